What follows belongs to an exercise in optimizing a design on an open flow for small area, a short achievable clock period and few clock cycles; a production flow would make more cautious choices. Where RTL was checked, it was by simulation tests only, not by an equivalence proof against the original. The runs stand in the order in which they began. Some may have run side by side, so a run need not build on the results above it, and the first need not be the original design. Some runs may be left out. An edit can pass the tests and still lose a function that they never use. Only the layout flow was run in run 3; the RTL was not checked for function there.

==> design.v <==
module crc16_step (
    input  wire [15:0] crc_in,
    input  wire [7:0]  data,
    output wire [15:0] crc_out
);
    wire [7:0] idx = crc_in[15:8] ^ data;
    reg  [15:0] crc_table;
    always @(*) begin
        case (idx)
        8'h00: crc_table = 16'h0000;
        8'h01: crc_table = 16'h8005;
        8'h02: crc_table = 16'h800F;
        8'h03: crc_table = 16'h000A;
        8'h04: crc_table = 16'h801B;
        8'h05: crc_table = 16'h001E;
        8'h06: crc_table = 16'h0014;
        8'h07: crc_table = 16'h8011;
        8'h08: crc_table = 16'h8033;
        8'h09: crc_table = 16'h0036;
        8'h0A: crc_table = 16'h003C;
        8'h0B: crc_table = 16'h8039;
        8'h0C: crc_table = 16'h0028;
        8'h0D: crc_table = 16'h802D;
        8'h0E: crc_table = 16'h8027;
        8'h0F: crc_table = 16'h0022;
        8'h10: crc_table = 16'h8063;
        8'h11: crc_table = 16'h0066;
        8'h12: crc_table = 16'h006C;
        8'h13: crc_table = 16'h8069;
        8'h14: crc_table = 16'h0078;
        8'h15: crc_table = 16'h807D;
        8'h16: crc_table = 16'h8077;
        8'h17: crc_table = 16'h0072;
        8'h18: crc_table = 16'h0050;
        8'h19: crc_table = 16'h8055;
        8'h1A: crc_table = 16'h805F;
        8'h1B: crc_table = 16'h005A;
        8'h1C: crc_table = 16'h804B;
        8'h1D: crc_table = 16'h004E;
        8'h1E: crc_table = 16'h0044;
        8'h1F: crc_table = 16'h8041;
        8'h20: crc_table = 16'h80C3;
        8'h21: crc_table = 16'h00C6;
        8'h22: crc_table = 16'h00CC;
        8'h23: crc_table = 16'h80C9;
        8'h24: crc_table = 16'h00D8;
        8'h25: crc_table = 16'h80DD;
        8'h26: crc_table = 16'h80D7;
        8'h27: crc_table = 16'h00D2;
        8'h28: crc_table = 16'h00F0;
        8'h29: crc_table = 16'h80F5;
        8'h2A: crc_table = 16'h80FF;
        8'h2B: crc_table = 16'h00FA;
        8'h2C: crc_table = 16'h80EB;
        8'h2D: crc_table = 16'h00EE;
        8'h2E: crc_table = 16'h00E4;
        8'h2F: crc_table = 16'h80E1;
        8'h30: crc_table = 16'h00A0;
        8'h31: crc_table = 16'h80A5;
        8'h32: crc_table = 16'h80AF;
        8'h33: crc_table = 16'h00AA;
        8'h34: crc_table = 16'h80BB;
        8'h35: crc_table = 16'h00BE;
        8'h36: crc_table = 16'h00B4;
        8'h37: crc_table = 16'h80B1;
        8'h38: crc_table = 16'h8093;
        8'h39: crc_table = 16'h0096;
        8'h3A: crc_table = 16'h009C;
        8'h3B: crc_table = 16'h8099;
        8'h3C: crc_table = 16'h0088;
        8'h3D: crc_table = 16'h808D;
        8'h3E: crc_table = 16'h8087;
        8'h3F: crc_table = 16'h0082;
        8'h40: crc_table = 16'h8183;
        8'h41: crc_table = 16'h0186;
        8'h42: crc_table = 16'h018C;
        8'h43: crc_table = 16'h8189;
        8'h44: crc_table = 16'h0198;
        8'h45: crc_table = 16'h819D;
        8'h46: crc_table = 16'h8197;
        8'h47: crc_table = 16'h0192;
        8'h48: crc_table = 16'h01B0;
        8'h49: crc_table = 16'h81B5;
        8'h4A: crc_table = 16'h81BF;
        8'h4B: crc_table = 16'h01BA;
        8'h4C: crc_table = 16'h81AB;
        8'h4D: crc_table = 16'h01AE;
        8'h4E: crc_table = 16'h01A4;
        8'h4F: crc_table = 16'h81A1;
        8'h50: crc_table = 16'h01E0;
        8'h51: crc_table = 16'h81E5;
        8'h52: crc_table = 16'h81EF;
        8'h53: crc_table = 16'h01EA;
        8'h54: crc_table = 16'h81FB;
        8'h55: crc_table = 16'h01FE;
        8'h56: crc_table = 16'h01F4;
        8'h57: crc_table = 16'h81F1;
        8'h58: crc_table = 16'h81D3;
        8'h59: crc_table = 16'h01D6;
        8'h5A: crc_table = 16'h01DC;
        8'h5B: crc_table = 16'h81D9;
        8'h5C: crc_table = 16'h01C8;
        8'h5D: crc_table = 16'h81CD;
        8'h5E: crc_table = 16'h81C7;
        8'h5F: crc_table = 16'h01C2;
        8'h60: crc_table = 16'h0140;
        8'h61: crc_table = 16'h8145;
        8'h62: crc_table = 16'h814F;
        8'h63: crc_table = 16'h014A;
        8'h64: crc_table = 16'h815B;
        8'h65: crc_table = 16'h015E;
        8'h66: crc_table = 16'h0154;
        8'h67: crc_table = 16'h8151;
        8'h68: crc_table = 16'h8173;
        8'h69: crc_table = 16'h0176;
        8'h6A: crc_table = 16'h017C;
        8'h6B: crc_table = 16'h8179;
        8'h6C: crc_table = 16'h0168;
        8'h6D: crc_table = 16'h816D;
        8'h6E: crc_table = 16'h8167;
        8'h6F: crc_table = 16'h0162;
        8'h70: crc_table = 16'h8123;
        8'h71: crc_table = 16'h0126;
        8'h72: crc_table = 16'h012C;
        8'h73: crc_table = 16'h8129;
        8'h74: crc_table = 16'h0138;
        8'h75: crc_table = 16'h813D;
        8'h76: crc_table = 16'h8137;
        8'h77: crc_table = 16'h0132;
        8'h78: crc_table = 16'h0110;
        8'h79: crc_table = 16'h8115;
        8'h7A: crc_table = 16'h811F;
        8'h7B: crc_table = 16'h011A;
        8'h7C: crc_table = 16'h810B;
        8'h7D: crc_table = 16'h010E;
        8'h7E: crc_table = 16'h0104;
        8'h7F: crc_table = 16'h8101;
        8'h80: crc_table = 16'h8303;
        8'h81: crc_table = 16'h0306;
        8'h82: crc_table = 16'h030C;
        8'h83: crc_table = 16'h8309;
        8'h84: crc_table = 16'h0318;
        8'h85: crc_table = 16'h831D;
        8'h86: crc_table = 16'h8317;
        8'h87: crc_table = 16'h0312;
        8'h88: crc_table = 16'h0330;
        8'h89: crc_table = 16'h8335;
        8'h8A: crc_table = 16'h833F;
        8'h8B: crc_table = 16'h033A;
        8'h8C: crc_table = 16'h832B;
        8'h8D: crc_table = 16'h032E;
        8'h8E: crc_table = 16'h0324;
        8'h8F: crc_table = 16'h8321;
        8'h90: crc_table = 16'h0360;
        8'h91: crc_table = 16'h8365;
        8'h92: crc_table = 16'h836F;
        8'h93: crc_table = 16'h036A;
        8'h94: crc_table = 16'h837B;
        8'h95: crc_table = 16'h037E;
        8'h96: crc_table = 16'h0374;
        8'h97: crc_table = 16'h8371;
        8'h98: crc_table = 16'h8353;
        8'h99: crc_table = 16'h0356;
        8'h9A: crc_table = 16'h035C;
        8'h9B: crc_table = 16'h8359;
        8'h9C: crc_table = 16'h0348;
        8'h9D: crc_table = 16'h834D;
        8'h9E: crc_table = 16'h8347;
        8'h9F: crc_table = 16'h0342;
        8'hA0: crc_table = 16'h03C0;
        8'hA1: crc_table = 16'h83C5;
        8'hA2: crc_table = 16'h83CF;
        8'hA3: crc_table = 16'h03CA;
        8'hA4: crc_table = 16'h83DB;
        8'hA5: crc_table = 16'h03DE;
        8'hA6: crc_table = 16'h03D4;
        8'hA7: crc_table = 16'h83D1;
        8'hA8: crc_table = 16'h83F3;
        8'hA9: crc_table = 16'h03F6;
        8'hAA: crc_table = 16'h03FC;
        8'hAB: crc_table = 16'h83F9;
        8'hAC: crc_table = 16'h03E8;
        8'hAD: crc_table = 16'h83ED;
        8'hAE: crc_table = 16'h83E7;
        8'hAF: crc_table = 16'h03E2;
        8'hB0: crc_table = 16'h83A3;
        8'hB1: crc_table = 16'h03A6;
        8'hB2: crc_table = 16'h03AC;
        8'hB3: crc_table = 16'h83A9;
        8'hB4: crc_table = 16'h03B8;
        8'hB5: crc_table = 16'h83BD;
        8'hB6: crc_table = 16'h83B7;
        8'hB7: crc_table = 16'h03B2;
        8'hB8: crc_table = 16'h0390;
        8'hB9: crc_table = 16'h8395;
        8'hBA: crc_table = 16'h839F;
        8'hBB: crc_table = 16'h039A;
        8'hBC: crc_table = 16'h838B;
        8'hBD: crc_table = 16'h038E;
        8'hBE: crc_table = 16'h0384;
        8'hBF: crc_table = 16'h8381;
        8'hC0: crc_table = 16'h0280;
        8'hC1: crc_table = 16'h8285;
        8'hC2: crc_table = 16'h828F;
        8'hC3: crc_table = 16'h028A;
        8'hC4: crc_table = 16'h829B;
        8'hC5: crc_table = 16'h029E;
        8'hC6: crc_table = 16'h0294;
        8'hC7: crc_table = 16'h8291;
        8'hC8: crc_table = 16'h82B3;
        8'hC9: crc_table = 16'h02B6;
        8'hCA: crc_table = 16'h02BC;
        8'hCB: crc_table = 16'h82B9;
        8'hCC: crc_table = 16'h02A8;
        8'hCD: crc_table = 16'h82AD;
        8'hCE: crc_table = 16'h82A7;
        8'hCF: crc_table = 16'h02A2;
        8'hD0: crc_table = 16'h82E3;
        8'hD1: crc_table = 16'h02E6;
        8'hD2: crc_table = 16'h02EC;
        8'hD3: crc_table = 16'h82E9;
        8'hD4: crc_table = 16'h02F8;
        8'hD5: crc_table = 16'h82FD;
        8'hD6: crc_table = 16'h82F7;
        8'hD7: crc_table = 16'h02F2;
        8'hD8: crc_table = 16'h02D0;
        8'hD9: crc_table = 16'h82D5;
        8'hDA: crc_table = 16'h82DF;
        8'hDB: crc_table = 16'h02DA;
        8'hDC: crc_table = 16'h82CB;
        8'hDD: crc_table = 16'h02CE;
        8'hDE: crc_table = 16'h02C4;
        8'hDF: crc_table = 16'h82C1;
        8'hE0: crc_table = 16'h8243;
        8'hE1: crc_table = 16'h0246;
        8'hE2: crc_table = 16'h024C;
        8'hE3: crc_table = 16'h8249;
        8'hE4: crc_table = 16'h0258;
        8'hE5: crc_table = 16'h825D;
        8'hE6: crc_table = 16'h8257;
        8'hE7: crc_table = 16'h0252;
        8'hE8: crc_table = 16'h0270;
        8'hE9: crc_table = 16'h8275;
        8'hEA: crc_table = 16'h827F;
        8'hEB: crc_table = 16'h027A;
        8'hEC: crc_table = 16'h826B;
        8'hED: crc_table = 16'h026E;
        8'hEE: crc_table = 16'h0264;
        8'hEF: crc_table = 16'h8261;
        8'hF0: crc_table = 16'h0220;
        8'hF1: crc_table = 16'h8225;
        8'hF2: crc_table = 16'h822F;
        8'hF3: crc_table = 16'h022A;
        8'hF4: crc_table = 16'h823B;
        8'hF5: crc_table = 16'h023E;
        8'hF6: crc_table = 16'h0234;
        8'hF7: crc_table = 16'h8231;
        8'hF8: crc_table = 16'h8213;
        8'hF9: crc_table = 16'h0216;
        8'hFA: crc_table = 16'h021C;
        8'hFB: crc_table = 16'h8219;
        8'hFC: crc_table = 16'h0208;
        8'hFD: crc_table = 16'h820D;
        8'hFE: crc_table = 16'h8207;
        8'hFF: crc_table = 16'h0202;
        default: crc_table = 16'h0000;
        endcase
    end
    assign crc_out = {crc_in[7:0], 8'h00} ^ crc_table;
endmodule
module frm_unpack (
    input  wire        clk,
    input  wire        rst,
    input  wire        start,
    input  wire [7:0]  exp_ft,
    input  wire [7:0]  exp_sub,
    input  wire [15:0] exp_cmd,      
    input  wire [7:0]  exp_dlen,
    input  wire [8:0]  nframes,
    output wire        idle,
    input  wire        fr_valid,
    output wire        fr_ready,
    input  wire [28:0] fr_id,
    input  wire [3:0]  fr_len,
    input  wire [63:0] fr_data,      
    output reg         pb_valid,
    output reg  [3:0]  pb_count,
    output reg  [63:0] pb_data,      
    output reg         done,
    output reg  [7:0]  status,
    output reg  [7:0]  subcode,
    output reg  [8:0]  diag_frame,
    output reg  [15:0] diag_exp,
    output reg  [15:0] diag_act
);
    localparam [7:0] RESPONDER_ID = 8'h01;
    localparam [7:0] ST_OK       = 8'h00;
    localparam [7:0] ST_FRAMING  = 8'h02;
    localparam [7:0] ST_CHECKSUM = 8'h03;
    localparam [7:0] ST_HEADER   = 8'h04;
    localparam [7:0] FE_FCNT      = 8'h01;
    localparam [7:0] FE_FTYPE     = 8'h02;
    localparam [7:0] FE_SRC       = 8'h03;
    localparam [7:0] FE_DST       = 8'h04;
    localparam [7:0] FE_NO_FRAMES = 8'h05;
    localparam [7:0] FE_BAD_LEN   = 8'h06;
    localparam [7:0] FE_TOO_SHORT = 8'h07;
    localparam [7:0] HE_FRAME_TYPE = 8'h01;
    localparam [7:0] HE_COMMAND_ID = 8'h02;
    localparam [7:0] HE_LENGTH     = 8'h03;
    localparam [1:0] S_IDLE  = 2'd0;
    localparam [1:0] S_FRAME = 2'd1;
    localparam [1:0] S_BYTES = 2'd2;
    localparam [1:0] S_FINAL = 2'd3;
    reg [1:0]  state;
    reg [7:0]  op_ft;
    reg [7:0]  op_sub;
    reg [15:0] op_cmd;
    reg [7:0]  op_dlen;
    reg [8:0]  op_n;
    reg [8:0]  frame_idx;    
    reg [63:0] shreg;        
    reg [3:0]  bytes_left;   
    reg [15:0] hold;
    reg [1:0]  hold_cnt;
    reg [11:0] plen;         
    reg [15:0] crc;          
    reg [7:0]  hdr_ft;
    reg [15:0] hdr_cmd;
    reg [7:0]  hdr_dlen;
    assign idle     = (state == S_IDLE);
    assign fr_ready = (state == S_FRAME);
    wire [7:0] id_src   = fr_id[28:21];
    wire [7:0] id_dst   = fr_id[20:13];
    wire       id_ftype = fr_id[12];
    wire [7:0] id_fcnt  = fr_id[11:4];
    wire [8:0] exp_fcnt  = op_n - frame_idx - 9'd1;
    wire       exp_ftype = (op_n > 9'd1);
    wire [7:0]  cur_byte  = shreg[63:56];
    wire [7:0]  push_byte = hold[15:8];
    wire [15:0] crc_next;
    crc16_step u_crc (
        .crc_in  (crc),
        .data    (push_byte),
        .crc_out (crc_next)
    );
    wire [12:0] acc_len = {1'b0, plen} + {11'd0, hold_cnt};
    reg        chk_err;
    reg [7:0]  chk_sub;
    reg [15:0] chk_exp;
    reg [15:0] chk_act;
    always @(*) begin
        chk_err = 1'b1;
        chk_sub = 8'h00;
        chk_exp = 16'd0;
        chk_act = 16'd0;
        if ({1'b0, id_fcnt} != exp_fcnt) begin
            chk_sub = FE_FCNT;
            chk_exp = {7'd0, exp_fcnt};
            chk_act = {8'd0, id_fcnt};
        end else if (id_ftype != exp_ftype) begin
            chk_sub = FE_FTYPE;
            chk_exp = {15'd0, exp_ftype};
            chk_act = {15'd0, id_ftype};
        end else if (id_src != RESPONDER_ID) begin
            chk_sub = FE_SRC;
            chk_exp = {8'd0, RESPONDER_ID};
            chk_act = {8'd0, id_src};
        end else if (id_dst != op_sub) begin
            chk_sub = FE_DST;
            chk_exp = {8'd0, op_sub};
            chk_act = {8'd0, id_dst};
        end else if (fr_len == 4'd0 || fr_len > 4'd8) begin
            chk_sub = FE_BAD_LEN;
            chk_exp = 16'd8;
            chk_act = {12'd0, fr_len};
        end else begin
            chk_err = 1'b0;
        end
    end
    reg [7:0]  fin_st;
    reg [7:0]  fin_sub;
    reg [8:0]  fin_frame;
    reg [15:0] fin_exp;
    reg [15:0] fin_act;
    always @(*) begin
        fin_frame = 9'd0;
        fin_exp   = 16'd0;
        fin_act   = 16'd0;
        if (op_n == 9'd0) begin
            fin_st  = ST_FRAMING;
            fin_sub = FE_NO_FRAMES;
            fin_exp = 16'd1;
        end else if (acc_len < 13'd2) begin
            fin_st    = ST_FRAMING;
            fin_sub   = FE_TOO_SHORT;
            fin_frame = op_n - 9'd1;
            fin_exp   = 16'd2;
            fin_act   = {3'd0, acc_len};
        end else if (crc != hold) begin
            fin_st  = ST_CHECKSUM;
            fin_sub = 8'h00;
            fin_exp = crc;
            fin_act = hold;
        end else if (plen < 12'd1 || hdr_ft != op_ft) begin
            fin_st  = ST_HEADER;
            fin_sub = HE_FRAME_TYPE;
            fin_exp = {8'd0, op_ft};
            fin_act = (plen < 12'd1) ? 16'd0 : {8'd0, hdr_ft};
        end else if (plen < 12'd3 || hdr_cmd != op_cmd) begin
            fin_st  = ST_HEADER;
            fin_sub = HE_COMMAND_ID;
            fin_exp = op_cmd;
            fin_act = (plen < 12'd3) ? 16'd0 : hdr_cmd;
        end else if (plen < 12'd4 || hdr_dlen != op_dlen) begin
            fin_st  = ST_HEADER;
            fin_sub = HE_LENGTH;
            fin_exp = {8'd0, op_dlen};
            fin_act = (plen < 12'd4) ? 16'd0 : {8'd0, hdr_dlen};
        end else begin
            fin_st  = ST_OK;
            fin_sub = 8'h00;
        end
    end
    always @(posedge clk) begin
        if (rst) begin
            state    <= S_IDLE;
            done     <= 1'b0;
            pb_valid <= 1'b0;
        end else begin
            done     <= 1'b0;
            pb_valid <= 1'b0;
            case (state)
            S_IDLE: begin
                if (start) begin
                    op_ft     <= exp_ft;
                    op_sub    <= exp_sub;
                    op_cmd    <= exp_cmd;
                    op_dlen   <= exp_dlen;
                    op_n      <= nframes;
                    frame_idx <= 9'd0;
                    hold_cnt  <= 2'd0;
                    plen      <= 12'd0;
                    crc       <= 16'h0000;
                    state     <= (nframes == 9'd0) ? S_FINAL : S_FRAME;
                end
            end
            S_FRAME: begin
                if (fr_valid) begin
                    if (chk_err) begin
                        done       <= 1'b1;
                        status     <= ST_FRAMING;
                        subcode    <= chk_sub;
                        diag_frame <= frame_idx;
                        diag_exp   <= chk_exp;
                        diag_act   <= chk_act;
                        state      <= S_IDLE;
                    end else begin
                        shreg      <= fr_data;
                        bytes_left <= fr_len;
                        state      <= S_BYTES;
                    end
                end
            end
            S_BYTES: begin
                hold <= {hold[7:0], cur_byte};
                if (hold_cnt != 2'd2) begin
                    hold_cnt <= hold_cnt + 2'd1;
                end else begin
                    crc  <= crc_next;
                    plen <= plen + 12'd1;
                    case (plen)
                    12'd0: hdr_ft        <= push_byte;
                    12'd1: hdr_cmd[15:8] <= push_byte;
                    12'd2: hdr_cmd[7:0]  <= push_byte;
                    12'd3: hdr_dlen      <= push_byte;
                    default: begin
                        pb_valid <= 1'b1;
                        pb_count <= 4'd1;
                        pb_data  <= {push_byte, 56'd0};
                    end
                    endcase
                end
                shreg      <= {shreg[55:0], 8'h00};
                bytes_left <= bytes_left - 4'd1;
                if (bytes_left == 4'd1) begin
                    frame_idx <= frame_idx + 9'd1;
                    state     <= (frame_idx + 9'd1 == op_n) ? S_FINAL : S_FRAME;
                end
            end
            S_FINAL: begin
                done       <= 1'b1;
                status     <= fin_st;
                subcode    <= fin_sub;
                diag_frame <= fin_frame;
                diag_exp   <= fin_exp;
                diag_act   <= fin_act;
                state      <= S_IDLE;
            end
            endcase
        end
    end
endmodule
==> run.sh <==
#!/bin/bash
# synth_recipe.tcl (not shown) runs the flow's synth.tcl, then flattens the netlist and writes it again
# the make line also repeats each setting of config.mk as NAME=value (left out here)
make -C /OpenROAD-flow-scripts/flow DESIGN_CONFIG=/design/flow/config.mk WORK_HOME=/design/flow/orfs CLKGATE_MAP_FILE= SYNTH_SCRIPT=/design/flow/synth_recipe.tcl finish
==> config.mk <==
export PLATFORM = sky130hd
export DESIGN_NAME = frm_unpack
export DESIGN_NICKNAME = frm_unpack
export VERILOG_FILES = /design/flow/design.v
export SDC_FILE = /design/flow/constraint.sdc
export NUM_CORES = 4
export LEC_CHECK = 0
export CAP_MARGIN = 20
export CORE_MARGIN = 2
export CORE_UTILIZATION = 40
export PLACE_DENSITY = 0.6
export SLEW_MARGIN = 20
==> constraint.sdc <==
create_clock -name core_clock -period 10.0 [get_ports {clk}]
set_input_delay 2.0000 -clock core_clock [delete_from_list [all_inputs] [get_ports {clk}]]
set_output_delay 2.0000 -clock core_clock [all_outputs]
set_load 0.01 [all_outputs]
==> results of run 1 <==
[area by class of cell]
type                            count  area [um^2]  share of cell area [%]
Sequential cell                   263         7860                    46.7
Tap cell                          448          561                    3.33
Clock inverter                     16          160                   0.951
Inverter                           29          109                   0.646
Clock buffer                       36          752                    4.47
Timing Repair Buffer              215         2120                    12.6
Multi-Input combinational cell    864         5280                    31.3
[placed cells by master, fill, tap and decap left out, types with 28 or more instances in the layout]
cell type,Yosys,layout
inv_1,28,28
xnor2_1,46,46
nand3_1,42,42
clkdlybuf4s50_1,0,204
edfxtp_1,259,259
xor2_1,64,64
conb_1,2,70
nand2_1,209,208
nor2_1,78,78
clkbuf_16,0,29
[flip-flops by register name (all words and copies together), names as in the netlist]
| signal | cells |
|---|---|
| bytes_left | 4 |
| crc | 16 |
| diag_act | 16 |
| diag_exp | 16 |
| diag_frame | 9 |
| done | 1 |
| frame_idx | 9 |
| hdr_cmd | 16 |
| hdr_dlen | 8 |
| hdr_ft | 8 |
| hold | 16 |
| hold_cnt | 2 |
| op_cmd | 16 |
| op_dlen | 8 |
| op_ft | 8 |
| op_n | 9 |
| op_sub | 8 |
| pb_data | 8 |
| pb_valid | 1 |
| plen | 12 |
| shreg | 64 |
| state | 2 |
| status | 3 |
| subcode | 3 |
[Yosys cell counts, types with 3 or more instances]
| cell type | count | area [um^2] |
|---|---|---|
| edfxtp_1 | 259 | 7780 |
| nand2_1 | 209 | 785 |
| nor2_1 | 78 | 293 |
| buf_4 | 72 | 541 |
| xor2_1 | 64 | 561 |
| xnor2_1 | 46 | 403 |
| nand3_1 | 42 | 210 |
| clkbuf_1 | 34 | 128 |
| inv_1 | 28 | 105 |
| a21oi_1 | 27 | 135 |
| ha_1 | 24 | 300 |
| o21ai_0 | 22 | 110 |
| nor4_1 | 19 | 119 |
| and2_1 | 18 | 113 |
| nor3_1 | 18 | 90.1 |
| a21o_1 | 17 | 128 |
| and3_1 | 17 | 106 |
| nand4_1 | 16 | 100 |
| a21boi_0 | 13 | 97.6 |
| a22o_1 | 13 | 114 |
| buf_2 | 13 | 65.1 |
| a211oi_1 | 12 | 90.1 |
| and4_1 | 12 | 105 |
| a22oi_1 | 11 | 82.6 |
| nor2b_1 | 10 | 62.6 |
| o22ai_1 | 9 | 56.3 |
| a211o_1 | 8 | 70.1 |
| o2111ai_1 | 6 | 52.6 |
| mux2i_1 | 5 | 50.1 |
| dfxtp_1 | 4 | 80.1 |
| nand2b_1 | 4 | 25.0 |
| o211ai_1 | 4 | 30.0 |
| o221ai_1 | 4 | 35.0 |
| o311ai_0 | 4 | 35.0 |
| or2_2 | 4 | 25.0 |
| or3_1 | 4 | 25.0 |
| a311o_1 | 3 | 30.0 |
| a31oi_1 | 3 | 18.8 |
| nor3b_1 | 3 | 22.5 |
| nor4b_1 | 3 | 26.3 |
[kinds of logic after synthesis]
logic type                 share of synthesized area (%)
muxes                                              0.529
other                                             0.0548
DFF                                                 57.3
buffers and inverters                               6.31
adders and majority gates                           2.48
and+or+nand+nor                                     16.3
AOI/OAI and AO/OA                                   9.73
xor gates and xnor gates                            7.26
[worst paths after layout]
path,cells past startpoint,from,slack [ps],end
setup / recovery,9,fr_id[10],4660,shreg[44]$_DFFE_PP_
hold / removal,0,shreg[57]$_DFFE_PP_,420,hold[1]$_DFFE_PP_
setup reg to reg,11,frame_idx[0]$_SDFFCE_PN0P_,5340,shreg[44]$_DFFE_PP_
hold reg to reg,0,shreg[57]$_DFFE_PP_,420,hold[1]$_DFFE_PP_
[stage by stage]
step	utilization, %	hold WS [ps]
detailed placement	47.4	406
CTS	50.1	421
global placement	47.4	407
finish	50.1	420
floorplan	-	400
global route	50.1	438
[worst reg2reg max path, cell delays in order (launching register included)]
cell and delay, ps:
edfxtp_1 470, inv_1 100, ha_1 230, fa_1 440, xnor2_1 320, xnor2_1 160, o311ai_1 130, nor4_2 380
and4b_1 620, nand3_1 410, a21oi_4 250, buf_4 680
[layer usage]
metal | track usage [%] | vias up
li1 | - | 4641
met1 | 27.9 | 4709
met2 | 30.2 | 426
met3 | 3.65 | 59
met4 | 6.91 | 0
met5 | 0 | -
==> metrics.yaml, run 1 <==
worst-endpoint-arrival_ps: 5510
setup_viol: 0
cts_buffer_depth: 3
rsz0062_at_grt: "false"
pin_count: 279
clkSinkCount: 263
cp_max_fo: 68
synth_area_um2: 13700
portBuffers: 204
hold_class: "flop to flop"
die_y_um: 189
dpl_worst_slack_ps: 4150
cts_tree: "built"
cp-end-kind: "flop"
status: "complete, no violations"
grt_max_degree: 90
initial_core_util_pct: 40.8
vias_per_cell: 5.26
synth_area_per_cell_um2: 11.3
drc: 0
dr_wl_met3_um: 2770
drive_above_1_share_pct: 5.34
skew_ps: 10.1
worst_pin_slew_ps: 1030
async_flop_share_pct: 0
fin_ws_ps: 4660
routed.top_layer: "met4"
wl_per_cell_um: 19.4
final_antenna_net_count: 0
period_minus_slack_ps: 5340
die_area_um2: 35800
core-area_um2: 33600
synth_cell_types: 78
drt-total-wl_um: 36300
synthesis.instances: 1211
fin_setup_tns_ps: 0
crit_path_start_kind: "input pin"
hold_viol_final: 0
antenna_cells: 0
cts-root-buf: "clkbuf_16"
synth_seq_cells: 263
wl_met2_um: 16100
ys_seq_area_share_pct: 57.3
placed_cell_area_um2: 15900
cts_setup_buffers: 0
clkTransAtPathRegs_ps: 60
gp_congestion: 0.910
post_cts_resized: 0
maxCapViolCount: 0
fillCellCount: 3023
std_cell_rows: 67
die_x_um: 189
cts_buffers: 28
cp_top_family: "simple AND/OR/NAND/NOR gates"
nets: 1577
dr.pass1.iters: 5
num_vias: 9835
critical_path_class: "input pin to flop"
dp_cells: 1819
clkLatencyLatePin_ps: 550
synth-main-ff-cell: "edfxtp_1"
grt_pass1_wl_um: 54500
cp_num_buf_inv: 2
instances_no_fill: 1871
finalInstanceArea_um2: 16800
required_ps: 10170
slew_headroom_pct: 31.0
drt_iter0_drc: 706
fmax_mhz: 187
finalCritPeriodShare_pct: 53.4
dp_hpwl_um: 26400
cp_slowest_cell: "buf_4"
grt_pass1_vias: 9336
htree_levels: 1
hold_buffers: 0
synth-edff-count: 259
crit_chain: "clkdlybuf4s50_1, xnor2_1, or3_1, o221ai_1, nor4_2, and4b_1, nand3_1, a21oi_4, buf_4"
yosysWarningCount: 2
antenna_found_initial: 0
area_delta_synth_final_pct: 22.8
grt_usage_pct: 19.7
grt.overflow.total: 0
cpPeakStageDelay_ps: 680
wl_met1_um: 16200
drv_slew: 0
Testbench counts, summed over its fixed seeds: cycles 85,699.
Power of run 1 is not shown: the default activity estimate is doubtful for this run.
==> run 2, diff against run 1 <==
==> design.v (replaced) <==
module crc16_blk (
    input  wire [15:0] crc_in,
    input  wire [63:0] blk,
    input  wire [2:0]  m,
    output reg  [15:0] crc_out
);
    function [15:0] fwd_bit;            
        input [15:0] c;
        input        b;
        begin
            fwd_bit = (c[15] ^ b) ? ({c[14:0], 1'b0} ^ 16'h8005) : {c[14:0], 1'b0};
        end
    endfunction
    function [15:0] inv_bit;            
        input [15:0] c;
        begin
            inv_bit = c[0] ? ({1'b1, c[15:1]} ^ 16'h4002) : {1'b0, c[15:1]};
        end
    endfunction
    function [15:0] inv_bytes;
        input [15:0] c;
        input integer nb;
        integer i;
        begin
            inv_bytes = c;
            for (i = 0; i < 8 * nb; i = i + 1)
                inv_bytes = inv_bit(inv_bytes);
        end
    endfunction
    reg [63:0] masked;
    reg [15:0] full;
    integer j;
    always @(*) begin
        for (j = 0; j < 8; j = j + 1)
            masked[63-8*j -: 8] = (j < 8 - m) ? blk[63-8*j -: 8] : 8'h00;
        full = crc_in;
        for (j = 63; j >= 0; j = j - 1)
            full = fwd_bit(full, masked[j]);
        case (m)
        3'd0: crc_out = full;
        3'd1: crc_out = inv_bytes(full, 1);
        3'd2: crc_out = inv_bytes(full, 2);
        3'd3: crc_out = inv_bytes(full, 3);
        3'd4: crc_out = inv_bytes(full, 4);
        3'd5: crc_out = inv_bytes(full, 5);
        3'd6: crc_out = inv_bytes(full, 6);
        default: crc_out = inv_bytes(full, 7);
        endcase
    end
endmodule
module frm_unpack (
    input  wire        clk,
    input  wire        rst,
    input  wire        start,
    input  wire [7:0]  exp_ft,
    input  wire [7:0]  exp_sub,
    input  wire [15:0] exp_cmd,      
    input  wire [7:0]  exp_dlen,
    input  wire [8:0]  nframes,
    output wire        idle,
    input  wire        fr_valid,
    output wire        fr_ready,
    input  wire [28:0] fr_id,
    input  wire [3:0]  fr_len,
    input  wire [63:0] fr_data,      
    output reg         pb_valid,
    output reg  [3:0]  pb_count,
    output reg  [63:0] pb_data,      
    output reg         done,
    output reg  [7:0]  status,
    output reg  [7:0]  subcode,
    output reg  [8:0]  diag_frame,
    output reg  [15:0] diag_exp,
    output reg  [15:0] diag_act
);
    localparam [7:0] RESPONDER_ID = 8'h01;
    localparam [7:0] ST_OK       = 8'h00;
    localparam [7:0] ST_FRAMING  = 8'h02;
    localparam [7:0] ST_CHECKSUM = 8'h03;
    localparam [7:0] ST_HEADER   = 8'h04;
    localparam [2:0] FE_FCNT      = 3'd1;
    localparam [2:0] FE_FTYPE     = 3'd2;
    localparam [2:0] FE_SRC       = 3'd3;
    localparam [2:0] FE_DST       = 3'd4;
    localparam [2:0] FE_NO_FRAMES = 3'd5;
    localparam [2:0] FE_BAD_LEN   = 3'd6;
    localparam [7:0] HE_FRAME_TYPE = 8'h01;
    localparam [7:0] HE_COMMAND_ID = 8'h02;
    localparam [7:0] HE_LENGTH     = 8'h03;
    reg        busy;         
    reg [7:0]  op_ft;
    reg [7:0]  op_sub;
    reg [15:0] op_cmd;
    reg [7:0]  op_dlen;
    reg        op_multi;     
    reg [8:0]  idx;          
    reg [8:0]  rem;          
    reg [15:0] hold;         
    reg [2:0]  acc;          
    reg [15:0] crc;          
    reg [7:0]  hdr_ft;
    reg [15:0] hdr_cmd;
    reg [7:0]  hdr_dlen;
    reg        fe;
    reg [2:0]  fe_sub;
    reg [7:0]  fe_act;
    assign idle     = ~busy;
    assign fr_ready = busy;
    wire [7:0] id_src   = fr_id[28:21];
    wire [7:0] id_dst   = fr_id[20:13];
    wire       id_ftype = fr_id[12];
    wire [7:0] id_fcnt  = fr_id[11:4];
    reg        chk_err;
    reg [2:0]  chk_sub;
    reg [7:0]  chk_act;
    always @(*) begin
        chk_err = 1'b1;
        chk_sub = 3'd0;
        chk_act = 8'd0;
        if ({1'b0, id_fcnt} != rem) begin
            chk_sub = FE_FCNT;
            chk_act = id_fcnt;
        end else if (id_ftype != op_multi) begin
            chk_sub = FE_FTYPE;
            chk_act = {7'd0, id_ftype};
        end else if (id_src != RESPONDER_ID) begin
            chk_sub = FE_SRC;
            chk_act = id_src;
        end else if (id_dst != op_sub) begin
            chk_sub = FE_DST;
            chk_act = id_dst;
        end else if (fr_len == 4'd0 || fr_len > 4'd8) begin
            chk_sub = FE_BAD_LEN;
            chk_act = {4'd0, fr_len};
        end else begin
            chk_err = 1'b0;
        end
    end
    wire [79:0] cat = {hold, fr_data};
    wire [2:0]  m   = 3'd0 - fr_len[2:0];    
    wire [15:0] crc_next;
    crc16_blk u_crc (
        .crc_in  (crc),
        .blk     (cat[79:16]),
        .m       (m),
        .crc_out (crc_next)
    );
    reg [15:0] hold_next;
    always @(*) begin
        case (fr_len[2:0])
        3'd1: hold_next = cat[71:56];
        3'd2: hold_next = cat[63:48];
        3'd3: hold_next = cat[55:40];
        3'd4: hold_next = cat[47:32];
        3'd5: hold_next = cat[39:24];
        3'd6: hold_next = cat[31:16];
        3'd7: hold_next = cat[23:8];
        default: hold_next = cat[15:0];
        endcase
    end
    wire [4:0] acc_sum  = {2'd0, acc} + {1'b0, fr_len};
    wire [2:0] acc_next = (acc_sum > 5'd6) ? 3'd6 : acc_sum[2:0];
    wire [2:0] pb_skip = 3'd6 - acc;
    reg [63:0] pb_shift;
    always @(*) begin
        case (pb_skip)
        3'd0: pb_shift = cat[79:16];
        3'd1: pb_shift = cat[71:8];
        3'd2: pb_shift = cat[63:0];
        3'd3: pb_shift = {cat[55:0], 8'd0};
        3'd4: pb_shift = {cat[47:0], 16'd0};
        3'd5: pb_shift = {cat[39:0], 24'd0};
        default: pb_shift = {cat[31:0], 32'd0};
        endcase
    end
    wire [4:0] pb_num = {1'b0, fr_len} - {2'd0, pb_skip};
    function [7:0] fbyte;
        input [63:0] d;
        input [2:0]  i;
        begin
            fbyte = d[63 - 8 * i -: 8];
        end
    endfunction
    wire take = busy & fr_valid;
    always @(posedge clk) begin
        if (rst) begin
            busy     <= 1'b0;
            done     <= 1'b0;
            pb_valid <= 1'b0;
        end else begin
            done     <= 1'b0;
            pb_valid <= 1'b0;
            if (!busy) begin
                if (start) begin
                    op_ft    <= exp_ft;
                    op_sub   <= exp_sub;
                    op_cmd   <= exp_cmd;
                    op_dlen  <= exp_dlen;
                    op_multi <= (nframes > 9'd1);
                    idx      <= 9'd0;
                    rem      <= nframes - 9'd1;
                    hold     <= 16'd0;
                    acc      <= 3'd0;
                    crc      <= 16'd0;
                    fe       <= 1'b1;
                    fe_sub   <= FE_NO_FRAMES;
                    fe_act   <= 8'd0;
                    if (nframes == 9'd0)
                        done <= 1'b1;
                    else
                        busy <= 1'b1;
                end
            end else if (fr_valid) begin
                if (chk_err) begin
                    busy   <= 1'b0;
                    done   <= 1'b1;
                    fe_sub <= chk_sub;
                    fe_act <= chk_act;
                end else begin
                    crc  <= crc_next;
                    hold <= hold_next;
                    acc  <= acc_next;
                    if (acc == 3'd0)
                        hdr_ft <= fr_data[63:56];
                    if (acc <= 3'd1 && acc_sum > 5'd1)
                        hdr_cmd[15:8] <= fbyte(fr_data, 3'd1 - acc);
                    if (acc <= 3'd2 && acc_sum > 5'd2)
                        hdr_cmd[7:0] <= fbyte(fr_data, 3'd2 - acc);
                    if (acc <= 3'd3 && acc_sum > 5'd3)
                        hdr_dlen <= fbyte(fr_data, 3'd3 - acc);
                    if (!pb_num[4] && pb_num != 5'd0) begin
                        pb_valid <= 1'b1;
                        pb_count <= pb_num[3:0];
                        pb_data  <= pb_shift;
                    end
                    if (rem == 9'd0) begin
                        busy <= 1'b0;
                        done <= 1'b1;
                        fe   <= 1'b0;
                    end else begin
                        idx <= idx + 9'd1;
                        rem <= rem - 9'd1;
                    end
                end
            end
        end
    end
    always @(*) begin
        diag_frame = idx;
        diag_exp   = 16'd0;
        diag_act   = 16'd0;
        subcode    = 8'h00;
        if (fe) begin
            status   = ST_FRAMING;
            subcode  = {5'd0, fe_sub};
            diag_act = {8'd0, fe_act};
            case (fe_sub)
            FE_FCNT:  diag_exp = {7'd0, rem};
            FE_FTYPE: diag_exp = {15'd0, op_multi};
            FE_SRC:   diag_exp = {8'd0, RESPONDER_ID};
            FE_DST:   diag_exp = {8'd0, op_sub};
            FE_NO_FRAMES: diag_exp = 16'd1;
            default:  diag_exp = 16'd8;
            endcase
        end else if (acc < 3'd2) begin
            status   = ST_FRAMING;
            subcode  = 8'h07;
            diag_exp = 16'd2;
            diag_act = {13'd0, acc};
        end else if (crc != hold) begin
            status   = ST_CHECKSUM;
            diag_exp = crc;
            diag_act = hold;
        end else if (acc < 3'd3 || hdr_ft != op_ft) begin
            status   = ST_HEADER;
            subcode  = HE_FRAME_TYPE;
            diag_exp = {8'd0, op_ft};
            diag_act = (acc < 3'd3) ? 16'd0 : {8'd0, hdr_ft};
        end else if (acc < 3'd5 || hdr_cmd != op_cmd) begin
            status   = ST_HEADER;
            subcode  = HE_COMMAND_ID;
            diag_exp = op_cmd;
            diag_act = (acc < 3'd5) ? 16'd0 : hdr_cmd;
        end else if (acc < 3'd6 || hdr_dlen != op_dlen) begin
            status   = ST_HEADER;
            subcode  = HE_LENGTH;
            diag_exp = {8'd0, op_dlen};
            diag_act = (acc < 3'd6) ? 16'd0 : {8'd0, hdr_dlen};
        end else begin
            status   = ST_OK;
        end
    end
endmodule
==> run 2 against run 1 <==
Still clean on timing, DRC and antenna; design area up 39%; via count rose by 83%; non-clock buffer count rose by 118; fmax is 40% lower; final cell count is 49% higher; die area rose by 40%; wire length is 120% higher; sequential share of layout area down 20 points; worst hold slack improved by 220 ps; critical path depth rose by 9; area after synthesis increased by 41%; highest routed layer is now met5.
==> metrics.yaml, run 2 <==
status: "complete, no violations"
grt.overflow.total: 0  # unchanged
die_x_um: 224  # +18%
die_area_um2: 50000  # +40%
yosysWarningCount: 2  # unchanged
drt-total-wl_um: 80000  # +120%
hold_viol_final: 0  # unchanged
cts_tree: "built"
hold_buffers: 0  # unchanged
synthesis.instances: 2000  # +65%
nets: 2341  # +48%
pin_count: 279  # unchanged
clkLatencyLatePin_ps: 560  # about the same
hold_class: "flop to flop"
area_delta_synth_final_pct: 20.9
grt_usage_pct: 30.9  # +11 points
maxCapViolCount: 0  # unchanged
initial_core_util_pct: 40.5  # -0.28 points
r2r_slack_ps: 4430  # -910 ps
wl_per_cell_um: 28.7  # +48%
grt_pass1_vias: 17065  # +83%
synth_top_area_share_pct: 32.1  # -25 points
synth-main-ff-cell: "edfxtp_1"
synth_area_um2: 19300  # +41%
grt_pass1_wl_um: 115000  # +110%
cts_setup_buffers: 0  # unchanged
clkTransAtPathRegs_ps: 60  # about the same
drc: 0  # unchanged
die_y_um: 224  # +18%
dr.pass1.iters: 13  # +8
cpPeakStageDelay_ps: 760  # +80 ps
num_vias: 18025  # +83%
clkSinkCount: 209  # -21%
core-area_um2: 47600  # +42%
setup_viol: 0  # unchanged
async_flop_share_pct: 0  # unchanged
finalInstanceArea_um2: 23300  # +39%
cp_slowest_cell: "clkdlybuf4s50_1"
dp_hpwl_um: 56500  # +110%
cp_num_buf_inv: 2  # unchanged
critical_path_class: "input pin to flop"
placed_cell_area_um2: 22500  # +41%
synth_area_per_cell_um2: 9.65  # -15%
ys_top_cells_by_count: "nand2_1, edfxtp_1, xnor2_1, clkbuf_1, nor2_1"
cts-root-buf: "clkbuf_16"
antenna_found_initial: 3  # +3
cp_top_family: "XOR/XNOR gates"
cp_max_fo: 17  # -75%
finalCritPeriodShare_pct: 89.3  # +36 points
std_cell_rows: 80  # +19%
gp_congestion: 0.941  # +3.4%
synth.area.top_cells: "edfxtp_1, xnor2_1, xor2_1, nand2_1, xnor3_1"
grt_max_degree: 67  # -26%
post_cts_resized: 0  # unchanged
skew_ps: 27.5  # +17.3 ps
cp-end-kind: "flop"
crit_chain: "clkdlybuf4s50_1, inv_1, ha_1, ha_1, ha_1, nand2b_1, o21ai_1, a221oi_1, xnor2_1, xnor2_2, xnor3_1, xnor3_1, xor3_2, xnor2_1, xnor2_2, xor2_1, a221oi_1, a221oi_1"
final_common_cell: "clkdlybuf4s50_1"
synth_compound_area_share_pct: 20.8  # +11 points
synth_comb_area_leader: "compound AO/OA/AOI/OAI gates"
regMostFlops: "pb_data"
required_ps: 10320  # +150 ps
slew_headroom_pct: 26.0  # -5.0 points
final_antenna_net_count: 0  # unchanged
ys_seq_area_share_pct: 32.4  # -25 points
fin_setup_tns_ps: 0  # unchanged
layout_common_cells: "clkdlybuf4s50_1, nand2_1, edfxtp_1"
fin_hold_ws_ps: 642  # +222 ps
cts_buffers: 26  # -7.1%
synth_top_cell_by_area: "edfxtp_1"
portBuffers: 264  # +29%
worst_pin_slew_ps: 1100  # +74.5 ps
fmax_mhz: 112  # -40%
synth_mux_area_share_pct: 7.07  # +6.5 points
largest_register_ffs: 64  # unchanged
fillCellCount: 4409  # +46%
drt_iter0_drc: 2935  # +320%
synth_cell_types: 80  # +2.6%
rsz0062_at_grt: "false"
yosysMostFrequentCell: "nand2_1"
period_minus_slack_ps: 8930  # +3590 ps
final_core_util_pct: 49.0  # -1.1 points
synth_xor_area_share_pct: 20.6  # +13 points
vias_per_cell: 6.45  # +23%
drv_slew: 0  # unchanged
synth-edff-count: 206  # -20%
synthSimpleGateAreaFrac_pct: 11.8  # -4.5 points
worst-endpoint-arrival_ps: 9250  # +3740 ps
drive_above_1_share_pct: 12.0  # +6.7 points
synth_fa_ha_area_share_pct: 2.33  # -0.15 points
synth_seq_cells: 209  # -21%
cts_buffer_depth: 3  # unchanged
crit_path_start_kind: "input pin"
htree_levels: 1  # unchanged
==> run 2: cell count changes after synthesis, moves of 33 or more <==
cell / delta
xnor2_1: +139
a21oi_1: +77
xor2_1: +38
a221oi_1: +36
clkbuf_1: +143
a31oi_1: +33
mux2_2: +61
a22oi_1: +74
edfxtp_1: -53
a222oi_1: +68
nor2_1: +48
buf_4: -59
o21ai_0: +71
==> run 2: final timing paths <==
path / startpoint / depth (start not counted) / to
worst min-delay path: idx[0]$_SDFFCE_PN0P_ / 1 / idx[0]$_SDFFCE_PN0P_
worst min register to register: idx[0]$_SDFFCE_PN0P_ / 1 / idx[0]$_SDFFCE_PN0P_
worst max-delay path: fr_len[1] / 18 / crc[0]$_SDFFCE_PN0P_
worst max register to register: hold[15]$_SDFFCE_PN0P_ / 12 / crc[0]$_SDFFCE_PN0P_
==> run 2: layer usage <==
layer / part of all wire [%] / track usage (%) / vias up
met5: 0.016 / 0 / -
met4: 4.9 / 13.4 / 2
met3: 11 / 5.84 / 236
met2: 46 / 49.0 / 1233
met1: 38 / 41.2 / 8752
li1: - / - / 7802
==> run 2: area by class of cell <==
class | count | area (um^2) | share of cell area, %
antenna | 2 | 5.00 | 0.0215
clock buffer | 28 | 658 | 2.82
clock inverter | 19 | 146 | 0.627
inverter | 27 | 101 | 0.434
multi-input combinational | 1560 | 12200 | 52.4
sequential | 209 | 6250 | 26.8
tap | 615 | 769 | 3.30
timing repair buffer | 333 | 3180 | 13.6
==> run 2: worst register-to-register path, cell delays in order, from the launching register on <==
cell	delay (ps)
edfxtp_1	710
o21ai_1	240
a221oi_1	560
xnor2_1	250
xnor2_2	290
xnor3_1	440
xnor3_1	530
xor3_2	490
xnor2_1	560
xnor2_2	240
xor2_1	380
a221oi_1	160
a221oi_1	460
==> run 2: stage by stage <==
stage	std cells	worst slack (ps)
finish	2793	1070
global route	2793	757
CTS	2789	1310
detailed placement	2742	778
global placement	2741	885
floorplan	2009	951
==> run 2: cells by family after synthesis <==
| logic type | after synthesis |
|---|---|
| buffers and inverters | 240 |
| AND/OR/NAND/NOR | 498 |
| multiplexers | 98 |
| XOR/XNOR | 356 |
| flip-flops | 209 |
| AO/OA/AOI/OAI | 563 |
| adder cells (fa/ha/maj) | 35 |
| other | 1 |
Testbench counts for the RTL of run 2, summed over its fixed seeds: cycles 12,356.
Power of run 2 is not shown: default switching activity piles up to over one toggle a cycle in this logic, so the estimate is an artifact.
==> run 3, diff against run 2 <==
--- a/design.v
+++ b/design.v
@@ -1,50 +1,50 @@
 module crc16_blk (
-    input  wire [15:0] crc_in,
     input  wire [63:0] blk,
-    input  wire [2:0]  m,
+    input  wire [3:0]  len,          
     output reg  [15:0] crc_out
 );
-    function [15:0] fwd_bit;            
-        input [15:0] c;
-        input        b;
-        begin
-            fwd_bit = (c[15] ^ b) ? ({c[14:0], 1'b0} ^ 16'h8005) : {c[14:0], 1'b0};
-        end
-    endfunction
-    function [15:0] inv_bit;            
-        input [15:0] c;
-        begin
-            inv_bit = c[0] ? ({1'b1, c[15:1]} ^ 16'h4002) : {1'b0, c[15:1]};
-        end
-    endfunction
-    function [15:0] inv_bytes;
-        input [15:0] c;
+    reg [63:0] masked;
+    integer j;
+    always @(*) begin
+        for (j = 0; j < 8; j = j + 1)
+            masked[63-8*j -: 8] = (len[3] || len[2:0] > j) ? blk[63-8*j -: 8] : 8'h00;
+        crc_out = 16'h0000;
+        for (j = 63; j >= 0; j = j - 1)
+            crc_out = (crc_out[15] ^ masked[j]) ? ({crc_out[14:0], 1'b0} ^ 16'h8005)
+                                                 : {crc_out[14:0], 1'b0};
+    end
+endmodule
+module crc16_fwd (
+    input  wire [15:0] c,
+    input  wire [2:0]  k1,
+    output reg  [15:0] y
+);
+    function [15:0] fwd_bytes;
+        input [15:0] v;
         input integer nb;
         integer i;
         begin
-            inv_bytes = c;
+            fwd_bytes = v;
             for (i = 0; i < 8 * nb; i = i + 1)
-                inv_bytes = inv_bit(inv_bytes);
+                fwd_bytes = fwd_bytes[15] ? ({fwd_bytes[14:0], 1'b0} ^ 16'h8005)
+                                          : {fwd_bytes[14:0], 1'b0};
         end
     endfunction
-    reg [63:0] masked;
-    reg [15:0] full;
-    integer j;
     always @(*) begin
-        for (j = 0; j < 8; j = j + 1)
-            masked[63-8*j -: 8] = (j < 8 - m) ? blk[63-8*j -: 8] : 8'h00;
-        full = crc_in;
-        for (j = 63; j >= 0; j = j - 1)
-            full = fwd_bit(full, masked[j]);
-        case (m)
-        3'd0: crc_out = full;
-        3'd1: crc_out = inv_bytes(full, 1);
-        3'd2: crc_out = inv_bytes(full, 2);
-        3'd3: crc_out = inv_bytes(full, 3);
-        3'd4: crc_out = inv_bytes(full, 4);
-        3'd5: crc_out = inv_bytes(full, 5);
-        3'd6: crc_out = inv_bytes(full, 6);
-        default: crc_out = inv_bytes(full, 7);
-        endcase
+        y = fwd_bytes(c, 1);
+        if (k1[0]) y = fwd_bytes(y, 1);
+        if (k1[1]) y = fwd_bytes(y, 2);
+        if (k1[2]) y = fwd_bytes(y, 4);
+    end
+endmodule
+module crc16_inv8 (
+    input  wire [15:0] c,
+    output reg  [15:0] y
+);
+    integer i;
+    always @(*) begin
+        y = c;
+        for (i = 0; i < 8; i = i + 1)
+            y = y[0] ? ({1'b1, y[15:1]} ^ 16'h4002) : {1'b0, y[15:1]};
     end
 endmodule
@@ -89,4 +89,6 @@
     localparam [7:0] HE_LENGTH     = 8'h03;
     reg        busy;         
+    reg        fin;          
+    reg        chk;          
     reg [7:0]  op_ft;
     reg [7:0]  op_sub;
@@ -99,4 +101,7 @@
     reg [2:0]  acc;          
     reg [15:0] crc;          
+    reg [2:0]  crc_k1;       
+    reg [3:0]  cnt;          
+    reg        first;        
     reg [7:0]  hdr_ft;
     reg [15:0] hdr_cmd;
@@ -105,6 +110,4 @@
     reg [2:0]  fe_sub;
     reg [7:0]  fe_act;
-    assign idle     = ~busy;
-    assign fr_ready = busy;
     wire [7:0] id_src   = fr_id[28:21];
     wire [7:0] id_dst   = fr_id[20:13];
@@ -137,13 +140,9 @@
         end
     end
+    wire [15:0] crc_frame, crc_moved, crc_back;
+    crc16_blk u_blk (.blk(fr_data), .len(fr_len), .crc_out(crc_frame));
+    crc16_fwd u_fwd (.c(first ? 16'h0000 : crc), .k1(crc_k1), .y(crc_moved));
+    crc16_inv8 u_inv (.c(crc), .y(crc_back));
     wire [79:0] cat = {hold, fr_data};
-    wire [2:0]  m   = 3'd0 - fr_len[2:0];    
-    wire [15:0] crc_next;
-    crc16_blk u_crc (
-        .crc_in  (crc),
-        .blk     (cat[79:16]),
-        .m       (m),
-        .crc_out (crc_next)
-    );
     reg [15:0] hold_next;
     always @(*) begin
@@ -182,64 +181,81 @@
         end
     endfunction
+    wire crc_ok   = (crc == 16'h0000);
+    wire too_short = (acc < 3'd2);
+    wire fin_done = fe | too_short | crc_ok;
+    always @(*) begin
+        done = (fin & fin_done) | (chk & (cnt == 4'd0));
+    end
+    assign idle     = ~busy & (~(fin | chk) | done);
+    assign fr_ready = busy;
     wire take = busy & fr_valid;
     always @(posedge clk) begin
+        if (take | fin | chk)
+            crc <= take ? (crc_moved ^ crc_frame) : crc_back;
+        if (take) begin
+            first  <= 1'b0;
+            hold   <= hold_next;
+            acc    <= acc_next;
+            crc_k1 <= fr_len[2:0] - 3'd1;
+            if (acc == 3'd0)
+                hdr_ft <= fr_data[63:56];
+            if (acc <= 3'd1 && acc_sum > 5'd1)
+                hdr_cmd[15:8] <= fbyte(fr_data, 3'd1 - acc);
+            if (acc <= 3'd2 && acc_sum > 5'd2)
+                hdr_cmd[7:0] <= fbyte(fr_data, 3'd2 - acc);
+            if (acc <= 3'd3 && acc_sum > 5'd3)
+                hdr_dlen <= fbyte(fr_data, 3'd3 - acc);
+        end else if (idle & start) begin
+            first  <= 1'b1;
+            acc    <= 3'd0;
+        end else if (fin | chk) begin
+            cnt <= fin ? (4'd8 - {1'b0, crc_k1}) : (cnt - 4'd1);
+        end
+    end
+    always @(posedge clk) begin
+        pb_count <= pb_num[3:0];
+        pb_data  <= pb_shift;
+    end
+    always @(posedge clk) begin
         if (rst) begin
             busy     <= 1'b0;
-            done     <= 1'b0;
+            fin      <= 1'b0;
+            chk      <= 1'b0;
             pb_valid <= 1'b0;
         end else begin
-            done     <= 1'b0;
-            pb_valid <= 1'b0;
-            if (!busy) begin
-                if (start) begin
-                    op_ft    <= exp_ft;
-                    op_sub   <= exp_sub;
-                    op_cmd   <= exp_cmd;
-                    op_dlen  <= exp_dlen;
-                    op_multi <= (nframes > 9'd1);
-                    idx      <= 9'd0;
-                    rem      <= nframes - 9'd1;
-                    hold     <= 16'd0;
-                    acc      <= 3'd0;
-                    crc      <= 16'd0;
-                    fe       <= 1'b1;
-                    fe_sub   <= FE_NO_FRAMES;
-                    fe_act   <= 8'd0;
-                    if (nframes == 9'd0)
-                        done <= 1'b1;
-                    else
-                        busy <= 1'b1;
-                end
-            end else if (fr_valid) begin
+            pb_valid <= take && (!fr_len[3] || fr_len[2:0] == 3'd0) && !pb_num[4] && pb_num != 5'd0;
+            if (fin & ~fin_done)
+                chk <= 1'b1;
+            else if (done)
+                chk <= 1'b0;
+            fin <= 1'b0;
+            if (idle & start) begin
+                op_ft    <= exp_ft;
+                op_sub   <= exp_sub;
+                op_cmd   <= exp_cmd;
+                op_dlen  <= exp_dlen;
+                op_multi <= (nframes > 9'd1);
+                idx      <= 9'd0;
+                rem      <= nframes - 9'd1;
+                fe       <= 1'b1;
+                fe_sub   <= FE_NO_FRAMES;
+                fe_act   <= 8'd0;
+                if (nframes == 9'd0)
+                    fin  <= 1'b1;
+                else
+                    busy <= 1'b1;
+            end else if (take) begin
                 if (chk_err) begin
                     busy   <= 1'b0;
-                    done   <= 1'b1;
+                    fin    <= 1'b1;
                     fe_sub <= chk_sub;
                     fe_act <= chk_act;
+                end else if (rem == 9'd0) begin
+                    busy <= 1'b0;
+                    fin  <= 1'b1;
+                    fe   <= 1'b0;
                 end else begin
-                    crc  <= crc_next;
-                    hold <= hold_next;
-                    acc  <= acc_next;
-                    if (acc == 3'd0)
-                        hdr_ft <= fr_data[63:56];
-                    if (acc <= 3'd1 && acc_sum > 5'd1)
-                        hdr_cmd[15:8] <= fbyte(fr_data, 3'd1 - acc);
-                    if (acc <= 3'd2 && acc_sum > 5'd2)
-                        hdr_cmd[7:0] <= fbyte(fr_data, 3'd2 - acc);
-                    if (acc <= 3'd3 && acc_sum > 5'd3)
-                        hdr_dlen <= fbyte(fr_data, 3'd3 - acc);
-                    if (!pb_num[4] && pb_num != 5'd0) begin
-                        pb_valid <= 1'b1;
-                        pb_count <= pb_num[3:0];
-                        pb_data  <= pb_shift;
-                    end
-                    if (rem == 9'd0) begin
-                        busy <= 1'b0;
-                        done <= 1'b1;
-                        fe   <= 1'b0;
-                    end else begin
-                        idx <= idx + 9'd1;
-                        rem <= rem - 9'd1;
-                    end
+                    idx <= idx + 9'd1;
+                    rem <= rem - 9'd1;
                 end
             end
@@ -251,5 +267,9 @@
         diag_act   = 16'd0;
         subcode    = 8'h00;
-        if (fe) begin
+        if (chk) begin
+            status   = ST_CHECKSUM;
+            diag_exp = crc ^ hold;
+            diag_act = hold;
+        end else if (fe) begin
             status   = ST_FRAMING;
             subcode  = {5'd0, fe_sub};
@@ -263,13 +283,9 @@
             default:  diag_exp = 16'd8;
             endcase
-        end else if (acc < 3'd2) begin
+        end else if (too_short) begin
             status   = ST_FRAMING;
             subcode  = 8'h07;
             diag_exp = 16'd2;
             diag_act = {13'd0, acc};
-        end else if (crc != hold) begin
-            status   = ST_CHECKSUM;
-            diag_exp = crc;
-            diag_act = hold;
         end else if (acc < 3'd3 || hdr_ft != op_ft) begin
             status   = ST_HEADER;
--- a/config.mk
+++ b/config.mk
@@ -8,5 +8,6 @@
 export CAP_MARGIN = 20
 export CORE_MARGIN = 2
-export CORE_UTILIZATION = 40
-export PLACE_DENSITY = 0.6
+export CORE_UTILIZATION = 30
+export PLACE_DENSITY = 0.5
+export SETUP_SLACK_MARGIN = 5
 export SLEW_MARGIN = 20
==> run 3 against run 2 <==
Final cell count is 14% higher; non-clock buffer count increased by 118; flip-flop and latch count rose by 9; critical endpoint is now diag_act[0].
==> metrics.yaml, run 3 <==
cp_top_family: "compound AO/OA/AOI/OAI gates"
worst_pin_slew_ps: 1080  # -21.6 ps
worstHoldEndpoint: "busy$_SDFFE_PP0P_"
skew_ps: 8.94  # -18.5 ps
cts_buffers: 27  # +3.8%
cp-end-kind: "output port"
crit_path_start_kind: "flop"
clkLatencyLatePin_ps: 580  # +20 ps
clkTransAtPathRegs_ps: 60  # about the same
slew_headroom_pct: 28.0  # +2.0 points
rr_endpoint: "hdr_cmd[4]$_DFFE_PP_"
final_antenna_net_count: 0  # unchanged
die_x_um: 251  # +12%
cts_buffer_depth: 3  # unchanged
drc: 0  # unchanged
hold_buffers: 0  # unchanged
drt-total-wl_um: 84200  # +5.2%
required_ps: 8000  # -2320 ps
clkSinkCount: 218  # +4.3%
synth_cell_types: 82  # +2.5%
synth-main-ff-cell: "edfxtp_1"
fmax_mhz: 181  # +62%
critical_path_class: "flop to output port"
r2r_slack_ps: 4990  # +560 ps
synthesis.instances: 2105  # +5.3%
initial_core_util_pct: 30.4  # -10 points
nets: 2556  # +9.2%
drt_iter0_drc: 2242  # -24%
die_y_um: 251  # +12%
fin_setup_tns_ps: 0  # unchanged
layout_common_cells: "nand2_1, xnor2_1, clkdlybuf4s50_1"
worstSetupPathDepth: 14  # -4
synth_area_per_cell_um2: 8.72  # -9.6%
rr_worst_depth: 38  # +26
ys_top_cells_by_count: "nand2_1, xnor2_1, nor2_1, clkbuf_1, edfxtp_1"
fin_hold_ws_ps: 562  # -79.6 ps
ys_seq_area_share_pct: 31.7  # -0.69 points
maxCapViolCount: 0  # unchanged
cp_max_fo: 6  # -11
yosysWarningCount: 4  # +2
area_delta_synth_final_pct: 34.2
regMostFlops: "pb_data"
grt_pass1_vias: 17514  # +2.6%
synth_area_um2: 18400  # -4.9%
status: "complete, no violations"
fillCellCount: 5868  # +33%
final_common_cell: "nand2_1"
setup_viol: 0  # unchanged
num_vias: 18138  # +0.63%
synth_top_area_share_pct: 23.7  # -8.3 points
hold_viol_final: 0  # unchanged
vias_per_cell: 5.71  # -12%
async_flop_share_pct: 0  # unchanged
finalCritPeriodShare_pct: 55.2  # -34 points
worst-endpoint-arrival_ps: 3520  # -5730 ps
yosysMostFrequentCell: "nand2_1"
drive_above_1_share_pct: 21.5  # +9.5 points
gp_congestion: 0.922  # -2.0%
die_area_um2: 63200  # +26%
synth_seq_cells: 218  # +4.3%
dp_hpwl_um: 56400  # -0.14%
cpPeakStageDelay_ps: 530  # -230 ps
antenna_found_initial: 0  # -3
cp_num_buf_inv: 4  # +2
core-area_um2: 60500  # +27%
std_cell_rows: 90  # +13%
grt_max_degree: 66  # -1.5%
cp_slowest_cell: "a222oi_1"
htree_levels: 1  # unchanged
pin_count: 279  # unchanged
hold_class: "flop to flop"
min-delay-start: "busy$_SDFFE_PP0P_"
grt_pass1_wl_um: 119000  # +3.0%
min_path_cells: 2  # +1
regArea_um2: 5820  # -6.9%
synth.area.top_cells: "edfxtp_1, xnor2_1, dfxtp_1, xor2_1, nand2_1"
wl_per_cell_um: 26.5  # -7.5%
synth-edff-count: 145  # -30%
portBuffers: 264  # unchanged
grt_usage_pct: 25.3  # -5.6 points
rsz0062_at_grt: "true"
largest_register_ffs: 64  # unchanged
period_minus_slack_ps: 5520  # -3410 ps
dr.pass1.iters: 9  # -4
regToRegStartpoint: "acc[1]$_SDFFCE_PN0P_"
synth_top_cell_by_area: "edfxtp_1"
cts-root-buf: "clkbuf_16"
drv_slew: 0  # unchanged
cts_tree: "built"
crit_chain: "buf_6, buf_6, ha_4, buf_12, a22oi_2, nor4_2, nand4_1, nand2_2, nor2_4, a22oi_2, o21ai_2, a222oi_1, mux2i_1, buf_2"
grt.overflow.total: 0  # unchanged
multi_input_area_um2: 12400  # +1.2%
==> run 3: worst max-delay path by stage <==
stage | start | end
2_1_floorplan | fr_len[0] | crc[15]$_DFFE_PP_
3_3_place_gp | fr_len[1] | crc[0]$_DFFE_PP_
3_5_place_dp | fr_len[1] | crc[0]$_DFFE_PP_
4_1_cts | hdr_cmd[1]$_DFFE_PP_ | diag_act[0]
5_1_grt | hdr_cmd[1]$_DFFE_PP_ | diag_act[1]
6_report | acc[1]$_SDFFCE_PN0P_ | diag_act[0]
==> run 3: metrics by stage <==
step / util [%] / cell area [um^2] / cells / setup WS [ps]
floorplan: - / 18500 / 2114 / 5000
global placement: 35.8 / 21600 / 2997 / 3360
detailed placement: 35.8 / 21600 / 2997 / 3250
CTS: 39.7 / 24000 / 3155 / 4490
global route: 40.7 / 24600 / 3177 / 4430
finish: 40.7 / 24600 / 3178 / 4480
==> run 3: cell families (layout without fill, tap and decap cells) <==
kind of cell | after synthesis | after routing | share of synthesized area (%)
mux | 133 | 133 | 8.59
buf+inv | 256 | 537 | 5.76
other cells | 1 | 11 | 0.0204
xor+xnor | 365 | 365 | 19.0
fa+ha+maj | 30 | 30 | 2.13
flops | 218 | 218 | 31.7
simple gates | 585 | 585 | 13.9
compound gates | 517 | 517 | 19.0
==> run 3: layout make-up <==
class	count	share of cell area [%]
antenna	1	0.0102
timing repair inverter	1	0.0152
tap	782	3.97
timing repair buffer	451	18.0
sequential	218	23.6
multi-input combinational	1640	50.2
clock buffer	37	3.07
clock inverter	11	0.391
inverter	37	0.686
==> run 3: timing repair <==
action,in CTS,in global routing
setup endpoints to repair,83,51
setup buffers,103,21
pin swaps,71,47
cloned,7,1
resized for setup,363,118
==> run 3: worst min-delay path, delay by kind of cell (launching register included) <==
family / cells / cell delay, ps
AO/OA/AOI/OAI: 1 / 80
flip-flops: 1 / 380
AND/OR/NAND/NOR: 1 / 70
==> run 3: routing by layer <==
layer	track usage, %	wire length, um	vias to the layer above
li1	-	-	8085
met1	33.4	34900	8710
met2	39.8	36700	1118
met3	5.81	8550	225
met4	10.3	4010	0
met5	0	0	-
Power of run 3 is not shown: the default activity estimate is doubtful for this run.
==> run 4, diff against run 3 <==
==> design.v (replaced) <==
module crc16_x2 (
    input  wire a,
    input  wire b,
    output wire y
);
    assign y = a ^ b;
endmodule
module crc16_frame (
    input  wire [63:0] d,
    input  wire [7:0]  en,
    input  wire [15:0] x,
    output wire [15:0] y
);
    wire [15:0] xc = x ^ 16'h4538;
    wire b1_0;
    wire b1_1;
    wire b2_0;
    wire m0_0;
    wire b1_4;
    wire b1_5;
    wire b2_2;
    wire b1_6;
    wire b1_7;
    wire b2_3;
    wire b3_1;
    wire m1_1;
    wire b1_8;
    wire b1_11;
    wire p_0;
    wire p_1;
    wire p_2;
    wire m2_2;
    wire b1_12;
    wire b1_13;
    wire b2_6;
    wire b1_14;
    wire b1_15;
    wire b2_7;
    wire b3_3;
    wire m3_3;
    wire b1_16;
    wire b1_18;
    wire b1_19;
    wire b2_9;
    wire p_3;
    wire m4_4;
    wire b1_20;
    wire b1_21;
    wire b2_10;
    wire b1_22;
    wire b1_23;
    wire b2_11;
    wire b3_5;
    wire m5_5;
    wire b1_25;
    wire b1_26;
    wire b1_27;
    wire b2_13;
    wire p_4;
    wire p_5;
    wire m6_6;
    wire b1_28;
    wire b1_29;
    wire b2_14;
    wire b1_30;
    wire b1_31;
    wire b2_15;
    wire b3_7;
    wire m7_7;
    wire r0_6;
    wire r0_7;
    wire r0_8;
    wire r0_9;
    wire r0_10;
    wire r0_11;
    wire r0_12;
    wire p_13;
    wire p_14;
    wire m0_8;
    wire p_15;
    wire p_16;
    wire p_17;
    wire m2_9;
    wire p_18;
    wire p_19;
    wire m4_10;
    wire p_20;
    wire p_21;
    wire m6_11;
    wire p_22;
    wire p_23;
    wire m7_12;
    wire r1_24;
    wire r1_25;
    wire r1_26;
    wire r1_27;
    wire r1_28;
    wire r1_29;
    wire r1_30;
    wire b1_3;
    wire p_31;
    wire m0_13;
    wire p_32;
    wire m2_14;
    wire b1_17;
    wire b2_8;
    wire m4_15;
    wire m5_16;
    wire m6_17;
    wire m7_18;
    wire r2_33;
    wire r2_34;
    wire r2_35;
    wire r2_36;
    wire r2_37;
    wire p_38;
    wire p_39;
    wire p_40;
    wire m0_19;
    wire p_41;
    wire m2_20;
    wire m3_21;
    wire p_42;
    wire m4_22;
    wire m5_23;
    wire m6_24;
    wire p_43;
    wire m7_25;
    wire r3_44;
    wire r3_45;
    wire r3_46;
    wire r3_47;
    wire r3_48;
    wire r3_49;
    wire b1_2;
    wire p_50;
    wire m0_26;
    wire m1_27;
    wire m2_28;
    wire m3_29;
    wire m4_30;
    wire p_51;
    wire m5_31;
    wire m7_32;
    wire r4_52;
    wire r4_53;
    wire r4_54;
    wire r4_55;
    wire r4_56;
    wire r4_57;
    wire p_58;
    wire p_59;
    wire m0_33;
    wire m1_34;
    wire m2_35;
    wire p_60;
    wire m3_36;
    wire m4_37;
    wire p_61;
    wire m5_38;
    wire p_62;
    wire m7_39;
    wire r5_63;
    wire r5_64;
    wire r5_65;
    wire r5_66;
    wire r5_67;
    wire r5_68;
    wire m0_40;
    wire m1_41;
    wire m2_42;
    wire m3_43;
    wire p_69;
    wire m5_44;
    wire m7_45;
    wire r6_70;
    wire r6_71;
    wire r6_72;
    wire r6_73;
    wire r6_74;
    wire p_75;
    wire m0_46;
    wire m1_47;
    wire m2_48;
    wire p_76;
    wire p_77;
    wire m3_49;
    wire p_78;
    wire m5_50;
    wire p_79;
    wire m7_51;
    wire r7_80;
    wire r7_81;
    wire r7_82;
    wire r7_83;
    wire r7_84;
    wire m0_52;
    wire p_85;
    wire m1_53;
    wire p_86;
    wire m3_54;
    wire p_87;
    wire m5_55;
    wire m7_56;
    wire r8_88;
    wire r8_89;
    wire r8_90;
    wire r8_91;
    wire m0_57;
    wire p_92;
    wire m1_58;
    wire p_93;
    wire p_94;
    wire m3_59;
    wire p_95;
    wire m5_60;
    wire m6_61;
    wire m7_62;
    wire r9_96;
    wire r9_97;
    wire r9_98;
    wire r9_99;
    wire r9_100;
    wire p_101;
    wire m1_63;
    wire m3_64;
    wire m4_65;
    wire m5_66;
    wire m6_67;
    wire r10_102;
    wire r10_103;
    wire r10_104;
    wire r10_105;
    wire p_106;
    wire m1_68;
    wire m2_69;
    wire p_107;
    wire m3_70;
    wire m4_71;
    wire m5_72;
    wire p_108;
    wire m6_73;
    wire r11_109;
    wire r11_110;
    wire r11_111;
    wire r11_112;
    wire r11_113;
    wire m0_74;
    wire m1_75;
    wire m2_76;
    wire m3_77;
    wire p_114;
    wire m4_78;
    wire m6_79;
    wire r12_115;
    wire r12_116;
    wire r12_117;
    wire r12_118;
    wire r12_119;
    wire m0_80;
    wire m1_81;
    wire p_120;
    wire m2_82;
    wire m3_83;
    wire p_121;
    wire m4_84;
    wire p_122;
    wire m6_85;
    wire r13_123;
    wire r13_124;
    wire r13_125;
    wire r13_126;
    wire r13_127;
    wire m0_86;
    wire m1_87;
    wire b1_10;
    wire b2_5;
    wire m2_88;
    wire p_128;
    wire m4_89;
    wire m6_90;
    wire r14_129;
    wire r14_130;
    wire r14_131;
    wire r14_132;
    wire p_133;
    wire m0_91;
    wire p_134;
    wire p_135;
    wire m1_92;
    wire b1_9;
    wire b2_4;
    wire p_136;
    wire p_137;
    wire m2_93;
    wire p_138;
    wire p_139;
    wire p_140;
    wire m4_94;
    wire b1_24;
    wire p_141;
    wire p_142;
    wire m6_95;
    wire r15_143;
    wire r15_144;
    wire r15_145;
    wire r15_146;
    wire r15_147;
    wire r15_148;
    wire r15_149;
    crc16_x2 g0 (.a(d[63]), .b(d[62]), .y(b1_0));
    crc16_x2 g1 (.a(d[61]), .b(d[60]), .y(b1_1));
    crc16_x2 g2 (.a(b1_0), .b(b1_1), .y(b2_0));
    assign m0_0 = ~(b2_0 & en[7]);
    crc16_x2 g3 (.a(d[55]), .b(d[54]), .y(b1_4));
    crc16_x2 g4 (.a(d[53]), .b(d[52]), .y(b1_5));
    crc16_x2 g5 (.a(b1_4), .b(b1_5), .y(b2_2));
    crc16_x2 g6 (.a(d[51]), .b(d[50]), .y(b1_6));
    crc16_x2 g7 (.a(d[49]), .b(d[48]), .y(b1_7));
    crc16_x2 g8 (.a(b1_6), .b(b1_7), .y(b2_3));
    crc16_x2 g9 (.a(b2_2), .b(b2_3), .y(b3_1));
    assign m1_1 = ~(b3_1 & en[6]);
    crc16_x2 g10 (.a(d[47]), .b(d[46]), .y(b1_8));
    crc16_x2 g11 (.a(d[41]), .b(d[40]), .y(b1_11));
    crc16_x2 g12 (.a(d[45]), .b(d[43]), .y(p_0));
    crc16_x2 g13 (.a(b1_8), .b(b1_11), .y(p_1));
    crc16_x2 g14 (.a(p_0), .b(p_1), .y(p_2));
    assign m2_2 = ~(p_2 & en[5]);
    crc16_x2 g15 (.a(d[39]), .b(d[38]), .y(b1_12));
    crc16_x2 g16 (.a(d[37]), .b(d[36]), .y(b1_13));
    crc16_x2 g17 (.a(b1_12), .b(b1_13), .y(b2_6));
    crc16_x2 g18 (.a(d[35]), .b(d[34]), .y(b1_14));
    crc16_x2 g19 (.a(d[33]), .b(d[32]), .y(b1_15));
    crc16_x2 g20 (.a(b1_14), .b(b1_15), .y(b2_7));
    crc16_x2 g21 (.a(b2_6), .b(b2_7), .y(b3_3));
    assign m3_3 = ~(b3_3 & en[4]);
    crc16_x2 g22 (.a(d[31]), .b(d[30]), .y(b1_16));
    crc16_x2 g23 (.a(d[27]), .b(d[26]), .y(b1_18));
    crc16_x2 g24 (.a(d[25]), .b(d[24]), .y(b1_19));
    crc16_x2 g25 (.a(b1_18), .b(b1_19), .y(b2_9));
    crc16_x2 g26 (.a(b1_16), .b(b2_9), .y(p_3));
    assign m4_4 = ~(p_3 & en[3]);
    crc16_x2 g27 (.a(d[23]), .b(d[22]), .y(b1_20));
    crc16_x2 g28 (.a(d[21]), .b(d[20]), .y(b1_21));
    crc16_x2 g29 (.a(b1_20), .b(b1_21), .y(b2_10));
    crc16_x2 g30 (.a(d[19]), .b(d[18]), .y(b1_22));
    crc16_x2 g31 (.a(d[17]), .b(d[16]), .y(b1_23));
    crc16_x2 g32 (.a(b1_22), .b(b1_23), .y(b2_11));
    crc16_x2 g33 (.a(b2_10), .b(b2_11), .y(b3_5));
    assign m5_5 = ~(b3_5 & en[2]);
    crc16_x2 g34 (.a(d[13]), .b(d[12]), .y(b1_25));
    crc16_x2 g35 (.a(d[11]), .b(d[10]), .y(b1_26));
    crc16_x2 g36 (.a(d[9]), .b(d[8]), .y(b1_27));
    crc16_x2 g37 (.a(b1_26), .b(b1_27), .y(b2_13));
    crc16_x2 g38 (.a(d[15]), .b(b1_25), .y(p_4));
    crc16_x2 g39 (.a(b2_13), .b(p_4), .y(p_5));
    assign m6_6 = ~(p_5 & en[1]);
    crc16_x2 g40 (.a(d[7]), .b(d[6]), .y(b1_28));
    crc16_x2 g41 (.a(d[5]), .b(d[4]), .y(b1_29));
    crc16_x2 g42 (.a(b1_28), .b(b1_29), .y(b2_14));
    crc16_x2 g43 (.a(d[3]), .b(d[2]), .y(b1_30));
    crc16_x2 g44 (.a(d[1]), .b(d[0]), .y(b1_31));
    crc16_x2 g45 (.a(b1_30), .b(b1_31), .y(b2_15));
    crc16_x2 g46 (.a(b2_14), .b(b2_15), .y(b3_7));
    assign m7_7 = ~(b3_7 & en[0]);
    crc16_x2 g47 (.a(m0_0), .b(m1_1), .y(r0_6));
    crc16_x2 g48 (.a(m2_2), .b(m3_3), .y(r0_7));
    crc16_x2 g49 (.a(m4_4), .b(m5_5), .y(r0_8));
    crc16_x2 g50 (.a(m6_6), .b(m7_7), .y(r0_9));
    crc16_x2 g51 (.a(r0_6), .b(r0_7), .y(r0_10));
    crc16_x2 g52 (.a(r0_8), .b(r0_9), .y(r0_11));
    crc16_x2 g53 (.a(xc[0]), .b(r0_10), .y(r0_12));
    crc16_x2 g54 (.a(r0_11), .b(r0_12), .y(y[0]));
    crc16_x2 g55 (.a(d[61]), .b(d[56]), .y(p_13));
    crc16_x2 g56 (.a(b1_0), .b(p_13), .y(p_14));
    assign m0_8 = ~(p_14 & en[7]);
    crc16_x2 g57 (.a(d[44]), .b(d[42]), .y(p_15));
    crc16_x2 g58 (.a(b1_8), .b(b1_11), .y(p_16));
    crc16_x2 g59 (.a(p_15), .b(p_16), .y(p_17));
    assign m2_9 = ~(p_17 & en[5]);
    crc16_x2 g60 (.a(d[31]), .b(d[28]), .y(p_18));
    crc16_x2 g61 (.a(p_18), .b(b2_9), .y(p_19));
    assign m4_10 = ~(p_19 & en[3]);
    crc16_x2 g62 (.a(d[14]), .b(b1_25), .y(p_20));
    crc16_x2 g63 (.a(b2_13), .b(p_20), .y(p_21));
    assign m6_11 = ~(p_21 & en[1]);
    crc16_x2 g64 (.a(d[1]), .b(b1_30), .y(p_22));
    crc16_x2 g65 (.a(b2_14), .b(p_22), .y(p_23));
    assign m7_12 = ~(p_23 & en[0]);
    crc16_x2 g66 (.a(m0_8), .b(m1_1), .y(r1_24));
    crc16_x2 g67 (.a(m2_9), .b(m3_3), .y(r1_25));
    crc16_x2 g68 (.a(m4_10), .b(m5_5), .y(r1_26));
    crc16_x2 g69 (.a(m6_11), .b(m7_12), .y(r1_27));
    crc16_x2 g70 (.a(r1_24), .b(r1_25), .y(r1_28));
    crc16_x2 g71 (.a(r1_26), .b(r1_27), .y(r1_29));
    crc16_x2 g72 (.a(xc[1]), .b(r1_28), .y(r1_30));
    crc16_x2 g73 (.a(r1_29), .b(r1_30), .y(y[1]));
    crc16_x2 g74 (.a(d[57]), .b(d[56]), .y(b1_3));
    crc16_x2 g75 (.a(b1_1), .b(b1_3), .y(p_31));
    assign m0_13 = ~(p_31 & en[7]);
    crc16_x2 g76 (.a(d[46]), .b(d[42]), .y(p_32));
    assign m2_14 = ~(p_32 & en[5]);
    crc16_x2 g77 (.a(d[29]), .b(d[28]), .y(b1_17));
    crc16_x2 g78 (.a(b1_16), .b(b1_17), .y(b2_8));
    assign m4_15 = ~(b2_8 & en[3]);
    assign m5_16 = ~(d[16] & en[2]);
    assign m6_17 = ~(d[14] & en[1]);
    assign m7_18 = ~(b1_31 & en[0]);
    crc16_x2 g79 (.a(m0_13), .b(m2_14), .y(r2_33));
    crc16_x2 g80 (.a(m4_15), .b(m5_16), .y(r2_34));
    crc16_x2 g81 (.a(m6_17), .b(m7_18), .y(r2_35));
    crc16_x2 g82 (.a(r2_33), .b(r2_34), .y(r2_36));
    crc16_x2 g83 (.a(r2_35), .b(r2_36), .y(r2_37));
    crc16_x2 g84 (.a(xc[2]), .b(r2_37), .y(y[2]));
    crc16_x2 g85 (.a(d[62]), .b(d[61]), .y(p_38));
    crc16_x2 g86 (.a(d[58]), .b(d[57]), .y(p_39));
    crc16_x2 g87 (.a(p_38), .b(p_39), .y(p_40));
    assign m0_19 = ~(p_40 & en[7]);
    crc16_x2 g88 (.a(d[47]), .b(d[43]), .y(p_41));
    assign m2_20 = ~(p_41 & en[5]);
    assign m3_21 = ~(d[32] & en[4]);
    crc16_x2 g89 (.a(d[29]), .b(b1_16), .y(p_42));
    assign m4_22 = ~(p_42 & en[3]);
    assign m5_23 = ~(d[17] & en[2]);
    assign m6_24 = ~(d[15] & en[1]);
    crc16_x2 g90 (.a(d[2]), .b(d[1]), .y(p_43));
    assign m7_25 = ~(p_43 & en[0]);
    crc16_x2 g91 (.a(m0_19), .b(m2_20), .y(r3_44));
    crc16_x2 g92 (.a(m3_21), .b(m4_22), .y(r3_45));
    crc16_x2 g93 (.a(m5_23), .b(m6_24), .y(r3_46));
    crc16_x2 g94 (.a(m7_25), .b(r3_44), .y(r3_47));
    crc16_x2 g95 (.a(r3_45), .b(r3_46), .y(r3_48));
    crc16_x2 g96 (.a(r3_47), .b(r3_48), .y(r3_49));
    crc16_x2 g97 (.a(xc[3]), .b(r3_49), .y(y[3]));
    crc16_x2 g98 (.a(d[59]), .b(d[58]), .y(b1_2));
    crc16_x2 g99 (.a(b1_0), .b(b1_2), .y(p_50));
    assign m0_26 = ~(p_50 & en[7]);
    assign m1_27 = ~(d[48] & en[6]);
    assign m2_28 = ~(d[44] & en[5]);
    assign m3_29 = ~(b1_15 & en[4]);
    assign m4_30 = ~(b1_16 & en[3]);
    crc16_x2 g100 (.a(d[18]), .b(d[16]), .y(p_51));
    assign m5_31 = ~(p_51 & en[2]);
    assign m7_32 = ~(b1_30 & en[0]);
    crc16_x2 g101 (.a(m0_26), .b(m1_27), .y(r4_52));
    crc16_x2 g102 (.a(m2_28), .b(m3_29), .y(r4_53));
    crc16_x2 g103 (.a(m4_30), .b(m5_31), .y(r4_54));
    crc16_x2 g104 (.a(m7_32), .b(r4_52), .y(r4_55));
    crc16_x2 g105 (.a(r4_53), .b(r4_54), .y(r4_56));
    crc16_x2 g106 (.a(r4_55), .b(r4_56), .y(r4_57));
    crc16_x2 g107 (.a(xc[4]), .b(r4_57), .y(y[4]));
    crc16_x2 g108 (.a(d[63]), .b(d[60]), .y(p_58));
    crc16_x2 g109 (.a(d[59]), .b(p_58), .y(p_59));
    assign m0_33 = ~(p_59 & en[7]);
    assign m1_34 = ~(d[49] & en[6]);
    assign m2_35 = ~(d[45] & en[5]);
    crc16_x2 g110 (.a(d[34]), .b(b1_15), .y(p_60));
    assign m3_36 = ~(p_60 & en[4]);
    assign m4_37 = ~(d[31] & en[3]);
    crc16_x2 g111 (.a(d[19]), .b(d[17]), .y(p_61));
    assign m5_38 = ~(p_61 & en[2]);
    crc16_x2 g112 (.a(d[4]), .b(d[3]), .y(p_62));
    assign m7_39 = ~(p_62 & en[0]);
    crc16_x2 g113 (.a(m0_33), .b(m1_34), .y(r5_63));
    crc16_x2 g114 (.a(m2_35), .b(m3_36), .y(r5_64));
    crc16_x2 g115 (.a(m4_37), .b(m5_38), .y(r5_65));
    crc16_x2 g116 (.a(m7_39), .b(r5_63), .y(r5_66));
    crc16_x2 g117 (.a(r5_64), .b(r5_65), .y(r5_67));
    crc16_x2 g118 (.a(r5_66), .b(r5_67), .y(r5_68));
    crc16_x2 g119 (.a(xc[5]), .b(r5_68), .y(y[5]));
    assign m0_40 = ~(b1_1 & en[7]);
    assign m1_41 = ~(d[50] & en[6]);
    assign m2_42 = ~(d[46] & en[5]);
    assign m3_43 = ~(b2_7 & en[4]);
    crc16_x2 g120 (.a(d[20]), .b(d[18]), .y(p_69));
    assign m5_44 = ~(p_69 & en[2]);
    assign m7_45 = ~(b1_29 & en[0]);
    crc16_x2 g121 (.a(m0_40), .b(m1_41), .y(r6_70));
    crc16_x2 g122 (.a(m2_42), .b(m3_43), .y(r6_71));
    crc16_x2 g123 (.a(m5_44), .b(m7_45), .y(r6_72));
    crc16_x2 g124 (.a(r6_70), .b(r6_71), .y(r6_73));
    crc16_x2 g125 (.a(r6_72), .b(r6_73), .y(r6_74));
    crc16_x2 g126 (.a(xc[6]), .b(r6_74), .y(y[6]));
    crc16_x2 g127 (.a(d[62]), .b(d[61]), .y(p_75));
    assign m0_46 = ~(p_75 & en[7]);
    assign m1_47 = ~(d[51] & en[6]);
    assign m2_48 = ~(d[47] & en[5]);
    crc16_x2 g128 (.a(d[36]), .b(d[33]), .y(p_76));
    crc16_x2 g129 (.a(b1_14), .b(p_76), .y(p_77));
    assign m3_49 = ~(p_77 & en[4]);
    crc16_x2 g130 (.a(d[21]), .b(d[19]), .y(p_78));
    assign m5_50 = ~(p_78 & en[2]);
    crc16_x2 g131 (.a(d[6]), .b(d[5]), .y(p_79));
    assign m7_51 = ~(p_79 & en[0]);
    crc16_x2 g132 (.a(m0_46), .b(m1_47), .y(r7_80));
    crc16_x2 g133 (.a(m2_48), .b(m3_49), .y(r7_81));
    crc16_x2 g134 (.a(m5_50), .b(m7_51), .y(r7_82));
    crc16_x2 g135 (.a(r7_80), .b(r7_81), .y(r7_83));
    crc16_x2 g136 (.a(r7_82), .b(r7_83), .y(r7_84));
    crc16_x2 g137 (.a(xc[7]), .b(r7_84), .y(y[7]));
    assign m0_52 = ~(b1_0 & en[7]);
    crc16_x2 g138 (.a(d[52]), .b(d[48]), .y(p_85));
    assign m1_53 = ~(p_85 & en[6]);
    crc16_x2 g139 (.a(b1_13), .b(b1_14), .y(p_86));
    assign m3_54 = ~(p_86 & en[4]);
    crc16_x2 g140 (.a(d[22]), .b(d[20]), .y(p_87));
    assign m5_55 = ~(p_87 & en[2]);
    assign m7_56 = ~(b1_28 & en[0]);
    crc16_x2 g141 (.a(m0_52), .b(m1_53), .y(r8_88));
    crc16_x2 g142 (.a(m3_54), .b(m5_55), .y(r8_89));
    crc16_x2 g143 (.a(m7_56), .b(r8_88), .y(r8_90));
    crc16_x2 g144 (.a(r8_89), .b(r8_90), .y(r8_91));
    crc16_x2 g145 (.a(xc[8]), .b(r8_91), .y(y[8]));
    assign m0_57 = ~(d[63] & en[7]);
    crc16_x2 g146 (.a(d[53]), .b(d[49]), .y(p_92));
    assign m1_58 = ~(p_92 & en[6]);
    crc16_x2 g147 (.a(d[38]), .b(d[35]), .y(p_93));
    crc16_x2 g148 (.a(b1_13), .b(p_93), .y(p_94));
    assign m3_59 = ~(p_94 & en[4]);
    crc16_x2 g149 (.a(d[23]), .b(d[21]), .y(p_95));
    assign m5_60 = ~(p_95 & en[2]);
    assign m6_61 = ~(d[8] & en[1]);
    assign m7_62 = ~(d[7] & en[0]);
    crc16_x2 g150 (.a(m0_57), .b(m1_58), .y(r9_96));
    crc16_x2 g151 (.a(m3_59), .b(m5_60), .y(r9_97));
    crc16_x2 g152 (.a(m6_61), .b(m7_62), .y(r9_98));
    crc16_x2 g153 (.a(r9_96), .b(r9_97), .y(r9_99));
    crc16_x2 g154 (.a(r9_98), .b(r9_99), .y(r9_100));
    crc16_x2 g155 (.a(xc[9]), .b(r9_100), .y(y[9]));
    crc16_x2 g156 (.a(d[54]), .b(d[50]), .y(p_101));
    assign m1_63 = ~(p_101 & en[6]);
    assign m3_64 = ~(b2_6 & en[4]);
    assign m4_65 = ~(d[24] & en[3]);
    assign m5_66 = ~(d[22] & en[2]);
    assign m6_67 = ~(b1_27 & en[1]);
    crc16_x2 g157 (.a(m1_63), .b(m3_64), .y(r10_102));
    crc16_x2 g158 (.a(m4_65), .b(m5_66), .y(r10_103));
    crc16_x2 g159 (.a(m6_67), .b(r10_102), .y(r10_104));
    crc16_x2 g160 (.a(r10_103), .b(r10_104), .y(r10_105));
    crc16_x2 g161 (.a(xc[10]), .b(r10_105), .y(y[10]));
    crc16_x2 g162 (.a(d[55]), .b(d[51]), .y(p_106));
    assign m1_68 = ~(p_106 & en[6]);
    assign m2_69 = ~(d[40] & en[5]);
    crc16_x2 g163 (.a(d[37]), .b(b1_12), .y(p_107));
    assign m3_70 = ~(p_107 & en[4]);
    assign m4_71 = ~(d[25] & en[3]);
    assign m5_72 = ~(d[23] & en[2]);
    crc16_x2 g164 (.a(d[10]), .b(d[9]), .y(p_108));
    assign m6_73 = ~(p_108 & en[1]);
    crc16_x2 g165 (.a(m1_68), .b(m2_69), .y(r11_109));
    crc16_x2 g166 (.a(m3_70), .b(m4_71), .y(r11_110));
    crc16_x2 g167 (.a(m5_72), .b(m6_73), .y(r11_111));
    crc16_x2 g168 (.a(r11_109), .b(r11_110), .y(r11_112));
    crc16_x2 g169 (.a(r11_111), .b(r11_112), .y(r11_113));
    crc16_x2 g170 (.a(xc[11]), .b(r11_113), .y(y[11]));
    assign m0_74 = ~(d[56] & en[7]);
    assign m1_75 = ~(d[52] & en[6]);
    assign m2_76 = ~(b1_11 & en[5]);
    assign m3_77 = ~(b1_12 & en[4]);
    crc16_x2 g171 (.a(d[26]), .b(d[24]), .y(p_114));
    assign m4_78 = ~(p_114 & en[3]);
    assign m6_79 = ~(b1_26 & en[1]);
    crc16_x2 g172 (.a(m0_74), .b(m1_75), .y(r12_115));
    crc16_x2 g173 (.a(m2_76), .b(m3_77), .y(r12_116));
    crc16_x2 g174 (.a(m4_78), .b(m6_79), .y(r12_117));
    crc16_x2 g175 (.a(r12_115), .b(r12_116), .y(r12_118));
    crc16_x2 g176 (.a(r12_117), .b(r12_118), .y(r12_119));
    crc16_x2 g177 (.a(xc[12]), .b(r12_119), .y(y[12]));
    assign m0_80 = ~(d[57] & en[7]);
    assign m1_81 = ~(d[53] & en[6]);
    crc16_x2 g178 (.a(d[42]), .b(b1_11), .y(p_120));
    assign m2_82 = ~(p_120 & en[5]);
    assign m3_83 = ~(d[39] & en[4]);
    crc16_x2 g179 (.a(d[27]), .b(d[25]), .y(p_121));
    assign m4_84 = ~(p_121 & en[3]);
    crc16_x2 g180 (.a(d[12]), .b(d[11]), .y(p_122));
    assign m6_85 = ~(p_122 & en[1]);
    crc16_x2 g181 (.a(m0_80), .b(m1_81), .y(r13_123));
    crc16_x2 g182 (.a(m2_82), .b(m3_83), .y(r13_124));
    crc16_x2 g183 (.a(m4_84), .b(m6_85), .y(r13_125));
    crc16_x2 g184 (.a(r13_123), .b(r13_124), .y(r13_126));
    crc16_x2 g185 (.a(r13_125), .b(r13_126), .y(r13_127));
    crc16_x2 g186 (.a(xc[13]), .b(r13_127), .y(y[13]));
    assign m0_86 = ~(d[58] & en[7]);
    assign m1_87 = ~(d[54] & en[6]);
    crc16_x2 g187 (.a(d[43]), .b(d[42]), .y(b1_10));
    crc16_x2 g188 (.a(b1_10), .b(b1_11), .y(b2_5));
    assign m2_88 = ~(b2_5 & en[5]);
    crc16_x2 g189 (.a(d[28]), .b(d[26]), .y(p_128));
    assign m4_89 = ~(p_128 & en[3]);
    assign m6_90 = ~(b1_25 & en[1]);
    crc16_x2 g190 (.a(m0_86), .b(m1_87), .y(r14_129));
    crc16_x2 g191 (.a(m2_88), .b(m4_89), .y(r14_130));
    crc16_x2 g192 (.a(m6_90), .b(r14_129), .y(r14_131));
    crc16_x2 g193 (.a(r14_130), .b(r14_131), .y(r14_132));
    crc16_x2 g194 (.a(xc[14]), .b(r14_132), .y(y[14]));
    crc16_x2 g195 (.a(d[59]), .b(b2_0), .y(p_133));
    assign m0_91 = ~(p_133 & en[7]);
    crc16_x2 g196 (.a(d[54]), .b(b1_5), .y(p_134));
    crc16_x2 g197 (.a(b2_3), .b(p_134), .y(p_135));
    assign m1_92 = ~(p_135 & en[6]);
    crc16_x2 g198 (.a(d[45]), .b(d[44]), .y(b1_9));
    crc16_x2 g199 (.a(b1_8), .b(b1_9), .y(b2_4));
    crc16_x2 g200 (.a(d[42]), .b(d[40]), .y(p_136));
    crc16_x2 g201 (.a(p_136), .b(b2_4), .y(p_137));
    assign m2_93 = ~(p_137 & en[5]);
    crc16_x2 g202 (.a(d[29]), .b(d[26]), .y(p_138));
    crc16_x2 g203 (.a(b1_16), .b(b1_19), .y(p_139));
    crc16_x2 g204 (.a(p_138), .b(p_139), .y(p_140));
    assign m4_94 = ~(p_140 & en[3]);
    crc16_x2 g205 (.a(d[15]), .b(d[14]), .y(b1_24));
    crc16_x2 g206 (.a(d[12]), .b(b1_24), .y(p_141));
    crc16_x2 g207 (.a(b2_13), .b(p_141), .y(p_142));
    assign m6_95 = ~(p_142 & en[1]);
    crc16_x2 g208 (.a(m0_91), .b(m1_92), .y(r15_143));
    crc16_x2 g209 (.a(m2_93), .b(m3_3), .y(r15_144));
    crc16_x2 g210 (.a(m4_94), .b(m5_5), .y(r15_145));
    crc16_x2 g211 (.a(m6_95), .b(m7_7), .y(r15_146));
    crc16_x2 g212 (.a(r15_143), .b(r15_144), .y(r15_147));
    crc16_x2 g213 (.a(r15_145), .b(r15_146), .y(r15_148));
    crc16_x2 g214 (.a(xc[15]), .b(r15_147), .y(r15_149));
    crc16_x2 g215 (.a(r15_148), .b(r15_149), .y(y[15]));
endmodule
module crc16_fwd (
    input  wire [15:0] c,
    input  wire [2:0]  k1,
    output reg  [15:0] y
);
    function [15:0] fwd_bytes;
        input [15:0] v;
        input integer nb;
        integer i;
        begin
            fwd_bytes = v;
            for (i = 0; i < 8 * nb; i = i + 1)
                fwd_bytes = fwd_bytes[15] ? ({fwd_bytes[14:0], 1'b0} ^ 16'h8005)
                                          : {fwd_bytes[14:0], 1'b0};
        end
    endfunction
    always @(*) begin
        y = fwd_bytes(c, 1);
        if (k1[0]) y = fwd_bytes(y, 1);
        if (k1[1]) y = fwd_bytes(y, 2);
        if (k1[2]) y = fwd_bytes(y, 4);
    end
endmodule
module crc16_inv8 (
    input  wire [15:0] c,
    output reg  [15:0] y
);
    integer i;
    always @(*) begin
        y = c;
        for (i = 0; i < 8; i = i + 1)
            y = y[0] ? ({1'b1, y[15:1]} ^ 16'h4002) : {1'b0, y[15:1]};
    end
endmodule
module frm_unpack (
    input  wire        clk,
    input  wire        rst,
    input  wire        start,
    input  wire [7:0]  exp_ft,
    input  wire [7:0]  exp_sub,
    input  wire [15:0] exp_cmd,      
    input  wire [7:0]  exp_dlen,
    input  wire [8:0]  nframes,
    output wire        idle,
    input  wire        fr_valid,
    output wire        fr_ready,
    input  wire [28:0] fr_id,
    input  wire [3:0]  fr_len,
    input  wire [63:0] fr_data,      
    output reg         pb_valid,
    output reg  [3:0]  pb_count,
    output reg  [63:0] pb_data,      
    output wire        done,
    output wire [7:0]  status,
    output wire [7:0]  subcode,
    output wire [8:0]  diag_frame,
    output wire [15:0] diag_exp,
    output wire [15:0] diag_act
);
    localparam [7:0] RESPONDER_ID = 8'h01;
    localparam [2:0] ST_OK       = 3'd0;
    localparam [2:0] ST_FRAMING  = 3'd2;
    localparam [2:0] ST_CHECKSUM = 3'd3;
    localparam [2:0] ST_HEADER   = 3'd4;
    localparam [2:0] FE_FCNT      = 3'd1;
    localparam [2:0] FE_FTYPE     = 3'd2;
    localparam [2:0] FE_SRC       = 3'd3;
    localparam [2:0] FE_DST       = 3'd4;
    localparam [2:0] FE_NO_FRAMES = 3'd5;
    localparam [2:0] FE_BAD_LEN   = 3'd6;
    localparam [2:0] FE_TOO_SHORT = 3'd7;
    localparam [2:0] HE_FRAME_TYPE = 3'd1;
    localparam [2:0] HE_COMMAND_ID = 3'd2;
    localparam [2:0] HE_LENGTH     = 3'd3;
    reg        busy;         
    reg        fin;          
    reg        fin_x;        
    reg        fin2;         
    reg        chk;          
    reg        hdr_pend;     
    reg [7:0]  op_ft;
    reg [7:0]  op_sub;
    reg [15:0] op_cmd;
    reg [7:0]  op_dlen;
    reg        op_multi;     
    reg [8:0]  idx;          
    reg [8:0]  rem;          
    reg [15:0] hold;         
    reg [2:0]  acc;          
    reg [15:0] crc;          
    reg [2:0]  crc_k1;       
    reg        first;        
    reg [3:0]  cnt;          
    reg        crc_ok;       
    reg [2:0]  res_st;
    reg [2:0]  res_sub;
    reg [15:0] res_exp;
    reg [15:0] res_act;
    reg        ft_ne, cmd_hi_ne, cmd_lo_ne, dlen_ne;    
    assign status     = {5'd0, res_st};
    assign subcode    = {5'd0, res_sub};
    assign diag_frame = idx;
    assign diag_exp   = res_exp;
    assign diag_act   = res_act;
    wire [7:0] id_src   = fr_id[28:21];
    wire [7:0] id_dst   = fr_id[20:13];
    wire       id_ftype = fr_id[12];
    wire [7:0] id_fcnt  = fr_id[11:4];
    wire bad_fcnt  = ({1'b0, id_fcnt} != rem);
    wire bad_ftype = (id_ftype != op_multi);
    wire bad_src   = (id_src != RESPONDER_ID);
    wire bad_dst   = (id_dst != op_sub);
    wire len_ok    = (fr_len[3] == 1'b0) ? (fr_len[2:0] != 3'd0) : (fr_len[2:0] == 3'd0);
    wire chk_err   = bad_fcnt | bad_ftype | bad_src | bad_dst | ~len_ok;
    reg [2:0]  chk_sub;
    reg [15:0] chk_exp;
    reg [7:0]  chk_act;
    always @(*) begin
        if (bad_fcnt) begin
            chk_sub = FE_FCNT;
            chk_exp = {7'd0, rem};
            chk_act = id_fcnt;
        end else if (bad_ftype) begin
            chk_sub = FE_FTYPE;
            chk_exp = {15'd0, op_multi};
            chk_act = {7'd0, id_ftype};
        end else if (bad_src) begin
            chk_sub = FE_SRC;
            chk_exp = {8'd0, RESPONDER_ID};
            chk_act = id_src;
        end else if (bad_dst) begin
            chk_sub = FE_DST;
            chk_exp = {8'd0, op_sub};
            chk_act = id_dst;
        end else begin
            chk_sub = FE_BAD_LEN;
            chk_exp = 16'd8;
            chk_act = {4'd0, fr_len};
        end
    end
    wire take = busy & fr_valid;
    wire [7:0] byte_en;
    frm_en u_en (.busy(busy), .valid(fr_valid), .len(fr_len), .en(byte_en));
    wire [15:0] crc_moved, crc_back, crc_base, crc_next;
    crc16_fwd  u_fwd (.c(crc), .k1(crc_k1), .y(crc_moved));
    crc16_inv8 u_inv (.c(crc), .y(crc_back));
    assign crc_base = busy ? (fr_valid ? (first ? 16'h0000 : crc_moved) : crc)
                           : crc_back;
    crc16_frame u_frame (.d(fr_data), .en(byte_en), .x(crc_base), .y(crc_next));
    wire [79:0] cat = {hold, fr_data};
    reg [15:0] hold_next;
    always @(*) begin
        case (fr_len[2:0])
        3'd1: hold_next = cat[71:56];
        3'd2: hold_next = cat[63:48];
        3'd3: hold_next = cat[55:40];
        3'd4: hold_next = cat[47:32];
        3'd5: hold_next = cat[39:24];
        3'd6: hold_next = cat[31:16];
        3'd7: hold_next = cat[23:8];
        default: hold_next = cat[15:0];
        endcase
    end
    wire [4:0] acc_sum  = {2'd0, acc} + {1'b0, fr_len};
    wire       one_byte = (acc == 3'd0) & (fr_len[2:0] == 3'd1);
    wire [2:0] acc_next = (acc_sum > 5'd6) ? 3'd6 : acc_sum[2:0];
    wire [2:0] pb_skip = 3'd6 - acc;
    function [7:0] cbyte;
        input [79:0] c;
        input integer i;
        begin
            cbyte = c[79 - 8 * i -: 8];
        end
    endfunction
    reg [63:0] pb_shift;
    integer b;
    always @(*) begin
        for (b = 0; b < 8; b = b + 1) begin
            case (pb_skip)
            3'd0: pb_shift[63-8*b -: 8] = cbyte(cat, b);
            3'd1: pb_shift[63-8*b -: 8] = cbyte(cat, (b + 1 > 7) ? 7 : b + 1);
            3'd2: pb_shift[63-8*b -: 8] = cbyte(cat, (b + 2 > 7) ? 7 : b + 2);
            3'd3: pb_shift[63-8*b -: 8] = cbyte(cat, (b + 3 > 7) ? 7 : b + 3);
            3'd4: pb_shift[63-8*b -: 8] = cbyte(cat, (b + 4 > 7) ? 7 : b + 4);
            3'd5: pb_shift[63-8*b -: 8] = cbyte(cat, (b + 5 > 7) ? 7 : b + 5);
            default: pb_shift[63-8*b -: 8] = cbyte(cat, (b + 6 > 7) ? 7 : b + 6);
            endcase
        end
    end
    wire [4:0] pb_num = {1'b0, fr_len} - {2'd0, pb_skip};
    function [7:0] fbyte;
        input [63:0] d;
        input [2:0]  i;
        begin
            fbyte = d[63 - 8 * i -: 8];
        end
    endfunction
    wire [7:0] h_ft   = fr_data[63:56];
    wire [7:0] h_cmd1 = fbyte(fr_data, 3'd1 - acc);
    wire [7:0] h_cmd2 = fbyte(fr_data, 3'd2 - acc);
    wire [7:0] h_dlen = fbyte(fr_data, 3'd3 - acc);
    reg [2:0]  hdr_st, hdr_sub;
    reg [15:0] hdr_exp, hdr_act;
    always @(*) begin
        hdr_st  = ST_HEADER;
        hdr_exp = 16'd0;
        hdr_act = 16'd0;
        if (acc < 3'd3 || ft_ne) begin
            hdr_sub = HE_FRAME_TYPE;
            hdr_exp = {8'd0, op_ft};
            hdr_act = (acc < 3'd3) ? 16'd0 : {8'd0, res_exp[15:8]};
        end else if (acc < 3'd5 || cmd_hi_ne || cmd_lo_ne) begin
            hdr_sub = HE_COMMAND_ID;
            hdr_exp = op_cmd;
            hdr_act = (acc < 3'd5) ? 16'd0 : res_act;
        end else if (acc < 3'd6 || dlen_ne) begin
            hdr_sub = HE_LENGTH;
            hdr_exp = {8'd0, op_dlen};
            hdr_act = (acc < 3'd6) ? 16'd0 : {8'd0, res_exp[7:0]};
        end else begin
            hdr_st  = ST_OK;
            hdr_sub = 3'd0;
        end
    end
    wire hdr_fire = hdr_pend & ~fin_x & (fin | (acc == 3'd6));
    assign done = (fin & (fin_x | (~hdr_pend & crc_ok))) | fin2 | (chk & (cnt == 4'd0));
    assign idle = ~busy & ~((fin | chk) & ~done);
    assign fr_ready = busy;
    always @(posedge clk) begin
        crc    <= crc_next;
        crc_ok <= (crc_next == 16'h0000);
        if (take) begin
            first  <= 1'b0;
            hold   <= hold_next;
            acc    <= acc_next;
            crc_k1 <= fr_len[2:0] - 3'd1;
        end else if (idle & start) begin
            first  <= 1'b1;
            acc    <= 3'd0;
        end
        if (fin | chk)
            cnt <= fin ? (4'd8 - {1'b0, crc_k1}) : (cnt - 4'd1);
    end
    always @(posedge clk) begin
        pb_count <= pb_num[3:0];
        pb_data  <= pb_shift;
    end
    always @(posedge clk) begin
        if (take) begin
            if (acc == 3'd0) begin
                res_exp[15:8] <= h_ft;
                ft_ne         <= (h_ft != op_ft);
            end
            if (acc <= 3'd1 && acc_sum > 5'd1) begin
                res_act[15:8] <= h_cmd1;
                cmd_hi_ne     <= (h_cmd1 != op_cmd[15:8]);
            end
            if (acc <= 3'd2 && acc_sum > 5'd2) begin
                res_act[7:0]  <= h_cmd2;
                cmd_lo_ne     <= (h_cmd2 != op_cmd[7:0]);
            end
            if (acc <= 3'd3 && acc_sum > 5'd3) begin
                res_exp[7:0]  <= h_dlen;
                dlen_ne       <= (h_dlen != op_dlen);
            end
        end
        if (hdr_fire) begin
            res_st  <= hdr_st;
            res_sub <= hdr_sub;
            res_exp <= hdr_exp;
            res_act <= hdr_act;
        end
        if (fin & ~fin_x & ~crc_ok) begin
            res_st  <= ST_CHECKSUM;
            res_sub <= 3'd0;
            res_act <= hold;
        end
        if (chk)
            res_exp <= crc_back ^ hold;
        if (take & chk_err) begin
            res_st  <= ST_FRAMING;
            res_sub <= chk_sub;
            res_exp <= chk_exp;
            res_act <= {8'd0, chk_act};
        end else if (take & (rem == 9'd0) & one_byte) begin
            res_st  <= ST_FRAMING;
            res_sub <= FE_TOO_SHORT;
            res_exp <= 16'd2;
            res_act <= 16'd1;
        end
        if (idle & start) begin
            res_st  <= ST_FRAMING;
            res_sub <= FE_NO_FRAMES;
            res_exp <= 16'd1;
            res_act <= 16'd0;
        end
    end
    always @(posedge clk) begin
        if (rst) begin
            busy     <= 1'b0;
            fin      <= 1'b0;
            fin_x    <= 1'b0;
            fin2     <= 1'b0;
            chk      <= 1'b0;
            pb_valid <= 1'b0;
        end else begin
            pb_valid <= take && len_ok && !pb_num[4] && pb_num != 5'd0;
            if (fin & ~fin_x & ~crc_ok)
                chk <= 1'b1;
            else if (done)
                chk <= 1'b0;
            fin2  <= fin & ~fin_x & crc_ok & hdr_pend;
            fin   <= 1'b0;
            fin_x <= 1'b0;
            if (hdr_fire)
                hdr_pend <= 1'b0;
            if (idle & start) begin
                op_ft    <= exp_ft;
                op_sub   <= exp_sub;
                op_cmd   <= exp_cmd;
                op_dlen  <= exp_dlen;
                op_multi <= (nframes > 9'd1);
                idx      <= 9'd0;
                rem      <= nframes - 9'd1;
                hdr_pend <= 1'b1;
                if (nframes == 9'd0) begin
                    fin   <= 1'b1;
                    fin_x <= 1'b1;
                end else begin
                    busy  <= 1'b1;
                end
            end else if (take) begin
                if (chk_err) begin
                    busy  <= 1'b0;
                    fin   <= 1'b1;
                    fin_x <= 1'b1;
                end else if (rem == 9'd0) begin
                    busy  <= 1'b0;
                    fin   <= 1'b1;
                    fin_x <= one_byte;
                end else begin
                    idx <= idx + 9'd1;
                    rem <= rem - 9'd1;
                end
            end
        end
    end
endmodule
module frm_en (
    input  wire       busy,
    input  wire       valid,
    input  wire [3:0] len,
    output wire [7:0] en
);
    wire [2:0] ln = len[2:0];
    wire       tk = busy & valid;
    assign en = {
        tk,                                              
        tk & (len[3] | ln[2] | ln[1]),                   
        tk & (len[3] | ln[2] | (ln[1] & ln[0])),         
        tk & (len[3] | ln[2]),                           
        tk & (len[3] | (ln[2] & (ln[1] | ln[0]))),       
        tk & (len[3] | (ln[2] & ln[1])),                 
        tk & (len[3] | (ln[2] & ln[1] & ln[0])),         
        tk & len[3] & (ln == 3'd0)                       
    };
endmodule
==> flow/run.sh (new file) <==
#!/bin/bash
set -euo pipefail
export BUFFER_PORTS_ARGS="-buffer_cell sky130_fd_sc_hd__buf_1"
export SETUP_SLACK_MARGIN="${FLOW_SETUP_MARGIN:-6}"
bash standard.sh > standard.log 2>&1
==> standard.sh (new file) <==
#!/bin/bash
# synth_recipe.tcl (not shown) runs the flow's synth.tcl, then flattens the netlist and writes it again
# the make line also repeats each setting of config.mk as NAME=value (left out here)
make -C /OpenROAD-flow-scripts/flow DESIGN_CONFIG=/design/flow/config.mk WORK_HOME=/design/flow/orfs CLKGATE_MAP_FILE= SYNTH_SCRIPT=/design/flow/synth_recipe.tcl "${@:-finish}"
--- a/config.mk
+++ b/config.mk
@@ -8,6 +8,6 @@
 export CAP_MARGIN = 20
 export CORE_MARGIN = 2
-export CORE_UTILIZATION = 30
-export PLACE_DENSITY = 0.5
-export SETUP_SLACK_MARGIN = 5
+export CORE_UTILIZATION = 35
+export PLACE_DENSITY = 0.55
 export SLEW_MARGIN = 20
+export SYNTH_HIERARCHICAL = 1
removed: run.sh
==> run 4 against run 3 <==
Final cell count fell by 3.3%; sequential share of layout area increased by 0.35 points; wire length shrank 8.2%; global-route usage up 1.3 points; area after synthesis is 2.0% higher; core utilization is 1.6 points higher; die area fell by 12%; critical path type is now flop to flop; worst hold slack worse by 110 ps; non-clock buffer count is 80 lower.
==> metrics.yaml, run 4 <==
status: "complete, no violations"
wl_per_cell_um: 25.2  # -5.1%
area_delta_synth_final_pct: 19.3
htree_levels: 1  # unchanged
synth_area_um2: 18700  # +2.0%
die_x_um: 235  # -6.4%
grt_usage_pct: 26.5  # +1.3 points
worst-endpoint-arrival_ps: 4760  # +1240 ps
fin_setup_tns_ps: 0  # unchanged
gp_congestion: 0.948  # +2.9%
hold_viol_final: 0  # unchanged
required_ps: 10540  # +2540 ps
synth-main-ff-cell: "dfxtp_1"
nets: 2543  # -0.51%
min_path_cells: 1  # -1
synthesis.instances: 2147  # +2.0%
pin_count: 279  # unchanged
std_cell_rows: 84  # -6.7%
hold_class: "flop to flop"
synth-edff-count: 90  # -38%
rsz0062_at_grt: "true"
antenna_found_initial: 3  # +3
synth_area_per_cell_um2: 8.72  # about the same
grt_max_degree: 57  # -14%
cts_buffers: 28  # +3.7%
clkSinkCount: 220  # +0.92%
maxCapViolCount: 0  # unchanged
finalCritPeriodShare_pct: 42.2  # -13 points
final_common_cell: "xor2_1"
drt_iter0_drc: 2612  # +17%
grt_pass1_wl_um: 112000  # -5.5%
grt.overflow.total: 0  # unchanged
rr_worst_depth: 19  # -50%
clkTransAtPathRegs_ps: 60  # about the same
cp_max_fo: 7  # +1
min-delay-start: "res_st[1]$_SDFFE_PP1P_"
finalInstanceArea_um2: 22300  # -9.3%
die_y_um: 235  # -6.4%
period_minus_slack_ps: 4220  # -1300 ps
drive_above_1_share_pct: 16.6  # -4.9 points
cts-root-buf: "clkbuf_16"
worst_pin_slew_ps: 1060  # -24.2 ps
dp_cells: 2977  # -0.67%
fillCellCount: 5299  # -9.7%
async_flop_share_pct: 0  # unchanged
critical_path_class: "flop to flop"
synth_top_cell_by_area: "edfxtp_1"
regArea_um2: 5350  # -8.0%
portBuffers: 264  # unchanged
dr.pass1.iters: 11  # +2
yosysWarningCount: 9  # +5
slew_headroom_pct: 29.6  # +1.6 points
ys_top_cells_by_count: "xor2_1, nand2_1, nor2_1, a21oi_1, dfxtp_1"
skew_ps: 44.8  # +35.8 ps
regMostFlops: "pb_data"
yosysMostFrequentCell: "xor2_1"
ys_seq_area_share_pct: 28.3  # -3.3 points
synth.area.top_cells: "edfxtp_1, dfxtp_1, xor2_1, xnor2_1, nand2_1"
setup.worst_path.start: "crc_k1[0]$_DFFE_PP_"
clkLatencyLatePin_ps: 620  # +40 ps
layout_common_cells: "xor2_1, buf_1, nand2_1"
regToRegStartpoint: "crc_k1[0]$_DFFE_PP_"
num_vias: 18017  # -0.67%
multi_input_area_um2: 13000  # +4.7%
cts_tree: "built"
drv_slew: 0  # unchanged
vias_per_cell: 5.86  # +2.7%
synth_seq_cells: 220  # +0.92%
drt-total-wl_um: 77300  # -8.2%
cts_buffer_depth: 3  # unchanged
crit_path_start_kind: "flop"
core-area_um2: 52800  # -13%
drc: 0  # unchanged
initial_core_util_pct: 35.5  # +5.1 points
instances_no_fill: 3074  # -3.3%
placed_cell_area_um2: 20300  # -6.0%
die_area_um2: 55400  # -12%
synth_cell_types: 99  # +21%
dp_hpwl_um: 54600  # -3.2%
final_antenna_net_count: 0  # unchanged
grt_pass1_vias: 17116  # -2.3%
r2r_slack_ps: 5780  # +790 ps
setup_viol: 0  # unchanged
fmax_mhz: 237  # +31%
synth_top_area_share_pct: 14.4  # -9.3 points
cp-end-kind: "flop"
largest_register_ffs: 64  # unchanged
-- run 4: cell types whose count changed in the layout (fill, tap and decap cells not counted), sizes merged, moves of 22 or more --
| cell | delta |
|---|---|
| xor2 | +163 |
| a221oi | +24 |
| buf | +144 |
| xnor2 | -102 |
| dfxtp | +57 |
| o21ai | -24 |
| edfxtp | -55 |
| a222oi | -22 |
| clkdlybuf4s50 | -199 |
| nand2 | -42 |
-- run 4: cell type report --
type / instances / share of cell area [%]
clock buffer: 38 / 3.72
sequential: 220 / 24.0
multi-input combinational: 1693 / 58.0
clock inverter: 14 / 0.655
tap: 688 / 3.85
timing repair inverter: 1 / 0.0336
inverter: 47 / 0.857
timing repair buffer: 371 / 8.88
antenna: 2 / 0.0224
-- run 4: through the flow --
| stage | utilization, % | worst slack [ps] | hold slack (ps) |
|---|---|---|---|
| floorplan | - | 5820 | 431 |
| global placement | 38.5 | 4710 | 441 |
| detailed placement | 38.5 | 4650 | 447 |
| CTS | 41.7 | 5820 | 462 |
| global route | 42.3 | 5590 | 499 |
| finish | 42.3 | 5780 | 453 |
-- run 4: Yosys stat by module (local to each module, per instance) --
| module | cells inside | copies in the design | cell area, um^2 | flip-flops and latches |
|---|---|---|---|---|
| crc16_fwd | 198 | 1 | 1740 | 0 |
| frm_unpack | 1582 | 1 | 14300 | 220 |
| crc16_x2 | 1 | 216 | 8.76 | 0 |
| crc16_frame | 110 | 1 | 439 | 0 |
| crc16_inv8 | 23 | 1 | 235 | 0 |
| frm_en | 18 | 1 | 91.3 | 0 |
-- run 4: cell families after synthesis --
kind of cell,after synthesis,share of synthesized area [%]
AO/OA/AOI/OAI,556,20.6
XOR/XNOR,423,21.5
adder cells (fa/ha/maj),31,2.15
buffers and inverters,244,5.74
flip-flops,220,28.3
multiplexers,114,7.55
other,1,0.0200
AND/OR/NAND/NOR,558,14.0
-- run 4: final timing paths --
check	to
worst max-delay path	crc_ok$_DFF_P_
worst min-delay path	res_st[1]$_SDFFE_PP1P_
worst max register to register	crc_ok$_DFF_P_
worst min register to register	res_st[1]$_SDFFE_PP1P_
-- run 4: per-layer routing --
| metal | vias up | global-route usage [%] | share of wire (%) |
|---|---|---|---|
| li1 | 8141 | - | - |
| met1 | 8750 | 35.1 | 41 |
| met2 | 936 | 43.3 | 46 |
| met3 | 190 | 4.42 | 9.0 |
| met4 | 0 | 10.2 | 4.3 |
| met5 | - | 0 | 0 |
-- run 4: critical path: stages, from the launching register on --
cell and delay, ps:
edfxtp_1 460, buf_6 170, buf_16 130, mux2i_1 130, xnor2_1 260, xnor2_2 180, xnor3_1 270, xnor3_2 410
xnor2_2 180, nor2_2 60, xnor2_2 270, xnor2_4 130, xnor2_1 140, mux2i_1 260, a21oi_1 130, a21oi_2 210
xor2_1 180, xor2_1 120, nor4_2 180, and4_1 290
-- run 4: timing repair --
item / 4_1_cts / 5_1_grt
setup buffers: 26 / 13
endpoints found under the setup margin: 86 / 58
cloned: 2 / 2
gates resized for setup: 112 / 40
pin swaps: 22 / 12
hold buffers: 0 / 0
Testbench counts for the RTL of run 4, summed over its fixed seeds: cycles 12,908.
Power of run 4 is not shown: the default activity estimate is doubtful for this run.
==> run 5, diff against run 4 <==
==> design.v (replaced) <==
module crc16_x2 (
    input  wire a,
    input  wire b,
    output wire y
);
    assign y = a ^ b;
endmodule
module crc16_frame (
    input  wire [63:0] d,
    input  wire [7:0]  en,
    input  wire [15:0] x,
    output wire [15:0] y
);
    wire [15:0] xc = x ^ 16'hF1B3;
    wire b1_0;
    wire b1_2;
    wire b1_3;
    wire b2_1;
    wire p_0;
    wire m0_0;
    wire b1_4;
    wire b1_5;
    wire b2_2;
    wire b1_6;
    wire b1_7;
    wire b2_3;
    wire b3_1;
    wire m1_1;
    wire b1_9;
    wire b1_10;
    wire b1_11;
    wire b2_5;
    wire p_1;
    wire p_2;
    wire m2_2;
    wire b1_12;
    wire b1_13;
    wire b2_6;
    wire b1_14;
    wire b1_15;
    wire b2_7;
    wire b3_3;
    wire m3_3;
    wire m5_4;
    wire p_3;
    wire p_4;
    wire p_5;
    wire m6_5;
    wire p_6;
    wire p_7;
    wire p_8;
    wire m7_6;
    wire r0_9;
    wire r0_10;
    wire r0_11;
    wire r0_12;
    wire r0_13;
    wire r0_14;
    wire p_15;
    wire p_16;
    wire m0_7;
    wire p_17;
    wire p_18;
    wire m2_8;
    wire p_19;
    wire p_20;
    wire m3_9;
    wire m5_10;
    wire p_21;
    wire p_22;
    wire p_23;
    wire m6_11;
    wire b1_30;
    wire p_24;
    wire p_25;
    wire m7_12;
    wire r1_26;
    wire r1_27;
    wire r1_28;
    wire r1_29;
    wire r1_30;
    wire r1_31;
    wire b1_1;
    wire b2_0;
    wire m0_13;
    wire m1_14;
    wire m2_15;
    wire m3_16;
    wire m5_17;
    wire b1_31;
    wire b2_15;
    wire m7_18;
    wire r2_32;
    wire r2_33;
    wire r2_34;
    wire r2_35;
    wire r2_36;
    wire p_37;
    wire m0_19;
    wire m1_20;
    wire m2_21;
    wire p_38;
    wire m3_22;
    wire m5_23;
    wire p_39;
    wire m7_24;
    wire r3_40;
    wire r3_41;
    wire r3_42;
    wire r3_43;
    wire r3_44;
    wire m0_25;
    wire p_45;
    wire m1_26;
    wire m3_27;
    wire m5_28;
    wire b1_29;
    wire p_46;
    wire m7_29;
    wire r4_47;
    wire r4_48;
    wire r4_49;
    wire r4_50;
    wire m0_30;
    wire p_51;
    wire m1_31;
    wire p_52;
    wire m3_32;
    wire m5_33;
    wire p_53;
    wire p_54;
    wire m7_34;
    wire r5_55;
    wire r5_56;
    wire r5_57;
    wire r5_58;
    wire p_59;
    wire m1_35;
    wire m3_36;
    wire m5_37;
    wire b1_28;
    wire b2_14;
    wire b3_7;
    wire m7_38;
    wire r6_60;
    wire r6_61;
    wire r6_62;
    wire p_63;
    wire m1_39;
    wire p_64;
    wire m3_40;
    wire m5_41;
    wire m6_42;
    wire r7_65;
    wire r7_66;
    wire r7_67;
    wire r7_68;
    wire p_69;
    wire m1_43;
    wire m3_44;
    wire m4_45;
    wire b1_27;
    wire m6_46;
    wire r8_70;
    wire r8_71;
    wire r8_72;
    wire r8_73;
    wire p_74;
    wire m1_47;
    wire m2_48;
    wire m3_49;
    wire m4_50;
    wire p_75;
    wire m6_51;
    wire r9_76;
    wire r9_77;
    wire r9_78;
    wire r9_79;
    wire r9_80;
    wire m0_52;
    wire m1_53;
    wire m2_54;
    wire m4_55;
    wire b1_26;
    wire b2_13;
    wire m6_56;
    wire r10_81;
    wire r10_82;
    wire r10_83;
    wire r10_84;
    wire r10_85;
    wire m0_57;
    wire m1_58;
    wire p_86;
    wire m2_59;
    wire m4_60;
    wire p_87;
    wire m6_61;
    wire r11_88;
    wire r11_89;
    wire r11_90;
    wire r11_91;
    wire r11_92;
    wire p_93;
    wire m0_62;
    wire m2_63;
    wire m4_64;
    wire b1_25;
    wire p_94;
    wire m6_65;
    wire r12_95;
    wire r12_96;
    wire r12_97;
    wire r12_98;
    wire p_99;
    wire m0_66;
    wire p_100;
    wire m2_67;
    wire m4_68;
    wire p_101;
    wire p_102;
    wire m6_69;
    wire r13_103;
    wire r13_104;
    wire r13_105;
    wire r13_106;
    wire p_107;
    wire m0_70;
    wire m2_71;
    wire m4_72;
    wire b1_24;
    wire b2_12;
    wire b3_6;
    wire m6_73;
    wire p_108;
    wire p_109;
    wire m7_74;
    wire r14_110;
    wire r14_111;
    wire r14_112;
    wire r14_113;
    wire p_114;
    wire p_115;
    wire p_116;
    wire m0_75;
    wire b1_8;
    wire p_117;
    wire p_118;
    wire m2_76;
    wire m4_77;
    wire p_119;
    wire p_120;
    wire p_121;
    wire m7_78;
    wire r15_122;
    wire r15_123;
    wire r15_124;
    wire r15_125;
    wire r15_126;
    wire r15_127;
    crc16_x2 g0 (.a(d[63]), .b(d[62]), .y(b1_0));
    crc16_x2 g1 (.a(d[59]), .b(d[58]), .y(b1_2));
    crc16_x2 g2 (.a(d[57]), .b(d[56]), .y(b1_3));
    crc16_x2 g3 (.a(b1_2), .b(b1_3), .y(b2_1));
    crc16_x2 g4 (.a(b1_0), .b(b2_1), .y(p_0));
    assign m0_0 = ~(p_0 & en[7]);
    crc16_x2 g5 (.a(d[55]), .b(d[54]), .y(b1_4));
    crc16_x2 g6 (.a(d[53]), .b(d[52]), .y(b1_5));
    crc16_x2 g7 (.a(b1_4), .b(b1_5), .y(b2_2));
    crc16_x2 g8 (.a(d[51]), .b(d[50]), .y(b1_6));
    crc16_x2 g9 (.a(d[49]), .b(d[48]), .y(b1_7));
    crc16_x2 g10 (.a(b1_6), .b(b1_7), .y(b2_3));
    crc16_x2 g11 (.a(b2_2), .b(b2_3), .y(b3_1));
    assign m1_1 = ~(b3_1 & en[6]);
    crc16_x2 g12 (.a(d[45]), .b(d[44]), .y(b1_9));
    crc16_x2 g13 (.a(d[43]), .b(d[42]), .y(b1_10));
    crc16_x2 g14 (.a(d[41]), .b(d[40]), .y(b1_11));
    crc16_x2 g15 (.a(b1_10), .b(b1_11), .y(b2_5));
    crc16_x2 g16 (.a(d[47]), .b(b1_9), .y(p_1));
    crc16_x2 g17 (.a(b2_5), .b(p_1), .y(p_2));
    assign m2_2 = ~(p_2 & en[5]);
    crc16_x2 g18 (.a(d[39]), .b(d[38]), .y(b1_12));
    crc16_x2 g19 (.a(d[37]), .b(d[36]), .y(b1_13));
    crc16_x2 g20 (.a(b1_12), .b(b1_13), .y(b2_6));
    crc16_x2 g21 (.a(d[35]), .b(d[34]), .y(b1_14));
    crc16_x2 g22 (.a(d[33]), .b(d[32]), .y(b1_15));
    crc16_x2 g23 (.a(b1_14), .b(b1_15), .y(b2_7));
    crc16_x2 g24 (.a(b2_6), .b(b2_7), .y(b3_3));
    assign m3_3 = ~(b3_3 & en[4]);
    assign m5_4 = ~(d[16] & en[2]);
    crc16_x2 g25 (.a(d[14]), .b(d[12]), .y(p_3));
    crc16_x2 g26 (.a(d[10]), .b(d[8]), .y(p_4));
    crc16_x2 g27 (.a(p_3), .b(p_4), .y(p_5));
    assign m6_5 = ~(p_5 & en[1]);
    crc16_x2 g28 (.a(d[6]), .b(d[4]), .y(p_6));
    crc16_x2 g29 (.a(d[2]), .b(d[1]), .y(p_7));
    crc16_x2 g30 (.a(p_6), .b(p_7), .y(p_8));
    assign m7_6 = ~(p_8 & en[0]);
    crc16_x2 g31 (.a(m5_4), .b(m6_5), .y(r0_9));
    crc16_x2 g32 (.a(m7_6), .b(m0_0), .y(r0_10));
    crc16_x2 g33 (.a(m1_1), .b(m2_2), .y(r0_11));
    crc16_x2 g34 (.a(m3_3), .b(r0_9), .y(r0_12));
    crc16_x2 g35 (.a(r0_10), .b(r0_11), .y(r0_13));
    crc16_x2 g36 (.a(r0_12), .b(xc[0]), .y(r0_14));
    crc16_x2 g37 (.a(r0_13), .b(r0_14), .y(y[0]));
    crc16_x2 g38 (.a(d[63]), .b(d[60]), .y(p_15));
    crc16_x2 g39 (.a(p_15), .b(b2_1), .y(p_16));
    assign m0_7 = ~(p_16 & en[7]);
    crc16_x2 g40 (.a(d[46]), .b(b1_9), .y(p_17));
    crc16_x2 g41 (.a(b2_5), .b(p_17), .y(p_18));
    assign m2_8 = ~(p_18 & en[5]);
    crc16_x2 g42 (.a(d[33]), .b(b1_14), .y(p_19));
    crc16_x2 g43 (.a(b2_6), .b(p_19), .y(p_20));
    assign m3_9 = ~(p_20 & en[4]);
    assign m5_10 = ~(d[17] & en[2]);
    crc16_x2 g44 (.a(d[15]), .b(d[13]), .y(p_21));
    crc16_x2 g45 (.a(d[11]), .b(d[9]), .y(p_22));
    crc16_x2 g46 (.a(p_21), .b(p_22), .y(p_23));
    assign m6_11 = ~(p_23 & en[1]);
    crc16_x2 g47 (.a(d[3]), .b(d[2]), .y(b1_30));
    crc16_x2 g48 (.a(d[7]), .b(d[5]), .y(p_24));
    crc16_x2 g49 (.a(b1_30), .b(p_24), .y(p_25));
    assign m7_12 = ~(p_25 & en[0]);
    crc16_x2 g50 (.a(m5_10), .b(m6_11), .y(r1_26));
    crc16_x2 g51 (.a(m7_12), .b(m0_7), .y(r1_27));
    crc16_x2 g52 (.a(m1_1), .b(m2_8), .y(r1_28));
    crc16_x2 g53 (.a(m3_9), .b(r1_26), .y(r1_29));
    crc16_x2 g54 (.a(r1_27), .b(r1_28), .y(r1_30));
    crc16_x2 g55 (.a(r1_29), .b(xc[1]), .y(r1_31));
    crc16_x2 g56 (.a(r1_30), .b(r1_31), .y(y[1]));
    crc16_x2 g57 (.a(d[61]), .b(d[60]), .y(b1_1));
    crc16_x2 g58 (.a(b1_0), .b(b1_1), .y(b2_0));
    assign m0_13 = ~(b2_0 & en[7]);
    assign m1_14 = ~(d[48] & en[6]);
    assign m2_15 = ~(d[46] & en[5]);
    assign m3_16 = ~(b1_15 & en[4]);
    assign m5_17 = ~(d[18] & en[2]);
    crc16_x2 g59 (.a(d[1]), .b(d[0]), .y(b1_31));
    crc16_x2 g60 (.a(b1_30), .b(b1_31), .y(b2_15));
    assign m7_18 = ~(b2_15 & en[0]);
    crc16_x2 g61 (.a(m0_13), .b(m1_14), .y(r2_32));
    crc16_x2 g62 (.a(m2_15), .b(m3_16), .y(r2_33));
    crc16_x2 g63 (.a(m5_17), .b(m7_18), .y(r2_34));
    crc16_x2 g64 (.a(r2_32), .b(r2_33), .y(r2_35));
    crc16_x2 g65 (.a(r2_34), .b(r2_35), .y(r2_36));
    crc16_x2 g66 (.a(xc[2]), .b(r2_36), .y(y[2]));
    crc16_x2 g67 (.a(d[61]), .b(b1_0), .y(p_37));
    assign m0_19 = ~(p_37 & en[7]);
    assign m1_20 = ~(d[49] & en[6]);
    assign m2_21 = ~(d[47] & en[5]);
    crc16_x2 g68 (.a(d[34]), .b(d[33]), .y(p_38));
    assign m3_22 = ~(p_38 & en[4]);
    assign m5_23 = ~(d[19] & en[2]);
    crc16_x2 g69 (.a(d[4]), .b(b2_15), .y(p_39));
    assign m7_24 = ~(p_39 & en[0]);
    crc16_x2 g70 (.a(m0_19), .b(m1_20), .y(r3_40));
    crc16_x2 g71 (.a(m2_21), .b(m3_22), .y(r3_41));
    crc16_x2 g72 (.a(m5_23), .b(m7_24), .y(r3_42));
    crc16_x2 g73 (.a(r3_40), .b(r3_41), .y(r3_43));
    crc16_x2 g74 (.a(r3_42), .b(r3_43), .y(r3_44));
    crc16_x2 g75 (.a(xc[3]), .b(r3_44), .y(y[3]));
    assign m0_25 = ~(b1_0 & en[7]);
    crc16_x2 g76 (.a(d[50]), .b(d[48]), .y(p_45));
    assign m1_26 = ~(p_45 & en[6]);
    assign m3_27 = ~(b1_14 & en[4]);
    assign m5_28 = ~(d[20] & en[2]);
    crc16_x2 g77 (.a(d[5]), .b(d[4]), .y(b1_29));
    crc16_x2 g78 (.a(b1_29), .b(b2_15), .y(p_46));
    assign m7_29 = ~(p_46 & en[0]);
    crc16_x2 g79 (.a(m0_25), .b(m1_26), .y(r4_47));
    crc16_x2 g80 (.a(m3_27), .b(m5_28), .y(r4_48));
    crc16_x2 g81 (.a(m7_29), .b(r4_47), .y(r4_49));
    crc16_x2 g82 (.a(r4_48), .b(r4_49), .y(r4_50));
    crc16_x2 g83 (.a(xc[4]), .b(r4_50), .y(y[4]));
    assign m0_30 = ~(d[63] & en[7]);
    crc16_x2 g84 (.a(d[51]), .b(d[49]), .y(p_51));
    assign m1_31 = ~(p_51 & en[6]);
    crc16_x2 g85 (.a(d[36]), .b(d[35]), .y(p_52));
    assign m3_32 = ~(p_52 & en[4]);
    assign m5_33 = ~(d[21] & en[2]);
    crc16_x2 g86 (.a(d[6]), .b(b1_29), .y(p_53));
    crc16_x2 g87 (.a(b2_15), .b(p_53), .y(p_54));
    assign m7_34 = ~(p_54 & en[0]);
    crc16_x2 g88 (.a(m0_30), .b(m1_31), .y(r5_55));
    crc16_x2 g89 (.a(m3_32), .b(m5_33), .y(r5_56));
    crc16_x2 g90 (.a(m7_34), .b(r5_55), .y(r5_57));
    crc16_x2 g91 (.a(r5_56), .b(r5_57), .y(r5_58));
    crc16_x2 g92 (.a(xc[5]), .b(r5_58), .y(y[5]));
    crc16_x2 g93 (.a(d[52]), .b(d[50]), .y(p_59));
    assign m1_35 = ~(p_59 & en[6]);
    assign m3_36 = ~(b1_13 & en[4]);
    assign m5_37 = ~(d[22] & en[2]);
    crc16_x2 g94 (.a(d[7]), .b(d[6]), .y(b1_28));
    crc16_x2 g95 (.a(b1_28), .b(b1_29), .y(b2_14));
    crc16_x2 g96 (.a(b2_14), .b(b2_15), .y(b3_7));
    assign m7_38 = ~(b3_7 & en[0]);
    crc16_x2 g97 (.a(m1_35), .b(m3_36), .y(r6_60));
    crc16_x2 g98 (.a(m5_37), .b(m7_38), .y(r6_61));
    crc16_x2 g99 (.a(r6_60), .b(r6_61), .y(r6_62));
    crc16_x2 g100 (.a(xc[6]), .b(r6_62), .y(y[6]));
    crc16_x2 g101 (.a(d[53]), .b(d[51]), .y(p_63));
    assign m1_39 = ~(p_63 & en[6]);
    crc16_x2 g102 (.a(d[38]), .b(d[37]), .y(p_64));
    assign m3_40 = ~(p_64 & en[4]);
    assign m5_41 = ~(d[23] & en[2]);
    assign m6_42 = ~(d[8] & en[1]);
    crc16_x2 g103 (.a(m1_39), .b(m3_40), .y(r7_65));
    crc16_x2 g104 (.a(m5_41), .b(m6_42), .y(r7_66));
    crc16_x2 g105 (.a(m7_38), .b(r7_65), .y(r7_67));
    crc16_x2 g106 (.a(r7_66), .b(r7_67), .y(r7_68));
    crc16_x2 g107 (.a(xc[7]), .b(r7_68), .y(y[7]));
    crc16_x2 g108 (.a(d[54]), .b(d[52]), .y(p_69));
    assign m1_43 = ~(p_69 & en[6]);
    assign m3_44 = ~(b1_12 & en[4]);
    assign m4_45 = ~(d[24] & en[3]);
    crc16_x2 g109 (.a(d[9]), .b(d[8]), .y(b1_27));
    assign m6_46 = ~(b1_27 & en[1]);
    crc16_x2 g110 (.a(m1_43), .b(m3_44), .y(r8_70));
    crc16_x2 g111 (.a(m4_45), .b(m6_46), .y(r8_71));
    crc16_x2 g112 (.a(m7_38), .b(r8_70), .y(r8_72));
    crc16_x2 g113 (.a(r8_71), .b(r8_72), .y(r8_73));
    crc16_x2 g114 (.a(xc[8]), .b(r8_73), .y(y[8]));
    crc16_x2 g115 (.a(d[55]), .b(d[53]), .y(p_74));
    assign m1_47 = ~(p_74 & en[6]);
    assign m2_48 = ~(d[40] & en[5]);
    assign m3_49 = ~(d[39] & en[4]);
    assign m4_50 = ~(d[25] & en[3]);
    crc16_x2 g116 (.a(d[10]), .b(b1_27), .y(p_75));
    assign m6_51 = ~(p_75 & en[1]);
    crc16_x2 g117 (.a(m1_47), .b(m2_48), .y(r9_76));
    crc16_x2 g118 (.a(m3_49), .b(m4_50), .y(r9_77));
    crc16_x2 g119 (.a(m6_51), .b(m7_38), .y(r9_78));
    crc16_x2 g120 (.a(r9_76), .b(r9_77), .y(r9_79));
    crc16_x2 g121 (.a(r9_78), .b(r9_79), .y(r9_80));
    crc16_x2 g122 (.a(xc[9]), .b(r9_80), .y(y[9]));
    assign m0_52 = ~(d[56] & en[7]);
    assign m1_53 = ~(d[54] & en[6]);
    assign m2_54 = ~(b1_11 & en[5]);
    assign m4_55 = ~(d[26] & en[3]);
    crc16_x2 g123 (.a(d[11]), .b(d[10]), .y(b1_26));
    crc16_x2 g124 (.a(b1_26), .b(b1_27), .y(b2_13));
    assign m6_56 = ~(b2_13 & en[1]);
    crc16_x2 g125 (.a(m0_52), .b(m1_53), .y(r10_81));
    crc16_x2 g126 (.a(m2_54), .b(m4_55), .y(r10_82));
    crc16_x2 g127 (.a(m6_56), .b(m7_38), .y(r10_83));
    crc16_x2 g128 (.a(r10_81), .b(r10_82), .y(r10_84));
    crc16_x2 g129 (.a(r10_83), .b(r10_84), .y(r10_85));
    crc16_x2 g130 (.a(xc[10]), .b(r10_85), .y(y[10]));
    assign m0_57 = ~(d[57] & en[7]);
    assign m1_58 = ~(d[55] & en[6]);
    crc16_x2 g131 (.a(d[42]), .b(d[41]), .y(p_86));
    assign m2_59 = ~(p_86 & en[5]);
    assign m4_60 = ~(d[27] & en[3]);
    crc16_x2 g132 (.a(d[12]), .b(b2_13), .y(p_87));
    assign m6_61 = ~(p_87 & en[1]);
    crc16_x2 g133 (.a(m0_57), .b(m1_58), .y(r11_88));
    crc16_x2 g134 (.a(m2_59), .b(m4_60), .y(r11_89));
    crc16_x2 g135 (.a(m6_61), .b(m7_38), .y(r11_90));
    crc16_x2 g136 (.a(r11_88), .b(r11_89), .y(r11_91));
    crc16_x2 g137 (.a(r11_90), .b(r11_91), .y(r11_92));
    crc16_x2 g138 (.a(xc[11]), .b(r11_92), .y(y[11]));
    crc16_x2 g139 (.a(d[58]), .b(d[56]), .y(p_93));
    assign m0_62 = ~(p_93 & en[7]);
    assign m2_63 = ~(b1_10 & en[5]);
    assign m4_64 = ~(d[28] & en[3]);
    crc16_x2 g140 (.a(d[13]), .b(d[12]), .y(b1_25));
    crc16_x2 g141 (.a(b1_25), .b(b2_13), .y(p_94));
    assign m6_65 = ~(p_94 & en[1]);
    crc16_x2 g142 (.a(m0_62), .b(m2_63), .y(r12_95));
    crc16_x2 g143 (.a(m4_64), .b(m6_65), .y(r12_96));
    crc16_x2 g144 (.a(m7_38), .b(r12_95), .y(r12_97));
    crc16_x2 g145 (.a(r12_96), .b(r12_97), .y(r12_98));
    crc16_x2 g146 (.a(xc[12]), .b(r12_98), .y(y[12]));
    crc16_x2 g147 (.a(d[59]), .b(d[57]), .y(p_99));
    assign m0_66 = ~(p_99 & en[7]);
    crc16_x2 g148 (.a(d[44]), .b(d[43]), .y(p_100));
    assign m2_67 = ~(p_100 & en[5]);
    assign m4_68 = ~(d[29] & en[3]);
    crc16_x2 g149 (.a(d[14]), .b(b1_25), .y(p_101));
    crc16_x2 g150 (.a(b2_13), .b(p_101), .y(p_102));
    assign m6_69 = ~(p_102 & en[1]);
    crc16_x2 g151 (.a(m0_66), .b(m2_67), .y(r13_103));
    crc16_x2 g152 (.a(m4_68), .b(m6_69), .y(r13_104));
    crc16_x2 g153 (.a(m7_38), .b(r13_103), .y(r13_105));
    crc16_x2 g154 (.a(r13_104), .b(r13_105), .y(r13_106));
    crc16_x2 g155 (.a(xc[13]), .b(r13_106), .y(y[13]));
    crc16_x2 g156 (.a(d[60]), .b(d[58]), .y(p_107));
    assign m0_70 = ~(p_107 & en[7]);
    assign m2_71 = ~(b1_9 & en[5]);
    assign m4_72 = ~(d[30] & en[3]);
    crc16_x2 g157 (.a(d[15]), .b(d[14]), .y(b1_24));
    crc16_x2 g158 (.a(b1_24), .b(b1_25), .y(b2_12));
    crc16_x2 g159 (.a(b2_12), .b(b2_13), .y(b3_6));
    assign m6_73 = ~(b3_6 & en[1]);
    crc16_x2 g160 (.a(d[1]), .b(b1_30), .y(p_108));
    crc16_x2 g161 (.a(b2_14), .b(p_108), .y(p_109));
    assign m7_74 = ~(p_109 & en[0]);
    crc16_x2 g162 (.a(m0_70), .b(m2_71), .y(r14_110));
    crc16_x2 g163 (.a(m4_72), .b(m6_73), .y(r14_111));
    crc16_x2 g164 (.a(m7_74), .b(r14_110), .y(r14_112));
    crc16_x2 g165 (.a(r14_111), .b(r14_112), .y(r14_113));
    crc16_x2 g166 (.a(xc[14]), .b(r14_113), .y(y[14]));
    crc16_x2 g167 (.a(d[61]), .b(d[58]), .y(p_114));
    crc16_x2 g168 (.a(b1_0), .b(b1_3), .y(p_115));
    crc16_x2 g169 (.a(p_114), .b(p_115), .y(p_116));
    assign m0_75 = ~(p_116 & en[7]);
    crc16_x2 g170 (.a(d[47]), .b(d[46]), .y(b1_8));
    crc16_x2 g171 (.a(d[44]), .b(b1_8), .y(p_117));
    crc16_x2 g172 (.a(b2_5), .b(p_117), .y(p_118));
    assign m2_76 = ~(p_118 & en[5]);
    assign m4_77 = ~(d[31] & en[3]);
    crc16_x2 g173 (.a(d[7]), .b(d[5]), .y(p_119));
    crc16_x2 g174 (.a(d[3]), .b(b1_31), .y(p_120));
    crc16_x2 g175 (.a(p_119), .b(p_120), .y(p_121));
    assign m7_78 = ~(p_121 & en[0]);
    crc16_x2 g176 (.a(m4_77), .b(m6_11), .y(r15_122));
    crc16_x2 g177 (.a(m0_75), .b(m1_1), .y(r15_123));
    crc16_x2 g178 (.a(m2_76), .b(m3_3), .y(r15_124));
    crc16_x2 g179 (.a(m7_78), .b(r15_122), .y(r15_125));
    crc16_x2 g180 (.a(r15_123), .b(r15_124), .y(r15_126));
    crc16_x2 g181 (.a(r15_125), .b(xc[15]), .y(r15_127));
    crc16_x2 g182 (.a(r15_126), .b(r15_127), .y(y[15]));
endmodule
module crc16_fwd (
    input  wire [15:0] c,
    input  wire [2:0]  k1,
    output reg  [15:0] y
);
    function [15:0] fwd_bytes;
        input [15:0] v;
        input integer nb;
        integer i;
        begin
            fwd_bytes = v;
            for (i = 0; i < 8 * nb; i = i + 1)
                fwd_bytes = fwd_bytes[15] ? ({fwd_bytes[14:0], 1'b0} ^ 16'h8005)
                                          : {fwd_bytes[14:0], 1'b0};
        end
    endfunction
    always @(*) begin
        y = fwd_bytes(c, 1);
        if (k1[0]) y = fwd_bytes(y, 1);
        if (k1[1]) y = fwd_bytes(y, 2);
        if (k1[2]) y = fwd_bytes(y, 4);
    end
endmodule
module crc16_inv8 (
    input  wire [15:0] c,
    output reg  [15:0] y
);
    integer i;
    always @(*) begin
        y = c;
        for (i = 0; i < 8; i = i + 1)
            y = y[0] ? ({1'b1, y[15:1]} ^ 16'h4002) : {1'b0, y[15:1]};
    end
endmodule
module frm_unpack (
    input  wire        clk,
    input  wire        rst,
    input  wire        start,
    input  wire [7:0]  exp_ft,
    input  wire [7:0]  exp_sub,
    input  wire [15:0] exp_cmd,      
    input  wire [7:0]  exp_dlen,
    input  wire [8:0]  nframes,
    output wire        idle,
    input  wire        fr_valid,
    output wire        fr_ready,
    input  wire [28:0] fr_id,
    input  wire [3:0]  fr_len,
    input  wire [63:0] fr_data,      
    output reg         pb_valid,
    output reg  [3:0]  pb_count,
    output reg  [63:0] pb_data,      
    output wire        done,
    output wire [7:0]  status,
    output wire [7:0]  subcode,
    output wire [8:0]  diag_frame,
    output wire [15:0] diag_exp,
    output wire [15:0] diag_act
);
    localparam [7:0] RESPONDER_ID = 8'h01;
    localparam [2:0] ST_OK       = 3'd0;
    localparam [2:0] ST_FRAMING  = 3'd2;
    localparam [2:0] ST_CHECKSUM = 3'd3;
    localparam [2:0] ST_HEADER   = 3'd4;
    localparam [2:0] FE_FCNT      = 3'd1;
    localparam [2:0] FE_FTYPE     = 3'd2;
    localparam [2:0] FE_SRC       = 3'd3;
    localparam [2:0] FE_DST       = 3'd4;
    localparam [2:0] FE_NO_FRAMES = 3'd5;
    localparam [2:0] FE_BAD_LEN   = 3'd6;
    localparam [2:0] FE_TOO_SHORT = 3'd7;
    localparam [2:0] HE_FRAME_TYPE = 3'd1;
    localparam [2:0] HE_COMMAND_ID = 3'd2;
    localparam [2:0] HE_LENGTH     = 3'd3;
    reg        busy;         
    reg        fin;          
    reg        fin_x;        
    reg        fin2;         
    reg        chk;          
    reg        hdr_pend;     
    reg        act;          
    reg        fh;           
    reg        cz;           
    reg [7:0]  op_ft;
    reg [7:0]  op_sub;
    reg [15:0] op_cmd;
    reg [7:0]  op_dlen;
    reg        op_multi;     
    reg [8:0]  idx;          
    reg [8:0]  rem;          
    reg [15:0] hold;         
    reg [2:0]  acc;          
    reg [15:0] crc;          
    reg [2:0]  fwd_k1;       
    reg [2:0]  crc_k1;       
    reg        first;        
    reg [3:0]  cnt;          
    reg [3:0]  crc_z;        
    reg [2:0]  res_st;
    reg [2:0]  res_sub;
    reg [15:0] res_exp;
    reg [15:0] res_act;
    reg        ft_ne, cmd_hi_ne, cmd_lo_ne, dlen_ne;    
    assign status     = {5'd0, res_st};
    assign subcode    = {5'd0, res_sub};
    assign diag_frame = idx;
    assign diag_exp   = chk ? (crc ^ hold) : res_exp;
    assign diag_act   = chk ? hold : res_act;
    wire [7:0] id_src   = fr_id[28:21];
    wire [7:0] id_dst   = fr_id[20:13];
    wire       id_ftype = fr_id[12];
    wire [7:0] id_fcnt  = fr_id[11:4];
    wire bad_fcnt  = ({1'b0, id_fcnt} != rem);
    wire bad_ftype = (id_ftype != op_multi);
    wire bad_src   = (id_src != RESPONDER_ID);
    wire bad_dst   = (id_dst != op_sub);
    wire len_ok    = (fr_len[3] == 1'b0) ? (fr_len[2:0] != 3'd0) : (fr_len[2:0] == 3'd0);
    wire chk_err   = bad_fcnt | bad_ftype | bad_src | bad_dst | ~len_ok;
    reg [2:0]  chk_sub;
    reg [15:0] chk_exp;
    reg [7:0]  chk_act;
    always @(*) begin
        if (bad_fcnt) begin
            chk_sub = FE_FCNT;
            chk_exp = {7'd0, rem};
            chk_act = id_fcnt;
        end else if (bad_ftype) begin
            chk_sub = FE_FTYPE;
            chk_exp = {15'd0, op_multi};
            chk_act = {7'd0, id_ftype};
        end else if (bad_src) begin
            chk_sub = FE_SRC;
            chk_exp = {8'd0, RESPONDER_ID};
            chk_act = id_src;
        end else if (bad_dst) begin
            chk_sub = FE_DST;
            chk_exp = {8'd0, op_sub};
            chk_act = id_dst;
        end else begin
            chk_sub = FE_BAD_LEN;
            chk_exp = 16'd8;
            chk_act = {4'd0, fr_len};
        end
    end
    wire take = busy & fr_valid;
    wire [7:0] byte_en;
    frm_en u_en (.busy(busy), .len(fr_len), .en(byte_en));
    wire [15:0] crc_moved, crc_back, crc_base, crc_next;
    crc16_fwd  u_fwd (.c(crc), .k1(fwd_k1), .y(crc_moved));
    crc16_inv8 u_inv (.c(crc), .y(crc_back));
    wire        fin_fwd = crc_k1[2] & crc_k1[1];               
    wire        fin_as  = crc_k1 == 3'd5;                      
    assign crc_base = busy ? (first ? 16'h0000 : crc_moved)
                    : (fin & fin_fwd) ? crc_moved
                    : (fin & fin_as) ? crc
                    : crc_back;
    crc16_frame u_frame (.d(fr_data), .en(byte_en), .x(crc_base), .y(crc_next));
    wire [79:0] cat = {hold, fr_data};
    reg [15:0] hold_next;
    always @(*) begin
        case (fr_len[2:0])
        3'd1: hold_next = cat[71:56];
        3'd2: hold_next = cat[63:48];
        3'd3: hold_next = cat[55:40];
        3'd4: hold_next = cat[47:32];
        3'd5: hold_next = cat[39:24];
        3'd6: hold_next = cat[31:16];
        3'd7: hold_next = cat[23:8];
        default: hold_next = cat[15:0];
        endcase
    end
    wire [4:0] acc_sum  = {2'd0, acc} + {1'b0, fr_len};
    wire cap1, cap2, cap3, pb_in;
    frm_pos u_pos (.len(fr_len), .acc(acc), .cap1(cap1), .cap2(cap2), .cap3(cap3),
                   .pb_in(pb_in));
    wire a6 = (acc == 3'd6);
    wire       one_byte = (acc == 3'd0) & (fr_len[2:0] == 3'd1);
    wire [2:0] acc_next = (acc_sum > 5'd6) ? 3'd6 : acc_sum[2:0];
    wire [2:0] pb_skip = 3'd6 - acc;
    function [7:0] cbyte;
        input [79:0] c;
        input integer i;
        begin
            cbyte = c[79 - 8 * i -: 8];
        end
    endfunction
    reg [63:0] pb_shift;
    integer b;
    always @(*) begin
        for (b = 0; b < 8; b = b + 1) begin
            case (pb_skip)
            3'd0: pb_shift[63-8*b -: 8] = cbyte(cat, b);
            3'd1: pb_shift[63-8*b -: 8] = cbyte(cat, (b + 1 > 7) ? 7 : b + 1);
            3'd2: pb_shift[63-8*b -: 8] = cbyte(cat, (b + 2 > 7) ? 7 : b + 2);
            3'd3: pb_shift[63-8*b -: 8] = cbyte(cat, (b + 3 > 7) ? 7 : b + 3);
            3'd4: pb_shift[63-8*b -: 8] = cbyte(cat, (b + 4 > 7) ? 7 : b + 4);
            3'd5: pb_shift[63-8*b -: 8] = cbyte(cat, (b + 5 > 7) ? 7 : b + 5);
            default: pb_shift[63-8*b -: 8] = cbyte(cat, (b + 6 > 7) ? 7 : b + 6);
            endcase
        end
    end
    wire [4:0] pb_num = {1'b0, fr_len} - {2'd0, pb_skip};
    wire pb_has = len_ok & pb_in;
    function [7:0] fbyte;
        input [63:0] d;
        input [2:0]  i;
        begin
            fbyte = d[63 - 8 * i -: 8];
        end
    endfunction
    wire [7:0] h_ft   = fr_data[63:56];
    wire [7:0] h_cmd1 = fbyte(fr_data, 3'd1 - acc);
    wire [7:0] h_cmd2 = fbyte(fr_data, 3'd2 - acc);
    wire [7:0] h_dlen = fbyte(fr_data, 3'd3 - acc);
    reg [2:0]  hdr_st, hdr_sub;
    reg [15:0] hdr_exp, hdr_act;
    always @(*) begin
        hdr_st  = ST_HEADER;
        hdr_exp = 16'd0;
        hdr_act = 16'd0;
        if (acc < 3'd3 || ft_ne) begin
            hdr_sub = HE_FRAME_TYPE;
            hdr_exp = {8'd0, op_ft};
            hdr_act = (acc < 3'd3) ? 16'd0 : {8'd0, res_exp[15:8]};
        end else if (acc < 3'd5 || cmd_hi_ne || cmd_lo_ne) begin
            hdr_sub = HE_COMMAND_ID;
            hdr_exp = op_cmd;
            hdr_act = (acc < 3'd5) ? 16'd0 : res_act;
        end else if (acc < 3'd6 || dlen_ne) begin
            hdr_sub = HE_LENGTH;
            hdr_exp = {8'd0, op_dlen};
            hdr_act = (acc < 3'd6) ? 16'd0 : {8'd0, res_exp[7:0]};
        end else begin
            hdr_st  = ST_OK;
            hdr_sub = 3'd0;
        end
    end
    wire crc_ok   = &crc_z;
    wire hdr_fire = hdr_pend & ~fin_x & (fin | (acc == 3'd6));
    assign done = fin_x | fin2 | cz | (fh & crc_ok);
    assign idle = ~act | done;
    assign fr_ready = busy;
    always @(posedge clk) begin
        if (fr_valid | ~busy) begin
            crc    <= crc_next;
            crc_z  <= {crc_next[15:12] == 4'd0, crc_next[11:8] == 4'd0,
                       crc_next[7:4] == 4'd0, crc_next[3:0] == 4'd0};
        end
        if (take) begin
            first  <= 1'b0;
            hold   <= hold_next;
            acc    <= acc_next;
            crc_k1 <= fr_len[2:0] - 3'd1;
            fwd_k1 <= (rem == 9'd0) ? {2'b00, fr_len[3]} : fr_len[2:0] - 3'd1;
        end else if (idle & start) begin
            first  <= 1'b1;
            acc    <= 3'd0;
        end
        if (fin | chk)
            cnt <= fin ? (crc_k1[2] ? 4'd0 : 4'd4 - {1'b0, crc_k1})
                       : (cnt - 4'd1);
    end
    always @(posedge clk) begin
        pb_count <= pb_num[3:0];
        pb_data  <= pb_shift;
    end
    always @(posedge clk) begin
        if (take) begin
            if (acc == 3'd0) begin
                res_exp[15:8] <= h_ft;
                ft_ne         <= (h_ft != op_ft);
            end
            if (cap1) begin
                res_act[15:8] <= h_cmd1;
                cmd_hi_ne     <= (h_cmd1 != op_cmd[15:8]);
            end
            if (cap2) begin
                res_act[7:0]  <= h_cmd2;
                cmd_lo_ne     <= (h_cmd2 != op_cmd[7:0]);
            end
            if (cap3) begin
                res_exp[7:0]  <= h_dlen;
                dlen_ne       <= (h_dlen != op_dlen);
            end
        end
        if (hdr_fire) begin
            res_st  <= hdr_st;
            res_sub <= hdr_sub;
            res_exp <= hdr_exp;
            res_act <= hdr_act;
        end
        if (fin & ~fin_x & ~crc_ok) begin
            res_st  <= ST_CHECKSUM;
            res_sub <= 3'd0;
        end
        if (take & chk_err) begin
            res_st  <= ST_FRAMING;
            res_sub <= chk_sub;
            res_exp <= chk_exp;
            res_act <= {8'd0, chk_act};
        end else if (take & (rem == 9'd0) & one_byte) begin
            res_st  <= ST_FRAMING;
            res_sub <= FE_TOO_SHORT;
            res_exp <= 16'd2;
            res_act <= 16'd1;
        end
        if (idle & start) begin
            res_st  <= ST_FRAMING;
            res_sub <= FE_NO_FRAMES;
            res_exp <= 16'd1;
            res_act <= 16'd0;
        end
    end
    always @(posedge clk) begin
        if (rst) begin
            busy     <= 1'b0;
            fin      <= 1'b0;
            fin_x    <= 1'b0;
            fin2     <= 1'b0;
            chk      <= 1'b0;
            act      <= 1'b0;
            fh       <= 1'b0;
            cz       <= 1'b0;
            pb_valid <= 1'b0;
        end else begin
            act <= (idle & start) | (act & ~done);
            fh  <= take & ~chk_err & (rem == 9'd0) & ~one_byte & ~(hdr_pend & ~a6);
            cz  <= chk ? (cnt == 4'd1)
                       : (fin & ~fin_x & ~crc_ok & crc_k1[2]);    
            pb_valid <= take & pb_has;
            if (fin & ~fin_x & ~crc_ok)
                chk <= 1'b1;
            else if (done)
                chk <= 1'b0;
            fin2  <= fin & ~fin_x & crc_ok & hdr_pend;
            fin   <= 1'b0;
            fin_x <= 1'b0;
            if (hdr_fire)
                hdr_pend <= 1'b0;
            if (idle & start) begin
                hdr_pend <= 1'b1;
                if (nframes == 9'd0) begin
                    fin   <= 1'b1;
                    fin_x <= 1'b1;
                end else begin
                    busy  <= 1'b1;
                end
            end else if (take) begin
                if (chk_err) begin
                    busy  <= 1'b0;
                    fin   <= 1'b1;
                    fin_x <= 1'b1;
                end else if (rem == 9'd0) begin
                    busy  <= 1'b0;
                    fin   <= 1'b1;
                    fin_x <= one_byte;
                end
            end
            if (~busy) begin
                op_ft    <= exp_ft;
                op_sub   <= exp_sub;
                op_cmd   <= exp_cmd;
                op_dlen  <= exp_dlen;
                op_multi <= (nframes > 9'd1);
                idx      <= 9'd0;
                rem      <= nframes - 9'd1;
            end else if (take) begin
                if (~first)
                    idx <= idx + 9'd1;
                rem <= rem - 9'd1;
            end
        end
    end
endmodule
module frm_en (
    input  wire       busy,
    input  wire [3:0] len,
    output wire [7:0] en
);
    wire [2:0] ln = len[2:0];
    assign en = {
        busy,                                            
        busy & (len[3] | ln[2] | ln[1]),                 
        busy & (len[3] | ln[2] | (ln[1] & ln[0])),       
        busy & (len[3] | ln[2]),                         
        busy & (len[3] | (ln[2] & (ln[1] | ln[0]))),     
        busy & (len[3] | (ln[2] & ln[1])),               
        busy & (len[3] | (ln[2] & ln[1] & ln[0])),       
        busy & len[3] & (ln == 3'd0)                     
    };
endmodule
module frm_pos (
    input  wire [3:0] len,
    input  wire [2:0] acc,
    output wire       cap1,      
    output wire       cap2,      
    output wire       cap3,      
    output wire       pb_in      
);                               
    wire [2:0] ln = len[2:0];
    wire [6:0] gt = {
        len[3],
        len[3] | (ln[2] & ln[1] & ln[0]),
        len[3] | (ln[2] & ln[1]),
        len[3] | (ln[2] & (ln[1] | ln[0])),
        len[3] | ln[2],
        len[3] | ln[2] | (ln[1] & ln[0]),
        len[3] | ln[2] | ln[1]
    };
    wire a0 = (acc == 3'd0), a1 = (acc == 3'd1), a2 = (acc == 3'd2);
    wire a3 = (acc == 3'd3), a4 = (acc == 3'd4), a5 = (acc == 3'd5);
    wire a6 = (acc == 3'd6);
    assign cap1  = (a0 & gt[0]) | a1;
    assign cap2  = (a0 & gt[1]) | (a1 & gt[0]) | a2;
    assign cap3  = (a0 & gt[2]) | (a1 & gt[1]) | (a2 & gt[0]) | a3;
    assign pb_in = a6 | (a5 & gt[0]) | (a4 & gt[1]) | (a3 & gt[2]) |
                   (a2 & gt[3]) | (a1 & gt[4]) | (a0 & gt[5]);
endmodule
==> flow/run.sh (replaced) <==
#!/bin/bash
# Layout flow: the standard flow (standard.sh, ORFS from synthesis to the
# final layout) with these changes:
#  - the port buffers that buffer_ports inserts are sky130_fd_sc_hd__buf_1
#    (every port still gets its own buffer; timing repair resizes them),
#  - and it may resize cells to other footprints (MATCH_CELL_FOOTPRINT=0).
# Each tool's output is kept in ORFS's logs (orfs/logs/...); standard.sh's own
# output goes to standard.log here.
set -euo pipefail
export BUFFER_PORTS_ARGS="-buffer_cell sky130_fd_sc_hd__buf_1"
bash standard.sh SETUP_SLACK_MARGIN=6 MATCH_CELL_FOOTPRINT=0 finish > standard.log 2>&1
==> run 5 against run 4 <==
Still clean; clock skew down 9.0 ps; clock-buffer cell count shrank 7; first-iteration DRC count fell by 9.1%; global-route usage is 0.34 points higher; critical path type is now input pin to flop; highest routed layer is now met5.
==> metrics.yaml, run 5 <==
fin_ws_ps: 5860  # +84.7 ps
gp_congestion: 0.922  # -2.8%
synth_area_um2: 19100  # +2.2%
die_area_um2: 56500  # +2.1%
hold_buffers: 0  # unchanged
grt.overflow.total: 0  # unchanged
clkLatencyLatePin_ps: 590  # -30 ps
wl_per_cell_um: 25.7  # +2.2%
drt_iter0_drc: 2374  # -9.1%
synth_seq_cells: 229  # +4.1%
hold_viol_final: 0  # unchanged
drive_above_1_share_pct: 18.3  # +1.7 points
skew_ps: 35.8  # -8.96 ps
synth.area.top_cells: "edfxtp_1, dfxtp_1, xor2_1, nand2_1, xnor2_1"
synth_area_per_cell_um2: 8.96  # +2.8%
worst-endpoint-arrival_ps: 4450  # -310 ps
cts_buffer_depth: 3  # unchanged
maxCapViolCount: 0  # unchanged
ys_top_cells_by_count: "nand2_1, xor2_1, clkbuf_1, nor2_1, dfxtp_1"
crit_chain: "buf_1, xor2_1, xor2_1, xor2_1, nand2_1, xor2_1, xor2_1, xor2_1, nor4_1"
synth_top_area_share_pct: 17.7  # +3.3 points
fillCellCount: 5293  # -0.11%
slew_headroom_pct: 11.3  # -18 points
nets: 2582  # +1.5%
initial_core_util_pct: 35.5  # about the same
synth-edff-count: 113  # +26%
synth-main-ff-cell: "dfxtp_1"
fmax_mhz: 242  # +2.0%
cts-root-buf: "clkbuf_16"
setup_viol: 0  # unchanged
status: "complete, no violations"
crit_path_start_kind: "input pin"
synth_cell_types: 102  # +3.0%
cts_buffers: 28  # unchanged
required_ps: 10310  # -230 ps
die_y_um: 238  # +1.1%
grt_max_degree: 53  # -7.0%
cts_tree: "built"
antenna_found_initial: 3  # unchanged
worst_pin_slew_ps: 1330  # +275 ps
synthesis.instances: 2134  # -0.61%
dr.pass1.iters: 10  # -1
path_common_cell: "xor2_1"
num_vias: 18640  # +3.5%
clkSinkCount: 229  # +4.1%
hold_class: "flop to flop"
synth_top_cell_by_area: "edfxtp_1"
cp_max_fo: 12  # +5
layout_common_cells: "nand2_1, buf_1, xor2_1"
grt_pass1_vias: 17488  # +2.2%
pin_count: 279  # unchanged
dp_hpwl_um: 55900  # +2.4%
yosysMostFrequentCell: "nand2_1"
cp_slowest_cell: "buf_1"
area_delta_synth_final_pct: 20.4
std_cell_rows: 85  # +1.2%
rsz0062_at_grt: "true"
yosysWarningCount: 9  # unchanged
core-area_um2: 53900  # +2.2%
portBuffers: 264  # unchanged
final_antenna_net_count: 0  # unchanged
drc: 0  # unchanged
die_x_um: 238  # +1.1%
drv_slew: 0  # unchanged
grt_usage_pct: 26.9  # +0.34 points
drt-total-wl_um: 80200  # +3.7%
fin_setup_tns_ps: 0  # unchanged
regMostFlops: "pb_data"
largest_register_ffs: 64  # unchanged
fin_hold_ws_ps: 470  # +16.2 ps
ys_seq_area_share_pct: 29.9  # +1.5 points
vias_per_cell: 5.98  # +2.0%
async_flop_share_pct: 0  # unchanged
grt_pass1_wl_um: 114000  # +1.6%
clkTransAtPathRegs_ps: 60  # about the same
dpl_worst_slack_ps: 4630  # -21.9 ps
period_minus_slack_ps: 4140  # -84.7 ps
cpPeakStageDelay_ps: 830  # +370 ps
critical_path_class: "input pin to flop"
cp-end-kind: "flop"
htree_levels: 1  # unchanged
finalCritPeriodShare_pct: 41.4  # -0.85 points
final_common_cell: "nand2_1"
-- run 5: cell types whose count changed after synthesis, sizes merged, moves of 14 or more --
cell and change:
xor2 -45, nor2 -27, dfxtp -14, mux2i +27, edfxtp +23, a221oi -14, o22ai +20, nand2 +48
a21oi -38
-- run 5: final cells by class --
class	instances	area (um^2)	area share, %
Clock buffer	31	722	3.14
Tap cell	696	871	3.78
Inverter	42	174	0.756
Antenna cell	2	5.00	0.0217
Sequential cell	229	5720	24.9
Multi-Input combinational cell	1668	12900	55.9
Timing Repair inverter	1	5.00	0.0217
Timing Repair Buffer	430	2430	10.6
Clock inverter	20	214	0.929
-- run 5: stage by stage --
step	utilization [%]	cell area (um^2)	instances
2_1_floorplan	-	19200	2143
3_3_place_gp	38.1	20500	2949
3_5_place_dp	38.1	20500	2950
4_1_cts	41.5	22400	3068
5_1_grt	42.7	23000	3119
6_report	42.7	23000	3119
-- run 5: final timing paths --
path	from	to	slack (ps)	cells past startpoint
min reg2reg	res_sub[1]$_SDFFE_PP0P_	res_sub[1]$_SDFFE_PP0P_	470	2
max	fr_data[43]	crc_z[3]$_DFFE_PP_	5860	9
min	res_sub[1]$_SDFFE_PP0P_	res_sub[1]$_SDFFE_PP0P_	470	2
max reg2reg	crc[15]$_DFFE_PP_	crc_z[0]$_DFFE_PP_	5970	19
-- run 5: timing repair --
item	4_1_cts	5_1_grt
pin swaps	25	27
setup buffers	66	45
cloned	1	2
endpoints found under the setup margin	91	43
resized for setup	80	47
endpoints found under the hold margin	0	0
-- run 5: layer usage --
layer	global-route usage (%)	routed length [um]
met4	12.4	4700
met3	5.28	8180
met5	0	13
met2	42.1	35300
met1	35.7	32000
-- run 5: per-module statistics from Yosys (local to each module, per instance) --
module | cell area (um^2) | flops+latches | cells
frm_pos | 115 | 0 | 19
frm_unpack | 14900 | 229 | 1600
crc16_inv8 | 235 | 0 | 23
crc16_fwd | 1740 | 0 | 198
crc16_frame | 398 | 0 | 97
crc16_x2 | 8.76 | 0 | 1
frm_en | 87.6 | 0 | 14
-- run 5: cells by family after synthesis --
family                   share of synthesized area [%]
AND/OR/NAND/NOR                                   14.1
AO/OA/AOI/OAI                                     19.0
XOR/XNOR                                          19.3
multiplexers                                      9.80
other                                           0.0196
buffers and inverters                             5.74
adder cells (fa/ha/maj)                           2.17
flip-flops                                        29.9
-- run 5: critical path, delay by kind of cell --
kind,cells,cell delay [ps]
XOR/XNOR,6,1470
AND/OR/NAND/NOR,2,150
buffers and inverters,1,830
Testbench counts for the RTL of run 5, summed over its fixed seeds: cycles 12,622.
Power of run 5 is not shown: the default activity estimate is doubtful for this run.
==> run 6, diff against run 5 <==
==> flow/run.sh (replaced) <==
#!/bin/bash
# Layout flow: the standard flow (standard.sh, ORFS from synthesis to the
# final layout) with these changes:
#  - the port buffers that buffer_ports inserts are sky130_fd_sc_hd__buf_1,
#    and after global placement those of the frame's data, length and valid
#    inputs become sky130_fd_sc_hd__buf_4 (flow/post_gpl.tcl); every port
#    still has its own buffer, and timing repair may resize them,
#  - and it may resize cells to other footprints (MATCH_CELL_FOOTPRINT=0).
# Each tool's output is kept in ORFS's logs (orfs/logs/...); standard.sh's own
# output goes to standard.log here.
set -euo pipefail
export BUFFER_PORTS_ARGS="-buffer_cell sky130_fd_sc_hd__buf_1"
export POST_GLOBAL_PLACE_TCL="$PWD/flow/post_gpl.tcl"
bash standard.sh SETUP_SLACK_MARGIN=6 MATCH_CELL_FOOTPRINT=0 finish > standard.log 2>&1
==> flow/post_gpl.tcl (new file) <==
# After global placement: the port buffers of the frame's data, length and
# valid inputs, which fan out widely, become sky130_fd_sc_hd__buf_4 (the
# other ports keep their sky130_fd_sc_hd__buf_1). Every port keeps its own
# buffer.
set n 0
foreach port [get_ports {fr_data[*] fr_len[*] fr_valid}] {
  set net [get_nets -of_objects $port]
  foreach pin [get_pins -of_objects $net -filter "direction==input"] {
    set inst [get_cells -of_objects $pin]
    if { [get_property $inst ref_name] eq "sky130_fd_sc_hd__buf_1" } {
      replace_cell $inst sky130_fd_sc_hd__buf_4
      incr n
    }
  }
}
puts "post_gpl.tcl: $n port buffers made sky130_fd_sc_hd__buf_4"
==> run 6 against run 5 <==
Synthesized cell count unchanged; the run now fails in global placement (3_3_place_gp); area after synthesis stayed put.
==> metrics.yaml, run 6 <==
status: "stopped before the end"
haltStage: "global placement (3_3_place_gp)"
firstError: "[ERROR STA-0100] unsupported object type Port."
pin_count: 279  # unchanged
synth.area.top_cells: "edfxtp_1, dfxtp_1, xor2_1, nand2_1, xnor2_1"
synth_top_area_share_pct: 17.7  # unchanged
synth-main-ff-cell: "dfxtp_1"
synth_cell_types: 102  # unchanged
std_cell_rows: 85  # unchanged
synth_top_cell_by_area: "edfxtp_1"
synth_seq_cells: 229  # unchanged
ys_seq_area_share_pct: 29.9  # unchanged
async_flop_share_pct: 0  # unchanged
synth_area_per_cell_um2: 8.96  # unchanged
die_y_um: 238  # unchanged
yosysMostFrequentCell: "nand2_1"
ys_top_cells_by_count: "nand2_1, xor2_1, clkbuf_1, nor2_1, dfxtp_1"
synth_area_um2: 19100  # unchanged
synth-edff-count: 113  # unchanged
initial_core_util_pct: 35.5  # unchanged
synthesis.instances: 2134  # unchanged
portBuffers: 264  # unchanged
die_x_um: 238  # unchanged
yosysWarningCount: 9  # unchanged
run 6: cell counts after synthesis:
Identical to the previous run, type by type.
run 6: kinds of logic after synthesis:
| kind of cell | synth area share (%) |
|---|---|
| simple gates | 14.1 |
| compound gates | 19.0 |
| xor+xnor | 19.3 |
| buf+inv | 5.74 |
| flops | 29.9 |
| mux | 9.80 |
| fa+ha+maj | 2.17 |
| other cells | 0.0196 |
run 6: per-module statistics from Yosys, one instance, submodules excluded:
module	copies in the design	cell area, um^2	cells
crc16_fwd	1	1740	198
frm_unpack	1	14900	1600
frm_pos	1	115	19
crc16_inv8	1	235	23
crc16_x2	183	8.76	1
crc16_frame	1	398	97
frm_en	1	87.6	14
==> run 7, diff against run 6 <==
--- a/design.v
+++ b/design.v
@@ -674,8 +674,7 @@
     wire        fin_fwd = crc_k1[2] & crc_k1[1];               
     wire        fin_as  = crc_k1 == 3'd5;                      
-    assign crc_base = busy ? (first ? 16'h0000 : crc_moved)
-                    : (fin & fin_fwd) ? crc_moved
-                    : (fin & fin_as) ? crc
-                    : crc_back;
+    wire        use_moved = busy ? ~first : (fin & fin_fwd);
+    wire [15:0] crc_other = busy ? 16'h0000 : (fin & fin_as) ? crc : crc_back;
+    crc16_sel u_sel (.s(use_moved), .a(crc_moved), .b(crc_other), .y(crc_base));
     crc16_frame u_frame (.d(fr_data), .en(byte_en), .x(crc_base), .y(crc_next));
     wire [79:0] cat = {hold, fr_data};
@@ -765,9 +764,8 @@
     assign fr_ready = busy;
     always @(posedge clk) begin
-        if (fr_valid | ~busy) begin
-            crc    <= crc_next;
-            crc_z  <= {crc_next[15:12] == 4'd0, crc_next[11:8] == 4'd0,
-                       crc_next[7:4] == 4'd0, crc_next[3:0] == 4'd0};
-        end
+        if (fr_valid | ~busy)
+            crc <= crc_next;
+        crc_z <= {crc_next[15:12] == 4'd0, crc_next[11:8] == 4'd0,
+                  crc_next[7:4] == 4'd0, crc_next[3:0] == 4'd0};
         if (take) begin
             first  <= 1'b0;
@@ -896,4 +894,12 @@
     end
 endmodule
+module crc16_sel (
+    input  wire        s,
+    input  wire [15:0] a,
+    input  wire [15:0] b,
+    output wire [15:0] y
+);
+    assign y = s ? a : b;
+endmodule
 module frm_en (
     input  wire       busy,
==> flow/post_gpl.tcl (replaced) <==
# After global placement: the port buffers of the frame's data, length and
# valid inputs, which fan out widely, become sky130_fd_sc_hd__buf_4 (the
# other ports keep their sky130_fd_sc_hd__buf_1). Every port keeps its own
# buffer.
set n 0
foreach inst [get_cells -quiet input*] {
  if { [get_property $inst ref_name] ne "sky130_fd_sc_hd__buf_1" } { continue }
  set net [get_full_name [get_nets -of_objects [get_pins [get_full_name $inst]/A]]]
  if { [string match "fr_data*" $net] || [string match "fr_len*" $net] || $net eq "fr_valid" } {
    replace_cell $inst sky130_fd_sc_hd__buf_4
    incr n
  }
}
puts "post_gpl.tcl: $n port buffers made sky130_fd_sc_hd__buf_4"
==> run 7 against run 6 <==
The run now finishes clean; area after synthesis decreased by 0.73%; synthesized cell count about the same.
==> metrics.yaml, run 7 <==
r2r_slack_ps: 5960
synth_top_cell_by_area: "edfxtp_1"
final_core_util_pct: 43.5
finalInstanceArea_um2: 23400
required_ps: 10510
vias_per_cell: 5.81
final_common_cell: "nand2_1"
synth_top_area_share_pct: 17.2  # -0.50 points
setup.worst_path.start: "crc[6]$_DFFE_PP_"
area_delta_synth_final_pct: 23.1
dp_cells: 2974
min-delay-start: "res_act[0]$_SDFFE_PP0P_"
status: "complete, no violations"
ys_top_cells_by_count: "nand2_1, xor2_1, nor2_1, dfxtp_1, a21oi_1"
final_antenna_net_count: 0
fmax_mhz: 248
layout_common_cells: "nand2_1, xor2_1, buf_4"
synthesis.instances: 2136  # +0.094%
grt.overflow.total: 0
portBuffers: 264  # unchanged
die_x_um: 237  # -0.36%
grt_pass1_wl_um: 114000
rr_worst_depth: 17
regToRegStartpoint: "crc[6]$_DFFE_PP_"
cts-root-buf: "clkbuf_16"
clkLatencyLatePin_ps: 610
finalCritPeriodShare_pct: 40.4
htree_levels: 1
period_minus_slack_ps: 4040
wl_per_cell_um: 25.1
initial_core_util_pct: 35.4  # -0.12 points
hold_viol_final: 0
regMostFlops: "pb_data"
synth-edff-count: 109  # -3.5%
clkTransAtPathRegs_ps: 60
die_area_um2: 56100
cts_buffer_depth: 3
ys_seq_area_share_pct: 29.9  # about the same
fin_setup_tns_ps: 0
instances_no_fill: 3142
synth_area_um2: 19000  # -0.73%
worstHoldEndpoint: "res_act[0]$_SDFFE_PP0P_"
yosysMostFrequentCell: "nand2_1"
synth_cell_types: 100  # -2.0%
skew_ps: 15.1
async_flop_share_pct: 0  # unchanged
largest_register_ffs: 64
cp-end-kind: "flop"
core-area_um2: 53700
slew_headroom_pct: 39.4
cts_buffers: 31
cts_tree: "built"
crit_path_start_kind: "flop"
grt_max_degree: 69
worst-endpoint-arrival_ps: 4550
drt_iter0_drc: 2204
antenna_found_initial: 0
critical_path_class: "flop to flop"
rr_endpoint: "crc_z[0]$_DFF_P_"
clkSinkCount: 229
rsz0062_at_grt: "true"
worst_pin_slew_ps: 910
synth_area_per_cell_um2: 8.89  # -0.83%
dp_hpwl_um: 54200
grt_usage_pct: 27.0
setup_viol: 0
std_cell_rows: 85  # unchanged
drive_above_1_share_pct: 21.3
placed_cell_area_um2: 20700
pin_count: 279  # unchanged
yosysWarningCount: 9  # unchanged
min_path_cells: 2
grt_pass1_vias: 17516
drt-total-wl_um: 78800
nets: 2603
cp_max_fo: 3
hold_class: "flop to flop"
drc: 0
drv_slew: 0
num_vias: 18241
maxCapViolCount: 0
die_y_um: 237  # -0.36%
synth.area.top_cells: "edfxtp_1, dfxtp_1, xor2_1, nand2_1, xnor2_1"
synth_seq_cells: 229  # unchanged
dr.pass1.iters: 7
synth-main-ff-cell: "dfxtp_1"
==> run 7: worst max-delay path by stage <==
stage                               to  slack (ps)
2_1_floorplan         crc_z[3]$_DFF_P_        6030
3_3_place_gp   res_exp[8]$_SDFFE_PP0P_        4550
3_5_place_dp   res_exp[8]$_SDFFE_PP0P_        4500
4_1_cts        res_exp[7]$_SDFFE_PP0P_        5950
5_1_grt               crc_z[0]$_DFF_P_        5750
6_report              crc_z[0]$_DFF_P_        5960
==> run 7: per-layer routing <==
metal  wire (um)  track usage, %
met1       31700            35.2
met2       35100            42.2
met3        7020            4.92
met4        4900            14.8
met5           0               0
==> run 7: critical path, cell delays in order, from the launching register on <==
cell and delay [ps]:
edfxtp_1 540, xnor2_4 230, xnor2_2 210, xnor3_2 400, a21oi_4 230, buf_6 150, xor2_4 160, xnor3_2 300
a21oi_4 210, xnor2_1 160, xnor2_1 130, nand2_1 100, xnor2_2 210, mux2_2 290, inv_1 70, xor2_1 160
xor2_1 100, nor4_1 280
==> run 7: area by class of cell <==
type,instances,area [um^2]
inverters,45,184
repair buffers,435,2710
well taps,696,871
diodes,1,2.50
multi-input cells,1678,12800
clock inverters,18,225
flip-flops and latches,229,5680
repair inverters,1,5.00
fillers,5280,30300
clock buffers,39,900
==> run 7: per-stage QoR <==
stage               setup WS [ps]  hold slack, ps
finish                       5960             458
global route                 5750             491
CTS                          5950             459
detailed placement           4500             451
global placement             4550             445
floorplan                    6030             429
==> run 7: cell families after synthesis <==
kind of cell	count (synthesis)	share of synthesized area (%)
buffers and inverters	239	5.90
AOI/OAI and AO/OA	507	18.7
xor gates and xnor gates	384	19.5
muxes	153	9.54
adders and majority gates	32	2.19
DFF	229	29.9
and+or+nand+nor	591	14.3
other	1	0.0198
==> run 7: per-module statistics from Yosys, one instance, submodules excluded, excerpt <==
module,flops+latches,area [um^2],copies in the design,cells inside
crc16_fwd,0,1740,1,198
crc16_inv8,0,235,1,23
crc16_sel,0,249,1,18
crc16_x2,0,8.76,183,1
frm_en,0,87.6,1,14
frm_pos,0,115,1,19
==> run 7: repair_timing <==
| action | CTS | global route |
|---|---|---|
| pin swaps | 29 | 21 |
| endpoints found under the setup margin | 114 | 52 |
| gates cloned | 2 | 1 |
| resized for setup | 78 | 48 |
| hold buffers | 0 | 0 |
| setup buffers | 79 | 26 |
Testbench counts for the RTL of run 7, summed over its fixed seeds: cycles 12,622.
Power of run 7 is not shown: the default activity estimate is doubtful for this run.
==> run 8, diff against run 7 <==
--- a/design.v
+++ b/design.v
@@ -619,5 +619,5 @@
     reg        first;        
     reg [3:0]  cnt;          
-    reg [3:0]  crc_z;        
+    reg [7:0]  crc_z;        
     reg [2:0]  res_st;
     reg [2:0]  res_sub;
@@ -766,6 +766,5 @@
         if (fr_valid | ~busy)
             crc <= crc_next;
-        crc_z <= {crc_next[15:12] == 4'd0, crc_next[11:8] == 4'd0,
-                  crc_next[7:4] == 4'd0, crc_next[3:0] == 4'd0};
+        crc_z <= ~(crc_next[15:8] | crc_next[7:0]);
         if (take) begin
             first  <= 1'b0;
--- a/config.mk
+++ b/config.mk
@@ -8,6 +8,7 @@
 export CAP_MARGIN = 20
 export CORE_MARGIN = 2
-export CORE_UTILIZATION = 35
-export PLACE_DENSITY = 0.55
+export CORE_UTILIZATION = 45
+export CTS_CLUSTER_SIZE = 30
+export PLACE_DENSITY = 0.65
 export SLEW_MARGIN = 20
 export SYNTH_HIERARCHICAL = 1
==> run 8 against run 7 <==
Worst setup slack worse by 100 ps; sequential share of layout area grew 1.0 points; worst hold slack is essentially flat; fmax fell by 2.4%; global-route usage up 4.5 points; design area decreased by 2.6%; critical path depth down 2; die area shrank 21%; area after synthesis up 1.3%; synthesized cell count is 0.89% higher.
==> metrics.yaml, run 8 <==
grt_max_degree: 69  # unchanged
required_ps: 10290  # -220 ps
grt_pass1_wl_um: 106000  # -7.0%
cp_max_fo: 4  # +1
status: "complete, no violations"
drive_above_1_share_pct: 19.4  # -1.9 points
clkSinkCount: 233  # +1.7%
antenna_found_initial: 0  # unchanged
synth_seq_cells: 233  # +1.7%
die_area_um2: 44400  # -21%
regToRegStartpoint: "crc[8]$_DFFE_PP_"
r2r_slack_ps: 5860  # -100 ps
largest_register_ffs: 64  # unchanged
drv_slew: 0  # unchanged
worst-endpoint-arrival_ps: 4430  # -120 ps
cts_tree: "built"
min_path_cells: 2  # unchanged
yosysMostFrequentCell: "nand2_1"
rsz0062_at_grt: "true"
num_vias: 18450  # +1.1%
async_flop_share_pct: 0  # unchanged
worstHoldEndpoint: "res_act[0]$_SDFFE_PP0P_"
initial_core_util_pct: 45.7  # +10 points
grt_usage_pct: 31.5  # +4.5 points
critical_path_class: "flop to flop"
fin_ws_ps: 5860  # -101 ps
synth_top_cell_by_area: "edfxtp_1"
crit_path_start_kind: "flop"
rr_worst_depth: 15  # -2
finalCritPeriodShare_pct: 41.4  # +1.0 points
worst_pin_slew_ps: 1140  # +231 ps
rr_endpoint: "crc[15]$_DFFE_PP_"
cp-end-kind: "flop"
setup_viol: 0  # unchanged
cts_buffer_depth: 3  # unchanged
drc: 0  # unchanged
synthesis.instances: 2155  # +0.89%
hold_viol_final: 0  # unchanged
synth-edff-count: 109  # unchanged
core-area_um2: 42000  # -22%
synth_area_um2: 19200  # +1.3%
yosysWarningCount: 9  # unchanged
dr.pass1.iters: 10  # +3
regMostFlops: "pb_data"
slew_headroom_pct: 23.9  # -16 points
dp_hpwl_um: 50400  # -7.1%
clkTransAtPathRegs_ps: 60  # about the same
vias_per_cell: 6.23  # +7.3%
clkLatencyLatePin_ps: 580  # -30 ps
layout_common_cells: "nand2_1, xor2_1, buf_1"
ys_seq_area_share_pct: 29.9  # +0.037 points
synth_top_area_share_pct: 17.0  # -0.22 points
die_y_um: 211  # -11%
synth_cell_types: 107  # +7.0%
area_delta_synth_final_pct: 18.3
grt_pass1_vias: 17038  # -2.7%
nets: 2582  # -0.81%
dpl_worst_slack_ps: 4490  # -14.1 ps
period_minus_slack_ps: 4140  # +101 ps
synth.area.top_cells: "edfxtp_1, dfxtp_1, xor2_1, xnor2_1, nand2_1"
fin_hold_ws_ps: 458  # -0.352 ps
htree_levels: 1  # unchanged
cts_buffers: 28  # -9.7%
wl_per_cell_um: 24.8  # -1.3%
skew_ps: 27.1  # +11.9 ps
drt-total-wl_um: 73300  # -7.0%
final_common_cell: "nand2_1"
dp_cells: 2835  # -4.7%
fin_setup_tns_ps: 0  # unchanged
grt.overflow.total: 0  # unchanged
synth_area_per_cell_um2: 8.92  # +0.39%
cts-root-buf: "clkbuf_16"
ys_top_cells_by_count: "nand2_1, xor2_1, a21oi_1, nor2_1, dfxtp_1"
synth-main-ff-cell: "dfxtp_1"
hold_buffers: 0  # unchanged
fmax_mhz: 241  # -2.4%
drt_iter0_drc: 2727  # +24%
instances_no_fill: 2961  # -5.8%
die_x_um: 211  # -11%
maxCapViolCount: 0  # unchanged
std_cell_rows: 75  # -12%
pin_count: 279  # unchanged
portBuffers: 264  # unchanged
hold_class: "flop to flop"
min-delay-start: "res_act[0]$_SDFFE_PP0P_"
antenna_cells: 0  # -1
final_antenna_net_count: 0  # unchanged
run 8: stage by stage:
stage	cell area (um^2)	utilization (%)
2_1_floorplan	19300	-
3_3_place_gp	20500	48.7
3_5_place_dp	20700	49.3
4_1_cts	22300	53.0
5_1_grt	22800	54.1
6_report	22800	54.1
run 8: worst max-delay path, cell delays in order, from the launching register on:
cell and delay (ps):
edfxtp_1 540, xnor2_2 330, xnor2_2 180, xnor3_1 410, nor2b_4 190, xnor2_4 160
xnor3_2 410, a21oi_4 230, xor2_2 220, xnor2_1 170, xnor2_1 100, mux2i_1 310
mux2_4 230, inv_2 40, xor2_1 160, xor2_1 180
run 8: routing by layer:
metal	up-vias	wire (um)	part of all wire, %	track usage, %
li1	8196	-	-	-
met1	8744	29100	40	42.7
met2	1262	32100	44	48.7
met3	248	8230	11	5.68
met4	0	3940	5.4	14.6
met5	-	0	0	0
run 8: cell families after synthesis:
family / count (synthesis) / share of synthesized area [%]
and+or+nand+nor: 604 / 14.7
DFF: 233 / 29.9
adders and majority gates: 32 / 2.16
buffers and inverters: 229 / 5.61
AOI/OAI and AO/OA: 508 / 18.3
xor gates and xnor gates: 392 / 19.6
muxes: 156 / 9.70
other: 1 / 0.0195
run 8: cell type report:
type                    instances  area (um^2)
fillers                      3868        19300
flip-flops and latches        233         5760
well taps                     539          674
repair buffers                394         2320
multi-input cells            1703        12900
inverters                      40          161
clock buffers                  42          868
clock inverters                10          110
run 8: worst max-delay path by stage:
stage,start,to,slack (ps),depth (start not counted)
floorplan,fr_len[0],res_exp[2]$_SDFFE_PP0P_,6030,10
CTS,crc[1]$_DFFE_PP_,crc_z[7]$_DFF_P_,6000,16
global placement,fr_len[1],res_exp[12]$_SDFFE_PP0P_,4600,10
global route,crc[1]$_DFFE_PP_,crc_z[7]$_DFF_P_,5750,17
finish,crc[8]$_DFFE_PP_,crc[15]$_DFFE_PP_,5860,15
detailed placement,fr_len[1],res_exp[14]$_SDFFE_PP0P_,4490,10
run 8: repair_timing:
action | 4_1_cts | 5_1_grt
setup endpoints to repair | 115 | 59
hold endpoints to repair | 0 | 0
setup buffers | 40 | 31
gates resized for setup | 53 | 38
pin swaps | 8 | 25
gates cloned | 1 | 1
run 8: per-module statistics from Yosys, one instance, submodules excluded:
module	times used	cells inside	flip-flops and latches
crc16_frame	1	97	0
frm_unpack	1	1603	233
crc16_sel	1	18	0
frm_en	1	14	0
frm_pos	1	19	0
crc16_inv8	1	23	0
crc16_x2	183	1	0
crc16_fwd	1	198	0
Testbench counts for the RTL of run 8, summed over its fixed seeds: cycles 12,622.
Power of run 8 is not shown: the default activity estimate is doubtful for this run.
==> run 9, diff against run 8 <==
==> design.v (replaced) <==
module crc16_x2 (
    input  wire a,
    input  wire b,
    output wire y
);
    assign y = a ^ b;
endmodule
module crc16_frame (
    input  wire [63:0] d,
    input  wire [7:0]  en,
    input  wire [15:0] x,
    output wire [15:0] y
);
    wire [15:0] xc = x;
    wire b1_0;
    wire b1_1;
    wire b2_0;
    wire b1_2;
    wire b1_3;
    wire b2_1;
    wire b3_0;
    wire m0_0;
    wire b1_4;
    wire b1_5;
    wire b2_2;
    wire b1_6;
    wire b1_7;
    wire b2_3;
    wire b3_1;
    wire m1_1;
    wire b1_8;
    wire b1_9;
    wire b2_4;
    wire b1_10;
    wire b1_11;
    wire b2_5;
    wire b3_2;
    wire m2_2;
    wire b1_12;
    wire b1_13;
    wire b2_6;
    wire b1_14;
    wire b1_15;
    wire b2_7;
    wire b3_3;
    wire m3_3;
    wire b1_16;
    wire b1_17;
    wire b2_8;
    wire b1_18;
    wire b1_19;
    wire b2_9;
    wire b3_4;
    wire m4_4;
    wire b1_20;
    wire b1_21;
    wire b2_10;
    wire b1_22;
    wire b1_23;
    wire b2_11;
    wire b3_5;
    wire m5_5;
    wire b1_24;
    wire b1_25;
    wire b2_12;
    wire b1_26;
    wire b1_27;
    wire b2_13;
    wire b3_6;
    wire m6_6;
    wire b1_28;
    wire b1_29;
    wire b2_14;
    wire b1_30;
    wire b1_31;
    wire b2_15;
    wire b3_7;
    wire m7_7;
    wire r0_0;
    wire r0_1;
    wire r0_2;
    wire r0_3;
    wire r0_4;
    wire r0_5;
    wire r0_6;
    wire p_7;
    wire m0_8;
    wire p_8;
    wire m2_9;
    wire m4_10;
    wire m5_11;
    wire p_9;
    wire p_10;
    wire m7_12;
    wire r1_11;
    wire r1_12;
    wire r1_13;
    wire r1_14;
    wire r1_15;
    wire p_16;
    wire p_17;
    wire m0_13;
    wire p_18;
    wire m2_14;
    wire m3_15;
    wire m5_16;
    wire p_19;
    wire m7_17;
    wire r2_20;
    wire r2_21;
    wire r2_22;
    wire r2_23;
    wire r2_24;
    wire m0_18;
    wire m1_19;
    wire m2_20;
    wire m3_21;
    wire m5_22;
    wire m7_23;
    wire r3_25;
    wire r3_26;
    wire r3_27;
    wire r3_28;
    wire r3_29;
    wire p_30;
    wire m0_24;
    wire m1_25;
    wire m2_26;
    wire p_31;
    wire m3_27;
    wire m5_28;
    wire p_32;
    wire m7_29;
    wire r4_33;
    wire r4_34;
    wire r4_35;
    wire r4_36;
    wire r4_37;
    wire m0_30;
    wire p_38;
    wire m1_31;
    wire m3_32;
    wire m5_33;
    wire p_39;
    wire m7_34;
    wire r5_40;
    wire r5_41;
    wire r5_42;
    wire r5_43;
    wire m0_35;
    wire p_44;
    wire m1_36;
    wire p_45;
    wire m3_37;
    wire m5_38;
    wire p_46;
    wire p_47;
    wire m7_39;
    wire r6_48;
    wire r6_49;
    wire r6_50;
    wire r6_51;
    wire p_52;
    wire m1_40;
    wire m3_41;
    wire m5_42;
    wire r7_53;
    wire r7_54;
    wire r7_55;
    wire p_56;
    wire m1_43;
    wire p_57;
    wire m3_44;
    wire m5_45;
    wire m6_46;
    wire r8_58;
    wire r8_59;
    wire r8_60;
    wire r8_61;
    wire p_62;
    wire m1_47;
    wire m3_48;
    wire m4_49;
    wire m6_50;
    wire r9_63;
    wire r9_64;
    wire r9_65;
    wire r9_66;
    wire p_67;
    wire m1_51;
    wire m2_52;
    wire m3_53;
    wire m4_54;
    wire p_68;
    wire m6_55;
    wire r10_69;
    wire r10_70;
    wire r10_71;
    wire r10_72;
    wire r10_73;
    wire m0_56;
    wire m1_57;
    wire m2_58;
    wire m4_59;
    wire m6_60;
    wire r11_74;
    wire r11_75;
    wire r11_76;
    wire r11_77;
    wire r11_78;
    wire m0_61;
    wire m1_62;
    wire p_79;
    wire m2_63;
    wire m4_64;
    wire p_80;
    wire m6_65;
    wire r12_81;
    wire r12_82;
    wire r12_83;
    wire r12_84;
    wire r12_85;
    wire p_86;
    wire m0_66;
    wire m2_67;
    wire m4_68;
    wire p_87;
    wire m6_69;
    wire r13_88;
    wire r13_89;
    wire r13_90;
    wire r13_91;
    wire p_92;
    wire m0_70;
    wire p_93;
    wire m2_71;
    wire m4_72;
    wire p_94;
    wire p_95;
    wire m6_73;
    wire r14_96;
    wire r14_97;
    wire r14_98;
    wire r14_99;
    wire p_100;
    wire m0_74;
    wire m2_75;
    wire m4_76;
    wire p_101;
    wire p_102;
    wire m7_77;
    wire r15_103;
    wire r15_104;
    wire r15_105;
    wire r15_106;
    crc16_x2 g0 (.a(d[63]), .b(d[62]), .y(b1_0));
    crc16_x2 g1 (.a(d[61]), .b(d[60]), .y(b1_1));
    crc16_x2 g2 (.a(b1_0), .b(b1_1), .y(b2_0));
    crc16_x2 g3 (.a(d[59]), .b(d[58]), .y(b1_2));
    crc16_x2 g4 (.a(d[57]), .b(d[56]), .y(b1_3));
    crc16_x2 g5 (.a(b1_2), .b(b1_3), .y(b2_1));
    crc16_x2 g6 (.a(b2_0), .b(b2_1), .y(b3_0));
    assign m0_0 = ~(b3_0 & en[7]);
    crc16_x2 g7 (.a(d[55]), .b(d[54]), .y(b1_4));
    crc16_x2 g8 (.a(d[53]), .b(d[52]), .y(b1_5));
    crc16_x2 g9 (.a(b1_4), .b(b1_5), .y(b2_2));
    crc16_x2 g10 (.a(d[51]), .b(d[50]), .y(b1_6));
    crc16_x2 g11 (.a(d[49]), .b(d[48]), .y(b1_7));
    crc16_x2 g12 (.a(b1_6), .b(b1_7), .y(b2_3));
    crc16_x2 g13 (.a(b2_2), .b(b2_3), .y(b3_1));
    assign m1_1 = ~(b3_1 & en[6]);
    crc16_x2 g14 (.a(d[47]), .b(d[46]), .y(b1_8));
    crc16_x2 g15 (.a(d[45]), .b(d[44]), .y(b1_9));
    crc16_x2 g16 (.a(b1_8), .b(b1_9), .y(b2_4));
    crc16_x2 g17 (.a(d[43]), .b(d[42]), .y(b1_10));
    crc16_x2 g18 (.a(d[41]), .b(d[40]), .y(b1_11));
    crc16_x2 g19 (.a(b1_10), .b(b1_11), .y(b2_5));
    crc16_x2 g20 (.a(b2_4), .b(b2_5), .y(b3_2));
    assign m2_2 = ~(b3_2 & en[5]);
    crc16_x2 g21 (.a(d[39]), .b(d[38]), .y(b1_12));
    crc16_x2 g22 (.a(d[37]), .b(d[36]), .y(b1_13));
    crc16_x2 g23 (.a(b1_12), .b(b1_13), .y(b2_6));
    crc16_x2 g24 (.a(d[35]), .b(d[34]), .y(b1_14));
    crc16_x2 g25 (.a(d[33]), .b(d[32]), .y(b1_15));
    crc16_x2 g26 (.a(b1_14), .b(b1_15), .y(b2_7));
    crc16_x2 g27 (.a(b2_6), .b(b2_7), .y(b3_3));
    assign m3_3 = ~(b3_3 & en[4]);
    crc16_x2 g28 (.a(d[31]), .b(d[30]), .y(b1_16));
    crc16_x2 g29 (.a(d[29]), .b(d[28]), .y(b1_17));
    crc16_x2 g30 (.a(b1_16), .b(b1_17), .y(b2_8));
    crc16_x2 g31 (.a(d[27]), .b(d[26]), .y(b1_18));
    crc16_x2 g32 (.a(d[25]), .b(d[24]), .y(b1_19));
    crc16_x2 g33 (.a(b1_18), .b(b1_19), .y(b2_9));
    crc16_x2 g34 (.a(b2_8), .b(b2_9), .y(b3_4));
    assign m4_4 = ~(b3_4 & en[3]);
    crc16_x2 g35 (.a(d[23]), .b(d[22]), .y(b1_20));
    crc16_x2 g36 (.a(d[21]), .b(d[20]), .y(b1_21));
    crc16_x2 g37 (.a(b1_20), .b(b1_21), .y(b2_10));
    crc16_x2 g38 (.a(d[19]), .b(d[18]), .y(b1_22));
    crc16_x2 g39 (.a(d[17]), .b(d[16]), .y(b1_23));
    crc16_x2 g40 (.a(b1_22), .b(b1_23), .y(b2_11));
    crc16_x2 g41 (.a(b2_10), .b(b2_11), .y(b3_5));
    assign m5_5 = ~(b3_5 & en[2]);
    crc16_x2 g42 (.a(d[15]), .b(d[14]), .y(b1_24));
    crc16_x2 g43 (.a(d[13]), .b(d[12]), .y(b1_25));
    crc16_x2 g44 (.a(b1_24), .b(b1_25), .y(b2_12));
    crc16_x2 g45 (.a(d[11]), .b(d[10]), .y(b1_26));
    crc16_x2 g46 (.a(d[9]), .b(d[8]), .y(b1_27));
    crc16_x2 g47 (.a(b1_26), .b(b1_27), .y(b2_13));
    crc16_x2 g48 (.a(b2_12), .b(b2_13), .y(b3_6));
    assign m6_6 = ~(b3_6 & en[1]);
    crc16_x2 g49 (.a(d[7]), .b(d[6]), .y(b1_28));
    crc16_x2 g50 (.a(d[5]), .b(d[4]), .y(b1_29));
    crc16_x2 g51 (.a(b1_28), .b(b1_29), .y(b2_14));
    crc16_x2 g52 (.a(d[3]), .b(d[2]), .y(b1_30));
    crc16_x2 g53 (.a(d[1]), .b(d[0]), .y(b1_31));
    crc16_x2 g54 (.a(b1_30), .b(b1_31), .y(b2_15));
    crc16_x2 g55 (.a(b2_14), .b(b2_15), .y(b3_7));
    assign m7_7 = ~(b3_7 & en[0]);
    crc16_x2 g56 (.a(m0_0), .b(m1_1), .y(r0_0));
    crc16_x2 g57 (.a(m2_2), .b(m3_3), .y(r0_1));
    crc16_x2 g58 (.a(m4_4), .b(m5_5), .y(r0_2));
    crc16_x2 g59 (.a(m6_6), .b(m7_7), .y(r0_3));
    crc16_x2 g60 (.a(r0_0), .b(r0_1), .y(r0_4));
    crc16_x2 g61 (.a(r0_2), .b(r0_3), .y(r0_5));
    crc16_x2 g62 (.a(xc[0]), .b(r0_4), .y(r0_6));
    crc16_x2 g63 (.a(r0_5), .b(r0_6), .y(y[0]));
    crc16_x2 g64 (.a(d[61]), .b(d[59]), .y(p_7));
    assign m0_8 = ~(p_7 & en[7]);
    crc16_x2 g65 (.a(d[46]), .b(d[45]), .y(p_8));
    assign m2_9 = ~(p_8 & en[5]);
    assign m4_10 = ~(d[31] & en[3]);
    assign m5_11 = ~(d[16] & en[2]);
    crc16_x2 g66 (.a(d[0]), .b(b1_30), .y(p_9));
    crc16_x2 g67 (.a(b2_14), .b(p_9), .y(p_10));
    assign m7_12 = ~(p_10 & en[0]);
    crc16_x2 g68 (.a(m0_8), .b(m2_9), .y(r1_11));
    crc16_x2 g69 (.a(m4_10), .b(m5_11), .y(r1_12));
    crc16_x2 g70 (.a(m6_6), .b(m7_12), .y(r1_13));
    crc16_x2 g71 (.a(r1_11), .b(r1_12), .y(r1_14));
    crc16_x2 g72 (.a(r1_13), .b(r1_14), .y(r1_15));
    crc16_x2 g73 (.a(xc[1]), .b(r1_15), .y(y[1]));
    crc16_x2 g74 (.a(d[62]), .b(d[59]), .y(p_16));
    crc16_x2 g75 (.a(b1_1), .b(p_16), .y(p_17));
    assign m0_13 = ~(p_17 & en[7]);
    crc16_x2 g76 (.a(d[47]), .b(d[45]), .y(p_18));
    assign m2_14 = ~(p_18 & en[5]);
    assign m3_15 = ~(d[32] & en[4]);
    assign m5_16 = ~(d[17] & en[2]);
    crc16_x2 g77 (.a(d[2]), .b(b1_31), .y(p_19));
    assign m7_17 = ~(p_19 & en[0]);
    crc16_x2 g78 (.a(m0_13), .b(m2_14), .y(r2_20));
    crc16_x2 g79 (.a(m3_15), .b(m4_10), .y(r2_21));
    crc16_x2 g80 (.a(m5_16), .b(m7_17), .y(r2_22));
    crc16_x2 g81 (.a(r2_20), .b(r2_21), .y(r2_23));
    crc16_x2 g82 (.a(r2_22), .b(r2_23), .y(r2_24));
    crc16_x2 g83 (.a(xc[2]), .b(r2_24), .y(y[2]));
    assign m0_18 = ~(b2_0 & en[7]);
    assign m1_19 = ~(d[48] & en[6]);
    assign m2_20 = ~(d[46] & en[5]);
    assign m3_21 = ~(b1_15 & en[4]);
    assign m5_22 = ~(d[18] & en[2]);
    assign m7_23 = ~(b2_15 & en[0]);
    crc16_x2 g84 (.a(m0_18), .b(m1_19), .y(r3_25));
    crc16_x2 g85 (.a(m2_20), .b(m3_21), .y(r3_26));
    crc16_x2 g86 (.a(m5_22), .b(m7_23), .y(r3_27));
    crc16_x2 g87 (.a(r3_25), .b(r3_26), .y(r3_28));
    crc16_x2 g88 (.a(r3_27), .b(r3_28), .y(r3_29));
    crc16_x2 g89 (.a(xc[3]), .b(r3_29), .y(y[3]));
    crc16_x2 g90 (.a(d[61]), .b(b1_0), .y(p_30));
    assign m0_24 = ~(p_30 & en[7]);
    assign m1_25 = ~(d[49] & en[6]);
    assign m2_26 = ~(d[47] & en[5]);
    crc16_x2 g91 (.a(d[34]), .b(d[33]), .y(p_31));
    assign m3_27 = ~(p_31 & en[4]);
    assign m5_28 = ~(d[19] & en[2]);
    crc16_x2 g92 (.a(d[4]), .b(b2_15), .y(p_32));
    assign m7_29 = ~(p_32 & en[0]);
    crc16_x2 g93 (.a(m0_24), .b(m1_25), .y(r4_33));
    crc16_x2 g94 (.a(m2_26), .b(m3_27), .y(r4_34));
    crc16_x2 g95 (.a(m5_28), .b(m7_29), .y(r4_35));
    crc16_x2 g96 (.a(r4_33), .b(r4_34), .y(r4_36));
    crc16_x2 g97 (.a(r4_35), .b(r4_36), .y(r4_37));
    crc16_x2 g98 (.a(xc[4]), .b(r4_37), .y(y[4]));
    assign m0_30 = ~(b1_0 & en[7]);
    crc16_x2 g99 (.a(d[50]), .b(d[48]), .y(p_38));
    assign m1_31 = ~(p_38 & en[6]);
    assign m3_32 = ~(b1_14 & en[4]);
    assign m5_33 = ~(d[20] & en[2]);
    crc16_x2 g100 (.a(b1_29), .b(b2_15), .y(p_39));
    assign m7_34 = ~(p_39 & en[0]);
    crc16_x2 g101 (.a(m0_30), .b(m1_31), .y(r5_40));
    crc16_x2 g102 (.a(m3_32), .b(m5_33), .y(r5_41));
    crc16_x2 g103 (.a(m7_34), .b(r5_40), .y(r5_42));
    crc16_x2 g104 (.a(r5_41), .b(r5_42), .y(r5_43));
    crc16_x2 g105 (.a(xc[5]), .b(r5_43), .y(y[5]));
    assign m0_35 = ~(d[63] & en[7]);
    crc16_x2 g106 (.a(d[51]), .b(d[49]), .y(p_44));
    assign m1_36 = ~(p_44 & en[6]);
    crc16_x2 g107 (.a(d[36]), .b(d[35]), .y(p_45));
    assign m3_37 = ~(p_45 & en[4]);
    assign m5_38 = ~(d[21] & en[2]);
    crc16_x2 g108 (.a(d[6]), .b(b1_29), .y(p_46));
    crc16_x2 g109 (.a(b2_15), .b(p_46), .y(p_47));
    assign m7_39 = ~(p_47 & en[0]);
    crc16_x2 g110 (.a(m0_35), .b(m1_36), .y(r6_48));
    crc16_x2 g111 (.a(m3_37), .b(m5_38), .y(r6_49));
    crc16_x2 g112 (.a(m7_39), .b(r6_48), .y(r6_50));
    crc16_x2 g113 (.a(r6_49), .b(r6_50), .y(r6_51));
    crc16_x2 g114 (.a(xc[6]), .b(r6_51), .y(y[6]));
    crc16_x2 g115 (.a(d[52]), .b(d[50]), .y(p_52));
    assign m1_40 = ~(p_52 & en[6]);
    assign m3_41 = ~(b1_13 & en[4]);
    assign m5_42 = ~(d[22] & en[2]);
    crc16_x2 g116 (.a(m1_40), .b(m3_41), .y(r7_53));
    crc16_x2 g117 (.a(m5_42), .b(m7_7), .y(r7_54));
    crc16_x2 g118 (.a(r7_53), .b(r7_54), .y(r7_55));
    crc16_x2 g119 (.a(xc[7]), .b(r7_55), .y(y[7]));
    crc16_x2 g120 (.a(d[53]), .b(d[51]), .y(p_56));
    assign m1_43 = ~(p_56 & en[6]);
    crc16_x2 g121 (.a(d[38]), .b(d[37]), .y(p_57));
    assign m3_44 = ~(p_57 & en[4]);
    assign m5_45 = ~(d[23] & en[2]);
    assign m6_46 = ~(d[8] & en[1]);
    crc16_x2 g122 (.a(m1_43), .b(m3_44), .y(r8_58));
    crc16_x2 g123 (.a(m5_45), .b(m6_46), .y(r8_59));
    crc16_x2 g124 (.a(m7_7), .b(r8_58), .y(r8_60));
    crc16_x2 g125 (.a(r8_59), .b(r8_60), .y(r8_61));
    crc16_x2 g126 (.a(xc[8]), .b(r8_61), .y(y[8]));
    crc16_x2 g127 (.a(d[54]), .b(d[52]), .y(p_62));
    assign m1_47 = ~(p_62 & en[6]);
    assign m3_48 = ~(b1_12 & en[4]);
    assign m4_49 = ~(d[24] & en[3]);
    assign m6_50 = ~(b1_27 & en[1]);
    crc16_x2 g128 (.a(m1_47), .b(m3_48), .y(r9_63));
    crc16_x2 g129 (.a(m4_49), .b(m6_50), .y(r9_64));
    crc16_x2 g130 (.a(m7_7), .b(r9_63), .y(r9_65));
    crc16_x2 g131 (.a(r9_64), .b(r9_65), .y(r9_66));
    crc16_x2 g132 (.a(xc[9]), .b(r9_66), .y(y[9]));
    crc16_x2 g133 (.a(d[55]), .b(d[53]), .y(p_67));
    assign m1_51 = ~(p_67 & en[6]);
    assign m2_52 = ~(d[40] & en[5]);
    assign m3_53 = ~(d[39] & en[4]);
    assign m4_54 = ~(d[25] & en[3]);
    crc16_x2 g134 (.a(d[10]), .b(b1_27), .y(p_68));
    assign m6_55 = ~(p_68 & en[1]);
    crc16_x2 g135 (.a(m1_51), .b(m2_52), .y(r10_69));
    crc16_x2 g136 (.a(m3_53), .b(m4_54), .y(r10_70));
    crc16_x2 g137 (.a(m6_55), .b(m7_7), .y(r10_71));
    crc16_x2 g138 (.a(r10_69), .b(r10_70), .y(r10_72));
    crc16_x2 g139 (.a(r10_71), .b(r10_72), .y(r10_73));
    crc16_x2 g140 (.a(xc[10]), .b(r10_73), .y(y[10]));
    assign m0_56 = ~(d[56] & en[7]);
    assign m1_57 = ~(d[54] & en[6]);
    assign m2_58 = ~(b1_11 & en[5]);
    assign m4_59 = ~(d[26] & en[3]);
    assign m6_60 = ~(b2_13 & en[1]);
    crc16_x2 g141 (.a(m0_56), .b(m1_57), .y(r11_74));
    crc16_x2 g142 (.a(m2_58), .b(m4_59), .y(r11_75));
    crc16_x2 g143 (.a(m6_60), .b(m7_7), .y(r11_76));
    crc16_x2 g144 (.a(r11_74), .b(r11_75), .y(r11_77));
    crc16_x2 g145 (.a(r11_76), .b(r11_77), .y(r11_78));
    crc16_x2 g146 (.a(xc[11]), .b(r11_78), .y(y[11]));
    assign m0_61 = ~(d[57] & en[7]);
    assign m1_62 = ~(d[55] & en[6]);
    crc16_x2 g147 (.a(d[42]), .b(d[41]), .y(p_79));
    assign m2_63 = ~(p_79 & en[5]);
    assign m4_64 = ~(d[27] & en[3]);
    crc16_x2 g148 (.a(d[12]), .b(b2_13), .y(p_80));
    assign m6_65 = ~(p_80 & en[1]);
    crc16_x2 g149 (.a(m0_61), .b(m1_62), .y(r12_81));
    crc16_x2 g150 (.a(m2_63), .b(m4_64), .y(r12_82));
    crc16_x2 g151 (.a(m6_65), .b(m7_7), .y(r12_83));
    crc16_x2 g152 (.a(r12_81), .b(r12_82), .y(r12_84));
    crc16_x2 g153 (.a(r12_83), .b(r12_84), .y(r12_85));
    crc16_x2 g154 (.a(xc[12]), .b(r12_85), .y(y[12]));
    crc16_x2 g155 (.a(d[58]), .b(d[56]), .y(p_86));
    assign m0_66 = ~(p_86 & en[7]);
    assign m2_67 = ~(b1_10 & en[5]);
    assign m4_68 = ~(d[28] & en[3]);
    crc16_x2 g156 (.a(b1_25), .b(b2_13), .y(p_87));
    assign m6_69 = ~(p_87 & en[1]);
    crc16_x2 g157 (.a(m0_66), .b(m2_67), .y(r13_88));
    crc16_x2 g158 (.a(m4_68), .b(m6_69), .y(r13_89));
    crc16_x2 g159 (.a(m7_7), .b(r13_88), .y(r13_90));
    crc16_x2 g160 (.a(r13_89), .b(r13_90), .y(r13_91));
    crc16_x2 g161 (.a(xc[13]), .b(r13_91), .y(y[13]));
    crc16_x2 g162 (.a(d[59]), .b(d[57]), .y(p_92));
    assign m0_70 = ~(p_92 & en[7]);
    crc16_x2 g163 (.a(d[44]), .b(d[43]), .y(p_93));
    assign m2_71 = ~(p_93 & en[5]);
    assign m4_72 = ~(d[29] & en[3]);
    crc16_x2 g164 (.a(d[14]), .b(b1_25), .y(p_94));
    crc16_x2 g165 (.a(b2_13), .b(p_94), .y(p_95));
    assign m6_73 = ~(p_95 & en[1]);
    crc16_x2 g166 (.a(m0_70), .b(m2_71), .y(r14_96));
    crc16_x2 g167 (.a(m4_72), .b(m6_73), .y(r14_97));
    crc16_x2 g168 (.a(m7_7), .b(r14_96), .y(r14_98));
    crc16_x2 g169 (.a(r14_97), .b(r14_98), .y(r14_99));
    crc16_x2 g170 (.a(xc[14]), .b(r14_99), .y(y[14]));
    crc16_x2 g171 (.a(d[60]), .b(d[58]), .y(p_100));
    assign m0_74 = ~(p_100 & en[7]);
    assign m2_75 = ~(b1_9 & en[5]);
    assign m4_76 = ~(d[30] & en[3]);
    crc16_x2 g172 (.a(d[1]), .b(b1_30), .y(p_101));
    crc16_x2 g173 (.a(b2_14), .b(p_101), .y(p_102));
    assign m7_77 = ~(p_102 & en[0]);
    crc16_x2 g174 (.a(m0_74), .b(m2_75), .y(r15_103));
    crc16_x2 g175 (.a(m4_76), .b(m6_6), .y(r15_104));
    crc16_x2 g176 (.a(m7_77), .b(r15_103), .y(r15_105));
    crc16_x2 g177 (.a(r15_104), .b(r15_105), .y(r15_106));
    crc16_x2 g178 (.a(xc[15]), .b(r15_106), .y(y[15]));
endmodule
module crc16_fwd (
    input  wire [15:0] c,
    input  wire [2:0]  k1,
    output reg  [15:0] y
);
    function [14:0] fwd_bytes;
        input [14:0] v;
        input integer nb;
        integer i;
        begin
            fwd_bytes = v;
            for (i = 0; i < 8 * nb; i = i + 1)
                fwd_bytes = fwd_bytes[14] ? ({fwd_bytes[13:0], 1'b0} ^ 15'h0003)
                                          : {fwd_bytes[13:0], 1'b0};
        end
    endfunction
    reg [14:0] r;
    always @(*) begin
        r = fwd_bytes(c[15:1], 1);
        if (k1[0]) r = fwd_bytes(r, 1);
        if (k1[1]) r = fwd_bytes(r, 2);
        if (k1[2]) r = fwd_bytes(r, 4);
        y = {r, c[0]} ^ 16'hE360;
    end
endmodule
module crc16_inv8 (
    input  wire [15:0] c,
    output reg  [15:0] y
);
    integer i;
    reg [14:0] r;
    always @(*) begin
        r = c[15:1];
        for (i = 0; i < 8; i = i + 1)
            r = r[0] ? ({1'b1, r[14:1]} ^ 15'h0001) : {1'b0, r[14:1]};
        y = {r, c[0]};
    end
endmodule
module crc16_std (
    input  wire [15:0] c,
    output wire [15:0] y
);
    wire t = c[0] ^ (^c[15:1]);
    assign y = {1'b0, c[15:1]} ^ {t, 13'd0, t, t};
endmodule
module frm_unpack (
    input  wire        clk,
    input  wire        rst,
    input  wire        start,
    input  wire [7:0]  exp_ft,
    input  wire [7:0]  exp_sub,
    input  wire [15:0] exp_cmd,      
    input  wire [7:0]  exp_dlen,
    input  wire [8:0]  nframes,
    output wire        idle,
    input  wire        fr_valid,
    output wire        fr_ready,
    input  wire [28:0] fr_id,
    input  wire [3:0]  fr_len,
    input  wire [63:0] fr_data,      
    output reg         pb_valid,
    output reg  [3:0]  pb_count,
    output reg  [63:0] pb_data,      
    output wire        done,
    output wire [7:0]  status,
    output wire [7:0]  subcode,
    output wire [8:0]  diag_frame,
    output wire [15:0] diag_exp,
    output wire [15:0] diag_act
);
    localparam [7:0] RESPONDER_ID = 8'h01;
    localparam [2:0] ST_OK       = 3'd0;
    localparam [2:0] ST_FRAMING  = 3'd2;
    localparam [2:0] ST_CHECKSUM = 3'd3;
    localparam [2:0] ST_HEADER   = 3'd4;
    localparam [2:0] FE_FCNT      = 3'd1;
    localparam [2:0] FE_FTYPE     = 3'd2;
    localparam [2:0] FE_SRC       = 3'd3;
    localparam [2:0] FE_DST       = 3'd4;
    localparam [2:0] FE_NO_FRAMES = 3'd5;
    localparam [2:0] FE_BAD_LEN   = 3'd6;
    localparam [2:0] FE_TOO_SHORT = 3'd7;
    localparam [2:0] HE_FRAME_TYPE = 3'd1;
    localparam [2:0] HE_COMMAND_ID = 3'd2;
    localparam [2:0] HE_LENGTH     = 3'd3;
    reg        busy;         
    reg        fin;          
    reg        fin_x;        
    reg        fin2;         
    reg        chk;          
    reg        hdr_pend;     
    reg        act;          
    reg        fh;           
    reg        cz;           
    reg        cz2;          
    reg [7:0]  op_ft;
    reg [7:0]  op_sub;
    reg [15:0] op_cmd;
    reg [7:0]  op_dlen;
    reg        op_multi;     
    reg [8:0]  idx;          
    reg [8:0]  rem;          
    reg [15:0] hold;         
    reg [2:0]  acc;          
    reg [15:0] crc;          
    reg [2:0]  fwd_k1;       
    reg [2:0]  crc_k1;       
    reg        first;        
    reg [3:0]  cnt;          
    reg [7:0]  crc_z;        
    reg [2:0]  res_st;
    reg [2:0]  res_sub;
    reg [15:0] res_exp;
    reg [15:0] res_act;
    reg        ft_ne, cmd_hi_ne, cmd_lo_ne, dlen_ne;    
    assign status     = {5'd0, res_st};
    assign subcode    = {5'd0, res_sub};
    assign diag_frame = idx;
    assign diag_exp   = res_exp;
    assign diag_act   = res_act;
    wire [7:0] id_src   = fr_id[28:21];
    wire [7:0] id_dst   = fr_id[20:13];
    wire       id_ftype = fr_id[12];
    wire [7:0] id_fcnt  = fr_id[11:4];
    wire bad_fcnt  = ({1'b0, id_fcnt} != rem);
    wire bad_ftype = (id_ftype != op_multi);
    wire bad_src   = (id_src != RESPONDER_ID);
    wire bad_dst   = (id_dst != op_sub);
    wire len_ok    = (fr_len[3] == 1'b0) ? (fr_len[2:0] != 3'd0) : (fr_len[2:0] == 3'd0);
    wire chk_err   = bad_fcnt | bad_ftype | bad_src | bad_dst | ~len_ok;
    reg [2:0]  chk_sub;
    reg [15:0] chk_exp;
    reg [7:0]  chk_act;
    always @(*) begin
        if (bad_fcnt) begin
            chk_sub = FE_FCNT;
            chk_exp = {7'd0, rem};
            chk_act = id_fcnt;
        end else if (bad_ftype) begin
            chk_sub = FE_FTYPE;
            chk_exp = {15'd0, op_multi};
            chk_act = {7'd0, id_ftype};
        end else if (bad_src) begin
            chk_sub = FE_SRC;
            chk_exp = {8'd0, RESPONDER_ID};
            chk_act = id_src;
        end else if (bad_dst) begin
            chk_sub = FE_DST;
            chk_exp = {8'd0, op_sub};
            chk_act = id_dst;
        end else begin
            chk_sub = FE_BAD_LEN;
            chk_exp = 16'd8;
            chk_act = {4'd0, fr_len};
        end
    end
    wire take = busy & fr_valid;
    wire [7:0] byte_en;
    frm_en u_en (.busy(busy), .len(fr_len), .en(byte_en));
    wire [15:0] crc_moved, crc_back, crc_base, crc_next;
    crc16_fwd  u_fwd (.c(crc), .k1(fwd_k1), .y(crc_moved));
    crc16_inv8 u_inv (.c(crc), .y(crc_back));
    wire        fin_fwd = crc_k1[2] & crc_k1[1];               
    wire        fin_as  = crc_k1 == 3'd5;                      
    wire        use_moved = busy ? ~first : (fin & fin_fwd);
    localparam [15:0] FRAME_INV = 16'hE360;
    wire [15:0] crc_other = (busy ? 16'h0000 : (fin & fin_as) ? crc : crc_back) ^ FRAME_INV;
    crc16_sel u_sel (.s(use_moved), .a(crc_moved), .b(crc_other), .y(crc_base));
    crc16_frame u_frame (.d(fr_data), .en(byte_en), .x(crc_base), .y(crc_next));
    wire [15:0] crc_std;
    crc16_std u_std (.c(crc), .y(crc_std));
    wire [79:0] cat = {hold, fr_data};
    reg [15:0] hold_next;
    always @(*) begin
        case (fr_len[2:0])
        3'd1: hold_next = cat[71:56];
        3'd2: hold_next = cat[63:48];
        3'd3: hold_next = cat[55:40];
        3'd4: hold_next = cat[47:32];
        3'd5: hold_next = cat[39:24];
        3'd6: hold_next = cat[31:16];
        3'd7: hold_next = cat[23:8];
        default: hold_next = cat[15:0];
        endcase
    end
    wire [4:0] acc_sum  = {2'd0, acc} + {1'b0, fr_len};
    wire cap1, cap2, cap3, pb_in;
    frm_pos u_pos (.len(fr_len), .acc(acc), .cap1(cap1), .cap2(cap2), .cap3(cap3),
                   .pb_in(pb_in));
    wire a6 = (acc == 3'd6);
    wire       one_byte = (acc == 3'd0) & (fr_len[2:0] == 3'd1);
    wire [2:0] acc_next = (acc_sum > 5'd6) ? 3'd6 : acc_sum[2:0];
    wire [2:0] pb_skip = 3'd6 - acc;
    function [7:0] cbyte;
        input [79:0] c;
        input integer i;
        begin
            cbyte = c[79 - 8 * i -: 8];
        end
    endfunction
    reg [63:0] pb_shift;
    integer b;
    always @(*) begin
        for (b = 0; b < 8; b = b + 1) begin
            case (pb_skip)
            3'd0: pb_shift[63-8*b -: 8] = cbyte(cat, b);
            3'd1: pb_shift[63-8*b -: 8] = cbyte(cat, (b + 1 > 7) ? 7 : b + 1);
            3'd2: pb_shift[63-8*b -: 8] = cbyte(cat, (b + 2 > 7) ? 7 : b + 2);
            3'd3: pb_shift[63-8*b -: 8] = cbyte(cat, (b + 3 > 7) ? 7 : b + 3);
            3'd4: pb_shift[63-8*b -: 8] = cbyte(cat, (b + 4 > 7) ? 7 : b + 4);
            3'd5: pb_shift[63-8*b -: 8] = cbyte(cat, (b + 5 > 7) ? 7 : b + 5);
            default: pb_shift[63-8*b -: 8] = cbyte(cat, (b + 6 > 7) ? 7 : b + 6);
            endcase
        end
    end
    wire [4:0] pb_num = {1'b0, fr_len} - {2'd0, pb_skip};
    wire pb_has = len_ok & pb_in;
    function [7:0] fbyte;
        input [63:0] d;
        input [2:0]  i;
        begin
            fbyte = d[63 - 8 * i -: 8];
        end
    endfunction
    wire [7:0] h_ft   = fr_data[63:56];
    wire [7:0] h_cmd1 = fbyte(fr_data, 3'd1 - acc);
    wire [7:0] h_cmd2 = fbyte(fr_data, 3'd2 - acc);
    wire [7:0] h_dlen = fbyte(fr_data, 3'd3 - acc);
    reg [2:0]  hdr_st, hdr_sub;
    reg [15:0] hdr_exp, hdr_act;
    always @(*) begin
        hdr_st  = ST_HEADER;
        hdr_exp = 16'd0;
        hdr_act = 16'd0;
        if (acc < 3'd3 || ft_ne) begin
            hdr_sub = HE_FRAME_TYPE;
            hdr_exp = {8'd0, op_ft};
            hdr_act = (acc < 3'd3) ? 16'd0 : {8'd0, res_exp[15:8]};
        end else if (acc < 3'd5 || cmd_hi_ne || cmd_lo_ne) begin
            hdr_sub = HE_COMMAND_ID;
            hdr_exp = op_cmd;
            hdr_act = (acc < 3'd5) ? 16'd0 : res_act;
        end else if (acc < 3'd6 || dlen_ne) begin
            hdr_sub = HE_LENGTH;
            hdr_exp = {8'd0, op_dlen};
            hdr_act = (acc < 3'd6) ? 16'd0 : {8'd0, res_exp[7:0]};
        end else begin
            hdr_st  = ST_OK;
            hdr_sub = 3'd0;
        end
    end
    wire crc_ok   = &crc_z;
    wire hdr_fire = hdr_pend & ~fin_x & (fin | (acc == 3'd6));
    assign done = fin_x | fin2 | cz2 | (fh & crc_ok);
    assign idle = ~act | done;
    assign fr_ready = busy;
    always @(posedge clk) begin
        if (fr_valid | ~busy)
            crc <= crc_next;
        crc_z <= ~(crc_next[15:8] | crc_next[7:0]);
        if (take) begin
            first  <= 1'b0;
            hold   <= hold_next;
            acc    <= acc_next;
            crc_k1 <= fr_len[2:0] - 3'd1;
            fwd_k1 <= (rem == 9'd0) ? {2'b00, fr_len[3]} : fr_len[2:0] - 3'd1;
        end else if (idle & start) begin
            first  <= 1'b1;
            acc    <= 3'd0;
        end
        if (fin | chk)
            cnt <= fin ? (crc_k1[2] ? 4'd0 : 4'd4 - {1'b0, crc_k1})
                       : (cnt - 4'd1);
    end
    always @(posedge clk) begin
        pb_count <= pb_num[3:0];
        pb_data  <= pb_shift;
    end
    always @(posedge clk) begin
        if (take) begin
            if (acc == 3'd0) begin
                res_exp[15:8] <= h_ft;
                ft_ne         <= (h_ft != op_ft);
            end
            if (cap1) begin
                res_act[15:8] <= h_cmd1;
                cmd_hi_ne     <= (h_cmd1 != op_cmd[15:8]);
            end
            if (cap2) begin
                res_act[7:0]  <= h_cmd2;
                cmd_lo_ne     <= (h_cmd2 != op_cmd[7:0]);
            end
            if (cap3) begin
                res_exp[7:0]  <= h_dlen;
                dlen_ne       <= (h_dlen != op_dlen);
            end
        end
        if (hdr_fire) begin
            res_st  <= hdr_st;
            res_sub <= hdr_sub;
            res_exp <= hdr_exp;
            res_act <= hdr_act;
        end
        if (fin & ~fin_x & ~crc_ok) begin
            res_st  <= ST_CHECKSUM;
            res_sub <= 3'd0;
        end
        if (cz) begin
            res_exp <= crc_std ^ hold;
            res_act <= hold;
        end
        if (take & chk_err) begin
            res_st  <= ST_FRAMING;
            res_sub <= chk_sub;
            res_exp <= chk_exp;
            res_act <= {8'd0, chk_act};
        end else if (take & (rem == 9'd0) & one_byte) begin
            res_st  <= ST_FRAMING;
            res_sub <= FE_TOO_SHORT;
            res_exp <= 16'd2;
            res_act <= 16'd1;
        end
        if (idle & start) begin
            res_st  <= ST_FRAMING;
            res_sub <= FE_NO_FRAMES;
            res_exp <= 16'd1;
            res_act <= 16'd0;
        end
    end
    always @(posedge clk) begin
        if (rst) begin
            busy     <= 1'b0;
            fin      <= 1'b0;
            fin_x    <= 1'b0;
            fin2     <= 1'b0;
            chk      <= 1'b0;
            act      <= 1'b0;
            fh       <= 1'b0;
            cz       <= 1'b0;
            cz2      <= 1'b0;
            pb_valid <= 1'b0;
        end else begin
            act <= (idle & start) | (act & ~done);
            fh  <= take & ~chk_err & (rem == 9'd0) & ~one_byte & ~(hdr_pend & ~a6);
            cz2 <= cz;
            cz  <= chk ? (cnt == 4'd1)
                       : (fin & ~fin_x & ~crc_ok & crc_k1[2]);    
            pb_valid <= take & pb_has;
            if (fin & ~fin_x & ~crc_ok)
                chk <= 1'b1;
            else if (done)
                chk <= 1'b0;
            fin2  <= fin & ~fin_x & crc_ok & hdr_pend;
            fin   <= 1'b0;
            fin_x <= 1'b0;
            if (hdr_fire)
                hdr_pend <= 1'b0;
            if (idle & start) begin
                hdr_pend <= 1'b1;
                if (nframes == 9'd0) begin
                    fin   <= 1'b1;
                    fin_x <= 1'b1;
                end else begin
                    busy  <= 1'b1;
                end
            end else if (take) begin
                if (chk_err) begin
                    busy  <= 1'b0;
                    fin   <= 1'b1;
                    fin_x <= 1'b1;
                end else if (rem == 9'd0) begin
                    busy  <= 1'b0;
                    fin   <= 1'b1;
                    fin_x <= one_byte;
                end
            end
            if (~busy) begin
                op_ft    <= exp_ft;
                op_sub   <= exp_sub;
                op_cmd   <= exp_cmd;
                op_dlen  <= exp_dlen;
                op_multi <= (nframes > 9'd1);
                idx      <= 9'd0;
                rem      <= nframes - 9'd1;
            end else if (take) begin
                if (~first)
                    idx <= idx + 9'd1;
                rem <= rem - 9'd1;
            end
        end
    end
endmodule
module crc16_sel (
    input  wire        s,
    input  wire [15:0] a,
    input  wire [15:0] b,
    output wire [15:0] y
);
    assign y = s ? a : b;
endmodule
module frm_en (
    input  wire       busy,
    input  wire [3:0] len,
    output wire [7:0] en
);
    wire [2:0] ln = len[2:0];
    assign en = {
        busy,                                            
        busy & (len[3] | ln[2] | ln[1]),                 
        busy & (len[3] | ln[2] | (ln[1] & ln[0])),       
        busy & (len[3] | ln[2]),                         
        busy & (len[3] | (ln[2] & (ln[1] | ln[0]))),     
        busy & (len[3] | (ln[2] & ln[1])),               
        busy & (len[3] | (ln[2] & ln[1] & ln[0])),       
        busy & len[3] & (ln == 3'd0)                     
    };
endmodule
module frm_pos (
    input  wire [3:0] len,
    input  wire [2:0] acc,
    output wire       cap1,      
    output wire       cap2,      
    output wire       cap3,      
    output wire       pb_in      
);                               
    wire [2:0] ln = len[2:0];
    wire [6:0] gt = {
        len[3],
        len[3] | (ln[2] & ln[1] & ln[0]),
        len[3] | (ln[2] & ln[1]),
        len[3] | (ln[2] & (ln[1] | ln[0])),
        len[3] | ln[2],
        len[3] | ln[2] | (ln[1] & ln[0]),
        len[3] | ln[2] | ln[1]
    };
    wire a0 = (acc == 3'd0), a1 = (acc == 3'd1), a2 = (acc == 3'd2);
    wire a3 = (acc == 3'd3), a4 = (acc == 3'd4), a5 = (acc == 3'd5);
    wire a6 = (acc == 3'd6);
    assign cap1  = (a0 & gt[0]) | a1;
    assign cap2  = (a0 & gt[1]) | (a1 & gt[0]) | a2;
    assign cap3  = (a0 & gt[2]) | (a1 & gt[1]) | (a2 & gt[0]) | a3;
    assign pb_in = a6 | (a5 & gt[0]) | (a4 & gt[1]) | (a3 & gt[2]) |
                   (a2 & gt[3]) | (a1 & gt[4]) | (a0 & gt[5]);
endmodule
==> run 9 against run 8 <==
Sequential share of layout area rose by 1.9 points; clock-buffer cell count fell by 8; area after synthesis fell by 2.4%; first-iteration DRC count fell by 9.0%; non-clock buffer count fell by 73; wire length fell by 2.4%; global-route usage rose by 0.53 points; clock skew fell by 3.4 ps; critical path type is now input pin to flop; largest cell class unchanged; highest routed layer unchanged.
==> metrics.yaml, run 9 <==
cts_buffer_depth: 3  # unchanged
wl_met2_um: 31400  # -2.1%
layout_common_cells: "nand2_1, xor2_1, buf_1"
worst_pin_slew_ps: 1100  # -44.6 ps
skew_ps: 23.6  # -3.41 ps
worst-endpoint-arrival_ps: 4390  # -40 ps
crit_chain: "buf_4, buf_4, clkinvlp_4, ha_1, buf_12, nand3b_1, or3_4, a41o_4, nand2_2, o21ai_0, o221a_2"
fmax_mhz: 256  # +6.0%
largest_register_ffs: 64  # unchanged
dr.pass1.iters: 8  # -2
required_ps: 10480  # +190 ps
regMostFlops: "pb_data"
initial_core_util_pct: 45.7  # about the same
finalCritPeriodShare_pct: 39.1  # -2.4 points
drc: 0  # unchanged
final_antenna_net_count: 0  # unchanged
drv_slew: 0  # unchanged
async_flop_share_pct: 0  # unchanged
cp_slowest_cell: "or3_4"
vias_per_cell: 6.30  # +1.1%
die_x_um: 208  # -1.2%
cts-root-buf: "clkbuf_16"
yosysMostFrequentCell: "nand2_1"
slew_headroom_pct: 26.6  # +2.8 points
grt_pass1_vias: 17137  # +0.58%
synthesis.instances: 2133  # -1.0%
synth_area_um2: 18800  # -2.4%
cts_tree: "built"
synth-edff-count: 109  # unchanged
instances_no_fill: 2836  # -4.2%
drive_above_1_share_pct: 13.2  # -6.2 points
portBuffers: 264  # unchanged
num_vias: 17871  # -3.1%
grt_pass1_wl_um: 107000  # +0.74%
cp-end-kind: "flop"
grt_usage_pct: 32.0  # +0.53 points
dp_hpwl_um: 50200  # -0.41%
final_common_cell: "nand2_1"
htree_levels: 1  # unchanged
routed.top_layer: "met4"
cts_buffers: 30  # +7.1%
synth_top_cell_by_area: "edfxtp_1"
antenna_found_initial: 1  # +1
hold_class: "flop to flop"
cp_max_fo: 34  # +30
cpPeakStageDelay_ps: 380  # -160 ps
area_delta_synth_final_pct: 13.1
grt.overflow.total: 0  # unchanged
die_y_um: 208  # -1.2%
synth-main-ff-cell: "dfxtp_1"
die_area_um2: 43300  # -2.4%
synth_seq_cells: 234  # +0.43%
core-area_um2: 41000  # -2.4%
dpl_worst_slack_ps: 4490  # +1.22 ps
setup_viol: 0  # unchanged
nets: 2461  # -4.7%
path_common_cell: "buf_4"
fin_setup_tns_ps: 0  # unchanged
fin_hold_ws_ps: 461  # +3.14 ps
clkLatencyLatePin_ps: 600  # +20 ps
status: "complete, no violations"
dp_cells: 2771  # -2.3%
synth_area_per_cell_um2: 8.80  # -1.4%
fin_ws_ps: 6090  # +235 ps
grt_max_degree: 72  # +4.3%
wl_per_cell_um: 25.2  # +1.9%
rsz0062_at_grt: "false"
maxCapViolCount: 0  # unchanged
drt-total-wl_um: 71500  # -2.4%
synth_cell_types: 98  # -8.4%
dr_wl_met3_um: 8110  # -1.4%
crit_path_start_kind: "input pin"
critical_path_class: "input pin to flop"
drt_iter0_drc: 2481  # -9.0%
pin_count: 279  # unchanged
std_cell_rows: 74  # -1.3%
yosysWarningCount: 9  # unchanged
clkSinkCount: 234  # +0.43%
synth_top_area_share_pct: 17.4  # +0.42 points
hold_viol_final: 0  # unchanged
period_minus_slack_ps: 3910  # -235 ps
synth.area.top_cells: "edfxtp_1, dfxtp_1, xor2_1, nand2_1, mux2i_1"
ys_seq_area_share_pct: 30.8  # +0.85 points
ys_top_cells_by_count: "nand2_1, xor2_1, nor2_1, dfxtp_1, edfxtp_1"
fillCellCount: 3880  # +0.31%
wl_met1_um: 27600  # -5.0%
clkTransAtPathRegs_ps: 60  # about the same
-- run 9: worst paths after layout --
check | from | cells past startpoint | slack [ps] | to
setup / recovery | fr_len[1] | 11 | 6090 | res_exp[2]$_SDFFE_PP0P_
setup reg to reg | acc[0]$_SDFFCE_PN0P_ | 10 | 6160 | dlen_ne$_DFFE_PP_
hold reg to reg | res_st[1]$_SDFFE_PP1P_ | 1 | 460 | res_st[1]$_SDFFE_PP1P_
hold / removal | res_st[1]$_SDFFE_PP1P_ | 1 | 460 | res_st[1]$_SDFFE_PP1P_
-- run 9: modules after synthesis, one instance, submodules excluded --
module	flops+latches	copies in the design
frm_unpack	234	1
crc16_fwd	0	1
crc16_frame	0	1
crc16_std	0	1
crc16_sel	0	1
crc16_inv8	0	1
frm_pos	0	1
frm_en	0	1
crc16_x2	0	179
-- run 9: cell type report --
class	count	area (um^2)	share of cell area, %
Timing Repair Buffer	321	1720	8.10
Clock inverter	22	163	0.766
Sequential cell	234	5780	27.2
Multi-Input combinational cell	1656	11900	56.2
Tap cell	532	666	3.14
Clock buffer	34	817	3.85
Inverter	36	146	0.690
Antenna cell	1	2.50	0.0118
-- run 9: logic make-up after synthesis --
| kind of cell | share of synthesized area (%) |
|---|---|
| buffers and inverters | 6.76 |
| other | 0.0200 |
| muxes | 8.72 |
| xor gates and xnor gates | 16.8 |
| adders and majority gates | 2.27 |
| and+or+nand+nor | 14.9 |
| DFF | 30.8 |
| AOI/OAI and AO/OA | 19.8 |
-- run 9: what timing repair did --
| item | CTS | global route |
|---|---|---|
| hold buffers | 0 | 0 |
| gates resized for setup | 17 | 17 |
| endpoints found under the setup margin | 53 | 63 |
| pin swaps | 2 | 0 |
| setup buffers | 4 | 3 |
-- run 9: worst max-delay path, delay by kind of cell --
family,cells,cell delay [ps]
buf+inv,4,690
fa+ha+maj,1,230
compound gates,3,740
simple gates,3,690
-- run 9: stage by stage --
step	util (%)	cell area [um^2]
global placement	48.1	19700
finish	51.8	21200
global route	51.8	21200
floorplan	-	18800
CTS	51.4	21100
detailed placement	48.7	20000
-- run 9: layer usage --
metal,vias to the layer above,global-route usage [%]
met2,1179,48.2
met3,257,6.34
met1,8496,42.4
met4,0,19.4
li1,7939,-
met5,-,0
Testbench counts for the RTL of run 9, summed over its fixed seeds: cycles 12,710.
Power of run 9 is not shown: the default activity estimate is doubtful for this run.

[separate check: timing with driven ports]
Ports are ideal in the flow. The routed layouts listed here were re-timed in OpenROAD.
Step 1 (the two cells are an assumption about what drives the block):
set clk [get_ports {clk}]
set_driving_cell -lib_cell sky130_fd_sc_hd__clkbuf_16 $clk
set_driving_cell -lib_cell sky130_fd_sc_hd__buf_2 [delete_from_list [all_inputs] $clk]
Step 2 moves the port delays by t, midway between the first and last clock arrival at a register: inputs arrive t later, outputs are due t later. That takes back most of the time a late clock gives input paths.
Three values: ideal ports, drivers, drivers and shift; two values: the first two.
| run | shift t [ns] | setup WS [ns] | worst setup path after step 2 | worst register clock-pin slew, ns |
|---|---|---|---|---|
| run 1 | 0.596 | 4.658 / 4.674 / 4.078 | input to register | 0.07 / 0.07 |
| run 2 | 0.608 | 1.067 / 1.047 / 0.439 | input to register | 0.06 / 0.06 |
| run 3 | 0.634 | 4.481 / 4.420 / 4.460 | input to register | 0.07 / 0.07 |
| run 4 | 0.649 | 5.777 / 5.777 / 5.164 | input to register | 0.07 / 0.07 |
| run 5 | 0.633 | 5.862 / 5.878 / 5.246 | input to register | 0.07 / 0.07 |
| run 7 | 0.661 | 5.960 / 5.912 / 5.350 | input to register | 0.07 / 0.07 |
| run 8 | 0.621 | 5.859 / 5.859 / 5.475 | input to register | 0.07 / 0.07 |
| run 9 | 0.641 | 6.094 / 6.115 / 5.483 | input to register | 0.07 / 0.07 |
After both steps setup and hold are still met in every run listed. For run 2, which loses most, drivers alone change the setup slack by -0.020 ns; drivers and shift together by -0.628 ns.
